Background: an optimization exercise with open tools, aiming at small area, a short achievable clock period and few clock cycles. Do not read the settings as production practice. At most, simulation tests tie the RTL to the original design; equivalence was not proved. Runs are listed by start time; runs that overlapped did not see each other's results, and the first one shown may already differ from the original design. The series may have gaps, and a smaller design here may also do less where the tests do not look. Function not checked in runs 3, 6, 7, 10, 11, 13 and 14: the RTL went through the layout flow alone. The flow treats the clock pin as an ideal source, which a real chip does not have. Power and IR drop assume default switching activity.

[flow/design.v]
module sappy_chan (
    input             clk,
    input             rst,
    input             note_we,
    input      [65:0] note_arg,
    input             mod_we,
    input      [38:0] mod_arg,
    input             tick_en,
    input             gain_we,
    input       [7:0] gl_in,
    input       [7:0] gr_in,
    input             inc_we,
    input      [35:0] inc_in,
    input             frame_en,
    input             stop,
    output            live,
    output signed [16:0] out_l,
    output signed [16:0] out_r,
    output reg  [6:0] key,
    output reg  [6:0] vel,
    output reg  [7:0] env,
    output reg        kind,
    output reg signed [6:0] bend,
    output reg signed [8:0] vib,
    output reg  [6:0] vol,
    output reg signed [8:0] trem,
    output reg  [6:0] pan
);
    localparam ST_IDLE = 3'd0, ST_ATT = 3'd1, ST_DEC = 3'd2, ST_SUS = 3'd3, ST_REL = 3'd4;
    reg  [2:0]  st;
    reg  [15:0] gate;
    reg  [1:0]  duty;
    reg         shrt;
    reg  [7:0]  a_r, d_r, s_r, r_r;
    reg  [31:0] phase;
    reg  [14:0] lfsr;
    reg  [35:0] inc;
    reg  [7:0]  gl, gr;
    assign live = (st != ST_IDLE);
    reg [2:0] st_a, st_b;
    reg [15:0] gate_n;
    reg [8:0]  env_b;
    always @(*) begin
        st_a   = st;
        gate_n = gate;
        if (st == ST_ATT || st == ST_DEC || st == ST_SUS) begin
            if (gate == 16'd0) st_a = ST_REL;
            else               gate_n = gate - 16'd1;
        end
        st_b  = st_a;
        env_b = {1'b0, env};
        case (st_a)
            ST_ATT: begin
                env_b = env + a_r;
                if (env_b > 9'd255) env_b = 9'd255;
                if (env_b == 9'd255) st_b = ST_DEC;
            end
            ST_DEC: begin
                if ({1'b0, env} < {1'b0, s_r} + {1'b0, d_r}) env_b = {1'b0, s_r};
                else                                         env_b = env - d_r;
                if (env_b[7:0] == s_r) st_b = ST_SUS;
            end
            ST_REL: begin
                if (r_r == 8'd0 || env <= r_r) env_b = 9'd0;
                else                           env_b = env - r_r;
                if (env_b == 9'd0) st_b = ST_IDLE;
            end
            default: ;
        endcase
    end
    reg [2:0] duty_lim;
    always @(*) begin
        case (duty)
            2'd0: duty_lim = 3'd1;
            2'd1: duty_lim = 3'd2;
            2'd2: duty_lim = 3'd4;
            default: duty_lim = 3'd6;
        endcase
    end
    wire high = kind ? (lfsr[0] == 1'b0) : (phase[31:29] < duty_lim);
    wire signed [16:0] gl_s = {9'd0, gl};
    wire signed [16:0] gr_s = {9'd0, gr};
    assign out_l = !live ? 17'sd0 : high ? (gl_s * 17'sd127) : -(gl_s * 17'sd128);
    assign out_r = !live ? 17'sd0 : high ? (gr_s * 17'sd127) : -(gr_s * 17'sd128);
    wire [36:0] total = {5'd0, phase} + {1'b0, inc};
    reg  [14:0] lfsr_n;
    reg  [14:0] x;
    reg         b;
    integer k;
    always @(*) begin
        x = lfsr;
        for (k = 0; k < 15; k = k + 1) begin
            if (k < total[36:32]) begin
                b = x[0] ^ x[1];
                x = {b, x[14:1]};
                if (shrt) x[6] = b;
            end
        end
        lfsr_n = x;
    end
    always @(posedge clk) begin
        if (rst) begin
            st   <= ST_IDLE;
            bend <= 7'sd0;
            vib  <= 9'sd0;
            vol  <= 7'd0;
            trem <= 9'sd0;
            pan  <= 7'd0;
        end else begin
            if (stop) st <= ST_IDLE;
            if (note_we) begin
                st    <= ST_ATT;
                env   <= 8'd0;
                key   <= note_arg[6:0];
                vel   <= note_arg[13:7];
                gate  <= note_arg[29:14];
                kind  <= note_arg[30];
                duty  <= note_arg[32:31];
                shrt  <= note_arg[33];
                a_r   <= note_arg[41:34];
                d_r   <= note_arg[49:42];
                s_r   <= note_arg[57:50];
                r_r   <= note_arg[65:58];
                phase <= 32'd0;
                lfsr  <= 15'h7FFF;
                inc   <= 36'd0;
                gl    <= 8'd0;
                gr    <= 8'd0;
            end
            if (mod_we) begin
                bend <= mod_arg[6:0];
                vib  <= mod_arg[15:7];
                vol  <= mod_arg[22:16];
                trem <= mod_arg[31:23];
                pan  <= mod_arg[38:32];
            end
            if (tick_en && live) begin
                st   <= st_b;
                gate <= gate_n;
                env  <= env_b[7:0];
            end
            if (gain_we) begin
                gl <= gl_in;
                gr <= gr_in;
            end
            if (inc_we) inc <= inc_in;
            if (frame_en && live) begin
                phase <= total[31:0];
                if (kind) lfsr <= lfsr_n;
            end
        end
    end
endmodule
module sappy_voice (
    input             clk,
    input             rst,
    input             cmd_valid,
    output            cmd_ready,
    input      [2:0]  cmd_op,
    input      [3:0]  cmd_ch,
    input      [65:0] cmd_arg,
    output reg        frame_valid,
    output reg [15:0] frame_l,
    output reg [15:0] frame_r,
    output reg [11:0] frame_live
);
    localparam NCH = 12;
    localparam OP_NOTE = 3'd1, OP_MOD = 3'd2, OP_TICK = 3'd3, OP_FRAME = 3'd4, OP_STOP = 3'd5;
    localparam S_IDLE = 2'd0, S_RC = 2'd1, S_DIV = 2'd2;
    reg [1:0]  fsm;
    reg [3:0]  rj;           
    reg [5:0]  dcnt;         
    reg [43:0] dvd;          
    reg [8:0]  rem;
    assign cmd_ready = (fsm == S_IDLE);
    wire acc = cmd_valid && cmd_ready;
    wire do_note  = acc && cmd_op == OP_NOTE;
    wire do_mod   = acc && cmd_op == OP_MOD;
    wire do_tick  = acc && cmd_op == OP_TICK;
    wire do_frame = acc && cmd_op == OP_FRAME;
    wire do_stop  = acc && cmd_op == OP_STOP;
    wire [NCH-1:0]        live;
    wire signed [16:0]    ch_l [0:NCH-1];
    wire signed [16:0]    ch_r [0:NCH-1];
    wire [6:0]            c_key  [0:NCH-1];
    wire [6:0]            c_vel  [0:NCH-1];
    wire [7:0]            c_env  [0:NCH-1];
    wire                  c_kind [0:NCH-1];
    wire signed [6:0]     c_bend [0:NCH-1];
    wire signed [8:0]     c_vib  [0:NCH-1];
    wire [6:0]            c_vol  [0:NCH-1];
    wire signed [8:0]     c_trem [0:NCH-1];
    wire [6:0]            c_pan  [0:NCH-1];
    wire       rc_load = (fsm == S_RC) && live[rj];
    wire       div_last = (fsm == S_DIV) && dcnt == 6'd0;
    wire [7:0] gl_new, gr_new;
    wire [35:0] inc_new;
    genvar g;
    generate
        for (g = 0; g < NCH; g = g + 1) begin : ch
            sappy_chan u_ch (
                .clk(clk), .rst(rst),
                .note_we(do_note && cmd_ch == g), .note_arg(cmd_arg),
                .mod_we(do_mod && cmd_ch == g),   .mod_arg(cmd_arg[38:0]),
                .tick_en(do_tick),
                .gain_we(rc_load && rj == g), .gl_in(gl_new), .gr_in(gr_new),
                .inc_we(div_last && rj == g), .inc_in(inc_new),
                .frame_en(do_frame),
                .stop(do_stop),
                .live(live[g]), .out_l(ch_l[g]), .out_r(ch_r[g]),
                .key(c_key[g]), .vel(c_vel[g]), .env(c_env[g]), .kind(c_kind[g]),
                .bend(c_bend[g]), .vib(c_vib[g]), .vol(c_vol[g]), .trem(c_trem[g]),
                .pan(c_pan[g])
            );
        end
    endgenerate
    function [17:0] semi;    
        input [3:0] n;
        case (n)
            4'd0:  semi = 18'd65536;
            4'd1:  semi = 18'd69433;
            4'd2:  semi = 18'd73562;
            4'd3:  semi = 18'd77936;
            4'd4:  semi = 18'd82570;
            4'd5:  semi = 18'd87480;
            4'd6:  semi = 18'd92682;
            4'd7:  semi = 18'd98193;
            4'd8:  semi = 18'd104032;
            4'd9:  semi = 18'd110218;
            4'd10: semi = 18'd116772;
            4'd11: semi = 18'd123715;
            default: semi = 18'd131072;
        endcase
    endfunction
    wire signed [15:0] p_raw = $signed({2'b00, c_key[rj], 6'd0}) + 2 * c_bend[rj] + c_vib[rj];
    wire [12:0] p_cl  = p_raw < 0 ? 13'd0 : p_raw > 8191 ? 13'd8191 : p_raw[12:0];
    wire [13:0] q     = p_cl + 14'd4032;             
    wire [7:0]  s     = q[13:6];
    wire [5:0]  f     = q[5:0];
    wire [3:0]  oct   = s / 12;
    wire [3:0]  n     = s % 12;
    wire [17:0] t0    = semi(n);
    wire [17:0] t1    = semi(n + 4'd1);
    wire [22:0] dt    = (t1 - t0) * f;
    wire [16:0] m     = t0 + dt[22:6];
    wire [23:0] fq    = c_kind[rj] ? 24'd14417920 : 24'd450560;
    wire [40:0] fm    = fq * m;
    wire [55:0] fmo   = {15'd0, fm} << oct;
    wire [43:0] num   = fmo[55:12];                  
    wire signed [9:0] ve_raw = $signed({3'b000, c_vol[rj]}) + c_trem[rj];
    wire [6:0]  ve    = ve_raw < 0 ? 7'd0 : ve_raw > 127 ? 7'd127 : ve_raw[6:0];
    wire [21:0] evv   = c_env[rj] * c_vel[rj] * ve;
    wire [7:0]  amp   = evv[21:14];
    wire [14:0] ar    = amp * c_pan[rj];
    wire [15:0] al    = amp * (8'd128 - c_pan[rj]);
    assign gr_new = ar[14:7];
    assign gl_new = al[14:7];
    wire [9:0] rem_sh = {rem, dvd[43]};
    wire       ge     = rem_sh >= 10'd375;
    wire [9:0] rem_nx = ge ? rem_sh - 10'd375 : rem_sh;
    assign inc_new = {dvd[34:0], ge};
    always @(posedge clk) begin
        if (rst) begin
            fsm <= S_IDLE;
            rj  <= 4'd0;
        end else begin
            case (fsm)
                S_IDLE: if (do_tick) begin
                    fsm <= S_RC;
                    rj  <= 4'd0;
                end
                S_RC: begin
                    if (live[rj]) begin
                        dvd  <= num;
                        rem  <= 9'd0;
                        dcnt <= 6'd43;
                        fsm  <= S_DIV;
                    end else if (rj == NCH - 1) begin
                        fsm <= S_IDLE;
                    end else begin
                        rj <= rj + 4'd1;
                    end
                end
                S_DIV: begin
                    dvd  <= {dvd[42:0], ge};
                    rem  <= rem_nx[8:0];
                    dcnt <= dcnt - 6'd1;
                    if (dcnt == 6'd0) begin
                        if (rj == NCH - 1) fsm <= S_IDLE;
                        else begin
                            rj  <= rj + 4'd1;
                            fsm <= S_RC;
                        end
                    end
                end
                default: fsm <= S_IDLE;
            endcase
        end
    end
    reg signed [19:0] sum_l, sum_r;
    integer j;
    always @(*) begin
        sum_l = 20'sd0;
        sum_r = 20'sd0;
        for (j = 0; j < NCH; j = j + 1) begin
            sum_l = sum_l + ch_l[j];
            sum_r = sum_r + ch_r[j];
        end
    end
    function [15:0] sat16;
        input signed [19:0] v;
        sat16 = v > 20'sd32767 ? 16'h7FFF : v < -20'sd32768 ? 16'h8000 : v[15:0];
    endfunction
    always @(posedge clk) begin
        if (rst) begin
            frame_valid <= 1'b0;
        end else begin
            frame_valid <= do_frame;
            if (do_frame) begin
                frame_l    <= sat16(sum_l);
                frame_r    <= sat16(sum_r);
                frame_live <= live;
            end
        end
    end
endmodule
[flow/run.sh]
#!/bin/bash
# synth_recipe.tcl (not shown) runs the flow's synth.tcl, then flattens the netlist and writes it again
# the make line also repeats each setting of config.mk as NAME=value (left out here)
make -C /OpenROAD-flow-scripts/flow DESIGN_CONFIG=/design/flow/config.mk WORK_HOME=/design/flow/orfs CLKGATE_MAP_FILE= SYNTH_SCRIPT=/design/flow/synth_recipe.tcl finish
[flow/config.mk]
export PLATFORM = sky130hd
export DESIGN_NAME = sappy_voice
export DESIGN_NICKNAME = sappy_voice
export VERILOG_FILES = /design/flow/design.v
export SDC_FILE = /design/flow/constraint.sdc
export NUM_CORES = 8
export LEC_CHECK = 0
export CAP_MARGIN = 20
export CORE_MARGIN = 2
export CORE_UTILIZATION = 25
export PLACE_DENSITY = 0.42
export SLEW_MARGIN = 20
[flow/constraint.sdc]
create_clock -name core_clock -period 24.0 [get_ports {clk}]
set_input_delay 4.8000 -clock core_clock [delete_from_list [all_inputs] [get_ports {clk}]]
set_output_delay 4.8000 -clock core_clock [all_outputs]
set_load 0.01 [all_outputs]
==> results of run 1 <==
==> cell families after synthesis <==
logic type,Yosys count
and+or+nand+nor,8704
AOI/OAI and AO/OA,7987
buffers and inverters,3941
adders and majority gates,3505
DFF,2690
xor gates and xnor gates,1699
muxes,420
==> what timing repair did <==
item                                    CTS  global route
endpoints found under the setup margin    0            27
setup buffers                             0            22
gates resized for setup                   0            46
==> metrics by stage <==
stage	cell area, sq um	instances	utilization (%)	setup WS [ns]
2_1_floorplan	256000	28900	-	0.0531
3_3_place_gp	275000	42000	26.9	0.302
3_5_place_dp	276000	42000	26.9	0.465
4_1_cts	287000	42600	28.0	0.229
5_1_grt	288000	42700	28.1	0.0140
6_report	288000	42900	28.1	1.39
==> Yosys cell counts (all sizes together), types with 355 or more instances <==
master	instances
a211oi	355
a21o	589
a21oi	2344
and3	558
clkbuf	1211
dfxtp	511
edfxtp	2179
fa	1287
ha	2215
inv	2537
nand2	3110
nand3	472
nor2	2502
nor3	502
o21ai	1362
o21bai	431
xnor2	1193
xor2	505
==> how the worst max path moves through the flow <==
| stage | start | slack (ns) | endpoint | depth (start not counted) |
|---|---|---|---|---|
| finish | rj[1] | 1.39 | dvd[35] | 96 |
| detailed placement | rj[0] | 0.46 | dvd[35] | 97 |
| CTS | rj[0] | 0.23 | dvd[27] | 99 |
| global route | rj[3] | 0.01 | dvd[28] | 105 |
| floorplan | rj[0] | 0.05 | dvd[35] | 117 |
| global placement | rj[0] | 0.30 | dvd[28] | 98 |
==> flip-flops by register name, summed over array words and instances (netlist names), 108 cells and up <==
register,cells
ch.u_ch.gate,192
ch.u_ch.vib,108
ch.u_ch.phase,384
ch.u_ch.trem,108
ch.u_ch.lfsr,180
ch.u_ch.inc,432
==> worst max-delay path: cells and delay by family (launching register included) <==
kind            cells  cell delay [ns]
buf+inv            11             1.71
fa+ha+maj          20             7.78
compound gates     35             6.73
xor+xnor           10             1.76
mux                 2             0.70
simple gates       18             3.16
flops               1             0.40
==> area by class of cell <==
cell class,instances,area share (%)
clock buffers,434,3.25
diodes,220,0.191
inverters,2546,3.32
well taps,13700,5.92
repair buffers,815,2.25
clock inverters,213,0.813
flip-flops and latches,2690,26.2
multi-input cells,22300,58.0
==> per-layer routing <==
layer | share of wire [%] | routed length (microns)
met5 | 0.046 | 498
met2 | 46 | 497000
met1 | 44 | 482000
met4 | 2.9 | 31800
met3 | 6.9 | 74800
==> impl_metrics.py, run 1 <==
metrics = {
    "yosys": {
        "synthArstFlopShare_pct": 0,
        "synthMuxAreaShare_pct": 1.74,
        "ys_warn_count": 2,
        "synth_xor_area_share_pct": 5.83,
        "synth_nets": 32500,
        "synth-simple-area-share_pct": 15.5,
        "syn_inst": 28900,
        "synth_comb_area_leader": "adder cells",
        "yosysTopAreaCell": "edfxtp_1",
        "syn_area_sq_mm": 0.256,
        "netlist.area_leader.share_pct": 25.5,
        "synthAdderAreaFrac_pct": 20.9,
        "synth_edf_count": 2179,
        "synth.area.top_cells": "edfxtp_1 (26%), ha_1 (11%), fa_1 (10%)",
        "synth_area_per_cell_sq_um": 8.86,
        "synth_compound_area_share_pct": 20.7,
        "ys_types": 141,
        "synth_top_flop_cell": "edfxtp_1",
        "synth_seq_cells": 2690,
        "synth_seq_area_share_pct": 29.5,
    },
    "detailed_routing": {
        "drtAntennaViolNets": 0,
        "totalWireLength_microns": 1090000,
        "dr.first_iter.drc_count": 22300,
        "vias": 225000,
        "wl_per_cell_microns": 25.3,
        "drc": 0,
        "dr.pass1.iters": 9,
        "vias_per_cell": 5.24,
    },
    "sta": {
        "hold_viol": 0,
        "fin_tns_setup_ns": 0,
        "min_period_ns": 22.61,
        "finalSetupViolations": 0,
        "maxSlewViolCount": 0,
        "maxSlewHeadroom_pct": 22.1,
        "clock.fmax_ghz": 0.0442,
        "tightest_slew_ns": 1.14,
        "hold_slack_ns": 0.453,
        "fin_skew_ns": 0.0934,
        "rsz0062_at_grt": "false",
        "post-route-period-util_pct": 94.2,
    },
    "global_routing": {
        "grt_first_pass_wirelength_microns": 1570000,
        "grt_usage_pct": 20.2,
        "grt-busiest-layer": "met2",
        "grt_antenna_before_repair": 179,
        "grtUsageMet3_pct": 3.12,
        "use_met2_pct": 32.7,
        "grt_max_degree": 98,
        "gr-usage-met1_pct": 27.7,
        "gr-total-overflow": 0,
        "grt_pass1_vias": 220000,
    },
    "layout": {
        "drive_above_1_share_pct": 6.91,
        "syn_to_final_growth_pct": 12.4,
        "layout_commonest_cell": "nand2_1",
        "regArea_sq_mm": 0.0757,
        "multiInputGateArea_sq_mm": 0.167,
        "fillers": 109000,
        "fin_nets": 32300,
        "most-common-layout-cells": "nand2_1 (3089), inv_1 (2526), nor2_1 (2456)",
    },
    "setup_path": {
        "max_stage_delay_ns": 0.57,
        "worst_setup_path_start_kind": "flop",
        "crit_top_cell": "ha_1",
        "crit_arrival_ns": 23.35,
        "regToRegStartpoint": "rj[1]",
        "crit_type": "reg -> reg",
        "rr_endpoint": "dvd[35]",
        "worst_r2r_path_depth": 96,
        "worstPathRequired_ns": 24.75,
        "crit_path_end_kind": "flop",
        "crit_path_top_delay_cell": "fa_1",
        "r2r_slack_ns": 1.39,
        "crit_path_max_fanout": 26,
    },
    "clocking": {
        "cts_tree": "done",
        "hold_buffers": 0,
        "clkSlewWorstSetupHoldPaths_ns": 0.06,
        "clk_latency_ns": 1.08,
        "ctsRootBufferMaster": "clkbuf_16",
        "cts-buffers-inserted": 350,
        "h-tree-depth": 5,
        "cts_sinks": 2690,
        "clk_path_buf_depth": 4,
    },
    "floorplanning": {
        "core_sq_mm": 1.02,
        "die_h_microns": 1020,
        "dieArea_sq_mm": 1.03,
        "ios": 122,
        "start_util_pct": 25.0,
        "dieWidth_microns": 1020,
        "rows": 372,
    },
    "hold_path": {
        "hold_start": "ch[7].u_ch.trem[5]",
        "hold_path_class": "reg -> reg",
        "holdPathStages": 2,
        "hold_end": "ch[7].u_ch.trem[5]",
    },
    "place": {
        "place_congestion": 0.916,
        "place_hpwl_microns": 793000,
        "io_buffers": 121,
    },
    "run": {
        "maxCapViolations": 0,
    },
    "status": {
        "status": "no timing/DRC/antenna violations",
    },
}
Testbench counts, summed over its fixed seeds: cycles 216,125.
Power of run 1 is not shown: default switching activity piles up to over one toggle a cycle in this logic, so the estimate is an artifact.
==> inputs of run 2 (changes only) <==
==> flow/design.v (replaced) <==
module sappy_chan (
    input  [4:0]  fe,        
    input  [31:0] ph,
    input  [3:0]  cy,
    input  [35:0] inc,
    input  [14:0] lfsr,
    input  [1:0]  dsh,       
    output [31:0] ph_n,
    output [3:0]  cy_n,
    output        sqh_n,     
    output [14:0] lfsr_n
);
    function [8:0] radd8;
        input [7:0] a;
        input [7:0] b;
        input       c;
        integer i;
        reg cc;
        begin
            cc = c;
            for (i = 0; i < 8; i = i + 1) begin
                radd8[i] = a[i] ^ b[i] ^ cc;
                cc = (a[i] & b[i]) | (cc & (a[i] ^ b[i]));
            end
            radd8[8] = cc;
        end
    endfunction
    wire [8:0] s0 = radd8(ph[7:0],   inc[7:0]   & {8{fe[0]}}, 1'b0);
    wire [8:0] s1 = radd8(ph[15:8],  inc[15:8]  & {8{fe[1]}}, cy[0]);
    wire [8:0] s2 = radd8(ph[23:16], inc[23:16] & {8{fe[2]}}, cy[1]);
    wire [8:0] s3 = radd8(ph[31:24], inc[31:24] & {8{fe[3]}}, cy[2]);
    assign ph_n = {s3[7:0], s2[7:0], s1[7:0], s0[7:0]};
    assign cy_n = {s3[8], s2[8], s1[8], s0[8]};
    reg [2:0] lim;
    always @(*) begin
        case (dsh)
            2'd0: lim = 3'd1;
            2'd1: lim = 3'd2;
            2'd2: lim = 3'd4;
            default: lim = 3'd6;
        endcase
    end
    assign sqh_n = ph[31:29] < lim;
    function [14:0] lstep;
        input [14:0] x;
        input        shrt;
        input integer s;
        reg [22:0] e;
        reg [29:0] y;
        integer j;
        begin
            e[6:0] = x[6:0];
            for (j = 7; j < 23; j = j + 1) e[j] = e[j-7] ^ e[j-6];
            y[14:0] = x;
            for (j = 15; j < 30; j = j + 1) y[j] = y[j-15] ^ y[j-14];
            for (j = 0; j < 15; j = j + 1) begin
                if (shrt && j <= 6) lstep[j] = e[j+s];
                else                lstep[j] = y[j+s];
            end
        end
    endfunction
    wire [3:0]  k  = (inc[35:32] & {4{fe[4]}}) + {3'd0, cy[3]};
    wire        sh = dsh[0];
    wire [14:0] l1 = k[0] ? lstep(lfsr, sh, 1) : lfsr;
    wire [14:0] l2 = k[1] ? lstep(l1,   sh, 2) : l1;
    wire [14:0] l4 = k[2] ? lstep(l2,   sh, 4) : l2;
    wire [14:0] l8 = k[3] ? lstep(l4,   sh, 8) : l4;
    assign lfsr_n = l8;
endmodule
module sappy_voice (
    input             clk,
    input             rst,
    input             cmd_valid,
    output            cmd_ready,
    input      [2:0]  cmd_op,
    input      [3:0]  cmd_ch,
    input      [65:0] cmd_arg,
    output reg        frame_valid,
    output reg [15:0] frame_l,
    output reg [15:0] frame_r,
    output reg [11:0] frame_live
);
    localparam NCH = 12;
    localparam OP_NOTE = 3'd1, OP_MOD = 3'd2, OP_TICK = 3'd3, OP_FRAME = 3'd4, OP_STOP = 3'd5;
    localparam ST_ATT = 2'd0, ST_DEC = 2'd1, ST_SUS = 2'd2, ST_REL = 2'd3;
    localparam PH = 0, CY = 32, SQH = 36, LF = 37, INC = 52, GL = 88, GR = 96,
               RL = 104, KD = 105, DSH = 106;
    localparam KEY = 108, BV = 115, MZ = 125, VE = 126, PAN = 133, VEL = 140,
               GATE = 147, AA = 163, DD = 171, SS = 179, RR = 187, ENV = 195,
               ADSR = 203, DRG = 205, DRI = 206;
    localparam W = 207;
    function [47:0] csa24;
        input [23:0] a, b, c;
        csa24 = {((a & b) | (a & c) | (b & c)) << 1, a ^ b ^ c};
    endfunction
    function [21:0] mul15x7;
        input [14:0] a;
        input [6:0]  b;
        reg [23:0] p0, p1, p2, p3, p4, p5, p6;
        reg [47:0] x0, x1, x2, x3, x4;
        begin
            p0 = b[0] ? {9'd0, a}       : 24'd0;
            p1 = b[1] ? {8'd0, a, 1'd0} : 24'd0;
            p2 = b[2] ? {7'd0, a, 2'd0} : 24'd0;
            p3 = b[3] ? {6'd0, a, 3'd0} : 24'd0;
            p4 = b[4] ? {5'd0, a, 4'd0} : 24'd0;
            p5 = b[5] ? {4'd0, a, 5'd0} : 24'd0;
            p6 = b[6] ? {3'd0, a, 6'd0} : 24'd0;
            x0 = csa24(p0, p1, p2);
            x1 = csa24(p3, p4, p5);
            x2 = csa24(x0[23:0], x0[47:24], x1[23:0]);
            x3 = csa24(x1[47:24], p6, x2[23:0]);
            x4 = csa24(x2[47:24], x3[23:0], x3[47:24]);
            mul15x7 = x4[21:0] + x4[45:24];
        end
    endfunction
    function [18:0] mul13x6;
        input [12:0] a;
        input [5:0]  b;
        reg [23:0] p0, p1, p2, p3, p4, p5;
        reg [47:0] x0, x1, x2, x3;
        begin
            p0 = b[0] ? {11'd0, a}       : 24'd0;
            p1 = b[1] ? {10'd0, a, 1'd0} : 24'd0;
            p2 = b[2] ? {9'd0, a, 2'd0}  : 24'd0;
            p3 = b[3] ? {8'd0, a, 3'd0}  : 24'd0;
            p4 = b[4] ? {7'd0, a, 4'd0}  : 24'd0;
            p5 = b[5] ? {6'd0, a, 5'd0}  : 24'd0;
            x0 = csa24(p0, p1, p2);
            x1 = csa24(p3, p4, p5);
            x2 = csa24(x0[23:0], x0[47:24], x1[23:0]);
            x3 = csa24(x2[23:0], x2[47:24], x1[47:24]);
            mul13x6 = x3[18:0] + x3[42:24];
        end
    endfunction
    reg        pend;         
    reg        rdy;          
    reg [2:0]  xop;
    reg [3:0]  xch;
    reg [65:0] xarg;
    assign cmd_ready = rdy;
    wire slow_cmd = (cmd_op == OP_NOTE || cmd_op == OP_MOD) ? (cmd_ch < 4'd12)
                  : (cmd_op == OP_TICK || cmd_op == OP_STOP);
    reg fe0, fe1, fe2, fe3, fe4, fe5;    
    reg tt4, tt5;                        
    wire drained = !(fe0 | fe1 | fe2 | fe3 | fe4);
    reg  [3:0] hc;           
    wire       x_note = pend && xop == OP_NOTE;
    wire       x_mod  = pend && xop == OP_MOD;
    wire       x_tick = pend && xop == OP_TICK;
    wire       x_stop = pend && xop == OP_STOP;
    wire       at_head = hc == xch;
    wire       note_ex = x_note && at_head && drained;
    wire       mod_ex  = x_mod && at_head;
    wire       stop_ex = x_stop && drained;
    wire       clr     = rst || stop_ex;
    reg        tst;          
    reg [11:0] edone;        
    reg [11:0] idone;        
    reg [4:1]  gp;           
    reg [13:1] ip;           
    reg [1:0]  gc;           
    reg [3:0]  ic;           
    wire       tick_end = tst && (&edone) && (&idone) && !(|gp) && !(|ip);
    wire       done_ex  = note_ex || mod_ex || stop_ex || tick_end;
    wire [12*W-1:0] CUR;     
    wire [12*W-1:0] NXT;     
    genvar p;
    generate
        for (p = 0; p < NCH; p = p + 1) begin : pos
            reg [W-1:0] r;
            assign CUR[p*W +: W] = r;
            always @(posedge clk) r <= NXT[((p + 1) % NCH)*W +: W];
        end
    endgenerate
    wire [W-1:0] h = CUR[0 +: W];
    wire         h_rl   = h[RL];
    wire [1:0]   h_st   = h[ADSR +: 2];
    wire [15:0]  h_gate = h[GATE +: 16];
    wire [7:0]   h_env  = h[ENV +: 8];
    wire [7:0]   h_a    = h[AA +: 8];
    wire [7:0]   h_d    = h[DD +: 8];
    wire [7:0]   h_s    = h[SS +: 8];
    wire [7:0]   h_r    = h[RR +: 8];
    reg  [1:0]  st_a, st_b;
    reg  [15:0] gate_n;
    reg  [8:0]  env_b;
    reg         live_n;
    always @(*) begin
        st_a   = h_st;
        gate_n = h_gate;
        if (h_st != ST_REL) begin
            if (h_gate == 16'd0) st_a = ST_REL;
            else                 gate_n = h_gate - 16'd1;
        end
        st_b   = st_a;
        env_b  = {1'b0, h_env};
        live_n = h_rl;
        case (st_a)
            ST_ATT: begin
                env_b = h_env + h_a;
                if (env_b > 9'd255) env_b = 9'd255;
                if (env_b == 9'd255) st_b = ST_DEC;
            end
            ST_DEC: begin
                if ({1'b0, h_env} < {1'b0, h_s} + {1'b0, h_d}) env_b = {1'b0, h_s};
                else                                           env_b = h_env - h_d;
                if (env_b[7:0] == h_s) st_b = ST_SUS;
            end
            ST_REL: begin
                if (h_r == 8'd0 || h_env <= h_r) env_b = 9'd0;
                else                             env_b = h_env - h_r;
                if (env_b == 9'd0) live_n = 1'b0;
            end
            default: ;
        endcase
    end
    wire need_g = live_n && (h[DRG] || env_b[7:0] != h_env);
    wire ecap   = tst && drained && !edone[hc] && (!need_g || gc == 2'd3);
    wire gcap   = ecap && need_g;
    wire ivis   = tst && !idone[hc];
    wire icap   = ivis && h_rl && h[DRI] && ic == 4'd10;
    reg  [22:0] R;
    wire [W-1:0] s11 = CUR[11*W +: W];
    wire [W-1:0] s10 = CUR[10*W +: W];
    wire [W-1:0] s9  = CUR[9*W +: W];
    reg  [14:0] mA;
    reg  [6:0]  mB;
    always @(*) begin
        if (gp[1]) begin
            mA = {7'd0, s11[ENV +: 8]};
            mB = s11[VEL +: 7];
        end else if (gp[2]) begin
            mA = R[14:0];
            mB = s10[MZ] ? 7'd0 : s10[VE +: 7];
        end else begin
            mA = {7'd0, R[21:14]};
            mB = s9[MZ] ? 7'd0 : s9[PAN +: 7];
        end
    end
    wire [21:0] mP = mul15x7(mA, mB);
    wire [7:0]  g_r = R[14:7];
    wire [7:0]  g_l = R[22:15] - R[14:7] - {7'd0, |R[6:0]};
    wire [9:0]  bv_h = h[MZ] ? 10'd0 : h[BV +: 10];
    wire signed [14:0] praw = $signed({2'b00, h[KEY +: 7], 6'd0}) + $signed({{5{bv_h[9]}}, bv_h});
    wire [12:0] pcl  = praw < 0 ? 13'd0 : praw > 15'sd8191 ? 13'd8191 : praw[12:0];
    reg  [12:0] ia_p;        
    reg         ia_k;
    reg  [3:0]  ib_n;        
    reg  [5:0]  ib_f;
    reg  [1:0]  ib_j;
    reg  [1:0]  ib_q;        
    reg  [12:0] ic_d;        
    wire [12:0] tdif_n =
        ib_n == 4'd0 ? 13'd3897 :
        ib_n == 4'd1 ? 13'd4129 :
        ib_n == 4'd2 ? 13'd4374 :
        ib_n == 4'd3 ? 13'd4634 :
        ib_n == 4'd4 ? 13'd4910 :
        ib_n == 4'd5 ? 13'd5202 :
        ib_n == 4'd6 ? 13'd5511 :
        ib_n == 4'd7 ? 13'd5839 :
        ib_n == 4'd8 ? 13'd6186 :
        ib_n == 4'd9 ? 13'd6554 :
        ib_n == 4'd10 ? 13'd6943 :
        13'd7357;
    wire [21:0] t22_n =
        ib_n == 4'd0 ? 22'd1441792 :
        ib_n == 4'd1 ? 22'd1527526 :
        ib_n == 4'd2 ? 22'd1618364 :
        ib_n == 4'd3 ? 22'd1714592 :
        ib_n == 4'd4 ? 22'd1816540 :
        ib_n == 4'd5 ? 22'd1924560 :
        ib_n == 4'd6 ? 22'd2039004 :
        ib_n == 4'd7 ? 22'd2160246 :
        ib_n == 4'd8 ? 22'd2288704 :
        ib_n == 4'd9 ? 22'd2424796 :
        ib_n == 4'd10 ? 22'd2568984 :
        22'd2721730;
    wire [7:0]  s_a  = {1'b0, ia_p[12:6]} + 8'd63;
    wire [15:0] s171 = {s_a, 7'd0} + {2'd0, s_a, 5'd0} + {4'd0, s_a, 3'd0} + {6'd0, s_a, 1'd0} + {8'd0, s_a};
    wire [3:0]  o_a  = s171[14:11];
    wire [7:0]  n12  = s_a - {o_a, 3'd0} - {1'b0, o_a, 2'd0};
    wire [7:0]  on_a = {o_a, n12[3:0]};
    wire [4:0]  e_a  = {1'b0, on_a[7:4]} + (ia_k ? 5'd5 : 5'd0);
    wire [1:0]  j_a  = 2'd0 - e_a[1:0];
    wire [5:0]  sq_a = (6'd19 + {1'b0, e_a}) >> 2;   
    wire [18:0] df   = mul13x6(tdif_n, ib_f);
    reg  [42:0] Z;           
    wire [21:0] Nd = t22_n + {5'd0, ic_d, 4'd0} + {7'd0, ic_d, 2'd0} + {8'd0, ic_d, 1'b0};
    reg  [42:0] Z0;
    always @(*) begin
        case (ib_j)
            2'd0: Z0 = {1'd0, Nd, 20'd0};
            2'd1: Z0 = {2'd0, Nd, 19'd0};
            2'd2: Z0 = {3'd0, Nd, 18'd0};
            default: Z0 = {4'd0, Nd, 17'd0};
        endcase
    end
    function [42:0] dstep2;
        input [42:0] z;
        reg [8:0] t;
        begin
            t = {z[42:36], z[35:34]};
            if (t >= 9'd225)      dstep2 = {t[6:0] - 7'd97, z[33:0], 2'd3};    
            else if (t >= 9'd150) dstep2 = {t[6:0] - 7'd22, z[33:0], 2'd2};    
            else if (t >= 9'd75)  dstep2 = {t[6:0] - 7'd75, z[33:0], 2'd1};
            else                  dstep2 = {t[6:0], z[33:0], 2'd0};
        end
    endfunction
    wire zload = (ip[6] && ib_q == 2'd0) || (ip[5] && ib_q == 2'd1) ||
                 (ip[4] && ib_q == 2'd2) || (ip[3] && ib_q == 2'd3);
    wire signed [9:0] ve_raw = $signed({3'b000, xarg[22:16]}) + $signed(xarg[31:23]);
    wire [6:0] ve_new = ve_raw < 0 ? 7'd0 : ve_raw > 10'sd127 ? 7'd127 : ve_raw[6:0];
    generate
        for (p = 0; p < NCH; p = p + 1) begin : lk
            wire [W-1:0] c = CUR[p*W +: W];
            wire [31:0] ph_n;
            wire [3:0]  cy_n;
            wire        sqh_n;
            wire [14:0] lf_n;
            sappy_chan u_ch (
                .fe({fe4, fe3, fe2, fe1, fe0}),
                .ph(c[PH +: 32]), .cy(c[CY +: 4]), .inc(c[INC +: 36]),
                .lfsr(c[LF +: 15]), .dsh(c[DSH +: 2]),
                .ph_n(ph_n), .cy_n(cy_n), .sqh_n(sqh_n), .lfsr_n(lf_n)
            );
            reg [W-1:0] n;
            always @(*) begin
                n = c;
                n[PH +: 32] = ph_n;
                n[CY +: 4]  = cy_n;
                n[SQH]      = sqh_n;
                n[LF +: 15] = lf_n;
                if (p == 0) begin
                    if (note_ex) begin
                        n[PH +: 32]  = 32'd0;
                        n[CY +: 4]   = 4'd0;
                        n[LF +: 15]  = 15'h7FFF;
                        n[INC +: 36] = 36'd0;
                        n[GL +: 8]   = 8'd0;
                        n[GR +: 8]   = 8'd0;
                        n[RL]        = 1'b1;
                        n[KD]        = xarg[30];
                        n[DSH +: 2]  = xarg[30] ? {1'b0, xarg[33]} : xarg[32:31];
                        n[KEY +: 7]  = xarg[6:0];
                        n[VEL +: 7]  = xarg[13:7];
                        n[GATE +: 16] = xarg[29:14];
                        n[AA +: 8]   = xarg[41:34];
                        n[DD +: 8]   = xarg[49:42];
                        n[SS +: 8]   = xarg[57:50];
                        n[RR +: 8]   = xarg[65:58];
                        n[ENV +: 8]  = 8'd0;
                        n[ADSR +: 2] = ST_ATT;
                        n[DRG]       = 1'b1;
                        n[DRI]       = 1'b1;
                    end
                    if (mod_ex) begin
                        n[BV +: 10]  = {{3{xarg[6]}}, xarg[6:0]} + {{3{xarg[6]}}, xarg[6:0]}
                                     + {xarg[15], xarg[15:7]};
                        n[VE +: 7]   = ve_new;
                        n[PAN +: 7]  = xarg[38:32];
                        n[MZ]        = 1'b0;
                        n[DRG]       = 1'b1;
                        n[DRI]       = 1'b1;
                    end
                    if (ecap) begin
                        n[ENV +: 8]   = env_b[7:0];
                        n[GATE +: 16] = gate_n;
                        n[ADSR +: 2]  = st_b;
                        n[RL]         = live_n;
                        if (gcap) n[DRG] = 1'b0;
                    end
                    if (icap) n[DRI] = 1'b0;
                end
                if (p == 8 && gp[4]) begin
                    n[GL +: 8] = g_l;
                    n[GR +: 8] = g_r;
                end
                if (p == 11 && ip[13]) n[INC +: 36] = Z[35:0];
                if (clr) n[RL] = 1'b0;
                if (rst) n[MZ] = 1'b1;
            end
            assign NXT[p*W +: W] = n;
        end
    endgenerate
    reg  [23:0] ml [0:11];
    reg  [23:0] mr [0:11];
    reg  [47:0] yl0, yl1, yl2, yl3, yl4, yl5, yl6, yl7, yl8, yl9;
    reg  [47:0] yr0, yr1, yr2, yr3, yr4, yr5, yr6, yr7, yr8, yr9;
    integer q;
    always @(*) begin
        for (q = 0; q < NCH; q = q + 1) begin
            if (CUR[q*W + RL] && (tt4 || (CUR[q*W + KD] ? !CUR[q*W + LF] : CUR[q*W + SQH]))) begin
                ml[q] = {16'd0, CUR[q*W + GL +: 8]};
                mr[q] = {16'd0, CUR[q*W + GR +: 8]};
            end else begin
                ml[q] = 24'd0;
                mr[q] = 24'd0;
            end
        end
        yl0 = csa24(ml[0], ml[1], ml[2]);
        yl1 = csa24(ml[3], ml[4], ml[5]);
        yl2 = csa24(ml[6], ml[7], ml[8]);
        yl3 = csa24(ml[9], ml[10], ml[11]);
        yl4 = csa24(yl0[23:0], yl0[47:24], yl1[23:0]);
        yl5 = csa24(yl1[47:24], yl2[23:0], yl2[47:24]);
        yl6 = csa24(yl3[23:0], yl3[47:24], yl4[23:0]);
        yl7 = csa24(yl4[47:24], yl5[23:0], yl5[47:24]);
        yl8 = csa24(yl6[23:0], yl6[47:24], yl7[23:0]);
        yl9 = csa24(yl8[23:0], yl8[47:24], yl7[47:24]);
        yr0 = csa24(mr[0], mr[1], mr[2]);
        yr1 = csa24(mr[3], mr[4], mr[5]);
        yr2 = csa24(mr[6], mr[7], mr[8]);
        yr3 = csa24(mr[9], mr[10], mr[11]);
        yr4 = csa24(yr0[23:0], yr0[47:24], yr1[23:0]);
        yr5 = csa24(yr1[47:24], yr2[23:0], yr2[47:24]);
        yr6 = csa24(yr3[23:0], yr3[47:24], yr4[23:0]);
        yr7 = csa24(yr4[47:24], yr5[23:0], yr5[47:24]);
        yr8 = csa24(yr6[23:0], yr6[47:24], yr7[23:0]);
        yr9 = csa24(yr8[23:0], yr8[47:24], yr7[47:24]);
    end
    wire [11:0] sum_l = yl9[11:0] + yl9[35:24];
    wire [11:0] sum_r = yr9[11:0] + yr9[35:24];
    reg [11:0] hl, hr, tl, tr;
    reg [11:0] livef;
    wire signed [21:0] out_l = $signed({2'b00, hl, 8'd0}) - $signed({10'd0, hl}) - $signed({3'b000, tl, 7'd0});
    wire signed [21:0] out_r = $signed({2'b00, hr, 8'd0}) - $signed({10'd0, hr}) - $signed({3'b000, tr, 7'd0});
    function [15:0] sat16;
        input signed [21:0] v;
        sat16 = v > 22'sd32767 ? 16'h7FFF : v < -22'sd32768 ? 16'h8000 : v[15:0];
    endfunction
    always @(posedge clk) begin
        hl <= sum_l;
        hr <= sum_r;
        frame_l <= sat16(out_l);
        frame_r <= sat16(out_r);
        frame_live <= livef;
        R <= gp[3] ? {R[21:14], mP[14:0]} : {1'b0, mP};
        Z <= zload ? Z0 : dstep2(dstep2(Z));
        if (icap) begin
            ia_p <= pcl;
            ia_k <= h[KD];
        end
        if (ip[1]) begin
            ib_n <= on_a[3:0];
            ib_f <= ia_p[5:0];
            ib_j <= j_a;
            ib_q <= sq_a[1:0] - 2'd2;
        end
        if (ip[2]) ic_d <= df[18:6];
        if (rst) begin
            pend <= 1'b0;
            rdy  <= 1'b1;
            fe0 <= 1'b0; fe1 <= 1'b0; fe2 <= 1'b0; fe3 <= 1'b0; fe4 <= 1'b0; fe5 <= 1'b0;
            frame_valid <= 1'b0;
            tt4 <= 1'b0; tt5 <= 1'b0;
            tl <= 12'd0; tr <= 12'd0;
            hc <= 4'd0;
            tst <= 1'b0;
            gp <= 4'd0;
            ip <= 13'd0;
            gc <= 2'd3;
            ic <= 4'd10;
            livef <= 12'd0;
        end else begin
            if (!pend) begin
                xop  <= cmd_op;
                xch  <= cmd_ch;
                xarg <= cmd_arg;
                pend <= cmd_valid && slow_cmd;
                rdy  <= !(cmd_valid && slow_cmd);
            end else if (done_ex) begin
                pend <= 1'b0;
                rdy  <= 1'b1;
            end
            fe0 <= cmd_valid && rdy && cmd_op == OP_FRAME;
            fe1 <= fe0; fe2 <= fe1; fe3 <= fe2; fe4 <= fe3; fe5 <= fe4;
            frame_valid <= fe5;
            tt4 <= note_ex || stop_ex || tick_end;
            tt5 <= tt4;
            if (tt5) begin
                tl <= hl;
                tr <= hr;
            end
            hc <= hc == 4'd11 ? 4'd0 : hc + 4'd1;
            if (x_tick && !tst) begin
                tst   <= 1'b1;
                edone <= 12'd0;
                idone <= 12'd0;
            end else if (tick_end) begin
                tst <= 1'b0;
            end else begin
                if (ecap) edone[hc] <= 1'b1;
                if (ivis && (!h_rl || !h[DRI] || icap)) idone[hc] <= 1'b1;
            end
            gp <= {gp[3:1], gcap};
            ip <= {ip[12:1], icap};
            gc <= gcap ? 2'd1 : (gc == 2'd3 ? 2'd3 : gc + 2'd1);
            ic <= icap ? 4'd1 : (ic == 4'd10 ? 4'd10 : ic + 4'd1);
            if (stop_ex) livef <= 12'd0;
            else if (note_ex) livef[xch] <= 1'b1;
            else if (ecap) livef[hc] <= live_n;
        end
    end
endmodule
==> impl_metrics.py, run 2 <==
metrics = {
    "yosys": {
        "synth_area_per_cell_sq_um": 11.4,
        "netlist.area_leader.share_pct": 49.1,
        "synth_seq_area_share_pct": 52.9,
        "yosysTopAreaCell": "dfxtp_1",
        "synth_most_common_cell": "dfxtp_1",
        "synth_top_flop_cell": "dfxtp_1",
        "synth_edf_count": 138,
        "syn_area_sq_mm": 0.110,
        "synthArstFlopShare_pct": 0,
        "synth_common_cells": "dfxtp_1 (2693), inv_1 (947), fa_1 (684)",
        "synth_seq_cells": 2831,
        "syn_inst": 9668,
        "ys_warn_count": 4,
        "synth.area.top_cells": "dfxtp_1 (49%), fa_1 (12%), ha_1 (3.8%)",
        "synth_nets": 10800,
        "ys_types": 95,
    },
    "setup_path": {
        "crit_arrival_ns": 2.00,
        "max_stage_delay_ns": 0.60,
        "crit_type": "reg -> out",
        "worst_r2r_path_depth": 26,
        "startpoint": "frame_live[0]",
        "rr_endpoint": "R[20]",
        "worst_setup_path_start_kind": "flop",
        "crit_path_max_fanout": 1,
        "cp_num_buf_inv": 1,
        "path_cells": "clkdlybuf4s50_1",
        "regToRegStartpoint": "gp[2]",
        "crit_path_end_kind": "output port",
        "r2r_slack_ns": 17.30,
        "crit_path_top_delay_cell": "clkdlybuf4s50_1",
        "worstPathRequired_ns": 19.20,
        "crit_family": "buffers and inverters",
    },
    "global_routing": {
        "grt_antenna_before_repair": 16,
        "grt_max_degree": 99,
        "grt_usage_pct": 11.1,
        "grt_first_pass_wirelength_microns": 394000,
        "grt_pass1_vias": 68800,
        "gr-total-overflow": 0,
    },
    "pwr": {
        "max-vdd-ir-drop_mv": 0.0552,
        "powerDensity_mw_per_mm2": 80.8,
        "p_leak_nw": 54.3,
    },
    "sta": {
        "min_period_ns": 6.80,
        "fin_skew_ns": 0.107,
        "maxSlewViolCount": 0,
        "rsz0062_at_grt": "false",
        "fin_tns_setup_ns": 0,
        "post-route-period-util_pct": 28.3,
        "hold_viol": 0,
        "clock.fmax_ghz": 0.147,
        "finalSetupViolations": 0,
        "maxSlewHeadroom_pct": 28.0,
        "tightest_slew_ns": 1.08,
    },
    "clocking": {
        "clkSlewWorstSetupHoldPaths_ns": 0.06,
        "cts_tree": "done",
        "cts_sinks": 2831,
        "hold_buffers": 0,
        "clk_path_buf_depth": 4,
        "cts_resized": 0,
        "h-tree-depth": 5,
        "post_cts_buffers": 0,
        "ctsRootBufferMaster": "clkbuf_16",
        "cts-buffers-inserted": 316,
        "clk_latency_ns": 0.95,
    },
    "layout": {
        "fillers": 44800,
        "drive_above_1_share_pct": 8.36,
        "finish.instance_area_sq_mm": 0.128,
        "utilization_pct": 29.3,
        "regArea_sq_mm": 0.0581,
        "top_regs": "pos.r x2484, xarg x66, Z x43",
        "fin_nets": 10900,
        "multiInputGateArea_sq_mm": 0.0470,
        "top_register": "pos.r",
        "most-common-layout-cells": "dfxtp_1 (2687), inv_1 (947), fa_1 (684)",
        "layout_commonest_cell": "dfxtp_1",
        "syn_to_final_growth_pct": 17.0,
        "largest_reg_flops": 2484,
    },
    "floorplanning": {
        "dieArea_sq_mm": 0.445,
        "core_sq_mm": 0.438,
        "start_util_pct": 25.1,
        "ios": 122,
        "rows": 243,
        "die_h_microns": 667,
        "dieWidth_microns": 667,
    },
    "hold_path": {
        "hold_start": "pos[8].r[155]",
        "hold_path_class": "reg -> reg",
        "holdPathStages": 0,
        "hold_end": "pos[7].r[155]",
    },
    "detailed_routing": {
        "wl_per_cell_microns": 15.6,
        "drtAntennaViolNets": 0,
        "vias_per_cell": 4.06,
        "dr.pass1.iters": 5,
        "drc": 0,
        "totalWireLength_microns": 246000,
        "vias": 64300,
        "dr.first_iter.drc_count": 2875,
    },
    "place": {
        "place_congestion": 0.798,
        "io_buffers": 121,
        "dpl_cell_area_sq_mm": 0.117,
        "place_hpwl_microns": 177000,
    },
    "run": {
        "maxCapViolations": 0,
    },
    "status": {
        "status": "no timing/DRC/antenna violations",
    },
}
-- run 2: cell types whose count changed after synthesis, moves of 1589 or more --
cell / previous run / this run
nand2_1: 3108 / 610
nor2_1: 2494 / 600
a21oi_1: 2334 / 468
dfxtp_1: 511 / 2693
inv_1: 2536 / 947
ha_1: 2215 / 337
edfxtp_1: 2179 / 138
-- run 2: area by class of cell --
cell class | count | area share [%]
Timing Repair Buffer | 159 | 1.17
Sequential cell | 2831 | 45.2
Antenna cell | 15 | 0.0292
Tap cell | 5757 | 5.61
Multi-Input combinational cell | 5530 | 36.6
Clock buffer | 440 | 7.19
Inverter | 952 | 2.78
Clock inverter | 136 | 1.44
-- run 2: per-stage QoR --
step / hold WS [ns] / setup slack, ns / instances / power (mW)
after global routing: 0.273 / 16.83 / 15800 / 10.8
after floorplan: 0.310 / 15.24 / 9668 / 5.28
after detailed placement: 0.312 / 17.15 / 15200 / 5.43
after global placement: 0.310 / 17.24 / 15200 / 5.43
final: 0.277 / 17.20 / 15800 / 10.4
after CTS: 0.273 / 17.08 / 15800 / 10.6
-- run 2: routing by layer --
layer,track usage [%],up-vias,share of wire [%]
met5,0,-,0
met4,3.54,0,2.8
met3,1.53,386,3.4
met2,18.9,908,48
met1,14.6,31400,46
li1,-,31600,-
-- run 2: power by group --
part | switching, mW | internal, mW | leakage [nW]
combinational | 0.275 | 0.181 | 25.9
sequential | 0.0638 | 4.81 | 23.0
clock | 2.00 | 3.05 | 5.43
total | 2.34 | 8.04 | 54.3
-- run 2: worst max path at each step --
| stage | end | slack, ns | depth (start not counted) |
|---|---|---|---|
| floorplan | xarg[0] | 15.24 | 3 |
| global placement | R[20] | 17.24 | 26 |
| detailed placement | xarg[30] | 17.15 | 3 |
| CTS | frame_live[0] | 17.08 | 1 |
| global route | R[20] | 16.83 | 23 |
| finish | frame_live[0] | 17.20 | 1 |
-- run 2: logic make-up (layout without fill, tap and decap cells) --
| kind of cell | after synthesis | in the layout | synth area share (%) |
|---|---|---|---|
| AO/OA/AOI/OAI | 1300 | 1300 | 7.30 |
| multiplexers | 496 | 496 | 5.43 |
| adder cells (fa/ha/maj) | 1021 | 1021 | 16.3 |
| flip-flops | 2831 | 2831 | 52.9 |
| AND/OR/NAND/NOR | 2297 | 2297 | 10.3 |
| other | 0 | 15 | 0 |
| buffers and inverters | 1307 | 1687 | 4.50 |
| XOR/XNOR | 416 | 416 | 3.33 |
Testbench counts for the RTL of run 2, summed over its fixed seeds: cycles 165,983.
==> inputs of run 3 (changes only) <==
--- a/flow/design.v
+++ b/flow/design.v
@@ -1,4 +1,5 @@
 module sappy_chan (
     input  [4:0]  fe,        
+    input         iz,        
     input  [31:0] ph,
     input  [3:0]  cy,
@@ -26,8 +27,9 @@
         end
     endfunction
-    wire [8:0] s0 = radd8(ph[7:0],   inc[7:0]   & {8{fe[0]}}, 1'b0);
-    wire [8:0] s1 = radd8(ph[15:8],  inc[15:8]  & {8{fe[1]}}, cy[0]);
-    wire [8:0] s2 = radd8(ph[23:16], inc[23:16] & {8{fe[2]}}, cy[1]);
-    wire [8:0] s3 = radd8(ph[31:24], inc[31:24] & {8{fe[3]}}, cy[2]);
+    wire [4:0] ge = fe & {5{~iz}};
+    wire [8:0] s0 = radd8(ph[7:0],   inc[7:0]   & {8{ge[0]}}, 1'b0);
+    wire [8:0] s1 = radd8(ph[15:8],  inc[15:8]  & {8{ge[1]}}, cy[0]);
+    wire [8:0] s2 = radd8(ph[23:16], inc[23:16] & {8{ge[2]}}, cy[1]);
+    wire [8:0] s3 = radd8(ph[31:24], inc[31:24] & {8{ge[3]}}, cy[2]);
     assign ph_n = {s3[7:0], s2[7:0], s1[7:0], s0[7:0]};
     assign cy_n = {s3[8], s2[8], s1[8], s0[8]};
@@ -60,5 +62,5 @@
         end
     endfunction
-    wire [3:0]  k  = (inc[35:32] & {4{fe[4]}}) + {3'd0, cy[3]};
+    wire [3:0]  k  = (inc[35:32] & {4{ge[4]}}) + {3'd0, cy[3]};
     wire        sh = dsh[0];
     wire [14:0] l1 = k[0] ? lstep(lfsr, sh, 1) : lfsr;
@@ -88,6 +90,6 @@
     localparam KEY = 108, BV = 115, MZ = 125, VE = 126, PAN = 133, VEL = 140,
                GATE = 147, AA = 163, DD = 171, SS = 179, RR = 187, ENV = 195,
-               ADSR = 203, DRG = 205, DRI = 206;
-    localparam W = 207;
+               ADSR = 203, DRG = 205, DRI = 206, IZ = 207;
+    localparam W = 208;
     function [47:0] csa24;
         input [23:0] a, b, c;
@@ -162,5 +164,7 @@
     reg [1:0]  gc;           
     reg [3:0]  ic;           
-    wire       tick_end = tst && (&edone) && (&idone) && !(|gp) && !(|ip);
+    wire       tick_end = tst && (&edone) && (&idone) && !(|ip[11:1]);
+    reg        tokp;         
+    wire       tok_go   = (tokp || tick_end) && !(|gp);
     wire       done_ex  = note_ex || mod_ex || stop_ex || tick_end;
     wire [12*W-1:0] CUR;     
@@ -220,5 +224,7 @@
     wire gcap   = ecap && need_g;
     wire ivis   = tst && !idone[hc];
-    wire icap   = ivis && h_rl && h[DRI] && ic == 4'd10;
+    wire icap_t = ivis && h_rl && h[DRI] && ic == 4'd10;
+    wire icap_n = note_ex && ic == 4'd10;
+    wire icap   = icap_t || icap_n;
     reg  [22:0] R;
     wire [W-1:0] s11 = CUR[11*W +: W];
@@ -243,5 +249,6 @@
     wire [7:0]  g_l = R[22:15] - R[14:7] - {7'd0, |R[6:0]};
     wire [9:0]  bv_h = h[MZ] ? 10'd0 : h[BV +: 10];
-    wire signed [14:0] praw = $signed({2'b00, h[KEY +: 7], 6'd0}) + $signed({{5{bv_h[9]}}, bv_h});
+    wire [6:0]  key_h = note_ex ? xarg[6:0] : h[KEY +: 7];
+    wire signed [14:0] praw = $signed({2'b00, key_h, 6'd0}) + $signed({{5{bv_h[9]}}, bv_h});
     wire [12:0] pcl  = praw < 0 ? 13'd0 : praw > 15'sd8191 ? 13'd8191 : praw[12:0];
     reg  [12:0] ia_p;        
@@ -321,5 +328,5 @@
             wire [14:0] lf_n;
             sappy_chan u_ch (
-                .fe({fe4, fe3, fe2, fe1, fe0}),
+                .fe({fe4, fe3, fe2, fe1, fe0}), .iz(c[IZ]),
                 .ph(c[PH +: 32]), .cy(c[CY +: 4]), .inc(c[INC +: 36]),
                 .lfsr(c[LF +: 15]), .dsh(c[DSH +: 2]),
@@ -338,5 +345,5 @@
                         n[CY +: 4]   = 4'd0;
                         n[LF +: 15]  = 15'h7FFF;
-                        n[INC +: 36] = 36'd0;
+                        n[IZ]        = 1'b1;
                         n[GL +: 8]   = 8'd0;
                         n[GR +: 8]   = 8'd0;
@@ -354,5 +361,5 @@
                         n[ADSR +: 2] = ST_ATT;
                         n[DRG]       = 1'b1;
-                        n[DRI]       = 1'b1;
+                        n[DRI]       = !icap_n;
                     end
                     if (mod_ex) begin
@@ -371,6 +378,7 @@
                         n[RL]         = live_n;
                         if (gcap) n[DRG] = 1'b0;
+                        if (live_n) n[IZ] = 1'b0;
                     end
-                    if (icap) n[DRI] = 1'b0;
+                    if (icap_t) n[DRI] = 1'b0;
                 end
                 if (p == 8 && gp[4]) begin
@@ -441,5 +449,5 @@
         if (icap) begin
             ia_p <= pcl;
-            ia_k <= h[KD];
+            ia_k <= note_ex ? xarg[30] : h[KD];
         end
         if (ip[1]) begin
@@ -456,4 +464,5 @@
             frame_valid <= 1'b0;
             tt4 <= 1'b0; tt5 <= 1'b0;
+            tokp <= 1'b0;
             tl <= 12'd0; tr <= 12'd0;
             hc <= 4'd0;
@@ -478,5 +487,6 @@
             fe1 <= fe0; fe2 <= fe1; fe3 <= fe2; fe4 <= fe3; fe5 <= fe4;
             frame_valid <= fe5;
-            tt4 <= note_ex || stop_ex || tick_end;
+            tt4 <= note_ex || stop_ex || tok_go;
+            tokp <= (tokp || tick_end) && !tok_go;
             tt5 <= tt4;
             if (tt5) begin
@@ -493,5 +503,5 @@
             end else begin
                 if (ecap) edone[hc] <= 1'b1;
-                if (ivis && (!h_rl || !h[DRI] || icap)) idone[hc] <= 1'b1;
+                if (ivis && (!h_rl || !h[DRI] || icap_t)) idone[hc] <= 1'b1;
             end
             gp <= {gp[3:1], gcap};
--- a/flow/config.mk
+++ b/flow/config.mk
@@ -8,5 +8,7 @@
 export CAP_MARGIN = 20
 export CORE_MARGIN = 2
-export CORE_UTILIZATION = 25
-export PLACE_DENSITY = 0.42
+export CORE_UTILIZATION = 50
+export CTS_BUF_LIST = sky130_fd_sc_hd__clkbuf_8 sky130_fd_sc_hd__clkbuf_4
+export CTS_CLUSTER_SIZE = 30
+export PLACE_DENSITY = 0.65
 export SLEW_MARGIN = 20
==> impl_metrics.py, run 3 <==
metrics = {
    "yosys": {
        "synth_seq_cells": 2844,
        "netlist.area_leader.share_pct": 49.3,
        "synth_top_flop_cell": "dfxtp_1",
        "syn_area_sq_mm": 0.110,
        "ys_types": 99,
        "synthArstFlopShare_pct": 0,
        "synth_area_per_cell_sq_um": 11.4,
        "ys_warn_count": 4,
        "synth_common_cells": "dfxtp_1 (2706), inv_1 (918), nand2_1 (744)",
        "syn_inst": 9615,
        "synth.area.top_cells": "dfxtp_1 (49%), fa_1 (12%), ha_1 (3.8%)",
        "yosysTopAreaCell": "dfxtp_1",
        "synth_seq_area_share_pct": 53.1,
        "synth_nets": 10700,
        "synth_most_common_cell": "dfxtp_1",
        "synth_edf_count": 138,
    },
    "layout": {
        "most-common-layout-cells": "dfxtp_1 (2704), inv_1 (918), nand2_1 (743)",
        "multiInputGateArea_sq_mm": 0.0471,
        "fin_nets": 11000,
        "top_register": "pos.r",
        "finish.instance_area_sq_mm": 0.124,
        "fillers": 18300,
        "layout_commonest_cell": "dfxtp_1",
        "top_regs": "pos.r x2496, xarg x66, Z x43",
        "largest_reg_flops": 2496,
        "drive_above_1_share_pct": 11.0,
        "regArea_sq_mm": 0.0583,
        "syn_to_final_growth_pct": 12.5,
    },
    "setup_path": {
        "crit_family": "buffers and inverters",
        "worst_setup_path_start_kind": "flop",
        "crit_type": "reg -> out",
        "max_stage_delay_ns": 0.60,
        "crit_path_top_delay_cell": "clkdlybuf4s50_1",
        "path_cells": "clkdlybuf4s50_1",
        "crit_path_end_kind": "output port",
        "crit_arrival_ns": 2.14,
        "crit_path_max_fanout": 1,
        "worstPathRequired_ns": 19.20,
        "cp_num_buf_inv": 1,
    },
    "floorplanning": {
        "start_util_pct": 50.2,
        "core_sq_mm": 0.219,
        "rows": 172,
        "ios": 122,
        "die_h_microns": 473,
        "dieArea_sq_mm": 0.224,
        "dieWidth_microns": 473,
    },
    "detailed_routing": {
        "totalWireLength_microns": 227000,
        "drc": 0,
        "dr.pass1.iters": 5,
        "vias_per_cell": 4.96,
        "wl_per_cell_microns": 17.3,
        "drtAntennaViolNets": 0,
        "vias": 65100,
        "dr.first_iter.drc_count": 3321,
    },
    "sta": {
        "fin_ws_ns": 17.06,
        "rsz0062_at_grt": "false",
        "hold_slack_ns": 0.265,
        "hold_viol": 0,
        "maxSlewViolCount": 0,
        "min_period_ns": 6.94,
        "tightest_slew_ns": 1.06,
        "clock.fmax_ghz": 0.144,
        "finalSetupViolations": 0,
        "post-route-period-util_pct": 28.9,
        "fin_skew_ns": 0.144,
        "maxSlewHeadroom_pct": 29.3,
        "fin_tns_setup_ns": 0,
    },
    "pwr": {
        "p_comb_share_pct": 5.6,
        "seqPwrFrac_pct": 50.6,
        "power_mw": 9.76,
        "sw_frac_of_total_pct": 22.7,
        "max-vdd-ir-drop_mv": 0.0670,
        "p_switching_mw": 2.22,
        "powerDensity_mw_per_mm2": 79.0,
        "internal_power_mw": 7.54,
        "power.share.clock_pct": 43.8,
        "p_leak_nw": 53.7,
    },
    "global_routing": {
        "grt_usage_pct": 20.5,
        "use_met2_pct": 35.3,
        "grt_pass1_vias": 69000,
        "grt_first_pass_wirelength_microns": 366000,
        "gr-total-overflow": 0,
        "gr-usage-met1_pct": 26.1,
        "grt_max_degree": 73,
        "grt-busiest-layer": "met2",
        "grt_antenna_before_repair": 10,
        "grtUsageMet3_pct": 3.21,
    },
    "place": {
        "place_hpwl_microns": 164000,
        "pre_cts_ws_ns": 17.22,
        "place_congestion": 0.865,
        "dpl_cell_area_sq_mm": 0.114,
        "io_buffers": 121,
    },
    "clocking": {
        "clk_latency_ns": 1.12,
        "clkSlewWorstSetupHoldPaths_ns": 0.06,
        "cts_tree": "done",
        "post_cts_buffers": 0,
        "ctsRootBufferMaster": "clkbuf_8",
        "cts-buffers-inserted": 444,
        "cts_resized": 0,
        "h-tree-depth": 5,
        "cts_sinks": 2844,
        "hold_buffers": 0,
        "clk_path_buf_depth": 4,
    },
    "status": {
        "status": "no timing/DRC/antenna violations",
    },
    "run": {
        "maxCapViolations": 0,
    },
    "hold_path": {
        "hold_path_class": "reg -> reg",
    },
}
[run 3: cell count changes in the layout (fill, tap and decap cells not counted), sizes merged, moves of 27 or more]
cell / before / now
a211oi: 114 / 46
o21ai: 314 / 441
inv: 968 / 927
xor2: 168 / 199
nor2b: 98 / 159
mux2: 117 / 144
nand2: 610 / 744
and2: 649 / 597
nor2: 602 / 506
mux2i: 311 / 345
xnor2: 248 / 221
a21oi: 469 / 366
clkbuf: 440 / 704
[run 3: path summary, 6_finish.rpt]
path	cells past startpoint	slack, ns	from	to
min	0	0.27	pos[11].r[98]	pos[10].r[98]
min reg2reg	0	0.27	pos[11].r[98]	pos[10].r[98]
max reg2reg	26	17.56	gp[2]	R[20]
max	1	17.06	frame_valid	frame_valid
[run 3: metal layers]
layer	share of wire [%]	vias up	routed length, microns
li1	-	31800	-
met1	44	31700	99800
met2	49	1230	111000
met3	3.7	434	8430
met4	3.1	0	7120
met5	0	-	0
[run 3: through the flow]
| step | std cells | utilization [%] |
|---|---|---|
| 6_report | 13100 | 56.4 |
| 4_1_cts | 13100 | 56.4 |
| 2_1_floorplan | 9615 | - |
| 3_5_place_dp | 12300 | 52.0 |
| 3_3_place_gp | 12300 | 52.0 |
| 5_1_grt | 13100 | 56.4 |
[run 3: kinds of logic (layout without fill, tap and decap cells)]
group | after synthesis | in the layout | share of synthesized area [%]
multiplexers | 555 | 555 | 5.97
XOR/XNOR | 420 | 420 | 3.35
adder cells (fa/ha/maj) | 1022 | 1022 | 16.3
other | 0 | 9 | 0
AND/OR/NAND/NOR | 2321 | 2321 | 10.3
AO/OA/AOI/OAI | 1228 | 1228 | 6.79
flip-flops | 2844 | 2844 | 53.1
buffers and inverters | 1225 | 1865 | 4.21
[run 3: final cells by class]
cell class	instances	share of cell area, %
sequential	2844	47.2
multi-input combinational	5546	38.1
clock buffer	704	7.11
tap	2871	2.91
inverter	921	2.80
timing repair buffer	159	1.22
clock inverter	81	0.649
antenna	9	0.0182
[run 3: power by group through the flow]
| stage | clock network (mW) | logic, mW | registers (mW) |
|---|---|---|---|
| final | 4.28 | 0.547 | 4.94 |
| after global routing | 4.59 | 0.601 | 4.95 |
| after CTS | 4.38 | 0.537 | 4.94 |
| after detailed placement | 0 | 0.535 | 5.04 |
| after global placement | 0 | 0.528 | 5.04 |
| after floorplan | 0 | 0.426 | 4.99 |
==> inputs of run 4 (changes only) <==
--- a/flow/design.v
+++ b/flow/design.v
@@ -7,7 +7,9 @@
     input  [14:0] lfsr,
     input  [1:0]  dsh,       
+    input         kind,
+    input         rl,        
     output [31:0] ph_n,
     output [3:0]  cy_n,
-    output        sqh_n,     
+    output        msk_n,     
     output [14:0] lfsr_n
 );
@@ -43,5 +45,5 @@
         endcase
     end
-    assign sqh_n = ph[31:29] < lim;
+    wire sqh = ph[31:29] < lim;
     function [14:0] lstep;
         input [14:0] x;
@@ -69,4 +71,5 @@
     wire [14:0] l8 = k[3] ? lstep(l4,   sh, 8) : l4;
     assign lfsr_n = l8;
+    assign msk_n = rl && (kind ? !l8[0] : sqh);
 endmodule
 module sappy_voice (
@@ -86,5 +89,5 @@
     localparam OP_NOTE = 3'd1, OP_MOD = 3'd2, OP_TICK = 3'd3, OP_FRAME = 3'd4, OP_STOP = 3'd5;
     localparam ST_ATT = 2'd0, ST_DEC = 2'd1, ST_SUS = 2'd2, ST_REL = 2'd3;
-    localparam PH = 0, CY = 32, SQH = 36, LF = 37, INC = 52, GL = 88, GR = 96,
+    localparam PH = 0, CY = 32, MSK = 36, LF = 37, INC = 52, GL = 88, GR = 96,
                RL = 104, KD = 105, DSH = 106;
     localparam KEY = 108, BV = 115, MZ = 125, VE = 126, PAN = 133, VEL = 140,
@@ -161,8 +164,8 @@
     reg [11:0] idone;        
     reg [4:1]  gp;           
-    reg [13:1] ip;           
+    reg [14:1] ip;           
     reg [1:0]  gc;           
     reg [3:0]  ic;           
-    wire       tick_end = tst && (&edone) && (&idone) && !(|ip[11:1]);
+    wire       tick_end = tst && (&edone) && (&idone) && !(|ip[12:1]);
     reg        tokp;         
     wire       tok_go   = (tokp || tick_end) && !(|gp);
@@ -220,5 +223,5 @@
         endcase
     end
-    wire need_g = live_n && (h[DRG] || env_b[7:0] != h_env);
+    wire need_g = h_rl && (h[DRG] || st_a != ST_SUS);
     wire ecap   = tst && drained && !edone[hc] && (!need_g || gc == 2'd3);
     wire gcap   = ecap && need_g;
@@ -255,20 +258,153 @@
     reg         ia_k;
     reg  [3:0]  ib_n;        
-    reg  [5:0]  ib_f;
-    reg  [1:0]  ib_j;
+    reg  [5:0]  ib_f;        
+    reg  [12:0] ib_d;        
+    reg  [1:0]  ib_j;        
     reg  [1:0]  ib_q;        
     reg  [12:0] ic_d;        
-    wire [12:0] tdif_n =
-        ib_n == 4'd0 ? 13'd3897 :
-        ib_n == 4'd1 ? 13'd4129 :
-        ib_n == 4'd2 ? 13'd4374 :
-        ib_n == 4'd3 ? 13'd4634 :
-        ib_n == 4'd4 ? 13'd4910 :
-        ib_n == 4'd5 ? 13'd5202 :
-        ib_n == 4'd6 ? 13'd5511 :
-        ib_n == 4'd7 ? 13'd5839 :
-        ib_n == 4'd8 ? 13'd6186 :
-        ib_n == 4'd9 ? 13'd6554 :
-        ib_n == 4'd10 ? 13'd6943 :
+    reg  [21:0] Nq;          
+    reg  [1:0]  nq_j;
+    reg  [1:0]  nq_q;
+    wire [7:0] dm12_a =
+        ia_p[12:6] == 7'd0 ? 8'd83 :
+        ia_p[12:6] == 7'd1 ? 8'd84 :
+        ia_p[12:6] == 7'd2 ? 8'd85 :
+        ia_p[12:6] == 7'd3 ? 8'd86 :
+        ia_p[12:6] == 7'd4 ? 8'd87 :
+        ia_p[12:6] == 7'd5 ? 8'd88 :
+        ia_p[12:6] == 7'd6 ? 8'd89 :
+        ia_p[12:6] == 7'd7 ? 8'd90 :
+        ia_p[12:6] == 7'd8 ? 8'd91 :
+        ia_p[12:6] == 7'd9 ? 8'd96 :
+        ia_p[12:6] == 7'd10 ? 8'd97 :
+        ia_p[12:6] == 7'd11 ? 8'd98 :
+        ia_p[12:6] == 7'd12 ? 8'd99 :
+        ia_p[12:6] == 7'd13 ? 8'd100 :
+        ia_p[12:6] == 7'd14 ? 8'd101 :
+        ia_p[12:6] == 7'd15 ? 8'd102 :
+        ia_p[12:6] == 7'd16 ? 8'd103 :
+        ia_p[12:6] == 7'd17 ? 8'd104 :
+        ia_p[12:6] == 7'd18 ? 8'd105 :
+        ia_p[12:6] == 7'd19 ? 8'd106 :
+        ia_p[12:6] == 7'd20 ? 8'd107 :
+        ia_p[12:6] == 7'd21 ? 8'd112 :
+        ia_p[12:6] == 7'd22 ? 8'd113 :
+        ia_p[12:6] == 7'd23 ? 8'd114 :
+        ia_p[12:6] == 7'd24 ? 8'd115 :
+        ia_p[12:6] == 7'd25 ? 8'd116 :
+        ia_p[12:6] == 7'd26 ? 8'd117 :
+        ia_p[12:6] == 7'd27 ? 8'd118 :
+        ia_p[12:6] == 7'd28 ? 8'd119 :
+        ia_p[12:6] == 7'd29 ? 8'd120 :
+        ia_p[12:6] == 7'd30 ? 8'd121 :
+        ia_p[12:6] == 7'd31 ? 8'd122 :
+        ia_p[12:6] == 7'd32 ? 8'd123 :
+        ia_p[12:6] == 7'd33 ? 8'd128 :
+        ia_p[12:6] == 7'd34 ? 8'd129 :
+        ia_p[12:6] == 7'd35 ? 8'd130 :
+        ia_p[12:6] == 7'd36 ? 8'd131 :
+        ia_p[12:6] == 7'd37 ? 8'd132 :
+        ia_p[12:6] == 7'd38 ? 8'd133 :
+        ia_p[12:6] == 7'd39 ? 8'd134 :
+        ia_p[12:6] == 7'd40 ? 8'd135 :
+        ia_p[12:6] == 7'd41 ? 8'd136 :
+        ia_p[12:6] == 7'd42 ? 8'd137 :
+        ia_p[12:6] == 7'd43 ? 8'd138 :
+        ia_p[12:6] == 7'd44 ? 8'd139 :
+        ia_p[12:6] == 7'd45 ? 8'd144 :
+        ia_p[12:6] == 7'd46 ? 8'd145 :
+        ia_p[12:6] == 7'd47 ? 8'd146 :
+        ia_p[12:6] == 7'd48 ? 8'd147 :
+        ia_p[12:6] == 7'd49 ? 8'd148 :
+        ia_p[12:6] == 7'd50 ? 8'd149 :
+        ia_p[12:6] == 7'd51 ? 8'd150 :
+        ia_p[12:6] == 7'd52 ? 8'd151 :
+        ia_p[12:6] == 7'd53 ? 8'd152 :
+        ia_p[12:6] == 7'd54 ? 8'd153 :
+        ia_p[12:6] == 7'd55 ? 8'd154 :
+        ia_p[12:6] == 7'd56 ? 8'd155 :
+        ia_p[12:6] == 7'd57 ? 8'd160 :
+        ia_p[12:6] == 7'd58 ? 8'd161 :
+        ia_p[12:6] == 7'd59 ? 8'd162 :
+        ia_p[12:6] == 7'd60 ? 8'd163 :
+        ia_p[12:6] == 7'd61 ? 8'd164 :
+        ia_p[12:6] == 7'd62 ? 8'd165 :
+        ia_p[12:6] == 7'd63 ? 8'd166 :
+        ia_p[12:6] == 7'd64 ? 8'd167 :
+        ia_p[12:6] == 7'd65 ? 8'd168 :
+        ia_p[12:6] == 7'd66 ? 8'd169 :
+        ia_p[12:6] == 7'd67 ? 8'd170 :
+        ia_p[12:6] == 7'd68 ? 8'd171 :
+        ia_p[12:6] == 7'd69 ? 8'd176 :
+        ia_p[12:6] == 7'd70 ? 8'd177 :
+        ia_p[12:6] == 7'd71 ? 8'd178 :
+        ia_p[12:6] == 7'd72 ? 8'd179 :
+        ia_p[12:6] == 7'd73 ? 8'd180 :
+        ia_p[12:6] == 7'd74 ? 8'd181 :
+        ia_p[12:6] == 7'd75 ? 8'd182 :
+        ia_p[12:6] == 7'd76 ? 8'd183 :
+        ia_p[12:6] == 7'd77 ? 8'd184 :
+        ia_p[12:6] == 7'd78 ? 8'd185 :
+        ia_p[12:6] == 7'd79 ? 8'd186 :
+        ia_p[12:6] == 7'd80 ? 8'd187 :
+        ia_p[12:6] == 7'd81 ? 8'd192 :
+        ia_p[12:6] == 7'd82 ? 8'd193 :
+        ia_p[12:6] == 7'd83 ? 8'd194 :
+        ia_p[12:6] == 7'd84 ? 8'd195 :
+        ia_p[12:6] == 7'd85 ? 8'd196 :
+        ia_p[12:6] == 7'd86 ? 8'd197 :
+        ia_p[12:6] == 7'd87 ? 8'd198 :
+        ia_p[12:6] == 7'd88 ? 8'd199 :
+        ia_p[12:6] == 7'd89 ? 8'd200 :
+        ia_p[12:6] == 7'd90 ? 8'd201 :
+        ia_p[12:6] == 7'd91 ? 8'd202 :
+        ia_p[12:6] == 7'd92 ? 8'd203 :
+        ia_p[12:6] == 7'd93 ? 8'd208 :
+        ia_p[12:6] == 7'd94 ? 8'd209 :
+        ia_p[12:6] == 7'd95 ? 8'd210 :
+        ia_p[12:6] == 7'd96 ? 8'd211 :
+        ia_p[12:6] == 7'd97 ? 8'd212 :
+        ia_p[12:6] == 7'd98 ? 8'd213 :
+        ia_p[12:6] == 7'd99 ? 8'd214 :
+        ia_p[12:6] == 7'd100 ? 8'd215 :
+        ia_p[12:6] == 7'd101 ? 8'd216 :
+        ia_p[12:6] == 7'd102 ? 8'd217 :
+        ia_p[12:6] == 7'd103 ? 8'd218 :
+        ia_p[12:6] == 7'd104 ? 8'd219 :
+        ia_p[12:6] == 7'd105 ? 8'd224 :
+        ia_p[12:6] == 7'd106 ? 8'd225 :
+        ia_p[12:6] == 7'd107 ? 8'd226 :
+        ia_p[12:6] == 7'd108 ? 8'd227 :
+        ia_p[12:6] == 7'd109 ? 8'd228 :
+        ia_p[12:6] == 7'd110 ? 8'd229 :
+        ia_p[12:6] == 7'd111 ? 8'd230 :
+        ia_p[12:6] == 7'd112 ? 8'd231 :
+        ia_p[12:6] == 7'd113 ? 8'd232 :
+        ia_p[12:6] == 7'd114 ? 8'd233 :
+        ia_p[12:6] == 7'd115 ? 8'd234 :
+        ia_p[12:6] == 7'd116 ? 8'd235 :
+        ia_p[12:6] == 7'd117 ? 8'd240 :
+        ia_p[12:6] == 7'd118 ? 8'd241 :
+        ia_p[12:6] == 7'd119 ? 8'd242 :
+        ia_p[12:6] == 7'd120 ? 8'd243 :
+        ia_p[12:6] == 7'd121 ? 8'd244 :
+        ia_p[12:6] == 7'd122 ? 8'd245 :
+        ia_p[12:6] == 7'd123 ? 8'd246 :
+        ia_p[12:6] == 7'd124 ? 8'd247 :
+        ia_p[12:6] == 7'd125 ? 8'd248 :
+        ia_p[12:6] == 7'd126 ? 8'd249 :
+        8'd250;
+    wire [12:0] tdif_a =
+        dm12_a[3:0] == 4'd0 ? 13'd3897 :
+        dm12_a[3:0] == 4'd1 ? 13'd4129 :
+        dm12_a[3:0] == 4'd2 ? 13'd4374 :
+        dm12_a[3:0] == 4'd3 ? 13'd4634 :
+        dm12_a[3:0] == 4'd4 ? 13'd4910 :
+        dm12_a[3:0] == 4'd5 ? 13'd5202 :
+        dm12_a[3:0] == 4'd6 ? 13'd5511 :
+        dm12_a[3:0] == 4'd7 ? 13'd5839 :
+        dm12_a[3:0] == 4'd8 ? 13'd6186 :
+        dm12_a[3:0] == 4'd9 ? 13'd6554 :
+        dm12_a[3:0] == 4'd10 ? 13'd6943 :
         13'd7357;
     wire [21:0] t22_n =
@@ -285,22 +421,17 @@
         ib_n == 4'd10 ? 22'd2568984 :
         22'd2721730;
-    wire [7:0]  s_a  = {1'b0, ia_p[12:6]} + 8'd63;
-    wire [15:0] s171 = {s_a, 7'd0} + {2'd0, s_a, 5'd0} + {4'd0, s_a, 3'd0} + {6'd0, s_a, 1'd0} + {8'd0, s_a};
-    wire [3:0]  o_a  = s171[14:11];
-    wire [7:0]  n12  = s_a - {o_a, 3'd0} - {1'b0, o_a, 2'd0};
-    wire [7:0]  on_a = {o_a, n12[3:0]};
-    wire [4:0]  e_a  = {1'b0, on_a[7:4]} + (ia_k ? 5'd5 : 5'd0);
+    wire [4:0]  e_a  = {1'b0, dm12_a[7:4]} + (ia_k ? 5'd5 : 5'd0);
     wire [1:0]  j_a  = 2'd0 - e_a[1:0];
     wire [5:0]  sq_a = (6'd19 + {1'b0, e_a}) >> 2;   
-    wire [18:0] df   = mul13x6(tdif_n, ib_f);
+    wire [18:0] df   = mul13x6(ib_d, ib_f);
+    wire [21:0] Nd   = t22_n + {5'd0, ic_d, 4'd0} + {7'd0, ic_d, 2'd0} + {8'd0, ic_d, 1'b0};
     reg  [42:0] Z;           
-    wire [21:0] Nd = t22_n + {5'd0, ic_d, 4'd0} + {7'd0, ic_d, 2'd0} + {8'd0, ic_d, 1'b0};
     reg  [42:0] Z0;
     always @(*) begin
-        case (ib_j)
-            2'd0: Z0 = {1'd0, Nd, 20'd0};
-            2'd1: Z0 = {2'd0, Nd, 19'd0};
-            2'd2: Z0 = {3'd0, Nd, 18'd0};
-            default: Z0 = {4'd0, Nd, 17'd0};
+        case (nq_j)
+            2'd0: Z0 = {1'd0, Nq, 20'd0};
+            2'd1: Z0 = {2'd0, Nq, 19'd0};
+            2'd2: Z0 = {3'd0, Nq, 18'd0};
+            default: Z0 = {4'd0, Nq, 17'd0};
         endcase
     end
@@ -316,6 +447,6 @@
         end
     endfunction
-    wire zload = (ip[6] && ib_q == 2'd0) || (ip[5] && ib_q == 2'd1) ||
-                 (ip[4] && ib_q == 2'd2) || (ip[3] && ib_q == 2'd3);
+    wire zload = (ip[7] && nq_q == 2'd0) || (ip[6] && nq_q == 2'd1) ||
+                 (ip[5] && nq_q == 2'd2) || (ip[4] && nq_q == 2'd3);
     wire signed [9:0] ve_raw = $signed({3'b000, xarg[22:16]}) + $signed(xarg[31:23]);
     wire [6:0] ve_new = ve_raw < 0 ? 7'd0 : ve_raw > 10'sd127 ? 7'd127 : ve_raw[6:0];
@@ -325,11 +456,11 @@
             wire [31:0] ph_n;
             wire [3:0]  cy_n;
-            wire        sqh_n;
+            wire        msk_n;
             wire [14:0] lf_n;
             sappy_chan u_ch (
                 .fe({fe4, fe3, fe2, fe1, fe0}), .iz(c[IZ]),
                 .ph(c[PH +: 32]), .cy(c[CY +: 4]), .inc(c[INC +: 36]),
-                .lfsr(c[LF +: 15]), .dsh(c[DSH +: 2]),
-                .ph_n(ph_n), .cy_n(cy_n), .sqh_n(sqh_n), .lfsr_n(lf_n)
+                .lfsr(c[LF +: 15]), .dsh(c[DSH +: 2]), .kind(c[KD]), .rl(c[RL]),
+                .ph_n(ph_n), .cy_n(cy_n), .msk_n(msk_n), .lfsr_n(lf_n)
             );
             reg [W-1:0] n;
@@ -338,5 +469,5 @@
                 n[PH +: 32] = ph_n;
                 n[CY +: 4]  = cy_n;
-                n[SQH]      = sqh_n;
+                n[MSK]      = msk_n;
                 n[LF +: 15] = lf_n;
                 if (p == 0) begin
@@ -386,5 +517,5 @@
                     n[GR +: 8] = g_r;
                 end
-                if (p == 11 && ip[13]) n[INC +: 36] = Z[35:0];
+                if (p == 10 && ip[14]) n[INC +: 36] = Z[35:0];
                 if (clr) n[RL] = 1'b0;
                 if (rst) n[MZ] = 1'b1;
@@ -400,5 +531,5 @@
     always @(*) begin
         for (q = 0; q < NCH; q = q + 1) begin
-            if (CUR[q*W + RL] && (tt4 || (CUR[q*W + KD] ? !CUR[q*W + LF] : CUR[q*W + SQH]))) begin
+            if (tt4 ? CUR[q*W + RL] : CUR[q*W + MSK]) begin
                 ml[q] = {16'd0, CUR[q*W + GL +: 8]};
                 mr[q] = {16'd0, CUR[q*W + GR +: 8]};
@@ -447,15 +578,19 @@
         R <= gp[3] ? {R[21:14], mP[14:0]} : {1'b0, mP};
         Z <= zload ? Z0 : dstep2(dstep2(Z));
-        if (icap) begin
-            ia_p <= pcl;
-            ia_k <= note_ex ? xarg[30] : h[KD];
-        end
+        ia_p <= pcl;
+        ia_k <= note_ex ? xarg[30] : h[KD];
         if (ip[1]) begin
-            ib_n <= on_a[3:0];
+            ib_n <= dm12_a[3:0];
             ib_f <= ia_p[5:0];
+            ib_d <= tdif_a;
             ib_j <= j_a;
             ib_q <= sq_a[1:0] - 2'd2;
         end
-        if (ip[2]) ic_d <= df[18:6];
+        ic_d <= df[18:6];
+        if (ip[3]) begin
+            Nq   <= Nd;
+            nq_j <= ib_j;
+            nq_q <= ib_q;
+        end
         if (rst) begin
             pend <= 1'b0;
@@ -469,5 +604,5 @@
             tst <= 1'b0;
             gp <= 4'd0;
-            ip <= 13'd0;
+            ip <= 14'd0;
             gc <= 2'd3;
             ic <= 4'd10;
@@ -506,5 +641,5 @@
             end
             gp <= {gp[3:1], gcap};
-            ip <= {ip[12:1], icap};
+            ip <= {ip[13:1], icap};
             gc <= gcap ? 2'd1 : (gc == 2'd3 ? 2'd3 : gc + 2'd1);
             ic <= icap ? 4'd1 : (ic == 4'd10 ? 4'd10 : ic + 4'd1);
--- a/flow/config.mk
+++ b/flow/config.mk
@@ -9,6 +9,4 @@
 export CORE_MARGIN = 2
 export CORE_UTILIZATION = 50
-export CTS_BUF_LIST = sky130_fd_sc_hd__clkbuf_8 sky130_fd_sc_hd__clkbuf_4
-export CTS_CLUSTER_SIZE = 30
 export PLACE_DENSITY = 0.65
 export SLEW_MARGIN = 20
==> impl_metrics.py, run 4 <==
metrics = {
    "clocking": {
        "cts_resized": 0,
        "cts-buffers-inserted": 301,
        "h-tree-depth": 5,
        "clk_latency_ns": 0.96,
        "post_cts_buffers": 0,
        "hold_buffers": 0,
        "clk_path_buf_depth": 4,
        "clkSlewWorstSetupHoldPaths_ns": 0.06,
        "cts_tree": "done",
        "ctsRootBufferMaster": "clkbuf_16",
        "cts_sinks": 2882,
    },
    "yosys": {
        "synth_common_cells": "dfxtp_1 (2733), inv_1 (889), nand2_1 (709)",
        "synth_seq_cells": 2882,
        "syn_inst": 9677,
        "synthArstFlopShare_pct": 0,
        "yosysTopAreaCell": "dfxtp_1",
        "synth_area_per_cell_sq_um": 11.4,
        "netlist.area_leader.share_pct": 49.6,
        "synth_edf_count": 149,
        "synth.area.top_cells": "dfxtp_1 (50%), fa_1 (12%), edfxtp_1 (4.1%)",
        "synth_top_flop_cell": "dfxtp_1",
        "synth_seq_area_share_pct": 53.7,
        "syn_area_sq_mm": 0.110,
        "synth_most_common_cell": "dfxtp_1",
        "ys_warn_count": 4,
        "ys_types": 102,
        "synth_nets": 10700,
    },
    "sta": {
        "tightest_slew_ns": 1.12,
        "post-route-period-util_pct": 30.5,
        "fin_skew_ns": 0.0873,
        "fin_tns_setup_ns": 0,
        "finalSetupViolations": 0,
        "maxSlewHeadroom_pct": 25.0,
        "maxSlewViolCount": 0,
        "clock.fmax_ghz": 0.137,
        "rsz0062_at_grt": "false",
        "hold_viol": 0,
        "min_period_ns": 7.31,
    },
    "pwr": {
        "powerDensity_mw_per_mm2": 80.8,
        "p_leak_nw": 53.3,
        "max-vdd-ir-drop_mv": 0.0906,
    },
    "setup_path": {
        "worstPathRequired_ns": 24.75,
        "worst_r2r_path_depth": 24,
        "rr_endpoint": "R[20]",
        "crit_path_max_fanout": 15,
        "regToRegStartpoint": "gp[2]",
        "crit_path_end_kind": "flop",
        "crit_arrival_ns": 8.06,
        "crit_type": "reg -> reg",
        "critPathCapture": "R[20]",
        "r2r_slack_ns": 16.69,
        "worst_setup_path_start_kind": "flop",
        "startpoint": "gp[2]",
    },
    "layout": {
        "largest_reg_flops": 2496,
        "finish.instance_area_sq_mm": 0.124,
        "syn_to_final_growth_pct": 12.7,
        "fin_nets": 10900,
        "drive_above_1_share_pct": 7.84,
        "utilization_pct": 56.6,
        "top_register": "pos.r",
        "layout_commonest_cell": "dfxtp_1",
        "fillers": 18200,
        "top_regs": "pos.r x2496, xarg x66, Z x43",
        "finalNonFillerCells": 12900,
        "most-common-layout-cells": "dfxtp_1 (2732), inv_1 (889), nand2_1 (709)",
    },
    "detailed_routing": {
        "wl_per_cell_microns": 17.6,
        "vias_per_cell": 5.00,
        "drc": 0,
        "totalWireLength_microns": 228000,
        "vias": 64600,
        "dr.first_iter.drc_count": 3552,
        "drtAntennaViolNets": 0,
        "dr.pass1.iters": 9,
    },
    "place": {
        "io_buffers": 121,
        "place_hpwl_microns": 165000,
        "dpl_cell_area_sq_mm": 0.114,
        "dp.cells": 12400,
        "place_congestion": 0.862,
    },
    "floorplanning": {
        "dieArea_sq_mm": 0.224,
        "rows": 172,
        "die_h_microns": 474,
        "ios": 122,
        "start_util_pct": 50.3,
        "core_sq_mm": 0.220,
        "dieWidth_microns": 474,
    },
    "global_routing": {
        "grt_pass1_vias": 67400,
        "grt_antenna_before_repair": 5,
        "grt_usage_pct": 20.6,
        "grt_max_degree": 69,
        "gr-total-overflow": 0,
        "grt_first_pass_wirelength_microns": 367000,
    },
    "hold_path": {
        "hold_path_class": "reg -> reg",
    },
    "run": {
        "maxCapViolations": 0,
    },
    "status": {
        "status": "no timing/DRC/antenna violations",
    },
}
[run 4: changes by cell type in the layout (fill, tap and decap cells not counted), moves of 21 or more]
cell / change
a21oi_1: +51
and2_1: -119
clkbuf_1: +47
clkbuf_16: +308
clkbuf_4: -143
clkbuf_8: -503
dfxtp_1: +28
ha_1: -31
inv_1: -29
nand2_1: -34
nor2_1: +51
nor2b_1: +178
o21ai_0: -53
xor2_1: -21
[run 4: final cells by class]
cell class                      count  area [sq um]  share of cell area, %
Tap cell                         2871          3590                   2.89
Clock inverter                     95          1140                  0.915
Clock buffer                      415          8690                   6.99
Antenna cell                        7          17.5                 0.0141
Timing Repair Buffer              173          1600                   1.29
Multi-Input combinational cell   5604         46700                   37.6
Sequential cell                  2882         59200                   47.6
Inverter                          893          3350                   2.70
[run 4: kinds of logic after synthesis]
logic type / share of synthesized area [%]
flops: 53.7
simple gates: 10.9
compound gates: 6.85
buf+inv: 4.09
fa+ha+maj: 15.7
mux: 5.61
xor+xnor: 3.25
[run 4: where the power goes]
group | internal (mW) | leakage, nW | switching, mW | total [mW]
Sequential | 4.90 | 23.5 | 0.0664 | 4.96
Clock | 2.75 | 4.86 | 1.84 | 4.59
Combinational | 0.198 | 25.0 | 0.296 | 0.494
Total | 7.84 | 53.3 | 2.21 | 10.0
[run 4: critical path, cell delays in order, from the launching register on]
cell      delay (ns)
dfxtp_1         0.81
nor2_1          0.27
a22oi_1         0.22
nor2_1          0.08
a21oi_2         0.68
nor2_1          0.16
fa_1            0.52
inv_1           0.05
fa_1            0.48
inv_1           0.06
fa_1            0.53
inv_1           0.05
fa_1            0.50
inv_1           0.05
ha_1            0.32
a21o_1          0.18
a21oi_1         0.21
nor2b_1         0.10
o41ai_1         0.71
o311ai_0        0.32
a31oi_1         0.29
o21ai_0         0.11
a31oi_1         0.20
xor2_1          0.16
o21ai_0         0.08
[run 4: how the worst min path moves through the flow]
stage          cells past startpoint      startpoint              to  slack, ns
6_report                           0   pos[7].r[136]   pos[6].r[136]       0.26
2_1_floorplan                      0   pos[1].r[108]   pos[0].r[108]       0.31
5_1_grt                            0   pos[6].r[134]   pos[5].r[134]       0.25
3_5_place_dp                       0  pos[11].r[121]  pos[10].r[121]       0.31
4_1_cts                            0   pos[7].r[136]   pos[6].r[136]       0.25
3_3_place_gp                       0   pos[8].r[154]   pos[7].r[154]       0.31
[run 4: per-layer routing]
layer	share of wire (%)	global-route usage, %	up-vias
met5	0	0	-
met4	2.2	5.47	0
met3	3.9	3.27	344
met2	47	33.9	1070
met1	47	28.4	31500
li1	-	-	31700
[run 4: through the flow]
stage,total power [mW],worst slack [ns],hold WS [ns]
6_report,10.0,16.69,0.257
3_5_place_dp,5.56,16.72,0.312
4_1_cts,10.2,16.63,0.251
2_1_floorplan,5.41,15.25,0.310
5_1_grt,10.4,16.15,0.253
3_3_place_gp,5.56,16.75,0.309
Testbench counts for the RTL of run 4, summed over its fixed seeds: cycles 164,619.
==> inputs of run 5 (changes only) <==
==> flow/flow/run.sh (new file) <==
#!/bin/bash
# Own layout flow: the standard flow (standard.sh, unchanged synthesis)
# with faster port buffers and a clock tree without dummy loads.
set -euo pipefail
export BUFFER_PORTS_ARGS="-buffer_cell sky130_fd_sc_hd__buf_4"
export CTS_ARGS="-sink_clustering_enable -repair_clock_nets -dont_use_dummy_load"
bash standard.sh > standard.log 2>&1
==> flow/standard.sh (new file) <==
#!/bin/bash
# synth_recipe.tcl (not shown) runs the flow's synth.tcl, then flattens the netlist and writes it again
# the make line also repeats each setting of config.mk as NAME=value (left out here)
make -C /OpenROAD-flow-scripts/flow DESIGN_CONFIG=/design/flow/config.mk WORK_HOME=/design/flow/orfs CLKGATE_MAP_FILE= SYNTH_SCRIPT=/design/flow/synth_recipe.tcl "${@:-finish}"
removed: flow/run.sh
==> impl_metrics.py, run 5 <==
metrics = {
    "pwr": {
        "seqPwrFrac_pct": 53.1,
        "max-vdd-ir-drop_mv": 0.0865,
        "p_leak_nw": 52.4,
        "p_comb_share_pct": 5.3,
        "sw_frac_of_total_pct": 21.8,
        "power.share.clock_pct": 41.7,
        "internal_power_mw": 7.32,
        "powerDensity_mw_per_mm2": 76.8,
        "p_switching_mw": 2.04,
    },
    "yosys": {
        "synth_most_common_cell": "dfxtp_1",
        "synth_area_per_cell_sq_um": 11.4,
        "synth_seq_area_share_pct": 53.7,
        "synth_nets": 10700,
        "synthMuxAreaShare_pct": 5.61,
        "synth.area.top_cells": "dfxtp_1 (50%), fa_1 (12%), edfxtp_1 (4.1%)",
        "synth_seq_cells": 2882,
        "synth_edf_count": 149,
        "ys_warn_count": 4,
        "syn_area_sq_mm": 0.110,
        "synthAdderAreaFrac_pct": 15.7,
        "syn_inst": 9677,
        "netlist.area_leader.share_pct": 49.6,
        "synth_comb_area_leader": "adder cells",
        "synthArstFlopShare_pct": 0,
        "synth_xor_area_share_pct": 3.25,
        "synth_common_cells": "dfxtp_1 (2733), inv_1 (889), nand2_1 (709)",
        "synth-simple-area-share_pct": 10.9,
        "yosysTopAreaCell": "dfxtp_1",
        "synth_compound_area_share_pct": 6.85,
        "synth_top_flop_cell": "dfxtp_1",
        "ys_types": 102,
    },
    "detailed_routing": {
        "drtAntennaViolNets": 0,
        "wl_per_cell_microns": 17.8,
        "drc": 0,
        "dr.pass1.iters": 8,
        "vias": 64300,
        "totalWireLength_microns": 226000,
        "dr.first_iter.drc_count": 3309,
        "vias_per_cell": 5.05,
    },
    "layout": {
        "regArea_sq_mm": 0.0592,
        "fin_nets": 10900,
        "top_regs": "pos.r x2496, xarg x66, Z x43",
        "multiInputGateArea_sq_mm": 0.0467,
        "layout_commonest_cell": "dfxtp_1",
        "largest_reg_flops": 2496,
        "finish.instance_area_sq_mm": 0.122,
        "most-common-layout-cells": "dfxtp_1 (2732), inv_1 (889), nand2_1 (709)",
        "fillers": 18500,
        "top_register": "pos.r",
        "drive_above_1_share_pct": 7.57,
        "syn_to_final_growth_pct": 10.4,
    },
    "floorplanning": {
        "rows": 172,
        "die_h_microns": 474,
        "dieArea_sq_mm": 0.224,
        "core_sq_mm": 0.220,
        "ios": 122,
        "start_util_pct": 50.3,
        "dieWidth_microns": 474,
    },
    "sta": {
        "rsz0062_at_grt": "false",
        "maxSlewViolCount": 0,
        "tightest_slew_ns": 1.13,
        "post-route-period-util_pct": 29.3,
        "min_period_ns": 7.03,
        "maxSlewHeadroom_pct": 24.8,
        "finalSetupViolations": 0,
        "fin_skew_ns": 0.108,
        "clock.fmax_ghz": 0.142,
        "fin_tns_setup_ns": 0,
        "hold_viol": 0,
    },
    "clocking": {
        "clk_latency_ns": 0.94,
        "hold_buffers": 0,
        "cts_sinks": 2882,
        "cts_tree": "done",
        "h-tree-depth": 5,
        "cts_resized": 0,
        "post_cts_buffers": 0,
        "clkSlewWorstSetupHoldPaths_ns": 0.06,
        "clk_path_buf_depth": 4,
        "ctsRootBufferMaster": "clkbuf_16",
        "cts-buffers-inserted": 305,
    },
    "hold_path": {
        "hold_path_class": "reg -> reg",
    },
    "global_routing": {
        "grt_max_degree": 86,
        "grt_usage_pct": 20.5,
        "grt_antenna_before_repair": 9,
        "grt_pass1_vias": 66900,
        "gr-total-overflow": 0,
        "grt_first_pass_wirelength_microns": 365000,
    },
    "setup_path": {
        "crit_type": "reg -> reg",
        "worstPathRequired_ns": 24.70,
        "r2r_slack_ns": 16.97,
        "crit_path_end_kind": "flop",
        "crit_path_max_fanout": 13,
        "crit_arrival_ns": 7.73,
        "worst_setup_path_start_kind": "flop",
    },
    "place": {
        "place_congestion": 0.850,
        "io_buffers": 121,
        "place_hpwl_microns": 165000,
        "dpl_cell_area_sq_mm": 0.114,
    },
    "run": {
        "maxCapViolations": 0,
    },
    "status": {
        "status": "no timing/DRC/antenna violations",
    },
}
-- run 5: cell counts after synthesis --
No cell type changed its count.
-- run 5: worst max-delay path, stage by stage (launching register included) --
cell and delay [ns]:
dfxtp_1 0.82, mux2i_1 0.29, nor2_1 0.08, a21oi_1 0.56, nor2_1 0.14, fa_1 0.57, inv_1 0.05, fa_1 0.47
inv_1 0.06, fa_1 0.53, inv_1 0.05, fa_1 0.50, inv_1 0.04, ha_1 0.32, a21o_1 0.19, a21oi_1 0.22
nor2b_1 0.10, o41ai_1 0.61, o311ai_0 0.34, a31oi_1 0.30, o21ai_0 0.12, a31oi_1 0.20, xor2_1 0.15, o21ai_0 0.08
-- run 5: power by group through the flow --
stage	logic (mW)	registers, mW	clock network (mW)
after floorplan	0.384	5.03	0
after global placement	0.483	5.07	0
after detailed placement	0.486	5.07	0
after CTS	0.489	4.97	4.00
after global routing	0.542	4.97	4.18
final	0.493	4.97	3.90
-- run 5: per-layer routing --
metal	vias to the layer above	track usage [%]	wire, microns
li1	31500	-	-
met1	31300	28.2	106000
met2	1092	33.7	105000
met3	417	2.70	7730
met4	2	6.39	6800
met5	-	0	11
-- run 5: logic make-up (layout without fill, tap and decap cells) --
group,after synthesis,in the layout
multiplexers,539,539
adder cells (fa/ha/maj),979,979
other,0,6
AND/OR/NAND/NOR,2432,2432
XOR/XNOR,406,406
flip-flops,2882,2882
buffers and inverters,1191,1366
AO/OA/AOI/OAI,1248,1248
-- run 5: layout make-up --
type | count | share of cell area, %
Sequential cell | 2882 | 48.6
Multi-Input combinational cell | 5604 | 38.4
Clock buffer | 305 | 6.27
Tap cell | 2871 | 2.95
Inverter | 893 | 2.75
Timing Repair Buffer | 168 | 1.06
Antenna cell | 6 | 0.0123
-- run 5: through the flow --
step | power [mW] | hold slack [ns] | util (%) | setup slack [ns] | std cells
6_report | 9.36 | 0.259 | 55.5 | 16.97 | 12700
5_1_grt | 9.70 | 0.269 | 55.5 | 16.37 | 12700
4_1_cts | 9.46 | 0.251 | 55.5 | 16.96 | 12700
3_5_place_dp | 5.56 | 0.312 | 52.0 | 16.96 | 12400
3_3_place_gp | 5.55 | 0.310 | 52.0 | 16.89 | 12400
2_1_floorplan | 5.41 | 0.310 | - | 15.25 | 9677
-- run 5: path summary, 6_finish.rpt --
| kind | startpoint | endpoint | cells past startpoint |
|---|---|---|---|
| setup / recovery | gp[2] | R[20] | 23 |
| hold / removal | pos[1].r[90] | pos[0].r[90] | 0 |
| setup reg to reg | gp[2] | R[20] | 23 |
| hold reg to reg | pos[1].r[90] | pos[0].r[90] | 0 |
==> inputs of run 6 (changes only) <==
--- a/flow/design.v
+++ b/flow/design.v
@@ -120,4 +120,25 @@
         end
     endfunction
+    function [14:0] mul8x7;
+        input [7:0] a;
+        input [6:0] b;
+        reg [23:0] p0, p1, p2, p3, p4, p5, p6;
+        reg [47:0] x0, x1, x2, x3, x4;
+        begin
+            p0 = b[0] ? {16'd0, a}       : 24'd0;
+            p1 = b[1] ? {15'd0, a, 1'd0} : 24'd0;
+            p2 = b[2] ? {14'd0, a, 2'd0} : 24'd0;
+            p3 = b[3] ? {13'd0, a, 3'd0} : 24'd0;
+            p4 = b[4] ? {12'd0, a, 4'd0} : 24'd0;
+            p5 = b[5] ? {11'd0, a, 5'd0} : 24'd0;
+            p6 = b[6] ? {10'd0, a, 6'd0} : 24'd0;
+            x0 = csa24(p0, p1, p2);
+            x1 = csa24(p3, p4, p5);
+            x2 = csa24(x0[23:0], x0[47:24], x1[23:0]);
+            x3 = csa24(x1[47:24], p6, x2[23:0]);
+            x4 = csa24(x2[47:24], x3[23:0], x3[47:24]);
+            mul8x7 = x4[14:0] + x4[38:24];
+        end
+    endfunction
     function [18:0] mul13x6;
         input [12:0] a;
@@ -165,5 +186,4 @@
     reg [4:1]  gp;           
     reg [14:1] ip;           
-    reg [1:0]  gc;           
     reg [3:0]  ic;           
     wire       tick_end = tst && (&edone) && (&idone) && !(|ip[12:1]);
@@ -224,5 +244,5 @@
     end
     wire need_g = h_rl && (h[DRG] || st_a != ST_SUS);
-    wire ecap   = tst && drained && !edone[hc] && (!need_g || gc == 2'd3);
+    wire ecap   = tst && drained && !edone[hc] && (!need_g || !gp[2]);
     wire gcap   = ecap && need_g;
     wire ivis   = tst && !idone[hc];
@@ -230,25 +250,16 @@
     wire icap_n = note_ex && ic == 4'd10;
     wire icap   = icap_t || icap_n;
-    reg  [22:0] R;
+    reg  [14:0] R1;          
+    reg  [7:0]  R2;          
+    reg  [22:0] R3;          
     wire [W-1:0] s11 = CUR[11*W +: W];
     wire [W-1:0] s10 = CUR[10*W +: W];
     wire [W-1:0] s9  = CUR[9*W +: W];
-    reg  [14:0] mA;
-    reg  [6:0]  mB;
-    always @(*) begin
-        if (gp[1]) begin
-            mA = {7'd0, s11[ENV +: 8]};
-            mB = s11[VEL +: 7];
-        end else if (gp[2]) begin
-            mA = R[14:0];
-            mB = s10[MZ] ? 7'd0 : s10[VE +: 7];
-        end else begin
-            mA = {7'd0, R[21:14]};
-            mB = s9[MZ] ? 7'd0 : s9[PAN +: 7];
-        end
-    end
-    wire [21:0] mP = mul15x7(mA, mB);
-    wire [7:0]  g_r = R[14:7];
-    wire [7:0]  g_l = R[22:15] - R[14:7] - {7'd0, |R[6:0]};
+    wire [7:0]  m1a = gp[3] ? R2 : s11[ENV +: 8];
+    wire [6:0]  m1b = gp[3] ? (s9[MZ] ? 7'd0 : s9[PAN +: 7]) : s11[VEL +: 7];
+    wire [14:0] m1p = mul8x7(m1a, m1b);
+    wire [21:0] m2p = mul15x7(R1, s10[MZ] ? 7'd0 : s10[VE +: 7]);
+    wire [7:0]  g_r = R3[14:7];
+    wire [7:0]  g_l = R3[22:15] - R3[14:7] - {7'd0, |R3[6:0]};
     wire [9:0]  bv_h = h[MZ] ? 10'd0 : h[BV +: 10];
     wire [6:0]  key_h = note_ex ? xarg[6:0] : h[KEY +: 7];
@@ -576,5 +587,7 @@
         frame_r <= sat16(out_r);
         frame_live <= livef;
-        R <= gp[3] ? {R[21:14], mP[14:0]} : {1'b0, mP};
+        R1 <= m1p;
+        R2 <= m2p[21:14];
+        R3 <= {R2, m1p};
         Z <= zload ? Z0 : dstep2(dstep2(Z));
         ia_p <= pcl;
@@ -605,5 +618,4 @@
             gp <= 4'd0;
             ip <= 14'd0;
-            gc <= 2'd3;
             ic <= 4'd10;
             livef <= 12'd0;
@@ -642,5 +654,4 @@
             gp <= {gp[3:1], gcap};
             ip <= {ip[13:1], icap};
-            gc <= gcap ? 2'd1 : (gc == 2'd3 ? 2'd3 : gc + 2'd1);
             ic <= icap ? 4'd1 : (ic == 4'd10 ? 4'd10 : ic + 4'd1);
             if (stop_ex) livef <= 12'd0;
==> flow/flow/run.sh (replaced) <==
#!/bin/bash
# Own layout flow: the standard flow (standard.sh, unchanged synthesis)
# with faster port buffers, a clock tree without dummy loads and timing
# repair that aims past the 24 ns clock.
set -euo pipefail
export BUFFER_PORTS_ARGS="-buffer_cell sky130_fd_sc_hd__buf_4"
export CTS_ARGS="-sink_clustering_enable -repair_clock_nets -dont_use_dummy_load"
export SETUP_SLACK_MARGIN=17.5
bash standard.sh > standard.log 2>&1
==> impl_metrics.py, run 6 <==
metrics = {
    "yosys": {
        "yosysTopAreaCell": "dfxtp_1",
        "synth_area_per_cell_sq_um": 11.5,
        "synth_edf_count": 149,
        "synth_comb_area_leader": "adder cells",
        "syn_area_sq_mm": 0.111,
        "synth_compound_area_share_pct": 6.52,
        "synth_common_cells": "dfxtp_1 (2739), inv_1 (880), nand2_1 (743)",
        "synthMuxAreaShare_pct": 5.56,
        "synth_xor_area_share_pct": 3.33,
        "synthAdderAreaFrac_pct": 16.3,
        "ys_types": 96,
        "synth_most_common_cell": "dfxtp_1",
        "synth.area.top_cells": "dfxtp_1 (49%), fa_1 (13%), edfxtp_1 (4.0%)",
        "synth-simple-area-share_pct": 11.0,
        "synth_seq_cells": 2888,
        "syn_inst": 9685,
        "synth_seq_area_share_pct": 53.3,
        "netlist.area_leader.share_pct": 49.3,
        "ys_warn_count": 4,
        "synth_nets": 10800,
        "synth_top_flop_cell": "dfxtp_1",
        "synthArstFlopShare_pct": 0,
    },
    "place": {
        "place_congestion": 0.878,
        "io_buffers": 121,
        "place_hpwl_microns": 167000,
        "dpl_cell_area_sq_mm": 0.115,
    },
    "layout": {
        "drive_above_1_share_pct": 7.51,
        "regArea_sq_mm": 0.0593,
        "largest_reg_flops": 2496,
        "utilization_pct": 55.4,
        "multiInputGateArea_sq_mm": 0.0477,
        "finish.instance_area_sq_mm": 0.123,
        "fillers": 18700,
        "syn_to_final_growth_pct": 10.4,
        "layout_commonest_cell": "dfxtp_1",
        "top_register": "pos.r",
        "top_regs": "pos.r x2496, xarg x66, Z x43",
        "most-common-layout-cells": "dfxtp_1 (2737), inv_1 (880), nand2_1 (743)",
        "fin_nets": 11000,
    },
    "hold_path": {
        "hold_path_class": "reg -> reg",
    },
    "clocking": {
        "h-tree-depth": 5,
        "ctsRootBufferMaster": "clkbuf_16",
        "cts_tree": "done",
        "cts_sinks": 2888,
        "clkSlewWorstSetupHoldPaths_ns": 0.07,
        "cts-buffers-inserted": 298,
        "post_cts_buffers": 0,
        "clk_path_buf_depth": 4,
        "clk_latency_ns": 0.95,
    },
    "detailed_routing": {
        "dr.first_iter.drc_count": 3745,
        "vias": 64400,
        "wl_per_cell_microns": 17.8,
        "drtAntennaViolNets": 0,
        "dr.pass1.iters": 6,
        "totalWireLength_microns": 228000,
        "vias_per_cell": 5.01,
        "drc": 0,
    },
    "global_routing": {
        "grt_usage_pct": 20.6,
        "grt_first_pass_wirelength_microns": 368000,
        "grt_max_degree": 70,
        "grt_antenna_before_repair": 4,
        "gr-total-overflow": 0,
        "grt_pass1_vias": 67200,
    },
    "floorplanning": {
        "rows": 173,
        "dieArea_sq_mm": 0.226,
        "dieWidth_microns": 476,
        "core_sq_mm": 0.222,
        "ios": 122,
        "die_h_microns": 476,
        "start_util_pct": 50.2,
    },
    "setup_path": {
        "cp_num_buf_inv": 1,
        "crit_arrival_ns": 1.39,
        "crit_path_top_delay_cell": "dfxtp_1",
        "max_stage_delay_ns": 0.34,
        "worstPathRequired_ns": 19.20,
        "path_cells": "buf_4",
        "crit_family": "flip-flops",
        "crit_type": "reg -> out",
        "crit_path_end_kind": "output port",
        "crit_path_max_fanout": 2,
        "worst_setup_path_start_kind": "flop",
    },
    "sta": {
        "min_period_ns": 6.19,
        "maxSlewHeadroom_pct": 23.1,
        "fin_skew_ns": 0.0804,
        "post-route-period-util_pct": 25.8,
        "hold_viol": 0,
        "maxSlewViolCount": 0,
        "rsz0062_at_grt": "false",
        "finalSetupViolations": 0,
        "clock.fmax_ghz": 0.161,
        "tightest_slew_ns": 1.12,
        "fin_tns_setup_ns": 0,
    },
    "pwr": {
        "p_leak_nw": 53.0,
        "max-vdd-ir-drop_mv": 0.0808,
        "powerDensity_mw_per_mm2": 75.8,
    },
    "run": {
        "maxCapViolations": 0,
    },
    "status": {
        "status": "no timing/DRC/antenna violations",
    },
}
==> run 6: cell count changes after synthesis, sizes merged, moves of 15 or more <==
cell,before,now
a21oi,416,386
and2,476,583
buf,62,44
fa,673,704
ha,306,324
nand2,709,743
nand2b,61,39
nand3,70,55
nor2,557,474
nor2b,333,300
nor3,83,101
==> run 6: cells by family (layout without fill, tap and decap cells) <==
group,after synthesis,in the layout
flip-flops,2888,2888
AND/OR/NAND/NOR,2447,2447
AO/OA/AOI/OAI,1198,1198
buffers and inverters,1171,1352
adder cells (fa/ha/maj),1028,1028
multiplexers,536,536
XOR/XNOR,417,417
other,0,4
==> run 6: worst reg2reg max path, stage by stage (launching register included) <==
cell and delay, ns:
dfxtp_1 0.47, nor2b_1 0.08, buf_4 0.19, and2_1 0.19, fa_1 0.54, inv_1 0.06
fa_1 0.54, inv_1 0.06, fa_1 0.53, inv_1 0.05, fa_1 0.50, inv_1 0.04
ha_1 0.29, a21o_1 0.15, a2111oi_0 0.41, a21oi_1 0.12, o21ai_0 0.39, a2111oi_0 0.24
buf_4 0.20, o31ai_1 0.33, a211o_1 0.22, o21bai_1 0.09, a21oi_1 0.18, xnor2_1 0.13
==> run 6: routing by layer <==
metal  up-vias  wire length, microns  track usage [%]
li1      31500                     -                -
met4         0                  5630             5.97
met3       340                  9010             3.01
met5         -                     0                0
met1     31400                107000             28.6
met2      1137                106000             33.4
==> run 6: through the flow <==
step	hold WS, ns	cells	worst slack (ns)	power, mW
global route	0.271	12800	17.53	9.64
detailed placement	0.312	12500	17.17	5.57
global placement	0.310	12500	17.22	5.56
finish	0.268	12800	17.81	9.30
CTS	0.269	12800	17.73	9.40
floorplan	0.310	9685	17.43	5.43
==> run 6: what timing repair did <==
action,in CTS,in global routing
gates resized for setup,0,9
endpoints found under the hold margin,0,0
setup endpoints to repair,0,5
hold buffers,0,0
==> run 6: path summary, 6_finish.rpt <==
check	from	end	slack [ns]	cells after the start
worst max-delay path	rdy	cmd_ready	17.81	1
worst max register to register	pos[10].r[125]	R2[7]	17.90	23
worst min-delay path	pos[6].r[137]	pos[5].r[137]	0.27	0
worst min register to register	pos[6].r[137]	pos[5].r[137]	0.27	0
==> run 6: power by group <==
group / switching (mW) / total (mW) / leakage (nW) / internal [mW]
combinational: 0.302 / 0.506 / 25.8 / 0.204
sequential: 0.0623 / 4.97 / 23.5 / 4.91
clock: 1.66 / 3.83 / 3.67 / 2.17
total: 2.02 / 9.30 / 53.0 / 7.28
==> run 6: area by class of cell <==
| type | instances | area share [%] |
|---|---|---|
| timing repair buffer | 168 | 1.04 |
| multi-input combinational | 5626 | 38.8 |
| clock buffer | 298 | 6.07 |
| inverter | 886 | 2.71 |
| tap | 2975 | 3.03 |
| sequential | 2888 | 48.3 |
| antenna | 4 | 0.00815 |
==> inputs of run 7 (changes only) <==
--- a/flow/config.mk
+++ b/flow/config.mk
@@ -8,5 +8,5 @@
 export CAP_MARGIN = 20
 export CORE_MARGIN = 2
-export CORE_UTILIZATION = 50
-export PLACE_DENSITY = 0.65
+export CORE_UTILIZATION = 30
+export PLACE_DENSITY = 0.45
 export SLEW_MARGIN = 20
==> impl_metrics.py, run 7 <==
metrics = {
    "clocking": {
        "clk_latency_ns": 0.90,
        "clk_path_buf_depth": 4,
        "cts_sinks": 2888,
        "cts_tree": "done",
        "ctsRootBufferMaster": "clkbuf_16",
        "cts-buffers-inserted": 308,
        "hold_buffers": 0,
        "clkSlewWorstSetupHoldPaths_ns": 0.06,
        "h-tree-depth": 5,
    },
    "sta": {
        "tightest_slew_ns": 1.11,
        "fin_skew_ns": 0.125,
        "finalSetupViolations": 0,
        "fin_ws_ns": 17.85,
        "post-route-period-util_pct": 25.6,
        "fin_tns_setup_ns": 0,
        "maxSlewViolCount": 0,
        "clock.fmax_ghz": 0.163,
        "maxSlewHeadroom_pct": 25.9,
        "hold_viol": 0,
        "min_period_ns": 6.15,
        "rsz0062_at_grt": "true",
    },
    "layout": {
        "top_regs": "pos.r x2496, xarg x66, Z x43",
        "layout_commonest_cell": "dfxtp_1",
        "syn_to_final_growth_pct": 12.9,
        "top_register": "pos.r",
        "fin_nets": 11000,
        "finalNonFillerCells": 14800,
        "multiInputGateArea_sq_mm": 0.0477,
        "most-common-layout-cells": "dfxtp_1 (2737), inv_1 (880), nand2_1 (743)",
        "regArea_sq_mm": 0.0593,
        "utilization_pct": 34.0,
        "fillers": 36800,
        "drive_above_1_share_pct": 7.75,
        "largest_reg_flops": 2496,
    },
    "floorplanning": {
        "ios": 122,
        "start_util_pct": 30.1,
        "core_sq_mm": 0.369,
        "die_h_microns": 613,
        "rows": 223,
        "dieWidth_microns": 613,
        "dieArea_sq_mm": 0.376,
    },
    "pwr": {
        "powerDensity_mw_per_mm2": 75.2,
        "internal_power_mw": 7.35,
        "p_comb_share_pct": 5.4,
        "p_leak_nw": 53.1,
        "p_switching_mw": 2.09,
        "seqPwrFrac_pct": 52.6,
        "power.share.clock_pct": 41.9,
        "max-vdd-ir-drop_mv": 0.0645,
        "sw_frac_of_total_pct": 22.2,
    },
    "global_routing": {
        "grt_pass1_vias": 68000,
        "grt_max_degree": 70,
        "gr-total-overflow": 0,
        "grt_first_pass_wirelength_microns": 398000,
        "grt_antenna_before_repair": 6,
        "grt_usage_pct": 13.5,
    },
    "status": {
        "status": "no timing/DRC/antenna violations",
    },
    "yosys": {
        "synthArstFlopShare_pct": 0,
        "netlist.area_leader.share_pct": 49.3,
        "synth_seq_area_share_pct": 53.3,
        "synth_most_common_cell": "dfxtp_1",
        "synth_seq_cells": 2888,
        "synth_area_per_cell_sq_um": 11.5,
        "synth_edf_count": 149,
        "synth_top_flop_cell": "dfxtp_1",
        "yosysTopAreaCell": "dfxtp_1",
        "ys_warn_count": 4,
        "synth_nets": 10800,
        "syn_area_sq_mm": 0.111,
        "synth_common_cells": "dfxtp_1 (2739), inv_1 (880), nand2_1 (743)",
        "ys_types": 96,
        "synth.area.top_cells": "dfxtp_1 (49%), fa_1 (13%), edfxtp_1 (4.0%)",
        "syn_inst": 9685,
    },
    "setup_path": {
        "path_cells": "buf_4",
        "crit_family": "flip-flops",
        "cp_num_buf_inv": 1,
        "max_stage_delay_ns": 0.34,
        "worst_setup_path_start_kind": "flop",
        "crit_path_top_delay_cell": "dfxtp_1",
        "crit_type": "reg -> out",
        "worstPathRequired_ns": 19.20,
        "crit_path_end_kind": "output port",
        "crit_arrival_ns": 1.35,
        "crit_path_max_fanout": 2,
    },
    "place": {
        "pre_cts_ws_ns": 17.02,
        "dp.cells": 14500,
        "io_buffers": 121,
        "place_hpwl_microns": 186000,
        "place_congestion": 0.822,
    },
    "detailed_routing": {
        "vias": 64200,
        "drtAntennaViolNets": 0,
        "drc": 0,
        "vias_per_cell": 4.33,
        "dr.pass1.iters": 8,
        "wl_per_cell_microns": 17.0,
        "dr.first_iter.drc_count": 3068,
        "totalWireLength_microns": 252000,
    },
    "hold_path": {
        "hold_path_class": "reg -> reg",
    },
    "run": {
        "maxCapViolations": 0,
    },
}
==> run 7: per-layer routing <==
| metal | wire length [microns] | global-route usage, % | vias up | part of all wire, % |
|---|---|---|---|---|
| li1 | - | - | 31500 | - |
| met2 | 118000 | 22.6 | 939 | 47 |
| met4 | 5830 | 3.27 | 0 | 2.3 |
| met5 | 0 | 0 | - | 0 |
| met1 | 120000 | 18.4 | 31400 | 48 |
| met3 | 8270 | 1.88 | 376 | 3.3 |
==> run 7: path summary, 6_finish.rpt <==
path             startpoint              to  slack, ns  depth (start not counted)
min reg2reg  pos[11].r[166]  pos[10].r[166]       0.27                          0
min          pos[11].r[166]  pos[10].r[166]       0.27                          0
max                     rdy       cmd_ready      17.85                          1
max reg2reg           gp[3]          R3[14]      17.88                         22
==> run 7: timing repair <==
item,4_1_cts,5_1_grt
setup buffers,0,0
endpoints found under the setup margin,0,10
resized for setup,0,10
==> run 7: cell families after synthesis <==
logic type               after synthesis  synth area share [%]
AO/OA/AOI/OAI                       1198                  6.52
XOR/XNOR                             417                  3.33
adder cells (fa/ha/maj)             1028                  16.3
buffers and inverters               1171                  3.96
flip-flops                          2888                  53.3
multiplexers                         536                  5.56
AND/OR/NAND/NOR                     2447                  11.0
==> run 7: metrics by stage <==
step | instance area, sq um | total power, mW | hold slack (ns)
2_1_floorplan | 111000 | 5.43 | 0.310
3_3_place_gp | 118000 | 5.59 | 0.310
3_5_place_dp | 118000 | 5.59 | 0.312
4_1_cts | 126000 | 9.61 | 0.273
5_1_grt | 126000 | 9.85 | 0.275
6_report | 126000 | 9.45 | 0.270
==> run 7: final cells by class <==
cell class,count,area share [%]
multi-input combinational,5626,38.0
inverter,886,2.65
timing repair buffer,178,1.06
clock buffer,308,6.14
antenna,2,0.00399
sequential,2888,47.2
tap,4950,4.93
==> run 7: power by group through the flow <==
stage	Combinational [mW]	Clock, mW	Sequential (mW)
after global placement	0.510	0	5.08
after floorplan	0.402	0	5.03
after CTS	0.515	4.12	4.97
after detailed placement	0.512	0	5.08
final	0.514	3.96	4.97
after global routing	0.567	4.30	4.98
==> inputs of run 8 (changes only) <==
--- a/flow/design.v
+++ b/flow/design.v
@@ -1,4 +1,5 @@
 module sappy_chan (
     input  [4:0]  fe,        
+    input  [6:5]  fs,        
     input         iz,        
     input  [31:0] ph,
@@ -64,10 +65,12 @@
         end
     endfunction
-    wire [3:0]  k  = (inc[35:32] & {4{ge[4]}}) + {3'd0, cy[3]};
+    wire [3:0]  q  = inc[35:32] & {4{~iz}};
+    wire [1:0]  k0 = {1'b0, cy[3]} + ((|q[3:1]) ? 2'd2 : q[1:0]);           
+    wire [1:0]  k1 = q <= 4'd2 ? 2'd0 : q >= 4'd5 ? 2'd3 : q[1:0] - 2'd2;     
+    wire [1:0]  k2 = q <= 4'd5 ? 2'd0 : q >= 4'd8 ? 2'd3 : q[1:0] - 2'd1;     
+    wire [1:0]  k  = fe[4] ? k0 : fs[5] ? k1 : fs[6] ? k2 : 2'd0;
     wire        sh = dsh[0];
     wire [14:0] l1 = k[0] ? lstep(lfsr, sh, 1) : lfsr;
-    wire [14:0] l2 = k[1] ? lstep(l1,   sh, 2) : l1;
-    wire [14:0] l4 = k[2] ? lstep(l2,   sh, 4) : l2;
-    wire [14:0] l8 = k[3] ? lstep(l4,   sh, 8) : l4;
+    wire [14:0] l8 = k[1] ? lstep(l1,   sh, 2) : l1;
     assign lfsr_n = l8;
     assign msk_n = rl && (kind ? !l8[0] : sqh);
@@ -169,6 +172,9 @@
                   : (cmd_op == OP_TICK || cmd_op == OP_STOP);
     reg fe0, fe1, fe2, fe3, fe4, fe5;    
+    reg fs5, fs6;                        
+    reg [1:0] fwait;                     
     reg tt4, tt5;                        
-    wire drained = !(fe0 | fe1 | fe2 | fe3 | fe4);
+    wire drained = !(fe0 | fe1 | fe2 | fe3 | fe4 | fs5 | fs6);
+    wire acc = cmd_valid && rdy;
     reg  [3:0] hc;           
     wire       x_note = pend && xop == OP_NOTE;
@@ -187,5 +193,5 @@
     reg [14:1] ip;           
     reg [3:0]  ic;           
-    wire       tick_end = tst && (&edone) && (&idone) && !(|ip[12:1]);
+    wire       tick_end = tst && (&edone) && (&idone) && !(|ip);
     reg        tokp;         
     wire       tok_go   = (tokp || tick_end) && !(|gp);
@@ -470,5 +476,5 @@
             wire [14:0] lf_n;
             sappy_chan u_ch (
-                .fe({fe4, fe3, fe2, fe1, fe0}), .iz(c[IZ]),
+                .fe({fe4, fe3, fe2, fe1, fe0}), .fs({fs6, fs5}), .iz(c[IZ]),
                 .ph(c[PH +: 32]), .cy(c[CY +: 4]), .inc(c[INC +: 36]),
                 .lfsr(c[LF +: 15]), .dsh(c[DSH +: 2]), .kind(c[KD]), .rl(c[RL]),
@@ -535,4 +541,15 @@
         end
     endgenerate
+    reg slow;
+    integer sq;
+    always @(*) begin
+        slow = 1'b0;
+        for (sq = 0; sq < NCH; sq = sq + 1)
+            if (CUR[sq*W + RL] && CUR[sq*W + KD] && !CUR[sq*W + IZ] &&
+                (CUR[sq*W + INC + 35] || CUR[sq*W + INC + 34] || (CUR[sq*W + INC + 33] && CUR[sq*W + INC + 32])))
+                slow = 1'b1;
+    end
+    wire       pend_n  = pend ? !done_ex : (acc && slow_cmd);
+    wire [1:0] fwait_n = (acc && cmd_op == OP_FRAME && slow) ? 2'd2 : (fwait == 2'd0 ? 2'd0 : fwait - 2'd1);
     reg  [23:0] ml [0:11];
     reg  [23:0] mr [0:11];
@@ -610,4 +627,6 @@
             rdy  <= 1'b1;
             fe0 <= 1'b0; fe1 <= 1'b0; fe2 <= 1'b0; fe3 <= 1'b0; fe4 <= 1'b0; fe5 <= 1'b0;
+            fs5 <= 1'b0; fs6 <= 1'b0;
+            fwait <= 2'd0;
             frame_valid <= 1'b0;
             tt4 <= 1'b0; tt5 <= 1'b0;
@@ -621,16 +640,15 @@
             livef <= 12'd0;
         end else begin
-            if (!pend) begin
+            if (rdy) begin
                 xop  <= cmd_op;
                 xch  <= cmd_ch;
                 xarg <= cmd_arg;
-                pend <= cmd_valid && slow_cmd;
-                rdy  <= !(cmd_valid && slow_cmd);
-            end else if (done_ex) begin
-                pend <= 1'b0;
-                rdy  <= 1'b1;
             end
-            fe0 <= cmd_valid && rdy && cmd_op == OP_FRAME;
+            pend  <= pend_n;
+            fwait <= fwait_n;
+            rdy   <= !pend_n && fwait_n == 2'd0;
+            fe0 <= acc && cmd_op == OP_FRAME;
             fe1 <= fe0; fe2 <= fe1; fe3 <= fe2; fe4 <= fe3; fe5 <= fe4;
+            fs5 <= fe4 && slow; fs6 <= fs5;
             frame_valid <= fe5;
             tt4 <= note_ex || stop_ex || tok_go;
==> flow/flow/run.sh (replaced) <==
#!/bin/bash
# Own layout flow: the standard flow (standard.sh, with its unchanged
# synthesis, floorplan, power grid, placement and routing) with two changes:
#  - the port buffers that buffer_ports inserts are buf_4 cells instead of
#    the default delay-cell buffers;
#  - clock tree synthesis runs without dummy loads.
# All tool output goes to standard.log here and to the ORFS logs under orfs/.
set -euo pipefail
export BUFFER_PORTS_ARGS="-buffer_cell sky130_fd_sc_hd__buf_4"
export CTS_ARGS="-sink_clustering_enable -repair_clock_nets -dont_use_dummy_load"
bash standard.sh > standard.log 2>&1
--- a/flow/config.mk
+++ b/flow/config.mk
@@ -8,5 +8,5 @@
 export CAP_MARGIN = 20
 export CORE_MARGIN = 2
-export CORE_UTILIZATION = 30
-export PLACE_DENSITY = 0.45
+export CORE_UTILIZATION = 50
+export PLACE_DENSITY = 0.65
 export SLEW_MARGIN = 20
==> impl_metrics.py, run 8 <==
metrics = {
    "setup_path": {
        "cp_num_buf_inv": 1,
        "worst_setup_path_start_kind": "flop",
        "crit_path_max_fanout": 3,
        "path_cells": "buf_4",
        "worstPathRequired_ns": 19.20,
        "crit_path_top_delay_cell": "dfxtp_1",
        "r2r_slack_ns": 17.78,
        "max_stage_delay_ns": 0.55,
        "crit_type": "reg -> out",
        "crit_path_end_kind": "output port",
        "regToRegStartpoint": "tt4",
        "crit_family": "flip-flops",
        "rr_endpoint": "hr[11]",
        "worst_r2r_path_depth": 22,
        "crit_arrival_ns": 1.66,
    },
    "yosys": {
        "synth-simple-area-share_pct": 10.9,
        "synth_xor_area_share_pct": 1.80,
        "synthArstFlopShare_pct": 0,
        "synth_nets": 10200,
        "yosysTopAreaCell": "dfxtp_1",
        "ys_warn_count": 4,
        "syn_area_sq_mm": 0.107,
        "syn_inst": 9080,
        "netlist.area_leader.share_pct": 51.3,
        "synth_area_per_cell_sq_um": 11.8,
        "synth_most_common_cell": "dfxtp_1",
        "synth_compound_area_share_pct": 5.91,
        "synthAdderAreaFrac_pct": 17.1,
        "synth_seq_area_share_pct": 55.5,
        "synth_common_cells": "dfxtp_1 (2743), inv_1 (959), fa_1 (704)",
        "synth.area.top_cells": "dfxtp_1 (51%), fa_1 (13%), edfxtp_1 (4.2%)",
        "ys_types": 97,
        "synth_edf_count": 149,
        "synth_comb_area_leader": "adder cells",
        "synth_seq_cells": 2892,
        "synthMuxAreaShare_pct": 4.60,
        "synth_top_flop_cell": "dfxtp_1",
    },
    "detailed_routing": {
        "highest_layer": "met5",
        "wl_met3_microns": 8250,
        "vias_per_cell": 5.01,
        "dr.pass1.iters": 6,
        "drtAntennaViolNets": 0,
        "vias": 61000,
        "dr.first_iter.drc_count": 3350,
        "totalWireLength_microns": 219000,
        "met2WireLength_microns": 104000,
        "wirelength_met1_microns": 99100,
        "drc": 0,
        "wl_per_cell_microns": 18.0,
    },
    "pwr": {
        "powerDensity_mw_per_mm2": 79.1,
        "p_comb_share_pct": 5.5,
        "seqPwrFrac_pct": 53.2,
        "internal_power_mw": 7.35,
        "p_leak_nw": 52.1,
        "max-vdd-ir-drop_mv": 0.0745,
        "power_mw": 9.42,
        "power.share.clock_pct": 41.2,
        "p_switching_mw": 2.06,
        "sw_frac_of_total_pct": 21.9,
    },
    "layout": {
        "layout_commonest_cell": "dfxtp_1",
        "most-common-layout-cells": "dfxtp_1 (2741), inv_1 (959), fa_1 (704)",
        "fillers": 17600,
        "largest_reg_flops": 2496,
        "top_regs": "pos.r x2496, xarg x66, Z x43",
        "fin_nets": 10500,
        "drive_above_1_share_pct": 7.95,
        "syn_to_final_growth_pct": 11.2,
        "top_register": "pos.r",
    },
    "clocking": {
        "h-tree-depth": 5,
        "clkSlewWorstSetupHoldPaths_ns": 0.06,
        "cts_sinks": 2892,
        "cts_tree": "done",
        "clk_path_buf_depth": 4,
        "cts-buffers-inserted": 303,
        "cts_resized": 0,
        "ctsRootBufferMaster": "clkbuf_16",
        "post_cts_buffers": 0,
        "clk_latency_ns": 0.95,
        "hold_buffers": 0,
    },
    "sta": {
        "min_period_ns": 6.46,
        "finalSetupViolations": 0,
        "fin_skew_ns": 0.0786,
        "post-route-period-util_pct": 26.9,
        "clock.fmax_ghz": 0.155,
        "fin_tns_setup_ns": 0,
        "tightest_slew_ns": 1.19,
        "maxSlewViolCount": 0,
        "maxSlewHeadroom_pct": 20.4,
        "rsz0062_at_grt": "false",
        "hold_viol": 0,
    },
    "global_routing": {
        "grt_first_pass_wirelength_microns": 351000,
        "gr-total-overflow": 0,
        "grt_max_degree": 63,
        "grt_antenna_before_repair": 14,
        "grt_usage_pct": 20.5,
        "grt_pass1_vias": 64100,
    },
    "floorplanning": {
        "dieArea_sq_mm": 0.218,
        "start_util_pct": 50.4,
        "core_sq_mm": 0.213,
        "dieWidth_microns": 467,
        "rows": 169,
        "ios": 122,
        "die_h_microns": 467,
    },
    "hold_path": {
        "holdPathStages": 0,
        "hold_start": "pos[6].r[134]",
        "hold_end": "pos[5].r[134]",
        "hold_path_class": "reg -> reg",
    },
    "place": {
        "place_congestion": 0.866,
        "io_buffers": 121,
        "place_hpwl_microns": 161000,
    },
    "status": {
        "status": "no timing/DRC/antenna violations",
    },
    "run": {
        "maxCapViolations": 0,
    },
}
==> run 8: cell count changes after synthesis, sizes merged, moves of 35 or more <==
cell | before | now
o21ai | 392 | 276
nand2 | 743 | 544
mux4 | 51 | 6
a21oi | 386 | 287
and2 | 583 | 548
nor2 | 474 | 432
inv | 883 | 960
xnor2 | 245 | 151
xor2 | 171 | 68
clkbuf | 241 | 197
==> run 8: stage by stage <==
step	worst slack [ns]	hold slack [ns]	util [%]	std cells	area [sq um]
final	17.54	0.254	56.0	12200	119000
after global routing	17.34	0.263	56.0	12200	119000
after CTS	17.49	0.261	56.0	12200	119000
after detailed placement	16.90	0.312	52.4	11900	111000
after global placement	16.94	0.310	52.4	11900	111000
after floorplan	15.09	0.310	-	9080	107000
==> run 8: kinds of logic after synthesis <==
| family | Yosys count |
|---|---|
| compound gates | 1000 |
| xor+xnor | 219 |
| fa+ha+maj | 1043 |
| buf+inv | 1187 |
| flops | 2892 |
| mux | 467 |
| simple gates | 2272 |
==> run 8: layer usage <==
metal | vias up | global-route usage (%)
li1 | 29600 | -
met5 | - | 0
met2 | 1112 | 33.9
met3 | 459 | 3.16
met4 | 2 | 7.83
met1 | 29800 | 27.0
==> run 8: area by class of cell <==
| type | instances | area [sq um] | share of cell area (%) |
|---|---|---|---|
| diodes | 8 | 20.0 | 0.0168 |
| clock buffers | 303 | 7580 | 6.37 |
| inverters | 963 | 3610 | 3.04 |
| multi-input cells | 5001 | 43500 | 36.5 |
| flip-flops and latches | 2892 | 59400 | 49.9 |
| well taps | 2821 | 3530 | 2.96 |
| repair buffers | 184 | 1400 | 1.18 |
==> run 8: power groups by stage <==
| stage | Sequential, mW | Combinational [mW] | Clock (mW) |
|---|---|---|---|
| 2_1_floorplan | 5.06 | 0.411 | 0 |
| 3_3_place_gp | 5.12 | 0.508 | 0 |
| 3_5_place_dp | 5.12 | 0.515 | 0 |
| 4_1_cts | 5.01 | 0.518 | 3.98 |
| 5_1_grt | 5.02 | 0.574 | 4.16 |
| 6_report | 5.01 | 0.519 | 3.88 |
==> run 8: worst max-delay path by stage <==
stage	start	endpoint	slack (ns)	cells past startpoint
finish	rdy	cmd_ready	17.54	1
global route	tt4	hr[10]	17.34	23
CTS	rdy	cmd_ready	17.49	1
detailed placement	rst	xarg[48]	16.90	5
global placement	rst	xarg[48]	16.94	5
floorplan	rst	xarg[0]	15.09	3
Testbench counts for the RTL of run 8, summed over its fixed seeds: cycles 164,037.
==> inputs of run 9 (changes only) <==
--- a/flow/flow/run.sh
+++ b/flow/flow/run.sh
@@ -8,4 +8,4 @@
 set -euo pipefail
 export BUFFER_PORTS_ARGS="-buffer_cell sky130_fd_sc_hd__buf_4"
-export CTS_ARGS="-sink_clustering_enable -repair_clock_nets -dont_use_dummy_load"
+export CTS_ARGS="-sink_clustering_enable -repair_clock_nets -dont_use_dummy_load -sink_clustering_size 25 -sink_clustering_max_diameter 80"
 bash standard.sh > standard.log 2>&1
==> impl_metrics.py, run 9 <==
metrics = {
    "layout": {
        "fin_nets": 10300,
        "top_regs": "pos.r x2496, xarg x66, Z x43",
        "finalNonFillerCells": 12000,
        "syn_to_final_growth_pct": 7.62,
        "drive_above_1_share_pct": 6.44,
        "most-common-layout-cells": "dfxtp_1 (2741), inv_1 (959), fa_1 (704)",
        "layout_commonest_cell": "dfxtp_1",
        "largest_reg_flops": 2496,
        "top_register": "pos.r",
    },
    "setup_path": {
        "worstPathRequired_ns": 19.20,
        "cp_num_buf_inv": 1,
        "crit_path_top_delay_cell": "dfxtp_1",
        "path_cells": "buf_4",
        "crit_arrival_ns": 1.58,
        "crit_path_end_kind": "output port",
        "crit_type": "reg -> out",
        "crit_path_max_fanout": 3,
        "worst_setup_path_start_kind": "flop",
        "crit_family": "flip-flops",
        "max_stage_delay_ns": 0.55,
    },
    "yosys": {
        "synth_common_cells": "dfxtp_1 (2743), inv_1 (959), fa_1 (704)",
        "synthArstFlopShare_pct": 0,
        "synth_seq_area_share_pct": 55.5,
        "ys_types": 97,
        "synth_nets": 10200,
        "syn_inst": 9080,
        "synth_area_per_cell_sq_um": 11.8,
        "synth_seq_cells": 2892,
        "synth.area.top_cells": "dfxtp_1 (51%), fa_1 (13%), edfxtp_1 (4.2%)",
        "synth_top_flop_cell": "dfxtp_1",
        "netlist.area_leader.share_pct": 51.3,
        "synth_most_common_cell": "dfxtp_1",
        "yosysTopAreaCell": "dfxtp_1",
        "synth_edf_count": 149,
        "ys_warn_count": 4,
        "syn_area_sq_mm": 0.107,
    },
    "floorplanning": {
        "dieWidth_microns": 467,
        "start_util_pct": 50.4,
        "dieArea_sq_mm": 0.218,
        "core_sq_mm": 0.213,
        "rows": 169,
        "ios": 122,
        "die_h_microns": 467,
    },
    "detailed_routing": {
        "vias_per_cell": 4.98,
        "totalWireLength_microns": 215000,
        "wl_per_cell_microns": 17.9,
        "drtAntennaViolNets": 0,
        "drc": 0,
        "dr.first_iter.drc_count": 3241,
        "vias": 59900,
        "dr.pass1.iters": 5,
    },
    "sta": {
        "maxSlewHeadroom_pct": 22.6,
        "finalSetupViolations": 0,
        "fin_ws_ns": 17.62,
        "tightest_slew_ns": 1.16,
        "post-route-period-util_pct": 26.6,
        "fin_tns_setup_ns": 0,
        "fin_skew_ns": 0.103,
        "clock.fmax_ghz": 0.157,
        "maxSlewViolCount": 0,
        "rsz0062_at_grt": "false",
        "min_period_ns": 6.38,
        "hold_viol": 0,
    },
    "clocking": {
        "clk_latency_ns": 0.85,
        "clkSlewWorstSetupHoldPaths_ns": 0.09,
        "hold_buffers": 0,
        "h-tree-depth": 4,
        "clk_path_buf_depth": 3,
        "cts_sinks": 2892,
        "post_cts_buffers": 0,
        "cts_tree": "done",
        "ctsRootBufferMaster": "clkbuf_16",
        "cts-buffers-inserted": 151,
        "cts_resized": 0,
    },
    "pwr": {
        "max-vdd-ir-drop_mv": 0.0783,
        "power_mw": 8.08,
        "powerDensity_mw_per_mm2": 70.1,
        "p_leak_nw": 50.2,
    },
    "global_routing": {
        "grt_first_pass_wirelength_microns": 343000,
        "grt_usage_pct": 20.0,
        "grt_max_degree": 63,
        "gr-total-overflow": 0,
        "grt_pass1_vias": 62100,
        "grt_antenna_before_repair": 17,
    },
    "place": {
        "io_buffers": 121,
        "place_hpwl_microns": 161000,
        "dp.cells": 11900,
        "pre_cts_ws_ns": 16.90,
        "place_congestion": 0.866,
    },
    "run": {
        "maxCapViolations": 0,
    },
    "status": {
        "status": "no timing/DRC/antenna violations",
    },
    "hold_path": {
        "hold_path_class": "reg -> reg",
    },
}
run 9: cell counts after synthesis:
Identical to the previous run, type by type.
run 9: layout make-up:
cell class	count	area (sq um)
Inverter	963	3610
Tap cell	2821	3530
Timing Repair Buffer	184	1400
Multi-Input combinational cell	5001	43500
Fill cell	18000	97300
Antenna cell	8	20.0
Sequential cell	2892	59400
Clock buffer	151	3780
run 9: through the flow:
step	hold slack, ns	utilization (%)	area, sq um
after global placement	0.310	52.4	111000
after floorplan	0.310	-	107000
after CTS	0.254	54.2	115000
after global routing	0.247	54.2	115000
after detailed placement	0.312	52.4	111000
final	0.258	54.2	115000
run 9: final timing paths:
| path | startpoint | end | slack [ns] | depth (start not counted) |
|---|---|---|---|---|
| worst max-delay path | rdy | cmd_ready | 17.62 | 1 |
| worst min-delay path | pos[10].r[141] | pos[9].r[141] | 0.26 | 0 |
| worst max register to register | tt4 | hr[10] | 17.76 | 23 |
| worst min register to register | pos[10].r[141] | pos[9].r[141] | 0.26 | 0 |
run 9: worst register-to-register path, delay by kind of cell (launching register included):
kind | cells | cell delay (ns)
adder cells (fa/ha/maj) | 7 | 3.12
flip-flops | 1 | 0.91
AO/OA/AOI/OAI | 6 | 0.83
buffers and inverters | 7 | 0.65
multiplexers | 1 | 0.30
XOR/XNOR | 1 | 0.13
AND/OR/NAND/NOR | 1 | 0.12
run 9: routing by layer:
| layer | global-route usage, % | wire length [microns] | vias up | part of all wire (%) |
|---|---|---|---|---|
| met1 | 26.9 | 98300 | 29400 | 46 |
| met5 | 0 | 23 | - | 0.011 |
| met2 | 33.6 | 102000 | 914 | 48 |
| met3 | 2.61 | 7670 | 317 | 3.6 |
| met4 | 6.07 | 6480 | 4 | 3.0 |
| li1 | - | - | 29200 | - |
run 9: where the power goes:
group          internal, mW  switching (mW)  leakage (nW)
clock                  1.12            1.44          1.86
combinational         0.212           0.306          24.8
sequential             4.92          0.0819          23.5
run 9: cells by family (layout without fill, tap and decap cells):
logic type / Yosys count / in the layout / synth area share, %
flip-flops: 2892 / 2892 / 55.5
XOR/XNOR: 219 / 219 / 1.80
AND/OR/NAND/NOR: 2272 / 2272 / 10.9
AO/OA/AOI/OAI: 1000 / 1000 / 5.91
multiplexers: 467 / 467 / 4.60
buffers and inverters: 1187 / 1298 / 4.19
other: 0 / 8 / 0
adder cells (fa/ha/maj): 1043 / 1043 / 17.1
==> inputs of run 10 (changes only) <==
--- a/flow/design.v
+++ b/flow/design.v
@@ -144,23 +144,4 @@
         end
     endfunction
-    function [18:0] mul13x6;
-        input [12:0] a;
-        input [5:0]  b;
-        reg [23:0] p0, p1, p2, p3, p4, p5;
-        reg [47:0] x0, x1, x2, x3;
-        begin
-            p0 = b[0] ? {11'd0, a}       : 24'd0;
-            p1 = b[1] ? {10'd0, a, 1'd0} : 24'd0;
-            p2 = b[2] ? {9'd0, a, 2'd0}  : 24'd0;
-            p3 = b[3] ? {8'd0, a, 3'd0}  : 24'd0;
-            p4 = b[4] ? {7'd0, a, 4'd0}  : 24'd0;
-            p5 = b[5] ? {6'd0, a, 5'd0}  : 24'd0;
-            x0 = csa24(p0, p1, p2);
-            x1 = csa24(p3, p4, p5);
-            x2 = csa24(x0[23:0], x0[47:24], x1[23:0]);
-            x3 = csa24(x2[23:0], x2[47:24], x1[47:24]);
-            mul13x6 = x3[18:0] + x3[42:24];
-        end
-    endfunction
     reg        pend;         
     reg        rdy;          
@@ -183,6 +164,8 @@
     wire       x_stop = pend && xop == OP_STOP;
     wire       at_head = hc == xch;
+    wire [3:0] hc6     = hc >= 4'd6 ? hc - 4'd6 : hc + 4'd6;    
+    wire       at_six  = hc6 == xch;
     wire       note_ex = x_note && at_head && drained;
-    wire       mod_ex  = x_mod && at_head;
+    wire       mod_ex  = x_mod && (at_head || at_six);
     wire       stop_ex = x_stop && drained;
     wire       clr     = rst || stop_ex;
@@ -250,10 +233,10 @@
     end
     wire need_g = h_rl && (h[DRG] || st_a != ST_SUS);
-    wire ecap   = tst && drained && !edone[hc] && (!need_g || !gp[2]);
-    wire gcap   = ecap && need_g;
     wire ivis   = tst && !idone[hc];
     wire icap_t = ivis && h_rl && h[DRI] && ic == 4'd10;
     wire icap_n = note_ex && ic == 4'd10;
     wire icap   = icap_t || icap_n;
+    wire ecap   = tst && drained && !edone[hc] && (!need_g || (!gp[2] && !icap_t));
+    wire gcap   = ecap && need_g;
     reg  [14:0] R1;          
     reg  [7:0]  R2;          
@@ -265,5 +248,6 @@
     wire [6:0]  m1b = gp[3] ? (s9[MZ] ? 7'd0 : s9[PAN +: 7]) : s11[VEL +: 7];
     wire [14:0] m1p = mul8x7(m1a, m1b);
-    wire [21:0] m2p = mul15x7(R1, s10[MZ] ? 7'd0 : s10[VE +: 7]);
+    reg  [6:0]  mB;          
+    wire [21:0] m2p = mul15x7(R1, mB);
     wire [7:0]  g_r = R3[14:7];
     wire [7:0]  g_l = R3[22:15] - R3[14:7] - {7'd0, |R3[6:0]};
@@ -275,6 +259,4 @@
     reg         ia_k;
     reg  [3:0]  ib_n;        
-    reg  [5:0]  ib_f;        
-    reg  [12:0] ib_d;        
     reg  [1:0]  ib_j;        
     reg  [1:0]  ib_q;        
@@ -441,5 +423,4 @@
     wire [1:0]  j_a  = 2'd0 - e_a[1:0];
     wire [5:0]  sq_a = (6'd19 + {1'b0, e_a}) >> 2;   
-    wire [18:0] df   = mul13x6(ib_d, ib_f);
     wire [21:0] Nd   = t22_n + {5'd0, ic_d, 4'd0} + {7'd0, ic_d, 2'd0} + {8'd0, ic_d, 1'b0};
     reg  [42:0] Z;           
@@ -468,4 +449,5 @@
     wire signed [9:0] ve_raw = $signed({3'b000, xarg[22:16]}) + $signed(xarg[31:23]);
     wire [6:0] ve_new = ve_raw < 0 ? 7'd0 : ve_raw > 10'sd127 ? 7'd127 : ve_raw[6:0];
+    wire [9:0] bv_new = {{3{xarg[6]}}, xarg[6:0]} + {{3{xarg[6]}}, xarg[6:0]} + {xarg[15], xarg[15:7]};
     generate
         for (p = 0; p < NCH; p = p + 1) begin : lk
@@ -511,13 +493,4 @@
                         n[DRI]       = !icap_n;
                     end
-                    if (mod_ex) begin
-                        n[BV +: 10]  = {{3{xarg[6]}}, xarg[6:0]} + {{3{xarg[6]}}, xarg[6:0]}
-                                     + {xarg[15], xarg[15:7]};
-                        n[VE +: 7]   = ve_new;
-                        n[PAN +: 7]  = xarg[38:32];
-                        n[MZ]        = 1'b0;
-                        n[DRG]       = 1'b1;
-                        n[DRI]       = 1'b1;
-                    end
                     if (ecap) begin
                         n[ENV +: 8]   = env_b[7:0];
@@ -530,4 +503,12 @@
                     if (icap_t) n[DRI] = 1'b0;
                 end
+                if ((p == 0 && x_mod && at_head) || (p == 6 && x_mod && at_six)) begin
+                    n[BV +: 10]  = bv_new;
+                    n[VE +: 7]   = ve_new;
+                    n[PAN +: 7]  = xarg[38:32];
+                    n[MZ]        = 1'b0;
+                    n[DRG]       = 1'b1;
+                    n[DRI]       = 1'b1;
+                end
                 if (p == 8 && gp[4]) begin
                     n[GL +: 8] = g_l;
@@ -604,5 +585,6 @@
         frame_r <= sat16(out_r);
         frame_live <= livef;
-        R1 <= m1p;
+        R1 <= ip[1] ? {2'd0, tdif_a} : m1p;
+        mB <= ip[1] ? {1'b0, ia_p[5:0]} : (s11[MZ] ? 7'd0 : s11[VE +: 7]);
         R2 <= m2p[21:14];
         R3 <= {R2, m1p};
@@ -612,10 +594,8 @@
         if (ip[1]) begin
             ib_n <= dm12_a[3:0];
-            ib_f <= ia_p[5:0];
-            ib_d <= tdif_a;
             ib_j <= j_a;
             ib_q <= sq_a[1:0] - 2'd2;
         end
-        ic_d <= df[18:6];
+        ic_d <= m2p[18:6];
         if (ip[3]) begin
             Nq   <= Nd;
@@ -640,5 +620,5 @@
             livef <= 12'd0;
         end else begin
-            if (rdy) begin
+            if (!pend) begin
                 xop  <= cmd_op;
                 xch  <= cmd_ch;
==> flow/flow/run.sh (replaced) <==
#!/bin/bash
set -euo pipefail
export BUFFER_PORTS_ARGS="-buffer_cell sky130_fd_sc_hd__buf_4"
export CTS_ARGS="-sink_clustering_enable -repair_clock_nets -dont_use_dummy_load -sink_clustering_size 25 -sink_clustering_max_diameter 80"
bash standard.sh > standard.log 2>&1
==> impl_metrics.py, run 10 <==
metrics = {
    "floorplanning": {
        "ios": 122,
        "dieArea_sq_mm": 0.214,
        "dieWidth_microns": 463,
        "start_util_pct": 50.2,
        "core_sq_mm": 0.209,
        "rows": 168,
        "die_h_microns": 463,
    },
    "pwr": {
        "sw_frac_of_total_pct": 22.3,
        "powerDensity_mw_per_mm2": 70.6,
        "max-vdd-ir-drop_mv": 0.0708,
        "power.share.clock_pct": 31.7,
        "p_leak_nw": 49.7,
        "p_switching_mw": 1.78,
        "internal_power_mw": 6.21,
        "seqPwrFrac_pct": 62.3,
        "p_comb_share_pct": 6.0,
    },
    "setup_path": {
        "crit_type": "reg -> out",
        "worstPathRequired_ns": 19.20,
        "crit_path_top_delay_cell": "dfxtp_1",
        "cp_num_buf_inv": 1,
        "crit_arrival_ns": 1.68,
        "worst_setup_path_start_kind": "flop",
        "crit_path_max_fanout": 2,
        "crit_family": "flip-flops",
        "crit_path_end_kind": "output port",
        "max_stage_delay_ns": 0.56,
        "path_cells": "buf_4",
    },
    "yosys": {
        "synth_xor_area_share_pct": 1.87,
        "netlist.area_leader.share_pct": 52.6,
        "synthMuxAreaShare_pct": 4.89,
        "synth_compound_area_share_pct": 5.99,
        "synth_edf_count": 130,
        "synth-simple-area-share_pct": 10.5,
        "ys_types": 95,
        "yosysTopAreaCell": "dfxtp_1",
        "synth_area_per_cell_sq_um": 11.8,
        "synthArstFlopShare_pct": 0,
        "synth_seq_area_share_pct": 56.3,
        "synth_most_common_cell": "dfxtp_1",
        "synth_nets": 9953,
        "synth_comb_area_leader": "adder cells",
        "synthAdderAreaFrac_pct": 16.4,
        "synth_top_flop_cell": "dfxtp_1",
        "synth_seq_cells": 2890,
        "synth.area.top_cells": "dfxtp_1 (53%), fa_1 (13%), ha_1 (3.8%)",
        "synth_common_cells": "dfxtp_1 (2760), inv_1 (908), fa_1 (659)",
        "syn_area_sq_mm": 0.105,
        "ys_warn_count": 4,
        "syn_inst": 8895,
    },
    "sta": {
        "hold_viol": 0,
        "fin_tns_setup_ns": 0,
        "post-route-period-util_pct": 27.0,
        "min_period_ns": 6.48,
        "rsz0062_at_grt": "false",
        "tightest_slew_ns": 1.08,
        "maxSlewViolCount": 0,
        "finalSetupViolations": 0,
        "clock.fmax_ghz": 0.154,
        "fin_skew_ns": 0.128,
        "maxSlewHeadroom_pct": 25.9,
    },
    "place": {
        "io_buffers": 121,
        "dp.cells": 11700,
        "place_congestion": 0.875,
        "place_hpwl_microns": 154000,
    },
    "layout": {
        "multiInputGateArea_sq_mm": 0.0419,
        "drive_above_1_share_pct": 6.51,
        "syn_to_final_growth_pct": 7.67,
        "regArea_sq_mm": 0.0592,
        "finalNonFillerCells": 11800,
        "fillers": 17900,
        "fin_nets": 10100,
        "top_register": "pos.r",
        "most-common-layout-cells": "dfxtp_1 (2755), inv_1 (908), fa_1 (659)",
        "layout_commonest_cell": "dfxtp_1",
        "largest_reg_flops": 2496,
        "top_regs": "pos.r x2496, xarg x66, Z x43",
    },
    "clocking": {
        "clkSlewWorstSetupHoldPaths_ns": 0.09,
        "clk_path_buf_depth": 3,
        "h-tree-depth": 4,
        "cts_sinks": 2890,
        "clk_latency_ns": 0.85,
        "post_cts_buffers": 0,
        "hold_buffers": 0,
        "cts_tree": "done",
        "ctsRootBufferMaster": "clkbuf_16",
        "cts_resized": 0,
        "cts-buffers-inserted": 150,
    },
    "global_routing": {
        "grt_usage_pct": 19.6,
        "gr-total-overflow": 0,
        "grt_first_pass_wirelength_microns": 334000,
        "grt_max_degree": 74,
        "grt_antenna_before_repair": 5,
        "grt_pass1_vias": 61000,
    },
    "detailed_routing": {
        "dr.pass1.iters": 6,
        "drtAntennaViolNets": 0,
        "drc": 0,
        "totalWireLength_microns": 208000,
        "vias_per_cell": 4.97,
        "wl_per_cell_microns": 17.6,
        "dr.first_iter.drc_count": 3617,
        "vias": 58700,
    },
    "run": {
        "maxCapViolations": 0,
    },
    "status": {
        "status": "no timing/DRC/antenna violations",
    },
    "hold_path": {
        "hold_path_class": "reg -> reg",
    },
}
## run 10: per-layer routing
| metal | routed length, microns | global-route usage, % | up-vias |
|---|---|---|---|
| li1 | - | - | 28700 |
| met1 | 99300 | 27.6 | 28700 |
| met2 | 95800 | 32.1 | 1013 |
| met3 | 7660 | 2.41 | 303 |
| met4 | 5190 | 5.32 | 2 |
| met5 | 13 | 0 | - |
## run 10: cell type report
class                   count  share of cell area (%)
multi-input cells        4871                    37.0
diodes                      7                  0.0155
inverters                 909                    3.01
flip-flops and latches   2890                    52.3
well taps                2805                    3.10
clock buffers             150                    3.32
repair buffers            180                    1.23
## run 10: power by group through the flow
| stage | Sequential, mW | Combinational, mW | Clock (mW) |
|---|---|---|---|
| finish | 4.97 | 0.481 | 2.53 |
| global route | 4.98 | 0.527 | 2.78 |
| CTS | 4.97 | 0.474 | 2.61 |
| detailed placement | 5.08 | 0.471 | 0 |
| global placement | 5.08 | 0.468 | 0 |
| floorplan | 5.04 | 0.372 | 0 |
## run 10: worst paths after layout
kind,from,endpoint,slack (ns),cells after the start
setup reg to reg,tt4,hl[10],17.90,24
hold reg to reg,pos[6].r[90],pos[5].r[90],0.29,0
hold / removal,pos[6].r[90],pos[5].r[90],0.29,0
setup / recovery,rdy,cmd_ready,17.52,1
## run 10: per-stage QoR
stage               setup slack, ns  utilization, %  hold slack (ns)  power, mW  area (sq um)
floorplan                     15.06               -            0.310       5.42        105000
global placement              17.31            52.2            0.310       5.55        109000
detailed placement            17.20            52.2            0.312       5.55        109000
CTS                           17.48            54.0            0.285       8.06        113000
global route                  17.47            54.0            0.285       8.29        113000
finish                        17.52            54.1            0.288       7.98        113000
## run 10: logic make-up (layout without fill, tap and decap cells)
kind of cell               count (synthesis)  count (layout)
buffers and inverters                   1134            1239
xor gates and xnor gates                 223             223
DFF                                     2890            2890
and+or+nand+nor                         2169            2169
AOI/OAI and AO/OA                       1012            1012
adders and majority gates                982             982
muxes                                    485             485
other                                      0               7
==> inputs of run 11 (changes only) <==
==> flow/flow/run.sh (replaced) <==
#!/bin/bash
set -euo pipefail
export BUFFER_PORTS_ARGS="-buffer_cell sky130_fd_sc_hd__buf_4"
export CTS_ARGS="-sink_clustering_enable -repair_clock_nets -dont_use_dummy_load -sink_clustering_size 25 -sink_clustering_max_diameter 80"
export SETUP_SLACK_MARGIN=18.0
bash standard.sh > standard.log 2>&1
==> impl_metrics.py, run 11 <==
metrics = {
    "status": {
        "status": "no timing/DRC/antenna violations",
    },
    "floorplanning": {
        "ios": 122,
        "rows": 168,
        "core_sq_mm": 0.209,
        "dieWidth_microns": 463,
        "start_util_pct": 50.2,
        "die_h_microns": 463,
        "dieArea_sq_mm": 0.214,
    },
    "global_routing": {
        "grt_pass1_vias": 60800,
        "grt_antenna_before_repair": 4,
        "gr-total-overflow": 0,
        "grt_usage_pct": 19.6,
        "grt_max_degree": 73,
        "grt_first_pass_wirelength_microns": 333000,
    },
    "place": {
        "dpl_cell_area_sq_mm": 0.109,
        "place_hpwl_microns": 154000,
        "place_congestion": 0.861,
        "pre_cts_ws_ns": 17.27,
        "io_buffers": 121,
    },
    "run": {
        "maxCapViolations": 0,
    },
    "yosys": {
        "synth_common_cells": "dfxtp_1 (2760), inv_1 (908), fa_1 (659)",
        "synth_top_flop_cell": "dfxtp_1",
        "syn_area_sq_mm": 0.105,
        "netlist.area_leader.share_pct": 52.6,
        "synth_nets": 9953,
        "synthArstFlopShare_pct": 0,
        "synth_edf_count": 130,
        "syn_inst": 8895,
        "ys_warn_count": 4,
        "ys_types": 95,
        "synth_most_common_cell": "dfxtp_1",
        "synth_seq_cells": 2890,
        "synth_area_per_cell_sq_um": 11.8,
        "synth.area.top_cells": "dfxtp_1 (53%), fa_1 (13%), ha_1 (3.8%)",
        "synth_seq_area_share_pct": 56.3,
        "yosysTopAreaCell": "dfxtp_1",
    },
    "sta": {
        "hold_slack_ns": 0.280,
        "maxSlewHeadroom_pct": 28.5,
        "post-route-period-util_pct": 25.9,
        "fin_tns_setup_ns": 0,
        "maxSlewViolCount": 0,
        "tightest_slew_ns": 1.07,
        "hold_viol": 0,
        "fin_ws_ns": 17.79,
        "min_period_ns": 6.21,
        "clock.fmax_ghz": 0.161,
        "rsz0062_at_grt": "true",
        "finalSetupViolations": 0,
        "fin_skew_ns": 0.0962,
    },
    "layout": {
        "top_register": "pos.r",
        "largest_reg_flops": 2496,
        "drive_above_1_share_pct": 7.09,
        "top_regs": "pos.r x2496, xarg x66, Z x43",
        "most-common-layout-cells": "dfxtp_1 (2701), inv_1 (908), fa_1 (659)",
        "fin_nets": 10100,
        "layout_commonest_cell": "dfxtp_1",
        "finish.instance_area_sq_mm": 0.113,
        "syn_to_final_growth_pct": 7.83,
    },
    "clocking": {
        "clkSlewWorstSetupHoldPaths_ns": 0.09,
        "clk_latency_ns": 0.86,
        "cts_tree": "done",
        "h-tree-depth": 4,
        "clk_path_buf_depth": 3,
        "cts_sinks": 2890,
        "hold_buffers": 0,
        "cts-buffers-inserted": 149,
        "ctsRootBufferMaster": "clkbuf_16",
    },
    "setup_path": {
        "worst_setup_path_start_kind": "flop",
        "max_stage_delay_ns": 0.39,
        "cp_num_buf_inv": 1,
        "startpoint": "rdy",
        "path_cells": "buf_8",
        "crit_family": "flip-flops",
        "regToRegStartpoint": "gp[3]",
        "crit_arrival_ns": 1.41,
        "crit_path_end_kind": "output port",
        "worstPathRequired_ns": 19.20,
        "crit_type": "reg -> out",
        "crit_path_max_fanout": 2,
        "crit_path_top_delay_cell": "dfxtp_4",
    },
    "detailed_routing": {
        "dr.first_iter.drc_count": 3709,
        "totalWireLength_microns": 207000,
        "vias": 58800,
        "wl_per_cell_microns": 17.5,
        "dr.pass1.iters": 6,
        "drc": 0,
        "vias_per_cell": 4.98,
        "drtAntennaViolNets": 0,
    },
    "pwr": {
        "powerDensity_mw_per_mm2": 70.5,
        "max-vdd-ir-drop_mv": 0.0810,
        "power_mw": 7.99,
        "p_leak_nw": 49.7,
    },
    "hold_path": {
        "hold_start": "pos[3].r[145]",
        "hold_path_class": "reg -> reg",
    },
}
[run 11: changes by cell type in the layout (fill, tap and decap cells not counted), moves of 2 or more]
| cell | previous run | this run |
|---|---|---|
| dfxtp_1 | 2755 | 2701 |
| dfxtp_2 | 5 | 57 |
| buf_6 | 0 | 46 |
| buf_4 | 176 | 131 |
| diode_2 | 7 | 4 |
| dfxtp_4 | 0 | 2 |
| o21ai_0 | 243 | 241 |
| o21ai_1 | 5 | 7 |
[run 11: area by class of cell]
class,count,area [sq um]
repair buffers,178,1520
clock buffers,149,3730
fillers,18000,96000
diodes,4,10.0
inverters,909,3410
multi-input cells,4871,41900
flip-flops and latches,2890,59200
well taps,2805,3510
[run 11: power by group]
part	switching, mW	internal, mW
logic	0.290	0.187
registers	0.0662	4.91
clock network	1.43	1.11
[run 11: per-layer routing]
metal | share of wire, % | track usage (%) | vias to the layer above
met4 | 2.4 | 5.21 | 0
met2 | 46 | 32.0 | 955
met3 | 3.5 | 2.40 | 261
li1 | - | - | 28700
met5 | 0 | 0 | -
met1 | 48 | 27.5 | 28900
[run 11: cell families after synthesis]
family	synth area share, %
AO/OA/AOI/OAI	5.99
buffers and inverters	4.09
multiplexers	4.89
AND/OR/NAND/NOR	10.5
flip-flops	56.3
adder cells (fa/ha/maj)	16.4
XOR/XNOR	1.87
[run 11: worst paths after layout]
path	cells past startpoint	to	slack [ns]
setup / recovery	1	cmd_ready	17.79
hold / removal	0	pos[2].r[145]	0.28
setup reg to reg	22	R1[14]	18.33
hold reg to reg	0	pos[2].r[145]	0.28
[run 11: what timing repair did]
item,CTS,global route
setup endpoints to repair,50,57
pin swaps,0,1
setup buffers,1,0
gates resized for setup,91,16
[run 11: metrics by stage]
step           std cells  utilization (%)
6_report           11800             54.1
5_1_grt            11800             54.1
4_1_cts            11800             54.1
3_5_place_dp       11700             52.2
3_3_place_gp       11700             52.2
2_1_floorplan       8895                -
[run 11: worst register-to-register path, cell delays in order, from the launching register on]
cell and delay [ns]:
dfxtp_2 0.46, nor2b_1 0.27, a21oi_1 0.54, nor2_1 0.16, fa_1 0.55, inv_1 0.05
fa_1 0.54, inv_1 0.05, fa_1 0.47, inv_1 0.05, fa_1 0.49, inv_1 0.04
ha_1 0.31, a21o_1 0.17, a21oi_1 0.23, o21bai_1 0.10, a21oi_1 0.22, o21bai_1 0.09
a21oi_1 0.23, o21bai_1 0.08, a21oi_1 0.18, xnor2_1 0.16, nor2b_1 0.16
==> inputs of run 12 (changes only) <==
--- a/flow/design.v
+++ b/flow/design.v
@@ -10,4 +10,5 @@
     input         kind,
     input         rl,        
+    input         tok,       
     output [31:0] ph_n,
     output [3:0]  cy_n,
@@ -74,5 +75,5 @@
     wire [14:0] l8 = k[1] ? lstep(l1,   sh, 2) : l1;
     assign lfsr_n = l8;
-    assign msk_n = rl && (kind ? !l8[0] : sqh);
+    assign msk_n = rl && (tok || (kind ? !l8[0] : sqh));
 endmodule
 module sappy_voice (
@@ -155,7 +156,7 @@
     reg fs5, fs6;                        
     reg [1:0] fwait;                     
-    reg tt4, tt5;                        
+    reg tt3, tt4, tt5;                   
     wire drained = !(fe0 | fe1 | fe2 | fe3 | fe4 | fs5 | fs6);
-    wire acc = cmd_valid && rdy;
+    wire acc = cmd_valid && !pend && fwait == 2'd0;
     reg  [3:0] hc;           
     wire       x_note = pend && xop == OP_NOTE;
@@ -178,5 +179,5 @@
     wire       tick_end = tst && (&edone) && (&idone) && !(|ip);
     reg        tokp;         
-    wire       tok_go   = (tokp || tick_end) && !(|gp);
+    wire       tok_go   = (tokp || tick_end) && !(|gp[2:1]);
     wire       done_ex  = note_ex || mod_ex || stop_ex || tick_end;
     wire [12*W-1:0] CUR;     
@@ -460,5 +461,5 @@
                 .fe({fe4, fe3, fe2, fe1, fe0}), .fs({fs6, fs5}), .iz(c[IZ]),
                 .ph(c[PH +: 32]), .cy(c[CY +: 4]), .inc(c[INC +: 36]),
-                .lfsr(c[LF +: 15]), .dsh(c[DSH +: 2]), .kind(c[KD]), .rl(c[RL]),
+                .lfsr(c[LF +: 15]), .dsh(c[DSH +: 2]), .kind(c[KD]), .rl(c[RL]), .tok(tt3),
                 .ph_n(ph_n), .cy_n(cy_n), .msk_n(msk_n), .lfsr_n(lf_n)
             );
@@ -540,5 +541,5 @@
     always @(*) begin
         for (q = 0; q < NCH; q = q + 1) begin
-            if (tt4 ? CUR[q*W + RL] : CUR[q*W + MSK]) begin
+            if (CUR[q*W + MSK]) begin
                 ml[q] = {16'd0, CUR[q*W + GL +: 8]};
                 mr[q] = {16'd0, CUR[q*W + GR +: 8]};
@@ -610,5 +611,5 @@
             fwait <= 2'd0;
             frame_valid <= 1'b0;
-            tt4 <= 1'b0; tt5 <= 1'b0;
+            tt3 <= 1'b0; tt4 <= 1'b0; tt5 <= 1'b0;
             tokp <= 1'b0;
             tl <= 12'd0; tr <= 12'd0;
@@ -632,5 +633,6 @@
             fs5 <= fe4 && slow; fs6 <= fs5;
             frame_valid <= fe5;
-            tt4 <= note_ex || stop_ex || tok_go;
+            tt3 <= note_ex || stop_ex || tok_go;
+            tt4 <= tt3;
             tokp <= (tokp || tick_end) && !tok_go;
             tt5 <= tt4;
@@ -640,5 +642,5 @@
             end
             hc <= hc == 4'd11 ? 4'd0 : hc + 4'd1;
-            if (x_tick && !tst) begin
+            if (acc && cmd_op == OP_TICK) begin
                 tst   <= 1'b1;
                 edone <= 12'd0;
--- a/flow/flow/run.sh
+++ b/flow/flow/run.sh
@@ -1,3 +1,11 @@
 #!/bin/bash
+# Own layout flow: the standard flow (standard.sh, with its unchanged
+# synthesis, floorplan, power grid, placement and routing) with these changes:
+#  - the port buffers that buffer_ports inserts are buf_4 cells instead of
+#    the default delay-cell buffers;
+#  - clock tree synthesis without dummy loads and with larger sink clusters
+#    (up to 25 sinks within 80 um);
+#  - timing repair aims for 18 ns of setup slack on the 24 ns clock.
+# All tool output goes to standard.log here and to the ORFS logs under orfs/.
 set -euo pipefail
 export BUFFER_PORTS_ARGS="-buffer_cell sky130_fd_sc_hd__buf_4"
==> impl_metrics.py, run 12 <==
metrics = {
    "pwr": {
        "max-vdd-ir-drop_mv": 0.0809,
        "p_leak_nw": 49.7,
        "power_mw": 8.02,
        "powerDensity_mw_per_mm2": 70.9,
    },
    "place": {
        "io_buffers": 121,
        "place_congestion": 0.866,
        "dpl_cell_area_sq_mm": 0.109,
        "place_hpwl_microns": 151000,
    },
    "global_routing": {
        "grt_pass1_vias": 60300,
        "grt_first_pass_wirelength_microns": 328000,
        "grt_max_degree": 72,
        "grt_usage_pct": 19.3,
        "grt_antenna_before_repair": 4,
        "gr-total-overflow": 0,
    },
    "sta": {
        "clock.fmax_ghz": 0.164,
        "tightest_slew_ns": 1.09,
        "maxSlewHeadroom_pct": 27.3,
        "hold_viol": 0,
        "maxSlewViolCount": 0,
        "rsz0062_at_grt": "true",
        "min_period_ns": 6.11,
        "finalSetupViolations": 0,
        "fin_tns_setup_ns": 0,
        "fin_skew_ns": 0.122,
        "post-route-period-util_pct": 25.5,
    },
    "floorplanning": {
        "dieArea_sq_mm": 0.214,
        "core_sq_mm": 0.209,
        "dieWidth_microns": 462,
        "die_h_microns": 462,
        "ios": 122,
        "start_util_pct": 50.2,
        "rows": 168,
    },
    "clocking": {
        "cts_tree": "done",
        "clk_latency_ns": 0.82,
        "clk_path_buf_depth": 3,
        "h-tree-depth": 4,
        "post_cts_buffers": 0,
        "clkSlewWorstSetupHoldPaths_ns": 0.10,
        "ctsRootBufferMaster": "clkbuf_16",
        "hold_buffers": 0,
        "cts_sinks": 2891,
        "cts-buffers-inserted": 148,
    },
    "yosys": {
        "synthAdderAreaFrac_pct": 16.4,
        "syn_area_sq_mm": 0.105,
        "synth_seq_area_share_pct": 56.3,
        "synth_area_per_cell_sq_um": 11.9,
        "synth_compound_area_share_pct": 6.30,
        "yosysTopAreaCell": "dfxtp_1",
        "synth.area.top_cells": "dfxtp_1 (53%), fa_1 (13%), and2_1 (3.9%)",
        "synth_common_cells": "dfxtp_1 (2761), inv_1 (893), fa_1 (659)",
        "synthArstFlopShare_pct": 0,
        "ys_types": 112,
        "synth_most_common_cell": "dfxtp_1",
        "synth-simple-area-share_pct": 10.3,
        "ys_warn_count": 4,
        "syn_inst": 8844,
        "netlist.area_leader.share_pct": 52.6,
        "synth_nets": 9902,
        "synthMuxAreaShare_pct": 4.75,
        "synth_top_flop_cell": "dfxtp_1",
        "synth_edf_count": 130,
        "synth_seq_cells": 2891,
        "synth_xor_area_share_pct": 1.86,
        "synth_comb_area_leader": "adder cells",
    },
    "run": {
        "maxCapViolations": 0,
    },
    "layout": {
        "finish.instance_area_sq_mm": 0.113,
        "utilization_pct": 54.1,
        "layout_commonest_cell": "dfxtp_1",
        "multiInputGateArea_sq_mm": 0.0419,
        "syn_to_final_growth_pct": 7.73,
        "largest_reg_flops": 2496,
        "top_register": "pos.r",
        "top_regs": "pos.r x2496, xarg x66, Z x43",
        "drive_above_1_share_pct": 7.16,
        "most-common-layout-cells": "dfxtp_1 (2715), inv_1 (893), fa_1 (659)",
        "fin_nets": 10000,
        "fillers": 17700,
        "regArea_sq_mm": 0.0592,
    },
    "setup_path": {
        "crit_path_top_delay_cell": "dfxtp_4",
        "crit_family": "flip-flops",
        "crit_path_end_kind": "output port",
        "crit_type": "reg -> out",
        "crit_path_max_fanout": 1,
        "worstPathRequired_ns": 19.20,
        "path_cells": "buf_6",
        "cp_num_buf_inv": 1,
        "r2r_slack_ns": 18.38,
        "worst_setup_path_start_kind": "flop",
        "crit_arrival_ns": 1.31,
        "max_stage_delay_ns": 0.40,
    },
    "detailed_routing": {
        "dr.pass1.iters": 6,
        "totalWireLength_microns": 204000,
        "drc": 0,
        "wl_per_cell_microns": 17.3,
        "dr.first_iter.drc_count": 3369,
        "vias": 58300,
        "drtAntennaViolNets": 0,
        "vias_per_cell": 4.96,
    },
    "hold_path": {
        "hold_path_class": "reg -> reg",
    },
    "status": {
        "status": "no timing/DRC/antenna violations",
    },
}
run 12: cell count changes after synthesis, moves of 17 or more:
cell / change
clkbuf_1: -22
nand2_1: -22
a31oi_1: -17
and2_1: +173
a21oi_1: +32
nor2b_1: -196
buf_2: +17
a21o_1: -21
run 12: cell families after synthesis:
group,after synthesis
AO/OA/AOI/OAI,1039
XOR/XNOR,220
adder cells (fa/ha/maj),983
buffers and inverters,1115
flip-flops,2891
multiplexers,470
AND/OR/NAND/NOR,2126
run 12: cell type report:
type                    instances  share of cell area, %
inverters                     896                   2.97
clock buffers                 148                   3.27
well taps                    2805                   3.10
repair buffers                170                   1.32
multi-input cells            4838                   37.0
diodes                          3                0.00663
flip-flops and latches       2891                   52.3
run 12: timing repair:
item | CTS | global route
gates resized for setup | 80 | 17
hold endpoints to repair | 0 | 0
setup endpoints to repair | 69 | 89
gates cloned | 0 | 0
run 12: worst paths after layout:
path / start / end / cells past startpoint
setup / recovery: frame_valid / frame_valid / 1
hold / removal: pos[9].r[206] / pos[8].r[206] / 0
setup reg to reg: gp[3] / R1[14] / 22
hold reg to reg: pos[9].r[206] / pos[8].r[206] / 0
run 12: report_power, final:
group	leakage (nW)	internal [mW]	switching, mW
sequential	23.5	4.92	0.0744
clock	1.82	1.10	1.42
combinational	24.4	0.208	0.302
total	49.7	6.23	1.80
run 12: through the flow:
stage / setup slack, ns / hold slack, ns / std cells
after detailed placement: 16.87 / 0.312 / 11600
final: 17.89 / 0.282 / 11800
after global routing: 17.84 / 0.272 / 11700
after floorplan: 17.28 / 0.310 / 8844
after global placement: 16.85 / 0.310 / 11600
after CTS: 17.80 / 0.275 / 11700
run 12: layer usage:
metal  track usage (%)  wire (microns)  share of wire [%]
met5                 0               0                  0
met4              5.22            4990                2.4
met3              2.26            6740                3.3
met2              32.5           97000                 48
met1              26.3           95000                 47
Testbench counts for the RTL of run 12, summed over its fixed seeds: cycles 163,041.
==> inputs of run 13 (changes only) <==
--- a/flow/design.v
+++ b/flow/design.v
@@ -1,8 +1,8 @@
 module sappy_chan (
-    input  [4:0]  fe,        
-    input  [6:5]  fs,        
+    input  [3:0]  fe,        
+    input  [5:4]  fs,        
     input         iz,        
     input  [31:0] ph,
-    input  [3:0]  cy,
+    input  [2:0]  cy,
     input  [35:0] inc,
     input  [14:0] lfsr,
@@ -12,30 +12,29 @@
     input         tok,       
     output [31:0] ph_n,
-    output [3:0]  cy_n,
+    output [2:0]  cy_n,
     output        msk_n,     
     output [14:0] lfsr_n
 );
-    function [8:0] radd8;
-        input [7:0] a;
-        input [7:0] b;
-        input       c;
+    function [11:0] radd11;
+        input [10:0] a;
+        input [10:0] b;
+        input        c;
         integer i;
         reg cc;
         begin
             cc = c;
-            for (i = 0; i < 8; i = i + 1) begin
-                radd8[i] = a[i] ^ b[i] ^ cc;
+            for (i = 0; i < 11; i = i + 1) begin
+                radd11[i] = a[i] ^ b[i] ^ cc;
                 cc = (a[i] & b[i]) | (cc & (a[i] ^ b[i]));
             end
-            radd8[8] = cc;
+            radd11[11] = cc;
         end
     endfunction
-    wire [4:0] ge = fe & {5{~iz}};
-    wire [8:0] s0 = radd8(ph[7:0],   inc[7:0]   & {8{ge[0]}}, 1'b0);
-    wire [8:0] s1 = radd8(ph[15:8],  inc[15:8]  & {8{ge[1]}}, cy[0]);
-    wire [8:0] s2 = radd8(ph[23:16], inc[23:16] & {8{ge[2]}}, cy[1]);
-    wire [8:0] s3 = radd8(ph[31:24], inc[31:24] & {8{ge[3]}}, cy[2]);
-    assign ph_n = {s3[7:0], s2[7:0], s1[7:0], s0[7:0]};
-    assign cy_n = {s3[8], s2[8], s1[8], s0[8]};
+    wire [3:0]  ge = fe & {4{~iz}};
+    wire [11:0] s0 = radd11(ph[10:0],  inc[10:0]  & {11{ge[0]}}, 1'b0);
+    wire [11:0] s1 = radd11(ph[21:11], inc[21:11] & {11{ge[1]}}, cy[0]);
+    wire [11:0] s2 = radd11({1'b0, ph[31:22]}, {1'b0, inc[31:22] & {10{ge[2]}}}, cy[1]);
+    assign ph_n = {s2[9:0], s1[10:0], s0[10:0]};
+    assign cy_n = {s2[10], s1[11], s0[11]};
     reg [2:0] lim;
     always @(*) begin
@@ -67,8 +66,8 @@
     endfunction
     wire [3:0]  q  = inc[35:32] & {4{~iz}};
-    wire [1:0]  k0 = {1'b0, cy[3]} + ((|q[3:1]) ? 2'd2 : q[1:0]);           
+    wire [1:0]  k0 = {1'b0, cy[2]} + ((|q[3:1]) ? 2'd2 : q[1:0]);           
     wire [1:0]  k1 = q <= 4'd2 ? 2'd0 : q >= 4'd5 ? 2'd3 : q[1:0] - 2'd2;     
     wire [1:0]  k2 = q <= 4'd5 ? 2'd0 : q >= 4'd8 ? 2'd3 : q[1:0] - 2'd1;     
-    wire [1:0]  k  = fe[4] ? k0 : fs[5] ? k1 : fs[6] ? k2 : 2'd0;
+    wire [1:0]  k  = fe[3] ? k0 : fs[4] ? k1 : fs[5] ? k2 : 2'd0;
     wire        sh = dsh[0];
     wire [14:0] l1 = k[0] ? lstep(lfsr, sh, 1) : lfsr;
@@ -93,10 +92,10 @@
     localparam OP_NOTE = 3'd1, OP_MOD = 3'd2, OP_TICK = 3'd3, OP_FRAME = 3'd4, OP_STOP = 3'd5;
     localparam ST_ATT = 2'd0, ST_DEC = 2'd1, ST_SUS = 2'd2, ST_REL = 2'd3;
-    localparam PH = 0, CY = 32, MSK = 36, LF = 37, INC = 52, GL = 88, GR = 96,
-               RL = 104, KD = 105, DSH = 106;
-    localparam KEY = 108, BV = 115, MZ = 125, VE = 126, PAN = 133, VEL = 140,
-               GATE = 147, AA = 163, DD = 171, SS = 179, RR = 187, ENV = 195,
-               ADSR = 203, DRG = 205, DRI = 206, IZ = 207;
-    localparam W = 208;
+    localparam PH = 0, CY = 32, MSK = 35, LF = 36, INC = 51, GL = 87, GR = 95,
+               RL = 103, KD = 104, DSH = 105;
+    localparam KEY = 107, BV = 114, MZ = 124, VE = 125, PAN = 132, VEL = 139,
+               GATE = 146, AA = 162, DD = 170, SS = 178, RR = 186, ENV = 194,
+               ADSR = 202, DRG = 204, DRI = 205, IZ = 206;
+    localparam W = 207;
     function [47:0] csa24;
         input [23:0] a, b, c;
@@ -153,9 +152,9 @@
     wire slow_cmd = (cmd_op == OP_NOTE || cmd_op == OP_MOD) ? (cmd_ch < 4'd12)
                   : (cmd_op == OP_TICK || cmd_op == OP_STOP);
-    reg fe0, fe1, fe2, fe3, fe4, fe5;    
-    reg fs5, fs6;                        
+    reg fe0, fe1, fe2, fe3, fe4;         
+    reg fs4, fs5;                        
     reg [1:0] fwait;                     
-    reg tt3, tt4, tt5;                   
-    wire drained = !(fe0 | fe1 | fe2 | fe3 | fe4 | fs5 | fs6);
+    reg tt2, tt3, tt4;                   
+    wire drained = !(fe0 | fe1 | fe2 | fe3 | fs4 | fs5);
     wire acc = cmd_valid && !pend && fwait == 2'd0;
     reg  [3:0] hc;           
@@ -455,11 +454,11 @@
             wire [W-1:0] c = CUR[p*W +: W];
             wire [31:0] ph_n;
-            wire [3:0]  cy_n;
+            wire [2:0]  cy_n;
             wire        msk_n;
             wire [14:0] lf_n;
             sappy_chan u_ch (
-                .fe({fe4, fe3, fe2, fe1, fe0}), .fs({fs6, fs5}), .iz(c[IZ]),
-                .ph(c[PH +: 32]), .cy(c[CY +: 4]), .inc(c[INC +: 36]),
-                .lfsr(c[LF +: 15]), .dsh(c[DSH +: 2]), .kind(c[KD]), .rl(c[RL]), .tok(tt3),
+                .fe({fe3, fe2, fe1, fe0}), .fs({fs5, fs4}), .iz(c[IZ]),
+                .ph(c[PH +: 32]), .cy(c[CY +: 3]), .inc(c[INC +: 36]),
+                .lfsr(c[LF +: 15]), .dsh(c[DSH +: 2]), .kind(c[KD]), .rl(c[RL]), .tok(tt2),
                 .ph_n(ph_n), .cy_n(cy_n), .msk_n(msk_n), .lfsr_n(lf_n)
             );
@@ -468,5 +467,5 @@
                 n = c;
                 n[PH +: 32] = ph_n;
-                n[CY +: 4]  = cy_n;
+                n[CY +: 3]  = cy_n;
                 n[MSK]      = msk_n;
                 n[LF +: 15] = lf_n;
@@ -474,5 +473,5 @@
                     if (note_ex) begin
                         n[PH +: 32]  = 32'd0;
-                        n[CY +: 4]   = 4'd0;
+                        n[CY +: 3]   = 3'd0;
                         n[LF +: 15]  = 15'h7FFF;
                         n[IZ]        = 1'b1;
@@ -607,9 +606,9 @@
             pend <= 1'b0;
             rdy  <= 1'b1;
-            fe0 <= 1'b0; fe1 <= 1'b0; fe2 <= 1'b0; fe3 <= 1'b0; fe4 <= 1'b0; fe5 <= 1'b0;
-            fs5 <= 1'b0; fs6 <= 1'b0;
+            fe0 <= 1'b0; fe1 <= 1'b0; fe2 <= 1'b0; fe3 <= 1'b0; fe4 <= 1'b0;
+            fs4 <= 1'b0; fs5 <= 1'b0;
             fwait <= 2'd0;
             frame_valid <= 1'b0;
-            tt3 <= 1'b0; tt4 <= 1'b0; tt5 <= 1'b0;
+            tt2 <= 1'b0; tt3 <= 1'b0; tt4 <= 1'b0;
             tokp <= 1'b0;
             tl <= 12'd0; tr <= 12'd0;
@@ -630,12 +629,12 @@
             rdy   <= !pend_n && fwait_n == 2'd0;
             fe0 <= acc && cmd_op == OP_FRAME;
-            fe1 <= fe0; fe2 <= fe1; fe3 <= fe2; fe4 <= fe3; fe5 <= fe4;
-            fs5 <= fe4 && slow; fs6 <= fs5;
-            frame_valid <= fe5;
-            tt3 <= note_ex || stop_ex || tok_go;
-            tt4 <= tt3;
+            fe1 <= fe0; fe2 <= fe1; fe3 <= fe2; fe4 <= fe3;
+            fs4 <= fe3 && slow; fs5 <= fs4;
+            frame_valid <= fe4;
+            tt2 <= note_ex || stop_ex || tok_go;
+            tt3 <= tt2;
             tokp <= (tokp || tick_end) && !tok_go;
-            tt5 <= tt4;
-            if (tt5) begin
+            tt4 <= tt3;
+            if (tt4) begin
                 tl <= hl;
                 tr <= hr;
--- a/flow/config.mk
+++ b/flow/config.mk
@@ -8,5 +8,5 @@
 export CAP_MARGIN = 20
 export CORE_MARGIN = 2
-export CORE_UTILIZATION = 50
-export PLACE_DENSITY = 0.65
+export CORE_UTILIZATION = 65
+export PLACE_DENSITY = 0.75
 export SLEW_MARGIN = 20
==> impl_metrics.py, run 13 <==
metrics = {
    "global_routing": {
        "gr-total-overflow": 0,
        "grt_usage_pct": 24.8,
        "grt_first_pass_wirelength_microns": 320000,
        "grt_pass1_vias": 59900,
        "grt_max_degree": 80,
        "grt_antenna_before_repair": 4,
    },
    "yosys": {
        "synth_top_flop_cell": "dfxtp_1",
        "netlist.area_leader.share_pct": 52.7,
        "synthAdderAreaFrac_pct": 16.5,
        "synth_edf_count": 130,
        "synthArstFlopShare_pct": 0,
        "synth_most_common_cell": "dfxtp_1",
        "synth.area.top_cells": "dfxtp_1 (53%), fa_1 (13%), and2_1 (4.1%)",
        "yosysTopAreaCell": "dfxtp_1",
        "ys_types": 88,
        "synth_area_per_cell_sq_um": 11.8,
        "synth_seq_cells": 2878,
        "synth_xor_area_share_pct": 1.90,
        "synth_seq_area_share_pct": 56.4,
        "synth_compound_area_share_pct": 6.03,
        "ys_warn_count": 4,
        "synthMuxAreaShare_pct": 4.75,
        "syn_inst": 8827,
        "synth-simple-area-share_pct": 10.5,
        "synth_nets": 9886,
        "synth_common_cells": "dfxtp_1 (2748), inv_1 (827), and2_1 (692)",
        "syn_area_sq_mm": 0.104,
        "synth_comb_area_leader": "adder cells",
    },
    "layout": {
        "regArea_sq_mm": 0.0590,
        "fillers": 11200,
        "largest_reg_flops": 2484,
        "layout_commonest_cell": "dfxtp_1",
        "most-common-layout-cells": "dfxtp_1 (2700), inv_1 (827), and2_1 (692)",
        "top_regs": "pos.r x2484, xarg x66, Z x43",
        "top_register": "pos.r",
        "drive_above_1_share_pct": 7.01,
        "fin_nets": 9930,
        "syn_to_final_growth_pct": 6.69,
        "utilization_pct": 69.7,
        "multiInputGateArea_sq_mm": 0.0418,
    },
    "clocking": {
        "hold_buffers": 0,
        "cts_tree": "done",
        "clkSlewWorstSetupHoldPaths_ns": 0.09,
        "ctsRootBufferMaster": "clkbuf_16",
        "cts_sinks": 2878,
        "h-tree-depth": 4,
        "clk_path_buf_depth": 3,
        "cts-buffers-inserted": 142,
        "clk_latency_ns": 0.83,
        "post_cts_buffers": 0,
    },
    "sta": {
        "clock.fmax_ghz": 0.163,
        "min_period_ns": 6.12,
        "post-route-period-util_pct": 25.5,
        "finalSetupViolations": 0,
        "fin_skew_ns": 0.0898,
        "rsz0062_at_grt": "true",
        "fin_tns_setup_ns": 0,
        "tightest_slew_ns": 1.18,
        "maxSlewHeadroom_pct": 21.5,
        "maxSlewViolCount": 0,
        "hold_viol": 0,
    },
    "setup_path": {
        "crit_arrival_ns": 1.32,
        "max_stage_delay_ns": 0.38,
        "crit_path_max_fanout": 1,
        "cp_num_buf_inv": 1,
        "crit_path_end_kind": "output port",
        "worst_setup_path_start_kind": "flop",
        "crit_family": "flip-flops",
        "crit_path_top_delay_cell": "dfxtp_4",
        "worstPathRequired_ns": 19.20,
        "crit_type": "reg -> out",
        "path_cells": "buf_8",
    },
    "floorplanning": {
        "core_sq_mm": 0.160,
        "ios": 122,
        "rows": 147,
        "dieWidth_microns": 405,
        "die_h_microns": 405,
        "dieArea_sq_mm": 0.164,
        "start_util_pct": 65.3,
    },
    "status": {
        "status": "no timing/DRC/antenna violations",
    },
    "detailed_routing": {
        "wl_per_cell_microns": 18.2,
        "dr.first_iter.drc_count": 3583,
        "drc": 0,
        "drtAntennaViolNets": 0,
        "dr.pass1.iters": 6,
        "vias_per_cell": 5.30,
        "vias": 58100,
        "totalWireLength_microns": 199000,
    },
    "run": {
        "maxCapViolations": 0,
    },
    "pwr": {
        "max-vdd-ir-drop_mv": 0.0773,
        "p_leak_nw": 49.6,
        "powerDensity_mw_per_mm2": 71.1,
        "power_mw": 7.93,
    },
    "place": {
        "place_hpwl_microns": 146000,
        "place_congestion": 0.898,
        "io_buffers": 121,
    },
    "hold_path": {
        "hold_path_class": "reg -> reg",
    },
}
[run 13: cell types whose count changed after synthesis, sizes merged, moves of 25 or more]
cell,delta
a21oi,+32
nand2,-52
nand2b,+25
buf,-31
clkbuf,+75
and2,+40
inv,-66
mux2i,-29
[run 13: where the power goes]
group	switching (mW)	internal [mW]	leakage, nW
registers	0.0776	4.90	23.4
clock network	1.39	1.06	1.75
logic	0.296	0.198	24.4
total	1.77	6.16	49.6
[run 13: final timing paths]
check / start / end / slack, ns / cells after the start
hold / removal: pos[1].r[120] / pos[0].r[120] / 0.27 / 0
setup reg to reg: pos[0].r[206] / pos[11].r[21] / 18.27 / 16
hold reg to reg: pos[1].r[120] / pos[0].r[120] / 0.27 / 0
setup / recovery: rdy / cmd_ready / 17.88 / 1
[run 13: per-stage QoR]
stage          instances  area [sq um]  hold slack, ns  setup slack [ns]
6_report           11000        111000           0.275             17.88
5_1_grt            11000        111000           0.282             17.81
4_1_cts            11000        111000           0.280             17.80
3_5_place_dp       10800        108000           0.312             16.65
3_3_place_gp       10800        108000           0.310             16.73
2_1_floorplan       8827        105000           0.310             17.26
[run 13: layer usage]
metal	vias to the layer above	GRT usage [%]	wire, microns
li1	28300	-	-
met1	28400	34.1	91100
met2	1065	41.2	94500
met3	321	3.28	7820
met4	2	7.66	5800
met5	-	0	13
[run 13: kinds of logic (layout without fill, tap and decap cells)]
kind of cell / Yosys count / in the layout
other cells: 0 / 3
flops: 2878 / 2878
compound gates: 1046 / 1046
buf+inv: 1092 / 1134
fa+ha+maj: 983 / 983
simple gates: 2139 / 2139
mux: 464 / 464
xor+xnor: 225 / 225
[run 13: what timing repair did]
item,CTS,global route
gates resized for setup,82,30
gates cloned,0,0
endpoints found under the setup margin,65,53
[run 13: final cells by class]
type	instances	share of cell area (%)
flip-flops and latches	2878	52.9
multi-input cells	4857	37.5
clock buffers	142	3.19
inverters	829	2.80
well taps	2086	2.34
repair buffers	163	1.28
diodes	3	0.00674
==> inputs of run 14 (changes only) <==
--- a/flow/config.mk
+++ b/flow/config.mk
@@ -8,5 +8,5 @@
 export CAP_MARGIN = 20
 export CORE_MARGIN = 2
-export CORE_UTILIZATION = 65
-export PLACE_DENSITY = 0.75
+export CORE_UTILIZATION = 58
+export PLACE_DENSITY = 0.7
 export SLEW_MARGIN = 20
==> impl_metrics.py, run 14 <==
metrics = {
    "detailed_routing": {
        "totalWireLength_microns": 198000,
        "dr.pass1.iters": 6,
        "drc": 0,
        "vias_per_cell": 5.12,
        "dr.first_iter.drc_count": 3357,
        "drtAntennaViolNets": 0,
        "vias": 57500,
        "wl_per_cell_microns": 17.6,
    },
    "layout": {
        "regArea_sq_mm": 0.0590,
        "finish.instance_area_sq_mm": 0.112,
        "most-common-layout-cells": "dfxtp_1 (2696), inv_1 (827), and2_1 (692)",
        "multiInputGateArea_sq_mm": 0.0417,
        "drive_above_1_share_pct": 7.16,
        "top_register": "pos.r",
        "syn_to_final_growth_pct": 7.18,
        "largest_reg_flops": 2484,
        "fillers": 13900,
        "layout_commonest_cell": "dfxtp_1",
        "top_regs": "pos.r x2484, xarg x66, Z x43",
        "fin_nets": 9944,
    },
    "clocking": {
        "cts_tree": "done",
        "clk_path_buf_depth": 3,
        "ctsRootBufferMaster": "clkbuf_16",
        "clkSlewWorstSetupHoldPaths_ns": 0.09,
        "cts-buffers-inserted": 147,
        "clk_latency_ns": 0.79,
        "hold_buffers": 0,
        "h-tree-depth": 4,
        "cts_sinks": 2878,
    },
    "setup_path": {
        "crit_path_max_fanout": 1,
        "crit_family": "flip-flops",
        "crit_arrival_ns": 1.24,
        "max_stage_delay_ns": 0.33,
        "r2r_slack_ns": 18.27,
        "worst_setup_path_start_kind": "flop",
        "worst_r2r_path_depth": 22,
        "worst-path-stages": 1,
        "worstPathRequired_ns": 19.20,
        "cp_num_buf_inv": 1,
        "path_cells": "buf_6",
        "crit_path_top_delay_cell": "dfxtp_2",
        "crit_path_end_kind": "output port",
        "crit_type": "reg -> out",
    },
    "floorplanning": {
        "dieArea_sq_mm": 0.184,
        "start_util_pct": 58.4,
        "rows": 155,
        "dieWidth_microns": 428,
        "die_h_microns": 428,
        "ios": 122,
        "core_sq_mm": 0.179,
    },
    "place": {
        "place_hpwl_microns": 146000,
        "io_buffers": 121,
        "place_congestion": 0.859,
        "dpl_cell_area_sq_mm": 0.108,
    },
    "sta": {
        "maxSlewViolCount": 0,
        "rsz0062_at_grt": "true",
        "finalSetupViolations": 0,
        "tightest_slew_ns": 1.11,
        "fin_skew_ns": 0.0849,
        "clock.fmax_ghz": 0.166,
        "post-route-period-util_pct": 25.1,
        "hold_viol": 0,
        "maxSlewHeadroom_pct": 25.9,
        "min_period_ns": 6.04,
        "fin_tns_setup_ns": 0,
    },
    "yosys": {
        "yosysTopAreaCell": "dfxtp_1",
        "netlist.area_leader.share_pct": 52.7,
        "synth_common_cells": "dfxtp_1 (2748), inv_1 (827), and2_1 (692)",
        "synthArstFlopShare_pct": 0,
        "ys_types": 88,
        "synth_seq_area_share_pct": 56.4,
        "syn_area_sq_mm": 0.104,
        "synth_area_per_cell_sq_um": 11.8,
        "synth_seq_cells": 2878,
        "synth_top_flop_cell": "dfxtp_1",
        "synth_nets": 9886,
        "ys_warn_count": 4,
        "synth.area.top_cells": "dfxtp_1 (53%), fa_1 (13%), and2_1 (4.1%)",
        "synth_edf_count": 130,
        "synth_most_common_cell": "dfxtp_1",
        "syn_inst": 8827,
    },
    "pwr": {
        "p_leak_nw": 49.7,
        "powerDensity_mw_per_mm2": 71.1,
        "max-vdd-ir-drop_mv": 0.0762,
    },
    "hold_path": {
        "hold_path_class": "reg -> reg",
        "holdPathStages": 0,
    },
    "global_routing": {
        "grt_usage_pct": 21.8,
        "grt_pass1_vias": 59400,
        "gr-total-overflow": 0,
        "grt_max_degree": 64,
        "grt_first_pass_wirelength_microns": 319000,
        "grt_antenna_before_repair": 5,
    },
    "status": {
        "status": "no timing/DRC/antenna violations",
    },
    "run": {
        "maxCapViolations": 0,
    },
}
run 14: cell type report:
type	instances	share of cell area, %
Sequential cell	2878	52.7
Multi-Input combinational cell	4857	37.3
Clock buffer	147	3.29
Inverter	829	2.78
Tap cell	2355	2.63
Timing Repair Buffer	172	1.35
Antenna cell	2	0.00447
run 14: stage by stage:
step | power (mW) | instances | hold WS, ns | utilization (%) | worst slack (ns)
after floorplan | 5.44 | 8827 | 0.310 | - | 17.26
final | 7.97 | 11200 | 0.283 | 62.6 | 17.96
after CTS | 8.04 | 11200 | 0.282 | 62.5 | 17.89
after detailed placement | 5.57 | 11100 | 0.312 | 60.3 | 16.74
after global placement | 5.56 | 11100 | 0.310 | 60.3 | 16.81
after global routing | 8.27 | 11200 | 0.292 | 62.6 | 17.88
run 14: power breakdown:
| group | leakage, nW | internal, mW | switching [mW] |
|---|---|---|---|
| Sequential | 23.4 | 4.90 | 0.0761 |
| Clock | 1.81 | 1.09 | 1.41 |
| Combinational | 24.4 | 0.198 | 0.286 |
run 14: path summary, 6_finish.rpt:
path / startpoint / to
hold reg to reg: pos[4].r[92] / pos[3].r[92]
hold / removal: pos[4].r[92] / pos[3].r[92]
setup / recovery: frame_l[8] / frame_l[8]
setup reg to reg: gp[3] / R1[14]
run 14: cells by family after synthesis:
kind of cell,after synthesis,synth area share (%)
DFF,2878,56.4
muxes,464,4.75
AOI/OAI and AO/OA,1046,6.03
and+or+nand+nor,2139,10.5
buffers and inverters,1092,3.94
adders and majority gates,983,16.5
xor gates and xnor gates,225,1.90
run 14: what timing repair did:
action / CTS / global route
setup buffers: 0 / 2
resized for setup: 85 / 22
setup endpoints to repair: 59 / 77
run 14: routing by layer:
layer  GRT usage, %  up-vias  part of all wire (%)
li1               -    28300                     -
met1           30.6    28000                    48
met2           36.0      899                    47
met3           2.55      287                   3.2
met4           5.87        2                   2.7
met5              0        -                0.0066
==> inputs of run 15 (changes only) <==
--- a/flow/design.v
+++ b/flow/design.v
@@ -168,6 +168,7 @@
     wire       note_ex = x_note && at_head && drained;
     wire       mod_ex  = x_mod && (at_head || at_six);
-    wire       stop_ex = x_stop && drained;
-    wire       clr     = rst || stop_ex;
+    reg        sact;
+    reg  [3:0] sc;
+    wire       stop_ex = sact && sc == 4'd11;
     reg        tst;          
     reg [11:0] edone;        
@@ -516,5 +517,6 @@
                 end
                 if (p == 10 && ip[14]) n[INC +: 36] = Z[35:0];
-                if (clr) n[RL] = 1'b0;
+                if (p == 0 && sact) n[RL] = 1'b0;
+                if (rst) n[RL] = 1'b0;
                 if (rst) n[MZ] = 1'b1;
             end
@@ -603,4 +605,16 @@
             nq_q <= ib_q;
         end
+        if (!pend) begin
+            xop  <= cmd_op;
+            xch  <= cmd_ch;
+            xarg <= cmd_arg;
+        end
+        if (acc && cmd_op == OP_TICK) begin
+            edone <= 12'd0;
+            idone <= 12'd0;
+        end else begin
+            if (ecap) edone[hc] <= 1'b1;
+            if (ivis && (!h_rl || !h[DRI] || icap_t)) idone[hc] <= 1'b1;
+        end
         if (rst) begin
             pend <= 1'b0;
@@ -611,4 +625,5 @@
             frame_valid <= 1'b0;
             tt2 <= 1'b0; tt3 <= 1'b0; tt4 <= 1'b0;
+            sact <= 1'b0;
             tokp <= 1'b0;
             tl <= 12'd0; tr <= 12'd0;
@@ -620,9 +635,4 @@
             livef <= 12'd0;
         end else begin
-            if (!pend) begin
-                xop  <= cmd_op;
-                xch  <= cmd_ch;
-                xarg <= cmd_arg;
-            end
             pend  <= pend_n;
             fwait <= fwait_n;
@@ -641,17 +651,16 @@
             end
             hc <= hc == 4'd11 ? 4'd0 : hc + 4'd1;
-            if (acc && cmd_op == OP_TICK) begin
-                tst   <= 1'b1;
-                edone <= 12'd0;
-                idone <= 12'd0;
-            end else if (tick_end) begin
-                tst <= 1'b0;
-            end else begin
-                if (ecap) edone[hc] <= 1'b1;
-                if (ivis && (!h_rl || !h[DRI] || icap_t)) idone[hc] <= 1'b1;
-            end
+            if (acc && cmd_op == OP_TICK) tst <= 1'b1;
+            else if (tick_end)            tst <= 1'b0;
             gp <= {gp[3:1], gcap};
             ip <= {ip[13:1], icap};
             ic <= icap ? 4'd1 : (ic == 4'd10 ? 4'd10 : ic + 4'd1);
+            if (x_stop && drained && !sact) begin
+                sact <= 1'b1;
+                sc   <= 4'd0;
+            end else if (sact) begin
+                sact <= !stop_ex;
+                sc   <= sc + 4'd1;
+            end
             if (stop_ex) livef <= 12'd0;
             else if (note_ex) livef[xch] <= 1'b1;
==> impl_metrics.py, run 15 <==
metrics = {
    "yosys": {
        "synth_nets": 9671,
        "synth_seq_cells": 2883,
        "synth_most_common_cell": "dfxtp_1",
        "yosysTopAreaCell": "dfxtp_1",
        "synth_xor_area_share_pct": 2.00,
        "synthMuxAreaShare_pct": 5.44,
        "synth_seq_area_share_pct": 56.6,
        "synthAdderAreaFrac_pct": 16.6,
        "syn_area_sq_mm": 0.104,
        "synth_common_cells": "dfxtp_1 (2773), inv_1 (809), and2_1 (670)",
        "netlist.area_leader.share_pct": 53.4,
        "ys_types": 102,
        "synth_area_per_cell_sq_um": 12.1,
        "ys_warn_count": 4,
        "synth.area.top_cells": "dfxtp_1 (53%), fa_1 (13%), and2_1 (4.0%)",
        "syn_inst": 8613,
        "synth_comb_area_leader": "adder cells",
        "synth_compound_area_share_pct": 5.73,
        "synth_top_flop_cell": "dfxtp_1",
        "synth-simple-area-share_pct": 9.78,
        "synthArstFlopShare_pct": 0,
        "synth_edf_count": 110,
    },
    "place": {
        "place_hpwl_microns": 144000,
        "dpl_cell_area_sq_mm": 0.107,
        "io_buffers": 121,
        "place_congestion": 0.860,
    },
    "setup_path": {
        "worstPathRequired_ns": 19.20,
        "regToRegStartpoint": "gp[3]",
        "crit_path_max_fanout": 1,
        "crit_type": "reg -> out",
        "max_stage_delay_ns": 0.33,
        "startpoint": "frame_r[14]",
        "rr_endpoint": "R1[14]",
        "crit_path_top_delay_cell": "dfxtp_2",
        "cp_num_buf_inv": 1,
        "worst_r2r_path_depth": 22,
        "r2r_slack_ns": 18.29,
        "worst-path-stages": 1,
        "crit_family": "flip-flops",
        "crit_path_end_kind": "output port",
        "worst_setup_path_start_kind": "flop",
        "path_cells": "buf_6",
        "crit_arrival_ns": 1.24,
        "critPathCapture": "frame_r[14]",
    },
    "detailed_routing": {
        "vias": 56600,
        "wl_per_cell_microns": 17.7,
        "dr.pass1.iters": 6,
        "drc": 0,
        "vias_per_cell": 5.14,
        "totalWireLength_microns": 195000,
        "dr.first_iter.drc_count": 3107,
        "drtAntennaViolNets": 0,
    },
    "global_routing": {
        "grt_usage_pct": 21.9,
        "grt_antenna_before_repair": 1,
        "grt_first_pass_wirelength_microns": 315000,
        "grt_max_degree": 74,
        "gr-total-overflow": 0,
        "grt_pass1_vias": 59100,
    },
    "sta": {
        "fin_tns_setup_ns": 0,
        "finalSetupViolations": 0,
        "maxSlewViolCount": 0,
        "clock.fmax_ghz": 0.166,
        "hold_viol": 0,
        "hold_slack_ns": 0.289,
        "tightest_slew_ns": 1.11,
        "fin_skew_ns": 0.0817,
        "post-route-period-util_pct": 25.2,
        "maxSlewHeadroom_pct": 25.8,
        "min_period_ns": 6.04,
        "rsz0062_at_grt": "true",
    },
    "floorplanning": {
        "die_h_microns": 427,
        "core_sq_mm": 0.178,
        "start_util_pct": 58.3,
        "ios": 122,
        "rows": 155,
        "dieArea_sq_mm": 0.183,
        "dieWidth_microns": 427,
    },
    "clocking": {
        "h-tree-depth": 4,
        "cts_tree": "done",
        "ctsRootBufferMaster": "clkbuf_16",
        "cts_sinks": 2883,
        "cts-buffers-inserted": 145,
        "clk_path_buf_depth": 3,
        "clkSlewWorstSetupHoldPaths_ns": 0.09,
        "clk_latency_ns": 0.84,
    },
    "layout": {
        "utilization_pct": 62.3,
        "drive_above_1_share_pct": 6.66,
        "syn_to_final_growth_pct": 6.89,
        "fin_nets": 9721,
        "largest_reg_flops": 2484,
        "top_regs": "pos.r x2484, xarg x66, Z x43",
        "most-common-layout-cells": "dfxtp_1 (2724), inv_1 (808), and2_1 (670)",
        "fillers": 13800,
        "top_register": "pos.r",
        "layout_commonest_cell": "dfxtp_1",
        "finish.instance_area_sq_mm": 0.111,
    },
    "pwr": {
        "p_leak_nw": 49.1,
        "power_mw": 8.06,
        "powerDensity_mw_per_mm2": 72.5,
        "max-vdd-ir-drop_mv": 0.0917,
    },
    "status": {
        "status": "no timing/DRC/antenna violations",
    },
    "run": {
        "maxCapViolations": 0,
    },
    "hold_path": {
        "hold_path_class": "reg -> reg",
    },
}
## run 15: cell types whose count changed after synthesis, moves of 23 or more
| cell | delta |
|---|---|
| a21oi_1 | -130 |
| clkbuf_1 | -27 |
| dfxtp_1 | +25 |
| mux2_2 | -43 |
| mux2i_1 | +122 |
| nand2_1 | -23 |
| nand2b_1 | -24 |
| nor2_1 | -76 |
| o21ai_1 | -23 |
## run 15: worst min-delay path by stage
stage	slack (ns)	cells past startpoint	endpoint	startpoint
CTS	0.28	0	pos[3].r[140]	pos[4].r[140]
global route	0.29	0	pos[9].r[199]	pos[10].r[199]
finish	0.29	0	pos[9].r[205]	pos[10].r[205]
global placement	0.31	0	pos[9].r[197]	pos[10].r[197]
floorplan	0.31	0	pos[0].r[107]	pos[1].r[107]
detailed placement	0.31	0	pos[1].r[172]	pos[2].r[172]
## run 15: area by class of cell
type | count | area, sq um | area share, %
Sequential cell | 2883 | 58900 | 53.0
Multi-Input combinational cell | 4665 | 41200 | 37.1
Clock buffer | 145 | 3630 | 3.27
Inverter | 810 | 3040 | 2.74
Tap cell | 2355 | 2950 | 2.65
Timing Repair Buffer | 158 | 1370 | 1.24
Antenna cell | 4 | 10.0 | 0.00901
## run 15: per-stage QoR
stage	worst slack (ns)	std cells
after floorplan	17.96	8613
after global placement	17.50	10900
after detailed placement	17.55	10900
after CTS	17.88	11000
after global routing	17.90	11000
final	17.96	11000
## run 15: report_power, final
group	switching, mW	internal (mW)
clock network	1.40	1.08
logic	0.344	0.221
registers	0.0864	4.93
total	1.83	6.23
## run 15: cell families (layout without fill, tap and decap cells)
logic type | count (synthesis) | count (layout)
mux | 541 | 541
fa+ha+maj | 982 | 982
simple gates | 1974 | 1974
compound gates | 935 | 935
xor+xnor | 233 | 233
buf+inv | 1065 | 1113
flops | 2883 | 2883
other cells | 0 | 4
## run 15: timing repair
action / CTS / global route
endpoints found under the setup margin: 47 / 69
setup buffers: 0 / 0
resized for setup: 81 / 19
gates cloned: 0 / 0
hold buffers: 0 / 0
## run 15: routing by layer
| layer | up-vias | global-route usage, % | part of all wire [%] |
|---|---|---|---|
| met2 | 903 | 36.3 | 47 |
| li1 | 27700 | - | - |
| met4 | 0 | 6.40 | 2.9 |
| met1 | 27700 | 30.2 | 47 |
| met5 | - | 0 | 0 |
| met3 | 301 | 2.83 | 3.2 |
## run 15: worst reg2reg max path, delay by kind of cell, from the launching register on
kind	cells	cell delay, ns
DFF	1	0.44
AOI/OAI and AO/OA	9	1.97
buffers and inverters	4	0.19
xor gates and xnor gates	1	0.15
adders and majority gates	5	2.33
and+or+nand+nor	3	0.56
Testbench counts for the RTL of run 15, summed over its fixed seeds: cycles 162,937.
==> inputs of run 16 (changes only) <==
--- a/flow/flow/run.sh
+++ b/flow/flow/run.sh
@@ -11,4 +11,4 @@
 export BUFFER_PORTS_ARGS="-buffer_cell sky130_fd_sc_hd__buf_4"
 export CTS_ARGS="-sink_clustering_enable -repair_clock_nets -dont_use_dummy_load -sink_clustering_size 25 -sink_clustering_max_diameter 80"
-export SETUP_SLACK_MARGIN=18.0
+export SETUP_SLACK_MARGIN=18.3
 bash standard.sh > standard.log 2>&1
==> impl_metrics.py, run 16 <==
metrics = {
    "sta": {
        "fin_skew_ns": 0.0822,
        "rsz0062_at_grt": "true",
        "fin_tns_setup_ns": 0,
        "finalSetupViolations": 0,
        "clock.fmax_ghz": 0.165,
        "post-route-period-util_pct": 25.2,
        "min_period_ns": 6.05,
        "maxSlewViolCount": 0,
        "maxSlewHeadroom_pct": 21.8,
        "tightest_slew_ns": 1.17,
        "hold_viol": 0,
    },
    "status": {
        "status": "no timing/DRC/antenna violations",
    },
    "yosys": {
        "synth_seq_cells": 2883,
        "synth_most_common_cell": "dfxtp_1",
        "yosysTopAreaCell": "dfxtp_1",
        "synth_nets": 9671,
        "netlist.area_leader.share_pct": 53.4,
        "synth_edf_count": 110,
        "synth_common_cells": "dfxtp_1 (2773), inv_1 (809), and2_1 (670)",
        "ys_warn_count": 4,
        "synth_seq_area_share_pct": 56.6,
        "ys_types": 102,
        "syn_area_sq_mm": 0.104,
        "synthArstFlopShare_pct": 0,
        "synth.area.top_cells": "dfxtp_1 (53%), fa_1 (13%), and2_1 (4.0%)",
        "synth_area_per_cell_sq_um": 12.1,
        "syn_inst": 8613,
        "synth_top_flop_cell": "dfxtp_1",
    },
    "detailed_routing": {
        "drc": 0,
        "dr.first_iter.drc_count": 3360,
        "vias": 56600,
        "totalWireLength_microns": 195000,
        "dr.pass1.iters": 6,
        "wl_per_cell_microns": 17.7,
        "drtAntennaViolNets": 0,
        "vias_per_cell": 5.13,
    },
    "setup_path": {
        "crit_family": "flip-flops",
        "crit_arrival_ns": 1.25,
        "max_stage_delay_ns": 0.34,
        "worst_setup_path_start_kind": "flop",
        "crit_type": "reg -> out",
        "crit_path_top_delay_cell": "dfxtp_2",
        "path_cells": "buf_6",
        "cp_num_buf_inv": 1,
        "worstPathRequired_ns": 19.20,
        "crit_path_max_fanout": 1,
        "crit_path_end_kind": "output port",
    },
    "pwr": {
        "power_mw": 8.08,
        "powerDensity_mw_per_mm2": 72.5,
        "p_comb_share_pct": 7.1,
        "p_switching_mw": 1.84,
        "internal_power_mw": 6.23,
        "sw_frac_of_total_pct": 22.8,
        "seqPwrFrac_pct": 62.1,
        "p_leak_nw": 49.3,
        "max-vdd-ir-drop_mv": 0.0893,
        "power.share.clock_pct": 30.8,
    },
    "layout": {
        "most-common-layout-cells": "dfxtp_1 (2703), inv_1 (808), and2_1 (670)",
        "top_register": "pos.r",
        "layout_commonest_cell": "dfxtp_1",
        "drive_above_1_share_pct": 7.19,
        "fin_nets": 9735,
        "multiInputGateArea_sq_mm": 0.0414,
        "utilization_pct": 62.5,
        "largest_reg_flops": 2484,
        "regArea_sq_mm": 0.0589,
        "top_regs": "pos.r x2484, xarg x66, Z x43",
        "syn_to_final_growth_pct": 7.17,
        "fillers": 13700,
    },
    "clocking": {
        "cts-buffers-inserted": 146,
        "cts_tree": "done",
        "clk_path_buf_depth": 3,
        "clk_latency_ns": 0.84,
        "clkSlewWorstSetupHoldPaths_ns": 0.09,
        "cts_sinks": 2883,
        "h-tree-depth": 4,
        "ctsRootBufferMaster": "clkbuf_16",
    },
    "place": {
        "place_congestion": 0.856,
        "io_buffers": 121,
        "place_hpwl_microns": 144000,
    },
    "floorplanning": {
        "dieArea_sq_mm": 0.183,
        "core_sq_mm": 0.178,
        "dieWidth_microns": 427,
        "die_h_microns": 427,
        "rows": 155,
        "start_util_pct": 58.3,
        "ios": 122,
    },
    "global_routing": {
        "grt_pass1_vias": 58800,
        "grt_first_pass_wirelength_microns": 315000,
        "grt_max_degree": 69,
        "grt_antenna_before_repair": 3,
        "gr-total-overflow": 0,
        "grt_usage_pct": 22.0,
    },
    "hold_path": {
        "hold_path_class": "reg -> reg",
    },
    "run": {
        "maxCapViolations": 0,
    },
}
==> run 16: timing repair <==
item | in CTS | in global routing
pin swaps | 0 | 4
endpoints found under the hold margin | 0 | 0
hold buffers | 0 | 0
gates resized for setup | 83 | 65
setup buffers | 0 | 12
endpoints found under the setup margin | 71 | 87
==> run 16: power groups by stage <==
stage,Combinational [mW],Sequential [mW],Clock [mW]
finish,0.577,5.01,2.49
global route,0.633,5.03,2.72
CTS,0.571,5.02,2.55
detailed placement,0.567,5.12,0
global placement,0.565,5.12,0
floorplan,0.442,5.07,0
==> run 16: cell families after synthesis <==
logic type	count (synthesis)	synth area share [%]
flops	2883	56.6
buf+inv	1065	3.88
fa+ha+maj	982	16.6
xor+xnor	233	2.00
mux	541	5.44
compound gates	935	5.73
simple gates	1974	9.78
==> run 16: worst paths after layout <==
kind                    to     startpoint  slack [ns]  cells after the start
min reg2reg  pos[6].r[117]  pos[7].r[117]        0.29                      0
max reg2reg   pos[1].r[10]            fe0       18.57                     17
min          pos[6].r[117]  pos[7].r[117]        0.29                      0
max          frame_live[1]  frame_live[1]       17.95                      1
==> run 16: layout make-up <==
class | instances | share of cell area, %
Sequential cell | 2883 | 52.9
Timing Repair Buffer | 171 | 1.31
Clock buffer | 146 | 3.28
Antenna cell | 3 | 0.00674
Tap cell | 2355 | 2.65
Inverter | 810 | 2.73
Multi-Input combinational cell | 4665 | 37.2
==> run 16: per-layer routing <==
metal,track usage [%],vias up,wire [microns]
li1,-,27700,-
met1,30.5,27700,91800
met2,36.6,892,92400
met3,2.52,284,6260
met4,6.08,0,4920
met5,0,-,0
==> run 16: stage by stage <==
| step | hold WS [ns] | area [sq um] | std cells | worst slack (ns) |
|---|---|---|---|---|
| after CTS | 0.282 | 111000 | 11000 | 17.86 |
| after global routing | 0.287 | 111000 | 11000 | 17.88 |
| after global placement | 0.310 | 107000 | 10900 | 17.70 |
| after floorplan | 0.310 | 104000 | 8613 | 18.31 |
| final | 0.286 | 111000 | 11000 | 17.95 |
| after detailed placement | 0.312 | 107000 | 10900 | 17.70 |
==> inputs of run 17 (changes only) <==
--- a/flow/flow/run.sh
+++ b/flow/flow/run.sh
@@ -11,4 +11,4 @@
 export BUFFER_PORTS_ARGS="-buffer_cell sky130_fd_sc_hd__buf_4"
 export CTS_ARGS="-sink_clustering_enable -repair_clock_nets -dont_use_dummy_load -sink_clustering_size 25 -sink_clustering_max_diameter 80"
-export SETUP_SLACK_MARGIN=18.3
+export SETUP_SLACK_MARGIN=18.0
 bash standard.sh > standard.log 2>&1
--- a/flow/config.mk
+++ b/flow/config.mk
@@ -9,4 +9,5 @@
 export CORE_MARGIN = 2
 export CORE_UTILIZATION = 58
+export GPL_TIMING_DRIVEN = 1
 export PLACE_DENSITY = 0.7
 export SLEW_MARGIN = 20
==> impl_metrics.py, run 17 <==
metrics = {
    "detailed_routing": {
        "totalWireLength_microns": 195000,
        "dr.first_iter.drc_count": 3107,
        "drc": 0,
        "vias_per_cell": 5.14,
        "dr.pass1.iters": 6,
        "drtAntennaViolNets": 0,
        "wl_per_cell_microns": 17.7,
        "vias": 56600,
    },
    "yosys": {
        "syn_area_sq_mm": 0.104,
        "synth_common_cells": "dfxtp_1 (2773), inv_1 (809), and2_1 (670)",
        "synthArstFlopShare_pct": 0,
        "synth.area.top_cells": "dfxtp_1 (53%), fa_1 (13%), and2_1 (4.0%)",
        "synth_nets": 9671,
        "netlist.area_leader.share_pct": 53.4,
        "synth_seq_area_share_pct": 56.6,
        "synth_seq_cells": 2883,
        "synth_area_per_cell_sq_um": 12.1,
        "ys_warn_count": 4,
        "synth_most_common_cell": "dfxtp_1",
        "syn_inst": 8613,
        "synth_edf_count": 110,
        "yosysTopAreaCell": "dfxtp_1",
        "synth_top_flop_cell": "dfxtp_1",
        "ys_types": 102,
    },
    "hold_path": {
        "hold_end": "pos[9].r[205]",
        "hold_path_class": "reg -> reg",
        "holdPathStages": 0,
        "hold_start": "pos[10].r[205]",
    },
    "status": {
        "status": "no timing/DRC/antenna violations",
    },
    "layout": {
        "top_register": "pos.r",
        "finalNonFillerCells": 11000,
        "layout_commonest_cell": "dfxtp_1",
        "syn_to_final_growth_pct": 6.89,
        "utilization_pct": 62.3,
        "fin_nets": 9721,
        "largest_reg_flops": 2484,
        "most-common-layout-cells": "dfxtp_1 (2724), inv_1 (808), and2_1 (670)",
        "finish.instance_area_sq_mm": 0.111,
        "drive_above_1_share_pct": 6.66,
        "top_regs": "pos.r x2484, xarg x66, Z x43",
    },
    "setup_path": {
        "crit_path_end_kind": "output port",
        "r2r_slack_ns": 18.29,
        "worst_setup_path_start_kind": "flop",
        "crit_path_top_delay_cell": "dfxtp_2",
        "crit_path_max_fanout": 1,
        "path_cells": "buf_6",
        "cp_num_buf_inv": 1,
        "worst_r2r_path_depth": 22,
        "crit_arrival_ns": 1.24,
        "worstPathRequired_ns": 19.20,
        "regToRegStartpoint": "gp[3]",
        "max_stage_delay_ns": 0.33,
        "crit_family": "flip-flops",
        "rr_endpoint": "R1[14]",
        "crit_type": "reg -> out",
    },
    "floorplanning": {
        "dieArea_sq_mm": 0.183,
        "ios": 122,
        "rows": 155,
        "die_h_microns": 427,
        "core_sq_mm": 0.178,
        "start_util_pct": 58.3,
        "dieWidth_microns": 427,
    },
    "pwr": {
        "power_mw": 8.06,
        "p_leak_nw": 49.1,
        "max-vdd-ir-drop_mv": 0.0917,
        "powerDensity_mw_per_mm2": 72.5,
    },
    "clocking": {
        "post_cts_buffers": 0,
        "h-tree-depth": 4,
        "clk_latency_ns": 0.84,
        "cts-buffers-inserted": 145,
        "clk_path_buf_depth": 3,
        "cts_tree": "done",
        "cts_sinks": 2883,
        "ctsRootBufferMaster": "clkbuf_16",
        "clkSlewWorstSetupHoldPaths_ns": 0.09,
        "hold_buffers": 0,
    },
    "global_routing": {
        "gr-total-overflow": 0,
        "grt_usage_pct": 21.9,
        "grt_antenna_before_repair": 1,
        "grt_pass1_vias": 59100,
        "grt_first_pass_wirelength_microns": 315000,
        "grt_max_degree": 74,
    },
    "sta": {
        "clock.fmax_ghz": 0.166,
        "finalSetupViolations": 0,
        "fin_tns_setup_ns": 0,
        "fin_ws_ns": 17.96,
        "maxSlewHeadroom_pct": 25.8,
        "hold_slack_ns": 0.289,
        "tightest_slew_ns": 1.11,
        "post-route-period-util_pct": 25.2,
        "hold_viol": 0,
        "min_period_ns": 6.04,
        "rsz0062_at_grt": "true",
        "maxSlewViolCount": 0,
        "fin_skew_ns": 0.0817,
    },
    "place": {
        "place_hpwl_microns": 144000,
        "dpl_cell_area_sq_mm": 0.107,
        "dp.cells": 10900,
        "place_congestion": 0.860,
        "io_buffers": 121,
        "pre_cts_ws_ns": 17.55,
    },
    "run": {
        "maxCapViolations": 0,
    },
}
-- run 17: what timing repair did --
| item | CTS | global route |
|---|---|---|
| pin swaps | 0 | 0 |
| gates resized for setup | 81 | 19 |
| setup endpoints to repair | 47 | 69 |
-- run 17: logic make-up (layout without fill, tap and decap cells) --
family	after synthesis	in the layout	synth area share, %
buffers and inverters	1065	1113	3.88
xor gates and xnor gates	233	233	2.00
DFF	2883	2883	56.6
muxes	541	541	5.44
adders and majority gates	982	982	16.6
and+or+nand+nor	1974	1974	9.78
AOI/OAI and AO/OA	935	935	5.73
other	0	4	0
-- run 17: worst max-delay path by stage --
| stage | start | endpoint | slack (ns) | depth (start not counted) |
|---|---|---|---|---|
| floorplan | cmd_valid | edone[10] | 17.96 | 5 |
| global placement | cmd_valid | tst | 17.50 | 5 |
| detailed placement | rst | sact | 17.55 | 4 |
| CTS | frame_r[0] | frame_r[0] | 17.88 | 1 |
| global route | frame_r[14] | frame_r[14] | 17.90 | 1 |
| finish | frame_r[14] | frame_r[14] | 17.96 | 1 |
-- run 17: power breakdown --
| group | switching [mW] | internal, mW | leakage [nW] |
|---|---|---|---|
| Clock | 1.40 | 1.08 | 1.79 |
| Combinational | 0.344 | 0.221 | 23.8 |
| Sequential | 0.0864 | 4.93 | 23.5 |
| Total | 1.83 | 6.23 | 49.1 |
-- run 17: cell type report --
| class | count | area (sq um) |
|---|---|---|
| antenna | 4 | 10.0 |
| clock buffer | 145 | 3630 |
| fill | 13800 | 67100 |
| inverter | 810 | 3040 |
| multi-input combinational | 4665 | 41200 |
| sequential | 2883 | 58900 |
| tap | 2355 | 2950 |
| timing repair buffer | 158 | 1370 |
-- run 17: metal layers --
layer / vias up / track usage [%] / wire length (microns)
met5: - / 0 / 0
met4: 0 / 6.40 / 5590
met3: 301 / 2.83 / 6310
met2: 903 / 36.3 / 91400
met1: 27700 / 30.2 / 91700
li1: 27700 / - / -
-- run 17: worst register-to-register path: cells and delay by family, from the launching register on --
| kind | cells | cell delay [ns] |
|---|---|---|
| adder cells (fa/ha/maj) | 5 | 2.33 |
| buffers and inverters | 4 | 0.19 |
| AND/OR/NAND/NOR | 3 | 0.56 |
| XOR/XNOR | 1 | 0.15 |
| AO/OA/AOI/OAI | 9 | 1.97 |
| flip-flops | 1 | 0.44 |
==> inputs of run 18 (changes only) <==
--- a/flow/design.v
+++ b/flow/design.v
@@ -96,6 +96,6 @@
     localparam KEY = 107, BV = 114, MZ = 124, VE = 125, PAN = 132, VEL = 139,
                GATE = 146, AA = 162, DD = 170, SS = 178, RR = 186, ENV = 194,
-               ADSR = 202, DRG = 204, DRI = 205, IZ = 206;
-    localparam W = 207;
+               ADSR = 202, DRG = 204, DRI = 205, IZ = 206, ED = 207, ID = 208;
+    localparam W = 209;
     function [47:0] csa24;
         input [23:0] a, b, c;
@@ -172,10 +172,10 @@
     wire       stop_ex = sact && sc == 4'd11;
     reg        tst;          
-    reg [11:0] edone;        
-    reg [11:0] idone;        
     reg [4:1]  gp;           
-    reg [14:1] ip;           
+    reg [13:1] ip;           
     reg [3:0]  ic;           
-    wire       tick_end = tst && (&edone) && (&idone) && !(|ip);
+    reg        all_done;
+    wire       tick_end = tst && all_done && !(|ip);
+    wire       tstart   = acc && cmd_op == OP_TICK;
     reg        tokp;         
     wire       tok_go   = (tokp || tick_end) && !(|gp[2:1]);
@@ -234,9 +234,9 @@
     end
     wire need_g = h_rl && (h[DRG] || st_a != ST_SUS);
-    wire ivis   = tst && !idone[hc];
+    wire ivis   = tst && !h[ID];
     wire icap_t = ivis && h_rl && h[DRI] && ic == 4'd10;
     wire icap_n = note_ex && ic == 4'd10;
     wire icap   = icap_t || icap_n;
-    wire ecap   = tst && drained && !edone[hc] && (!need_g || (!gp[2] && !icap_t));
+    wire ecap   = tst && drained && !h[ED] && (!need_g || (!gp[2] && !icap_t));
     wire gcap   = ecap && need_g;
     reg  [14:0] R1;          
@@ -263,7 +263,4 @@
     reg  [1:0]  ib_q;        
     reg  [12:0] ic_d;        
-    reg  [21:0] Nq;          
-    reg  [1:0]  nq_j;
-    reg  [1:0]  nq_q;
     wire [7:0] dm12_a =
         ia_p[12:6] == 7'd0 ? 8'd83 :
@@ -428,9 +425,9 @@
     reg  [42:0] Z0;
     always @(*) begin
-        case (nq_j)
-            2'd0: Z0 = {1'd0, Nq, 20'd0};
-            2'd1: Z0 = {2'd0, Nq, 19'd0};
-            2'd2: Z0 = {3'd0, Nq, 18'd0};
-            default: Z0 = {4'd0, Nq, 17'd0};
+        case (ib_j)
+            2'd0: Z0 = {1'd0, Nd, 20'd0};
+            2'd1: Z0 = {2'd0, Nd, 19'd0};
+            2'd2: Z0 = {3'd0, Nd, 18'd0};
+            default: Z0 = {4'd0, Nd, 17'd0};
         endcase
     end
@@ -446,6 +443,6 @@
         end
     endfunction
-    wire zload = (ip[7] && nq_q == 2'd0) || (ip[6] && nq_q == 2'd1) ||
-                 (ip[5] && nq_q == 2'd2) || (ip[4] && nq_q == 2'd3);
+    wire zload = (ip[6] && ib_q == 2'd0) || (ip[5] && ib_q == 2'd1) ||
+                 (ip[4] && ib_q == 2'd2) || (ip[3] && ib_q == 2'd3);
     wire signed [9:0] ve_raw = $signed({3'b000, xarg[22:16]}) + $signed(xarg[31:23]);
     wire [6:0] ve_new = ve_raw < 0 ? 7'd0 : ve_raw > 10'sd127 ? 7'd127 : ve_raw[6:0];
@@ -503,4 +500,6 @@
                     end
                     if (icap_t) n[DRI] = 1'b0;
+                    if (ecap) n[ED] = 1'b1;
+                    if (ivis && (!h_rl || !h[DRI] || icap_t)) n[ID] = 1'b1;
                 end
                 if ((p == 0 && x_mod && at_head) || (p == 6 && x_mod && at_six)) begin
@@ -516,12 +515,22 @@
                     n[GR +: 8] = g_r;
                 end
-                if (p == 10 && ip[14]) n[INC +: 36] = Z[35:0];
+                if (p == 11 && ip[13]) n[INC +: 36] = Z[35:0];
                 if (p == 0 && sact) n[RL] = 1'b0;
                 if (rst) n[RL] = 1'b0;
                 if (rst) n[MZ] = 1'b1;
+                if (tstart) begin
+                    n[ED] = 1'b0;
+                    n[ID] = 1'b0;
+                end
             end
             assign NXT[p*W +: W] = n;
         end
     endgenerate
+    integer dq;
+    always @(*) begin
+        all_done = 1'b1;
+        for (dq = 0; dq < NCH; dq = dq + 1)
+            all_done = all_done && CUR[dq*W + ED] && CUR[dq*W + ID];
+    end
     reg slow;
     integer sq;
@@ -599,10 +608,5 @@
             ib_q <= sq_a[1:0] - 2'd2;
         end
-        ic_d <= m2p[18:6];
-        if (ip[3]) begin
-            Nq   <= Nd;
-            nq_j <= ib_j;
-            nq_q <= ib_q;
-        end
+        if (ip[2]) ic_d <= m2p[18:6];
         if (!pend) begin
             xop  <= cmd_op;
@@ -610,11 +614,4 @@
             xarg <= cmd_arg;
         end
-        if (acc && cmd_op == OP_TICK) begin
-            edone <= 12'd0;
-            idone <= 12'd0;
-        end else begin
-            if (ecap) edone[hc] <= 1'b1;
-            if (ivis && (!h_rl || !h[DRI] || icap_t)) idone[hc] <= 1'b1;
-        end
         if (rst) begin
             pend <= 1'b0;
@@ -631,5 +628,5 @@
             tst <= 1'b0;
             gp <= 4'd0;
-            ip <= 14'd0;
+            ip <= 13'd0;
             ic <= 4'd10;
             livef <= 12'd0;
@@ -651,8 +648,8 @@
             end
             hc <= hc == 4'd11 ? 4'd0 : hc + 4'd1;
-            if (acc && cmd_op == OP_TICK) tst <= 1'b1;
+            if (tstart) tst <= 1'b1;
             else if (tick_end)            tst <= 1'b0;
             gp <= {gp[3:1], gcap};
-            ip <= {ip[13:1], icap};
+            ip <= {ip[12:1], icap};
             ic <= icap ? 4'd1 : (ic == 4'd10 ? 4'd10 : ic + 4'd1);
             if (x_stop && drained && !sact) begin
--- a/flow/config.mk
+++ b/flow/config.mk
@@ -9,5 +9,4 @@
 export CORE_MARGIN = 2
 export CORE_UTILIZATION = 58
-export GPL_TIMING_DRIVEN = 1
 export PLACE_DENSITY = 0.7
 export SLEW_MARGIN = 20
==> impl_metrics.py, run 18 <==
metrics = {
    "status": {
        "status": "no timing/DRC/antenna violations",
    },
    "detailed_routing": {
        "drc": 0,
        "vias_per_cell": 5.18,
        "dr.pass1.iters": 8,
        "dr.first_iter.drc_count": 3440,
        "vias": 57000,
        "wl_per_cell_microns": 18.2,
        "totalWireLength_microns": 200000,
        "drtAntennaViolNets": 0,
    },
    "clocking": {
        "cts-buffers-inserted": 143,
        "cts_sinks": 2862,
        "clk_latency_ns": 0.83,
        "post_cts_buffers": 0,
        "h-tree-depth": 4,
        "clkSlewWorstSetupHoldPaths_ns": 0.09,
        "clk_path_buf_depth": 3,
        "cts_tree": "done",
        "ctsRootBufferMaster": "clkbuf_16",
    },
    "yosys": {
        "netlist.area_leader.share_pct": 53.5,
        "synth_most_common_cell": "dfxtp_1",
        "synth_common_cells": "dfxtp_1 (2764), inv_1 (819), fa_1 (659)",
        "yosysTopAreaCell": "dfxtp_1",
        "ys_warn_count": 4,
        "synth_seq_area_share_pct": 56.3,
        "ys_types": 91,
        "synth_nets": 9659,
        "syn_area_sq_mm": 0.103,
        "synth_top_flop_cell": "dfxtp_1",
        "synth_edf_count": 98,
        "synthArstFlopShare_pct": 0,
        "syn_inst": 8601,
        "synth.area.top_cells": "dfxtp_1 (54%), fa_1 (13%), ha_1 (3.9%)",
        "synth_area_per_cell_sq_um": 12.0,
        "synth_seq_cells": 2862,
    },
    "pwr": {
        "max-vdd-ir-drop_mv": 0.0829,
        "p_leak_nw": 49.2,
        "powerDensity_mw_per_mm2": 71.8,
    },
    "floorplanning": {
        "die_h_microns": 426,
        "core_sq_mm": 0.177,
        "rows": 154,
        "start_util_pct": 58.5,
        "dieArea_sq_mm": 0.182,
        "ios": 122,
        "dieWidth_microns": 426,
    },
    "sta": {
        "clock.fmax_ghz": 0.164,
        "finalSetupViolations": 0,
        "fin_tns_setup_ns": 0,
        "tightest_slew_ns": 1.11,
        "fin_skew_ns": 0.100,
        "hold_viol": 0,
        "post-route-period-util_pct": 25.5,
        "maxSlewHeadroom_pct": 25.9,
        "fin_ws_ns": 17.89,
        "rsz0062_at_grt": "true",
        "min_period_ns": 6.11,
        "maxSlewViolCount": 0,
    },
    "place": {
        "place_hpwl_microns": 149000,
        "place_congestion": 0.855,
        "pre_cts_ws_ns": 17.35,
        "io_buffers": 121,
    },
    "setup_path": {
        "crit_path_top_delay_cell": "dfxtp_4",
        "path_cells": "buf_6",
        "max_stage_delay_ns": 0.38,
        "worst_r2r_path_depth": 22,
        "cp_num_buf_inv": 1,
        "worstPathRequired_ns": 19.20,
        "crit_family": "flip-flops",
        "crit_type": "reg -> out",
        "crit_path_end_kind": "output port",
        "crit_path_max_fanout": 1,
        "r2r_slack_ns": 18.35,
        "rr_endpoint": "R1[14]",
        "regToRegStartpoint": "gp[3]",
        "worst_setup_path_start_kind": "flop",
        "crit_arrival_ns": 1.31,
    },
    "layout": {
        "fin_nets": 9726,
        "utilization_pct": 62.6,
        "syn_to_final_growth_pct": 6.98,
        "top_register": "pos.r",
        "layout_commonest_cell": "dfxtp_1",
        "largest_reg_flops": 2508,
        "most-common-layout-cells": "dfxtp_1 (2718), inv_1 (818), fa_1 (659)",
        "top_regs": "pos.r x2508, xarg x66, Z x43",
        "multiInputGateArea_sq_mm": 0.0413,
        "fillers": 13700,
        "drive_above_1_share_pct": 6.36,
        "regArea_sq_mm": 0.0583,
    },
    "global_routing": {
        "gr-total-overflow": 0,
        "grt_antenna_before_repair": 4,
        "grt_pass1_vias": 59100,
        "grt_max_degree": 60,
        "grt_first_pass_wirelength_microns": 322000,
        "grt_usage_pct": 22.6,
    },
    "hold_path": {
        "hold_start": "pos[6].r[177]",
        "holdPathStages": 0,
        "hold_end": "pos[5].r[177]",
        "hold_path_class": "reg -> reg",
    },
    "run": {
        "maxCapViolations": 0,
    },
}
## run 18: metrics by stage
| step | total power [mW] | cells | hold WS (ns) | area [sq um] |
|---|---|---|---|---|
| 2_1_floorplan | 5.43 | 8601 | 0.310 | 103000 |
| 3_3_place_gp | 5.57 | 10900 | 0.310 | 107000 |
| 3_5_place_dp | 5.58 | 10900 | 0.312 | 107000 |
| 4_1_cts | 8.01 | 11000 | 0.268 | 111000 |
| 5_1_grt | 8.24 | 11000 | 0.267 | 111000 |
| 6_report | 7.94 | 11000 | 0.272 | 111000 |
## run 18: what timing repair did
| action | in CTS | in global routing |
|---|---|---|
| hold buffers | 0 | 0 |
| gates cloned | 0 | 0 |
| setup endpoints to repair | 46 | 52 |
| gates resized for setup | 74 | 16 |
## run 18: how the worst max path moves through the flow
stage / slack [ns] / cells after the start / start / endpoint
finish: 17.89 / 1 / frame_valid / frame_valid
global placement: 17.39 / 4 / rst / livef[8]
CTS: 17.81 / 1 / frame_valid / frame_valid
detailed placement: 17.35 / 4 / rst / livef[6]
global route: 17.84 / 1 / frame_valid / frame_valid
floorplan: 18.07 / 5 / cmd_valid / tst
## run 18: final cells by class
class	count	share of cell area (%)
flip-flops and latches	2862	52.7
multi-input cells	4678	37.3
diodes	6	0.0136
well taps	2340	2.65
inverters	821	2.79
clock buffers	143	3.23
repair buffers	162	1.26
## run 18: cells by family (layout without fill, tap and decap cells)
group	Yosys count	count (layout)	synth area share, %
fa+ha+maj	982	982	16.7
other cells	0	6	0
compound gates	951	951	5.92
buf+inv	1061	1126	3.88
xor+xnor	232	232	1.99
flops	2862	2862	56.3
simple gates	1987	1987	9.94
mux	526	526	5.25
## run 18: power by group
part           internal (mW)  leakage [nW]  switching, mW
Combinational          0.205          24.1          0.311
Sequential              4.88          23.3         0.0906
Clock                   1.06          1.76           1.40
## run 18: layer usage
metal  GRT usage (%)  up-vias  routed length, microns
met3            2.83      300                    7320
met2            37.9     1029                   95400
met1            31.0    28000                   92100
li1                -    27700                       -
met4            6.35        0                    5370
met5               0        -                       0
Testbench counts for the RTL of run 18, summed over its fixed seeds: cycles 162,782.
==> inputs of run 19 (changes only) <==
--- a/flow/design.v
+++ b/flow/design.v
@@ -157,5 +157,6 @@
     reg tt2, tt3, tt4;                   
     wire drained = !(fe0 | fe1 | fe2 | fe3 | fs4 | fs5);
-    wire acc = cmd_valid && !pend && fwait == 2'd0;
+    reg  rr;
+    wire acc = cmd_valid && !pend && fwait == 2'd0 && !rr;
     reg  [3:0] hc;           
     wire       x_note = pend && xop == OP_NOTE;
@@ -517,6 +518,6 @@
                 if (p == 11 && ip[13]) n[INC +: 36] = Z[35:0];
                 if (p == 0 && sact) n[RL] = 1'b0;
-                if (rst) n[RL] = 1'b0;
-                if (rst) n[MZ] = 1'b1;
+                if (rr) n[RL] = 1'b0;
+                if (rr) n[MZ] = 1'b1;
                 if (tstart) begin
                     n[ED] = 1'b0;
@@ -614,11 +615,22 @@
             xarg <= cmd_arg;
         end
+        rr <= rst;
         if (rst) begin
             pend <= 1'b0;
-            rdy  <= 1'b1;
+            rdy  <= 1'b0;
             fe0 <= 1'b0; fe1 <= 1'b0; fe2 <= 1'b0; fe3 <= 1'b0; fe4 <= 1'b0;
             fs4 <= 1'b0; fs5 <= 1'b0;
             fwait <= 2'd0;
             frame_valid <= 1'b0;
+        end else begin
+            pend  <= pend_n;
+            fwait <= fwait_n;
+            rdy   <= !pend_n && fwait_n == 2'd0;
+            fe0 <= acc && cmd_op == OP_FRAME;
+            fe1 <= fe0; fe2 <= fe1; fe3 <= fe2; fe4 <= fe3;
+            fs4 <= fe3 && slow; fs5 <= fs4;
+            frame_valid <= fe4;
+        end
+        if (rr) begin
             tt2 <= 1'b0; tt3 <= 1'b0; tt4 <= 1'b0;
             sact <= 1'b0;
@@ -632,11 +644,4 @@
             livef <= 12'd0;
         end else begin
-            pend  <= pend_n;
-            fwait <= fwait_n;
-            rdy   <= !pend_n && fwait_n == 2'd0;
-            fe0 <= acc && cmd_op == OP_FRAME;
-            fe1 <= fe0; fe2 <= fe1; fe3 <= fe2; fe4 <= fe3;
-            fs4 <= fe3 && slow; fs5 <= fs4;
-            frame_valid <= fe4;
             tt2 <= note_ex || stop_ex || tok_go;
             tt3 <= tt2;
--- a/flow/flow/run.sh
+++ b/flow/flow/run.sh
@@ -6,9 +6,17 @@
 #  - clock tree synthesis without dummy loads and with larger sink clusters
 #    (up to 25 sinks within 80 um);
+#  - after CTS the tree's root buffer is split into four (root4.tcl), so the
+#    clock port drives four root buffers, one per quarter of the tree;
 #  - timing repair aims for 18 ns of setup slack on the 24 ns clock.
-# All tool output goes to standard.log here and to the ORFS logs under orfs/.
+# Tool output goes to the *.log files here and to the ORFS logs under orfs/.
 set -euo pipefail
 export BUFFER_PORTS_ARGS="-buffer_cell sky130_fd_sc_hd__buf_4"
 export CTS_ARGS="-sink_clustering_enable -repair_clock_nets -dont_use_dummy_load -sink_clustering_size 25 -sink_clustering_max_diameter 80"
 export SETUP_SLACK_MARGIN=18.0
+bash standard.sh synth floorplan place cts > standard_cts.log 2>&1
+R=orfs/results/$FLOW_PLATFORM/sappy_voice/base
+cp $R/4_cts.odb $R/4_cts_tritoncts.odb
+ODB_IN=$R/4_cts_tritoncts.odb ODB_OUT=$R/4_cts.odb \
+LIB=$FLOW_HOME/platforms/$FLOW_PLATFORM/lib/sky130_fd_sc_hd__tt_025C_1v80.lib \
+  openroad -no_init -exit flow/root4.tcl > root4.log 2>&1
 bash standard.sh > standard.log 2>&1
==> flow/flow/root4.tcl (new file) <==
# Splits the clock tree's root buffer into four: the clock port then drives
# four clkbuf_16 cells, each placed at the centre of one quarter of the
# root's loads (the next level of the tree) and driving only that quarter.
# The rest of the tree (built by CTS) is unchanged. Run on 4_cts.odb.
read_db $::env(ODB_IN)
set block [ord::get_db_block]
set clknet [$block findNet clk]
set its [$clknet getITerms]
if {[llength $its] != 1} { puts "root4: clock port drives [llength $its] pins, nothing done"; write_db $::env(ODB_OUT); exit 0 }
set root [[lindex $its 0] getInst]
set rnet [[$root findITerm X] getNet]
set loads {}
foreach it [$rnet getITerms] { if {[$it getInst] ne $root} { lappend loads $it } }
proc ctr {it} {
  set b [[$it getInst] getBBox]
  return [list [expr {([$b xMin] + [$b xMax]) / 2}] [expr {([$b yMin] + [$b yMax]) / 2}]]
}
set sx 0; set sy 0
foreach it $loads { lassign [ctr $it] x y; set sx [expr {$sx + $x}]; set sy [expr {$sy + $y}] }
set cx [expr {$sx / [llength $loads]}]; set cy [expr {$sy / [llength $loads]}]
set groups [dict create 0 {} 1 {} 2 {} 3 {}]
foreach it $loads {
  lassign [ctr $it] x y
  dict lappend groups [expr {($x > $cx ? 1 : 0) + ($y > $cy ? 2 : 0)}] $it
}
set m [[[$root getMaster] getLib] findMaster sky130_fd_sc_hd__clkbuf_16]
set first 1
for {set q 0} {$q < 4} {incr q} {
  set g [dict get $groups $q]
  if {[llength $g] == 0} continue
  set sx 0; set sy 0
  foreach it $g { lassign [ctr $it] x y; set sx [expr {$sx + $x}]; set sy [expr {$sy + $y}] }
  set gx [expr {$sx / [llength $g]}]; set gy [expr {$sy / [llength $g]}]
  if {$first} {
    set inst $root
    set first 0
  } else {
    set inst [odb::dbInst_create $block $m "clkbuf_root_$q"]
    set net [odb::dbNet_create $block "clknet_root_$q"]
    $net setSigType CLOCK
    [$inst findITerm A] connect $clknet
    [$inst findITerm X] connect $net
    foreach it $g { $it disconnect; $it connect $net }
  }
  $inst setLocation [expr {int($gx)}] [expr {int($gy)}]
  $inst setPlacementStatus PLACED
  puts "root4: group $q with [llength $g] loads at $gx $gy"
}
read_liberty $::env(LIB)
detailed_placement
check_placement
write_db $::env(ODB_OUT)
==> impl_metrics.py, run 19 <==
metrics = {
    "detailed_routing": {
        "wl_per_cell_microns": 18.4,
        "vias": 56500,
        "drtAntennaViolNets": 0,
        "dr.pass1.iters": 6,
        "drc": 0,
        "totalWireLength_microns": 201000,
        "vias_per_cell": 5.17,
        "dr.first_iter.drc_count": 3177,
    },
    "hold_path": {
        "hold_path_class": "reg -> reg",
        "hold_start": "pos[0].r[78]",
    },
    "setup_path": {
        "crit_path_max_fanout": 1,
        "crit_path_top_delay_cell": "dfxtp_1",
        "worst_setup_path_start_kind": "flop",
        "cp_num_buf_inv": 1,
        "max_stage_delay_ns": 0.35,
        "worstPathRequired_ns": 19.20,
        "crit_type": "reg -> out",
        "startpoint": "frame_r[4]",
        "crit_family": "flip-flops",
        "path_cells": "buf_6",
        "crit_path_end_kind": "output port",
        "r2r_slack_ns": 18.30,
        "crit_arrival_ns": 1.03,
        "regToRegStartpoint": "pos[1].r[206]",
    },
    "clocking": {
        "cts_sinks": 2863,
        "ctsRootBufferMaster": "clkbuf_16",
        "cts-buffers-inserted": 144,
        "hold_buffers": 0,
        "h-tree-depth": 4,
        "clk_path_buf_depth": 3,
        "post_cts_buffers": 0,
        "clkSlewWorstSetupHoldPaths_ns": 0.09,
        "cts_tree": "done",
        "clk_latency_ns": 0.55,
    },
    "place": {
        "dpl_cell_area_sq_mm": 0.106,
        "io_buffers": 121,
        "place_hpwl_microns": 150000,
        "place_congestion": 0.874,
    },
    "yosys": {
        "synth_common_cells": "dfxtp_1 (2765), inv_1 (813), and2_1 (667)",
        "synth.area.top_cells": "dfxtp_1 (54%), fa_1 (13%), and2_1 (4.0%)",
        "yosysTopAreaCell": "dfxtp_1",
        "syn_inst": 8516,
        "synth_edf_count": 98,
        "synthArstFlopShare_pct": 0,
        "ys_types": 98,
        "ys_warn_count": 4,
        "netlist.area_leader.share_pct": 53.6,
        "synth_most_common_cell": "dfxtp_1",
        "synth_area_per_cell_sq_um": 12.1,
        "synth_seq_cells": 2863,
        "synth_top_flop_cell": "dfxtp_1",
        "syn_area_sq_mm": 0.103,
        "synth_seq_area_share_pct": 56.5,
        "synth_nets": 9574,
    },
    "layout": {
        "fin_nets": 9638,
        "largest_reg_flops": 2508,
        "layout_commonest_cell": "dfxtp_1",
        "top_regs": "pos.r x2508, xarg x66, Z x43",
        "drive_above_1_share_pct": 6.70,
        "finish.instance_area_sq_mm": 0.110,
        "most-common-layout-cells": "dfxtp_1 (2727), inv_1 (812), and2_1 (667)",
        "top_register": "pos.r",
        "syn_to_final_growth_pct": 7.02,
    },
    "global_routing": {
        "grt_pass1_vias": 58900,
        "grt_usage_pct": 22.7,
        "gr-total-overflow": 0,
        "grt_antenna_before_repair": 8,
        "grt_first_pass_wirelength_microns": 324000,
        "grt_max_degree": 61,
    },
    "floorplanning": {
        "rows": 154,
        "ios": 122,
        "die_h_microns": 426,
        "start_util_pct": 58.5,
        "core_sq_mm": 0.176,
        "dieWidth_microns": 426,
        "dieArea_sq_mm": 0.181,
    },
    "pwr": {
        "max-vdd-ir-drop_mv": 0.0927,
        "power_mw": 7.94,
        "powerDensity_mw_per_mm2": 71.9,
        "p_leak_nw": 48.9,
    },
    "sta": {
        "hold_viol": 0,
        "tightest_slew_ns": 1.14,
        "maxSlewViolCount": 0,
        "rsz0062_at_grt": "true",
        "finalSetupViolations": 0,
        "fin_tns_setup_ns": 0,
        "clock.fmax_ghz": 0.172,
        "maxSlewHeadroom_pct": 24.3,
        "post-route-period-util_pct": 24.3,
        "min_period_ns": 5.83,
        "fin_skew_ns": 0.0700,
    },
    "status": {
        "status": "no timing/DRC/antenna violations",
    },
    "run": {
        "maxCapViolations": 0,
    },
}
==> run 19: changes by cell type after synthesis, moves of 13 or more <==
cell / before / now
a211oi_1: 54 / 28
nand2b_1: 60 / 73
nor2b_1: 196 / 139
nor2_1: 364 / 305
o21ai_0: 254 / 279
and2_1: 630 / 667
nand2_1: 451 / 428
nor3_1: 99 / 84
==> run 19: repair_timing <==
| item | CTS | global route |
|---|---|---|
| pin swaps | 0 | 0 |
| gates resized for setup | 81 | 10 |
| setup endpoints to repair | 47 | 5 |
==> run 19: where the power goes <==
group,internal (mW),switching [mW]
Clock,1.10,1.39
Combinational,0.206,0.317
Sequential,4.86,0.0797
==> run 19: area by class of cell <==
cell class                 count  area [sq um]
antenna                        7          17.5
buffer                         3          75.1
clock buffer                 144          3600
fill                       13900         66000
inverter                     814          3060
multi-input combinational   4594         41000
sequential                  2863         58300
tap                         2340          2930
timing repair buffer         160          1380
==> run 19: metal layers <==
layer / GRT usage [%] / vias to the layer above / wire, microns
met5: 0 / - / 0
met4: 5.20 / 0 / 4210
met3: 2.27 / 269 / 7400
met2: 37.9 / 974 / 95600
met1: 32.1 / 27800 / 93900
li1: - / 27400 / -
==> run 19: through the flow <==
stage	std cells	worst slack (ns)	hold WS, ns	util, %
floorplan	8516	18.25	0.310	-
global placement	10800	17.79	0.310	60.3
detailed placement	10800	17.82	0.312	60.3
CTS	10900	17.86	0.291	62.5
global route	10900	17.95	0.290	62.6
finish	10900	18.17	0.292	62.6
==> run 19: path summary, 6_finish.rpt <==
check / end / cells past startpoint
min: pos[11].r[78] / 0
min reg2reg: pos[11].r[78] / 0
max reg2reg: pos[0].r[21] / 17
max: frame_r[4] / 1
==> run 19: cells by family after synthesis <==
logic type	after synthesis	synth area share (%)
flip-flops	2863	56.5
AO/OA/AOI/OAI	953	5.86
adder cells (fa/ha/maj)	982	16.7
buffers and inverters	1059	3.88
XOR/XNOR	227	1.97
multiplexers	536	5.40
AND/OR/NAND/NOR	1896	9.71
Testbench counts for the RTL of run 19, summed over its fixed seeds: cycles 162,754.
==> inputs of run 20 (changes only) <==
--- a/flow/flow/root4.tcl
+++ b/flow/flow/root4.tcl
@@ -1,6 +1,7 @@
 # Splits the clock tree's root buffer into four: the clock port then drives
-# four clkbuf_16 cells, each placed at the centre of one quarter of the
-# root's loads (the next level of the tree) and driving only that quarter.
-# The rest of the tree (built by CTS) is unchanged. Run on 4_cts.odb.
+# four clkbuf_16 cells, all placed where CTS put the single root, each
+# driving one quarter of the root's loads (the next level of the tree), so
+# the port's own load stays a short reach of the same wire. The rest of the
+# tree (built by CTS) is unchanged. Run on 4_cts.odb.
 read_db $::env(ODB_IN)
 set block [ord::get_db_block]
@@ -9,4 +10,5 @@
 if {[llength $its] != 1} { puts "root4: clock port drives [llength $its] pins, nothing done"; write_db $::env(ODB_OUT); exit 0 }
 set root [[lindex $its 0] getInst]
+lassign [$root getLocation] rx ry
 set rnet [[$root findITerm X] getNet]
 set loads {}
@@ -43,7 +45,7 @@
     foreach it $g { $it disconnect; $it connect $net }
   }
-  $inst setLocation [expr {int($gx)}] [expr {int($gy)}]
+  $inst setLocation $rx $ry
   $inst setPlacementStatus PLACED
-  puts "root4: group $q with [llength $g] loads at $gx $gy"
+  puts "root4: group $q with [llength $g] loads centred at $gx $gy"
 }
 read_liberty $::env(LIB)
==> impl_metrics.py, run 20 <==
metrics = {
    "sta": {
        "finalSetupViolations": 0,
        "fin_skew_ns": 0.0691,
        "tightest_slew_ns": 1.11,
        "fin_ws_ns": 18.15,
        "maxSlewViolCount": 0,
        "hold_viol": 0,
        "hold_slack_ns": 0.290,
        "min_period_ns": 5.85,
        "fin_tns_setup_ns": 0,
        "post-route-period-util_pct": 24.4,
        "rsz0062_at_grt": "true",
        "maxSlewHeadroom_pct": 26.1,
        "clock.fmax_ghz": 0.171,
    },
    "yosys": {
        "synth_seq_cells": 2863,
        "synth_seq_area_share_pct": 56.5,
        "synthArstFlopShare_pct": 0,
        "synth.area.top_cells": "dfxtp_1 (54%), fa_1 (13%), and2_1 (4.0%)",
        "synth_area_per_cell_sq_um": 12.1,
        "synth_top_flop_cell": "dfxtp_1",
        "ys_types": 98,
        "synth_most_common_cell": "dfxtp_1",
        "yosysTopAreaCell": "dfxtp_1",
        "synth_common_cells": "dfxtp_1 (2765), inv_1 (813), and2_1 (667)",
        "ys_warn_count": 4,
        "netlist.area_leader.share_pct": 53.6,
        "syn_area_sq_mm": 0.103,
        "synth_nets": 9574,
        "syn_inst": 8516,
        "synth_edf_count": 98,
    },
    "setup_path": {
        "crit_family": "flip-flops",
        "crit_path_max_fanout": 1,
        "crit_type": "reg -> out",
        "regToRegStartpoint": "pos[1].r[206]",
        "worstPathRequired_ns": 19.20,
        "startpoint": "frame_r[4]",
        "cp_num_buf_inv": 1,
        "path_cells": "buf_6",
        "max_stage_delay_ns": 0.35,
        "worst_setup_path_start_kind": "flop",
        "crit_path_top_delay_cell": "dfxtp_1",
        "crit_arrival_ns": 1.05,
        "crit_path_end_kind": "output port",
    },
    "hold_path": {
        "hold_start": "pos[0].r[78]",
        "hold_path_class": "reg -> reg",
    },
    "run": {
        "maxCapViolations": 0,
    },
    "detailed_routing": {
        "drc": 0,
        "vias_per_cell": 5.18,
        "wl_per_cell_microns": 18.4,
        "drtAntennaViolNets": 0,
        "totalWireLength_microns": 201000,
        "dr.first_iter.drc_count": 3155,
        "vias": 56600,
        "dr.pass1.iters": 6,
    },
    "layout": {
        "top_register": "pos.r",
        "utilization_pct": 62.6,
        "finish.instance_area_sq_mm": 0.110,
        "top_regs": "pos.r x2508, xarg x66, Z x43",
        "finalNonFillerCells": 10900,
        "largest_reg_flops": 2508,
        "fillers": 13900,
        "drive_above_1_share_pct": 6.69,
        "most-common-layout-cells": "dfxtp_1 (2727), inv_1 (812), and2_1 (667)",
        "fin_nets": 9637,
        "layout_commonest_cell": "dfxtp_1",
        "syn_to_final_growth_pct": 7.02,
    },
    "global_routing": {
        "grt_first_pass_wirelength_microns": 324000,
        "grt_pass1_vias": 59000,
        "grt_antenna_before_repair": 7,
        "grt_usage_pct": 22.7,
        "gr-total-overflow": 0,
        "grt_max_degree": 61,
    },
    "floorplanning": {
        "dieWidth_microns": 426,
        "rows": 154,
        "core_sq_mm": 0.176,
        "dieArea_sq_mm": 0.181,
        "start_util_pct": 58.5,
        "ios": 122,
        "die_h_microns": 426,
    },
    "pwr": {
        "seqPwrFrac_pct": 62.0,
        "internal_power_mw": 6.16,
        "powerDensity_mw_per_mm2": 72.0,
        "power_mw": 7.96,
        "p_comb_share_pct": 6.6,
        "max-vdd-ir-drop_mv": 0.0932,
        "sw_frac_of_total_pct": 22.6,
        "p_leak_nw": 48.9,
        "power.share.clock_pct": 31.4,
        "p_switching_mw": 1.80,
    },
    "clocking": {
        "cts_sinks": 2863,
        "ctsRootBufferMaster": "clkbuf_16",
        "clk_latency_ns": 0.59,
        "cts_tree": "done",
        "h-tree-depth": 4,
        "clk_path_buf_depth": 3,
        "cts-buffers-inserted": 144,
        "post_cts_buffers": 0,
        "clkSlewWorstSetupHoldPaths_ns": 0.10,
    },
    "place": {
        "pre_cts_ws_ns": 17.82,
        "place_congestion": 0.874,
        "io_buffers": 121,
        "place_hpwl_microns": 150000,
        "dpl_cell_area_sq_mm": 0.106,
        "dp.cells": 10800,
    },
    "status": {
        "status": "no timing/DRC/antenna violations",
    },
}
==> run 20: cell counts after synthesis <==
Identical to the previous run, type by type.
==> run 20: repair_timing <==
item,CTS,global route
hold buffers,0,0
setup endpoints to repair,47,5
gates resized for setup,81,10
endpoints found under the hold margin,0,0
==> run 20: final timing paths <==
path                         to  slack [ns]  depth (start not counted)
setup / recovery     frame_r[4]       18.15                          1
setup reg to reg   pos[0].r[21]       18.31                         17
hold / removal    pos[11].r[78]        0.29                          0
hold reg to reg   pos[11].r[78]        0.29                          0
==> run 20: kinds of logic (layout without fill, tap and decap cells) <==
logic type / count (synthesis) / in the layout / synth area share (%)
adders and majority gates: 982 / 982 / 16.7
AOI/OAI and AO/OA: 953 / 953 / 5.86
DFF: 2863 / 2863 / 56.5
and+or+nand+nor: 1896 / 1896 / 9.71
muxes: 536 / 536 / 5.40
buffers and inverters: 1059 / 1120 / 3.88
xor gates and xnor gates: 227 / 227 / 1.97
other: 0 / 8 / 0
==> run 20: power by group through the flow <==
stage | sequential (mW) | clock, mW | combinational (mW)
2_1_floorplan | 5.00 | 0 | 0.422
3_3_place_gp | 5.05 | 0 | 0.505
3_5_place_dp | 5.05 | 0 | 0.512
4_1_cts | 4.94 | 2.53 | 0.517
5_1_grt | 4.95 | 2.73 | 0.580
6_report | 4.94 | 2.50 | 0.522
==> run 20: layout make-up <==
class	count	area (sq um)	share of cell area, %
inverter	814	3060	2.77
multi-input combinational	4594	41100	37.2
clock buffer	144	3600	3.26
timing repair buffer	159	1370	1.24
sequential	2863	58300	52.8
tap	2340	2930	2.65
buffer	3	75.1	0.0680
antenna	8	20.0	0.0181
==> run 20: layer usage <==
metal	global-route usage, %	up-vias	routed length [microns]
met2	37.9	994	95600
met5	0	-	0
met3	2.32	272	7470
met4	4.96	0	4250
met1	32.1	27900	94200
li1	-	27400	-
==> inputs of run 21 (changes only) <==
--- a/flow/design.v
+++ b/flow/design.v
@@ -162,5 +162,4 @@
     wire       x_note = pend && xop == OP_NOTE;
     wire       x_mod  = pend && xop == OP_MOD;
-    wire       x_tick = pend && xop == OP_TICK;
     wire       x_stop = pend && xop == OP_STOP;
     wire       at_head = hc == xch;
==> impl_metrics.py, run 21 <==
metrics = {
    "floorplanning": {
        "rows": 154,
        "dieWidth_microns": 425,
        "start_util_pct": 58.4,
        "dieArea_sq_mm": 0.181,
        "die_h_microns": 425,
        "core_sq_mm": 0.176,
        "ios": 122,
    },
    "setup_path": {
        "crit_family": "flip-flops",
        "crit_arrival_ns": 1.04,
        "crit_path_max_fanout": 1,
        "rr_endpoint": "pos[11].r[10]",
        "max_stage_delay_ns": 0.33,
        "crit_type": "reg -> out",
        "worstPathRequired_ns": 19.20,
        "crit_path_top_delay_cell": "dfxtp_2",
        "r2r_slack_ns": 18.31,
        "worst-path-stages": 1,
        "crit_path_end_kind": "output port",
        "worst_r2r_path_depth": 17,
        "path_cells": "buf_6",
        "worst_setup_path_start_kind": "flop",
        "cp_num_buf_inv": 1,
        "regToRegStartpoint": "pos[0].r[206]",
    },
    "sta": {
        "hold_viol": 0,
        "maxSlewHeadroom_pct": 23.3,
        "rsz0062_at_grt": "true",
        "maxSlewViolCount": 0,
        "fin_ws_ns": 18.16,
        "fin_skew_ns": 0.0874,
        "tightest_slew_ns": 1.15,
        "post-route-period-util_pct": 24.3,
        "finalSetupViolations": 0,
        "min_period_ns": 5.84,
        "clock.fmax_ghz": 0.171,
        "fin_tns_setup_ns": 0,
        "hold_slack_ns": 0.298,
    },
    "clocking": {
        "clkSlewWorstSetupHoldPaths_ns": 0.09,
        "cts_tree": "done",
        "h-tree-depth": 4,
        "clk_latency_ns": 0.61,
        "clk_path_buf_depth": 3,
        "ctsRootBufferMaster": "clkbuf_16",
        "cts-buffers-inserted": 144,
        "hold_buffers": 0,
        "cts_sinks": 2863,
    },
    "global_routing": {
        "grt_first_pass_wirelength_microns": 317000,
        "grt_antenna_before_repair": 7,
        "grt_usage_pct": 22.1,
        "gr-total-overflow": 0,
        "grt_pass1_vias": 58200,
        "grt_max_degree": 81,
    },
    "yosys": {
        "synth_nets": 9578,
        "synth_area_per_cell_sq_um": 12.1,
        "ys_warn_count": 4,
        "synthArstFlopShare_pct": 0,
        "synth_seq_area_share_pct": 56.6,
        "synth_seq_cells": 2863,
        "syn_inst": 8520,
        "netlist.area_leader.share_pct": 53.8,
        "synth_most_common_cell": "dfxtp_1",
        "yosysTopAreaCell": "dfxtp_1",
        "syn_area_sq_mm": 0.103,
        "ys_types": 85,
        "synth_top_flop_cell": "dfxtp_1",
        "synth_edf_count": 98,
        "synth_common_cells": "dfxtp_1 (2765), inv_1 (809), and2_1 (676)",
        "synth.area.top_cells": "dfxtp_1 (54%), fa_1 (13%), and2_1 (4.1%)",
    },
    "layout": {
        "utilization_pct": 62.5,
        "regArea_sq_mm": 0.0583,
        "fin_nets": 9647,
        "multiInputGateArea_sq_mm": 0.0408,
        "top_register": "pos.r",
        "most-common-layout-cells": "dfxtp_1 (2733), inv_1 (808), and2_1 (676)",
        "top_regs": "pos.r x2508, xarg x66, Z x43",
        "largest_reg_flops": 2508,
        "fillers": 13700,
        "drive_above_1_share_pct": 6.39,
        "layout_commonest_cell": "dfxtp_1",
        "syn_to_final_growth_pct": 7.08,
    },
    "pwr": {
        "powerDensity_mw_per_mm2": 71.4,
        "max-vdd-ir-drop_mv": 0.0879,
        "power_mw": 7.87,
        "p_leak_nw": 48.8,
    },
    "hold_path": {
        "hold_end": "pos[1].r[163]",
        "hold_path_class": "reg -> reg",
        "holdPathStages": 0,
        "hold_start": "pos[2].r[163]",
    },
    "detailed_routing": {
        "dr.pass1.iters": 6,
        "wl_per_cell_microns": 18.0,
        "drc": 0,
        "drtAntennaViolNets": 0,
        "vias": 56000,
        "totalWireLength_microns": 197000,
        "dr.first_iter.drc_count": 3188,
        "vias_per_cell": 5.12,
    },
    "place": {
        "place_congestion": 0.863,
        "io_buffers": 121,
        "place_hpwl_microns": 147000,
        "pre_cts_ws_ns": 18.02,
    },
    "status": {
        "status": "no timing/DRC/antenna violations",
    },
    "run": {
        "maxCapViolations": 0,
    },
}
-- run 21: cell count changes in the layout (fill, tap and decap cells not counted), moves of 8 or more --
cell      delta
a31oi_1     -11
nor2b_1      +8
o211ai_1     +9
nor3_1      -10
nand2_1     -10
nor2_1      +45
o21a_1      -10
and2_1       +9
a211oi_1    +17
a21oi_1     +27
o21ai_0     -15
o211a_1      -9
-- run 21: timing repair --
item | CTS | global route
resized for setup | 72 | 13
pin swaps | 0 | 0
endpoints found under the setup margin | 46 | 8
endpoints found under the hold margin | 0 | 0
setup buffers | 0 | 0
-- run 21: cells by family after synthesis --
logic type                 share of synthesized area (%)
DFF                                                 56.6
and+or+nand+nor                                     9.81
buffers and inverters                               3.83
adders and majority gates                           16.7
AOI/OAI and AO/OA                                   5.71
muxes                                               5.35
xor gates and xnor gates                            1.92
-- run 21: layout make-up --
cell class | count | share of cell area [%]
antenna | 4 | 0.00908
buffer | 3 | 0.0681
clock buffer | 144 | 3.27
inverter | 810 | 2.76
multi-input combinational | 4607 | 37.1
sequential | 2863 | 52.9
tap | 2340 | 2.66
timing repair buffer | 160 | 1.25
-- run 21: worst max-delay path by stage --
stage,startpoint,to,slack [ns]
finish,frame_live[0],frame_live[0],18.16
global route,gp[3],R1[14],17.96
CTS,frame_l[1],frame_l[1],17.87
detailed placement,gp[3],R1[14],18.02
global placement,gp[3],R1[14],18.05
floorplan,cmd_valid,tst,18.19
-- run 21: report_power, final --
part | switching [mW] | internal [mW] | total (mW) | leakage [nW]
logic | 0.268 | 0.180 | 0.448 | 23.7
clock network | 1.40 | 1.10 | 2.50 | 1.81
registers | 0.0649 | 4.86 | 4.92 | 23.4
total | 1.74 | 6.14 | 7.87 | 48.8
-- run 21: routing by layer --
metal,routed length [microns],GRT usage [%],part of all wire (%),vias up
li1,-,-,-,27400
met1,91900,30.7,47,27400
met2,93400,37.2,47,885
met3,6640,2.39,3.4,289
met4,5290,5.81,2.7,0
met5,0,0,0,-
-- run 21: metrics by stage --
stage / instances / cell area, sq um
2_1_floorplan: 8520 / 103000
3_3_place_gp: 10800 / 106000
3_5_place_dp: 10800 / 106000
4_1_cts: 10900 / 110000
5_1_grt: 10900 / 110000
6_report: 10900 / 110000
Testbench counts for the RTL of run 21, summed over its fixed seeds: cycles 162,754.

[static timing again, ports no longer ideal]
No port has a modelled driver above. Below, the same layouts with a new extraction and two added sets of constraints. Step 1, drivers: a clkbuf_16 drives clk and a buf_2 each remaining input, both assumed. Step 2 moves the port delays by t, midway between the first and last clock arrival at a register: inputs arrive t later, outputs are due t later. That takes back most of the time a late clock gives input paths. Slacks: no drivers / after step 1 / after step 2; pairs: no drivers / after step 1.
| run | t, ns | slack for setup (ns) | hold slack, ns | worst setup path at the end |
|---|---|---|---|---|
| run 1 | 1.191 | 1.394 / 1.394 / 1.394 | 0.453 / 0.453 / 0.453 | register to register |
| run 2 | 1.000 | 17.200 / 17.101 / 17.232 | 0.277 / 0.277 / 0.277 | input to register |
| run 3 | 1.136 | 17.057 / 16.972 / 17.280 | 0.265 / 0.265 / 0.265 | input to register |
| run 4 | 1.010 | 16.692 / 16.692 / 16.692 | 0.257 / 0.257 / 0.257 | register to register |
| run 5 | 0.982 | 16.972 / 16.972 / 16.948 | 0.259 / 0.259 / 0.259 | input to register |
| run 6 | 0.984 | 17.805 / 17.719 / 17.241 | 0.268 / 0.268 / 0.268 | input to register |
| run 7 | 0.929 | 17.853 / 17.766 / 17.147 | 0.270 / 0.270 / 0.270 | input to register |
| run 8 | 0.986 | 17.540 / 17.456 / 16.868 | 0.254 / 0.254 / 0.254 | input to register |
| run 9 | 0.885 | 17.624 / 17.537 / 16.916 | 0.258 / 0.258 / 0.258 | input to register |
| run 10 | 0.876 | 17.522 / 17.434 / 17.669 | 0.288 / 0.288 / 0.288 | input to register |
| run 11 | 0.892 | 17.791 / 17.705 / 17.311 | 0.280 / 0.280 / 0.280 | input to register |
| run 12 | 0.867 | 17.891 / 17.803 / 17.414 | 0.282 / 0.282 / 0.282 | input to register |
| run 13 | 0.861 | 17.876 / 17.791 / 17.109 | 0.275 / 0.275 / 0.275 | input to register |
| run 14 | 0.855 | 17.964 / 17.875 / 17.375 | 0.283 / 0.283 / 0.283 | input to register |
| run 15 | 0.879 | 17.959 / 17.871 / 17.554 | 0.289 / 0.289 / 0.289 | input to register |
| run 16 | 0.876 | 17.948 / 17.863 / 17.698 | 0.286 / 0.286 / 0.286 | input to register |
| run 17 | 0.879 | 17.959 / 17.871 / 17.554 | 0.289 / 0.289 / 0.289 | input to register |
| run 18 | 0.871 | 17.892 / 17.805 / 17.328 | 0.272 / 0.272 / 0.272 | input to register |
| run 19 | 0.711 | 18.175 / 17.991 / 17.867 | 0.292 / 0.292 / 0.292 | input to register |
| run 20 | 0.665 | 18.151 / 18.037 / 17.853 | 0.290 / 0.290 / 0.290 | input to register |
| run 21 | 0.689 | 18.157 / 18.035 / 18.096 | 0.298 / 0.298 / 0.298 | input to register |
After both steps every run listed still meets setup and hold. For run 13, which loses most, drivers alone change the setup slack by -0.085 ns; drivers and shift together by -0.767 ns.
